Context: an optimization exercise on an open-source flow, tuned for small area, a short achievable clock period and few clock cycles. The choices shown serve that exercise and are no tape-out recipe.
Function was checked by simulation only, so behaviour that the tests miss may differ from the original.
The runs stand in the order in which they began. Some may have run side by side, so a run need not build on the results above it, and the first need not be the original design.
Some runs may be left out. An edit can pass the tests and still lose a function that they never use.

$ cat design/flow/constraint.sdc
create_clock -name core_clock -period 12.0 [get_ports {clk}]
set_input_delay 2.4000 -clock core_clock [delete_from_list [all_inputs] [get_ports {clk}]]
set_output_delay 2.4000 -clock core_clock [all_outputs]
set_load 0.01 [all_outputs]
$ cat design/flow/config.mk
export PLATFORM = sky130hd
export DESIGN_NAME = tascardll_engine
export DESIGN_NICKNAME = tascardll_engine
export VERILOG_FILES = /design/flow/design.v
export SDC_FILE = /design/flow/constraint.sdc
export NUM_CORES = 4
export LEC_CHECK = 0
export CAP_MARGIN = 20
export CORE_MARGIN = 2
export CORE_UTILIZATION = 40
export SLEW_MARGIN = 20
$ cat design/flow/design.v
module tascardll_engine (
    input  wire        clk,
    input  wire        rst,
    input  wire        h_valid,
    input  wire        h_write,
    input  wire [7:0]  h_addr,
    input  wire [31:0] h_wdata,
    output wire        h_ready,
    output reg         h_rvalid,
    output reg  [31:0] h_rdata,
    output reg         m_valid,
    output reg         m_we,
    output reg  [31:0] m_addr,
    output reg  [7:0]  m_wdata,
    input  wire        m_ready,
    input  wire [7:0]  m_rdata
);
    localparam [7:0] MARKER_HEADER = 8'h48;
    localparam [7:0] MARKER_AUDIO  = 8'h41;
    localparam [3:0] E_SUCCESS = 4'd0, E_GENERIC = 4'd1, E_PTR = 4'd2, E_MEM = 4'd3,
                     E_NOTHDR = 4'd4, E_NOAUDIO = 4'd5, E_PROTO = 4'd6, E_DIMS = 4'd7,
                     E_CHKSUM = 4'd8;
    localparam [7:0] OP_CRC_INIT = 8'h01, OP_CRC_BYTE = 8'h02, OP_CRC_SPAN = 8'h03,
                     OP_CRC32 = 8'h04, OP_BUILD_DESC = 8'h10, OP_HDR_SIZE = 8'h11,
                     OP_AUDIO_SIZE = 8'h12, OP_ENC_HDR = 8'h20, OP_DEC_HDR = 8'h21,
                     OP_ENC_AUD = 8'h22, OP_DEC_AUD = 8'h23, OP_PARSE = 8'h24;
    localparam [4:0] S_IDLE     = 5'd0,
                     S_DECODE   = 5'd1,
                     S_CRC_RD   = 5'd2,
                     S_DESC_CRC = 5'd3,
                     S_EH_WR    = 5'd4,
                     S_DH_MARK  = 5'd5,
                     S_DH_RD    = 5'd6,
                     S_DH_CHK   = 5'd7,
                     S_AUD_CHK  = 5'd8,
                     S_EA_HDR   = 5'd9,
                     S_EA_SRD   = 5'd10,
                     S_EA_CONV  = 5'd11,
                     S_EA_PWR   = 5'd12,
                     S_DA_MARK  = 5'd13,
                     S_DA_CRC   = 5'd14,
                     S_DA_IDX   = 5'd15,
                     S_DA_PRD   = 5'd16,
                     S_DA_DIV   = 5'd17,
                     S_DA_NORM  = 5'd18,
                     S_DA_SWR   = 5'd19,
                     S_LOOP     = 5'd20;
    reg [31:0] buf_addr, buf_cap, smp_addr, smp_count, smp_index;
    reg [31:0] p_rate;
    reg [15:0] p_format, p_channels, p_framesize;
    reg [15:0] d_proto, d_fmt, d_ch, d_fs;
    reg [31:0] d_rate, d_crc;
    reg        desc_valid;
    reg [31:0] crc_acc;
    reg [3:0]  st_err;
    reg [3:0]  st_detail;
    reg [1:0]  st_kind;
    reg [63:0] result_len;
    reg [4:0]   state;
    reg [31:0]  cmd;
    reg         parse;        
    reg         decoding;     
    reg [31:0]  crc_w;        
    reg [127:0] rb;           
    reg [135:0] sh;           
    reg [4:0]   bcnt;         
    reg [31:0]  cnt;          
    reg [31:0]  n_smp;        
    reg [34:0]  f_size;       
    reg [31:0]  bptr;         
    reg [31:0]  sptr;         
    reg [31:0]  sbuf;         
    reg [31:0]  obuf;         
    reg [31:0]  idx_r;        
    reg         pcmf;         
    reg [55:0]  dvd;
    reg [15:0]  rem;
    reg [40:0]  quo;
    reg [5:0]   dcnt;
    reg         dsign;
    assign h_ready = (state == S_IDLE);
    function [31:0] crc_step;
        input [31:0] a;
        input [7:0]  b;
        integer i;
        reg [31:0] c;
        begin
            c = a ^ {24'd0, b};
            for (i = 0; i < 8; i = i + 1)
                c = c[0] ? ((c >> 1) ^ 32'hEDB88320) : (c >> 1);
            crc_step = c;
        end
    endfunction
    function [15:0] quantise;
        input [31:0] p;
        reg [7:0]  e;
        reg [23:0] mm;
        reg [8:0]  ee;
        reg [38:0] prod;
        reg [38:0] shr;
        reg [15:0] mag;
        reg [8:0]  k;
        begin
            e  = p[30:23];
            mm = (e == 8'd0) ? {1'b0, p[22:0]} : {1'b1, p[22:0]};
            ee = (e == 8'd0) ? 9'd1 : {1'b0, e};
            prod = ({mm, 15'd0}) - {15'd0, mm};
            if (ee >= 9'd150) begin
                k = ee - 9'd150;
                mag = (k >= 9'd16) ? 16'd0 : (prod[15:0] << k[3:0]);
            end else begin
                k = 9'd150 - ee;
                shr = prod >> k[5:0];
                mag = (k >= 9'd39) ? 16'd0 : shr[15:0];
            end
            if (e == 8'd255)
                quantise = 16'd0;
            else
                quantise = p[31] ? (16'd0 - mag) : mag;
        end
    endfunction
    function [5:0] lead_pos;
        input [40:0] q;
        integer i;
        begin
            lead_pos = 6'd25;
            for (i = 25; i <= 40; i = i + 1)
                if (q[i]) lead_pos = i[5:0];
        end
    endfunction
    reg [5:0]  nl;
    reg [40:0] qn;
    reg [24:0] mr;
    reg        rnd_up;
    reg [7:0]  rexp;
    reg [31:0] restored;
    always @(*) begin
        nl = lead_pos(quo);
        qn = quo << (6'd40 - nl);
        rnd_up = qn[16] & ((|qn[15:0]) | (rem != 16'd0) | qn[17]);
        mr = {1'b0, qn[40:17]} + {24'd0, rnd_up};
        rexp = {2'b00, nl} + 8'd87;
        if (mr[24])
            restored = {dsign, rexp + 8'd1, 23'd0};
        else
            restored = {dsign, rexp, mr[22:0]};
    end
    wire [31:0] n_desc    = d_ch * d_fs;
    wire        fmt_ok    = (d_fmt == 16'd0) || (d_fmt == 16'd1);
    wire [34:0] size_desc = ((d_fmt == 16'd1) ? {1'b0, n_desc, 2'b00} : {2'b00, n_desc, 1'b0}) + 35'd9;
    wire [127:0] ser_desc = {d_crc, d_fs, d_ch, d_rate, d_fmt, d_proto};
    reg [31:0] rd_mux;
    always @(*) begin
        case (h_addr)
            8'h04: rd_mux = {18'd0, st_kind, st_detail, 4'd0, st_err};
            8'h08: rd_mux = result_len[31:0];
            8'h0C: rd_mux = result_len[63:32];
            8'h10: rd_mux = buf_addr;
            8'h14: rd_mux = buf_cap;
            8'h18: rd_mux = smp_addr;
            8'h1C: rd_mux = smp_count;
            8'h20: rd_mux = smp_index;
            8'h24: rd_mux = p_rate;
            8'h28: rd_mux = {16'd0, p_format};
            8'h2C: rd_mux = {16'd0, p_channels};
            8'h30: rd_mux = {16'd0, p_framesize};
            8'h34: rd_mux = {d_fmt, d_proto};
            8'h38: rd_mux = d_rate;
            8'h3C: rd_mux = {d_fs, d_ch};
            8'h40: rd_mux = d_crc;
            8'h44: rd_mux = {31'd0, desc_valid};
            8'h48: rd_mux = crc_acc;
            8'h4C: rd_mux = ~crc_acc;
            default: rd_mux = 32'd0;
        endcase
    end
    always @(*) begin
        m_valid = 1'b0;
        m_we    = 1'b0;
        m_addr  = bptr;
        m_wdata = sh[7:0];
        case (state)
            S_CRC_RD, S_DH_MARK, S_DH_RD, S_DA_MARK, S_DA_CRC, S_DA_IDX, S_DA_PRD:
                m_valid = 1'b1;
            S_EH_WR, S_EA_HDR: begin
                m_valid = 1'b1;
                m_we    = 1'b1;
            end
            S_EA_SRD: begin
                m_valid = 1'b1;
                m_addr  = sptr;
            end
            S_EA_PWR: begin
                m_valid = 1'b1;
                m_we    = 1'b1;
                m_wdata = obuf[7:0];
            end
            S_DA_SWR: begin
                m_valid = 1'b1;
                m_we    = 1'b1;
                m_addr  = sptr;
                m_wdata = obuf[7:0];
            end
            default: ;
        endcase
    end
    wire mem_go = m_valid & m_ready;
    always @(posedge clk) begin
        h_rvalid <= 1'b0;
        if (rst) begin
            buf_addr   <= 32'd0;
            buf_cap    <= 32'd0;
            smp_addr   <= 32'd0;
            smp_count  <= 32'd0;
            smp_index  <= 32'd0;
            p_rate     <= 32'd0;
            p_format   <= 16'd0;
            p_channels <= 16'd0;
            p_framesize<= 16'd0;
            d_proto    <= 16'd0;
            d_fmt      <= 16'd0;
            d_rate     <= 32'd0;
            d_ch       <= 16'd0;
            d_fs       <= 16'd0;
            d_crc      <= 32'd0;
            desc_valid <= 1'b0;
            crc_acc    <= 32'hFFFFFFFF;
            st_err     <= 4'd0;
            st_detail  <= 4'd0;
            st_kind    <= 2'd0;
            result_len <= 64'd0;
            state      <= S_IDLE;
            h_rdata    <= 32'd0;
        end else begin
            case (state)
            S_IDLE: begin
                if (h_valid) begin
                    if (h_write) begin
                        case (h_addr)
                            8'h00: begin
                                cmd   <= h_wdata;
                                state <= S_DECODE;
                            end
                            8'h10: buf_addr    <= h_wdata;
                            8'h14: buf_cap     <= h_wdata;
                            8'h18: smp_addr    <= h_wdata;
                            8'h1C: smp_count   <= h_wdata;
                            8'h20: smp_index   <= h_wdata;
                            8'h24: p_rate      <= h_wdata;
                            8'h28: p_format    <= h_wdata[15:0];
                            8'h2C: p_channels  <= h_wdata[15:0];
                            8'h30: p_framesize <= h_wdata[15:0];
                            default: ;
                        endcase
                    end else begin
                        h_rdata  <= rd_mux;
                        h_rvalid <= 1'b1;
                    end
                end
            end
            S_DECODE: begin
                st_kind <= 2'd0;
                st_detail <= 4'd0;
                st_err <= E_SUCCESS;
                result_len <= 64'd0;
                parse <= (cmd[7:0] == OP_PARSE);
                decoding <= 1'b0;
                bptr <= buf_addr;
                sptr <= smp_addr;
                bcnt <= 5'd0;
                state <= S_IDLE;
                if (cmd[31:16] != 16'd0 || (cmd[7:0] != OP_CRC_BYTE && cmd[15:8] != 8'd0)) begin
                    st_err <= E_GENERIC;
                    st_detail <= 4'd1;
                end else begin
                    case (cmd[7:0])
                        OP_CRC_INIT: crc_acc <= 32'hFFFFFFFF;
                        OP_CRC_BYTE: crc_acc <= crc_step(crc_acc, cmd[15:8]);
                        OP_CRC_SPAN, OP_CRC32: begin
                            if (cmd[7:0] == OP_CRC32)
                                crc_acc <= 32'hFFFFFFFF;
                            cnt <= buf_cap;
                            result_len <= {32'd0, buf_cap};
                            if (buf_cap != 32'd0)
                                state <= S_CRC_RD;
                        end
                        OP_BUILD_DESC: begin
                            rb <= {32'd0, p_framesize, p_channels, p_rate, p_format, 16'd1};
                            crc_w <= 32'hFFFFFFFF;
                            state <= S_DESC_CRC;
                        end
                        OP_HDR_SIZE: result_len <= 64'd17;
                        OP_AUDIO_SIZE: begin
                            if (!desc_valid) begin
                                st_err <= E_GENERIC;
                                st_detail <= 4'd2;
                            end else if (!fmt_ok) begin
                                st_err <= E_GENERIC;
                                st_detail <= 4'd3;
                            end else
                                result_len <= {29'd0, size_desc};
                        end
                        OP_ENC_HDR: begin
                            if (!desc_valid) begin
                                st_err <= E_GENERIC;
                                st_detail <= 4'd2;
                            end else if (buf_addr == 32'd0)
                                st_err <= E_PTR;
                            else if (buf_cap < 32'd17)
                                st_err <= E_MEM;
                            else begin
                                sh <= {ser_desc, MARKER_HEADER};
                                state <= S_EH_WR;
                            end
                        end
                        OP_DEC_HDR, OP_PARSE: begin
                            if (buf_addr == 32'd0)
                                st_err <= E_PTR;
                            else if (buf_cap < 32'd17)
                                st_err <= E_MEM;
                            else
                                state <= S_DH_MARK;
                        end
                        OP_ENC_AUD: state <= S_AUD_CHK;
                        OP_DEC_AUD: begin
                            decoding <= 1'b1;
                            state <= S_AUD_CHK;
                        end
                        default: begin
                            st_err <= E_GENERIC;
                            st_detail <= 4'd1;
                        end
                    endcase
                end
            end
            S_CRC_RD: begin
                if (mem_go) begin
                    crc_acc <= crc_step(crc_acc, m_rdata);
                    bptr <= bptr + 32'd1;
                    cnt <= cnt - 32'd1;
                    if (cnt == 32'd1)
                        state <= S_IDLE;
                end
            end
            S_DESC_CRC: begin
                crc_w <= crc_step(crc_w, rb[8*bcnt[3:0] +: 8]);
                bcnt <= bcnt + 5'd1;
                if (bcnt == 5'd15) begin
                    d_proto <= rb[15:0];
                    d_fmt   <= rb[31:16];
                    d_rate  <= rb[63:32];
                    d_ch    <= rb[79:64];
                    d_fs    <= rb[95:80];
                    d_crc   <= ~crc_step(crc_w, rb[127:120]);
                    desc_valid <= 1'b1;
                    state <= S_IDLE;
                end
            end
            S_EH_WR: begin
                if (mem_go) begin
                    sh <= sh >> 8;
                    bptr <= bptr + 32'd1;
                    bcnt <= bcnt + 5'd1;
                    if (bcnt == 5'd16) begin
                        result_len <= 64'd17;
                        state <= S_IDLE;
                    end
                end
            end
            S_DH_MARK: begin
                if (mem_go) begin
                    if (m_rdata == MARKER_HEADER) begin
                        bptr <= bptr + 32'd1;
                        crc_w <= 32'hFFFFFFFF;
                        state <= S_DH_RD;
                    end else if (parse) begin
                        decoding <= 1'b1;
                        state <= S_AUD_CHK;
                    end else begin
                        st_err <= E_NOTHDR;
                        state <= S_IDLE;
                    end
                end
            end
            S_DH_RD: begin
                if (mem_go) begin
                    rb <= {m_rdata, rb[127:8]};
                    crc_w <= crc_step(crc_w, (bcnt >= 5'd12) ? 8'd0 : m_rdata);
                    bptr <= bptr + 32'd1;
                    bcnt <= bcnt + 5'd1;
                    if (bcnt == 5'd15)
                        state <= S_DH_CHK;
                end
            end
            S_DH_CHK: begin
                state <= S_IDLE;
                if (~crc_w != rb[127:96])
                    st_err <= E_CHKSUM;
                else if (rb[15:0] != 16'd1)
                    st_err <= E_PROTO;
                else begin
                    d_proto <= rb[15:0];
                    d_fmt   <= rb[31:16];
                    d_rate  <= rb[63:32];
                    d_ch    <= rb[79:64];
                    d_fs    <= rb[95:80];
                    d_crc   <= rb[127:96];
                    desc_valid <= 1'b1;
                    st_kind <= 2'd1;
                    result_len <= 64'd17;
                end
            end
            S_AUD_CHK: begin
                n_smp  <= n_desc;
                f_size <= size_desc;
                pcmf   <= (d_fmt == 16'd1);
                bptr   <= buf_addr;
                sptr   <= smp_addr;
                bcnt   <= 5'd0;
                cnt    <= 32'd0;
                state  <= S_IDLE;
                if (!desc_valid) begin
                    st_err <= E_GENERIC;
                    st_detail <= 4'd2;
                end else if (!fmt_ok) begin
                    st_err <= E_GENERIC;
                    st_detail <= 4'd3;
                end else if (smp_addr == 32'd0 || buf_addr == 32'd0)
                    st_err <= E_PTR;
                else if (smp_count != n_desc)
                    st_err <= E_DIMS;
                else if ({3'd0, buf_cap} < size_desc)
                    st_err <= E_MEM;
                else if (decoding)
                    state <= S_DA_MARK;
                else begin
                    sh <= {64'd0, smp_index, d_crc, MARKER_AUDIO};
                    state <= S_EA_HDR;
                end
            end
            S_EA_HDR: begin
                if (mem_go) begin
                    sh <= sh >> 8;
                    bptr <= bptr + 32'd1;
                    bcnt <= bcnt + 5'd1;
                    if (bcnt == 5'd8) begin
                        bcnt <= 5'd0;
                        state <= S_LOOP;
                    end
                end
            end
            S_EA_SRD: begin
                if (mem_go) begin
                    sbuf <= {m_rdata, sbuf[31:8]};
                    sptr <= sptr + 32'd1;
                    bcnt <= bcnt + 5'd1;
                    if (bcnt == 5'd3) begin
                        bcnt <= 5'd0;
                        state <= S_EA_CONV;
                    end
                end
            end
            S_EA_CONV: begin
                obuf <= pcmf ? sbuf : {16'd0, quantise(sbuf)};
                state <= S_EA_PWR;
            end
            S_EA_PWR: begin
                if (mem_go) begin
                    obuf <= obuf >> 8;
                    bptr <= bptr + 32'd1;
                    bcnt <= bcnt + 5'd1;
                    if (bcnt == (pcmf ? 5'd3 : 5'd1)) begin
                        bcnt <= 5'd0;
                        cnt <= cnt + 32'd1;
                        state <= S_LOOP;
                    end
                end
            end
            S_DA_MARK: begin
                if (mem_go) begin
                    bptr <= bptr + 32'd1;
                    if (m_rdata != MARKER_AUDIO) begin
                        st_err <= E_NOAUDIO;
                        state <= S_IDLE;
                    end else
                        state <= S_DA_CRC;
                end
            end
            S_DA_CRC: begin
                if (mem_go) begin
                    sbuf <= {m_rdata, sbuf[31:8]};
                    bptr <= bptr + 32'd1;
                    bcnt <= bcnt + 5'd1;
                    if (bcnt == 5'd3) begin
                        bcnt <= 5'd0;
                        if ({m_rdata, sbuf[31:8]} != d_crc) begin
                            st_err <= E_CHKSUM;
                            state <= S_IDLE;
                        end else
                            state <= S_DA_IDX;
                    end
                end
            end
            S_DA_IDX: begin
                if (mem_go) begin
                    sbuf <= {m_rdata, sbuf[31:8]};
                    bptr <= bptr + 32'd1;
                    bcnt <= bcnt + 5'd1;
                    if (bcnt == 5'd3) begin
                        bcnt <= 5'd0;
                        idx_r <= {m_rdata, sbuf[31:8]};
                        state <= S_LOOP;
                    end
                end
            end
            S_DA_PRD: begin
                if (mem_go) begin
                    sbuf <= {m_rdata, sbuf[31:8]};
                    bptr <= bptr + 32'd1;
                    bcnt <= bcnt + 5'd1;
                    if (bcnt == (pcmf ? 5'd3 : 5'd1)) begin
                        bcnt <= 5'd0;
                        if (pcmf) begin
                            obuf <= {m_rdata, sbuf[31:8]};
                            state <= S_DA_SWR;
                        end else begin
                            dsign <= m_rdata[7];
                            dvd <= {(m_rdata[7] ? (16'd0 - {m_rdata, sbuf[31:24]}) : {m_rdata, sbuf[31:24]}), 40'd0};
                            rem <= 16'd0;
                            quo <= 41'd0;
                            dcnt <= 6'd56;
                            if ({m_rdata, sbuf[31:24]} == 16'd0) begin
                                obuf <= 32'd0;
                                state <= S_DA_SWR;
                            end else
                                state <= S_DA_DIV;
                        end
                    end
                end
            end
            S_DA_DIV: begin
                if ({rem[14:0], dvd[55]} >= 16'd32767) begin
                    rem <= {rem[14:0], dvd[55]} - 16'd32767;
                    quo <= {quo[39:0], 1'b1};
                end else begin
                    rem <= {rem[14:0], dvd[55]};
                    quo <= {quo[39:0], 1'b0};
                end
                dvd <= dvd << 1;
                dcnt <= dcnt - 6'd1;
                if (dcnt == 6'd1)
                    state <= S_DA_NORM;
            end
            S_DA_NORM: begin
                obuf <= restored;
                state <= S_DA_SWR;
            end
            S_DA_SWR: begin
                if (mem_go) begin
                    obuf <= obuf >> 8;
                    sptr <= sptr + 32'd1;
                    bcnt <= bcnt + 5'd1;
                    if (bcnt == 5'd3) begin
                        bcnt <= 5'd0;
                        cnt <= cnt + 32'd1;
                        state <= S_LOOP;
                    end
                end
            end
            S_LOOP: begin
                if (cnt == n_smp) begin
                    result_len <= {29'd0, f_size};
                    if (decoding) begin
                        smp_index <= idx_r;
                        st_kind <= 2'd2;
                    end
                    state <= S_IDLE;
                end else if (decoding)
                    state <= S_DA_PRD;
                else
                    state <= S_EA_SRD;
            end
            default: state <= S_IDLE;
            endcase
        end
    end
endmodule
$ cat design/flow/run.sh
#!/bin/bash
# synth_recipe.tcl (not shown) runs the flow's synth.tcl, then flattens the netlist and writes it again
# the make line also repeats each setting of config.mk as NAME=value (left out here)
make -C /OpenROAD-flow-scripts/flow DESIGN_CONFIG=/design/flow/config.mk WORK_HOME=/design/flow/orfs CLKGATE_MAP_FILE= SYNTH_SCRIPT=/design/flow/synth_recipe.tcl finish
==> results of run 1 <==
==> through the flow <==
step / setup slack (ns) / std cells / hold WS, ns / utilization, %
after floorplan: 0.122 / 9204 / 0.432 / -
after global placement: 0.705 / 11600 / 0.446 / 42.4
after detailed placement: 0.665 / 11600 / 0.465 / 42.4
after CTS: 0.614 / 11800 / 0.474 / 44.8
after global routing: 0.0626 / 11800 / 0.490 / 44.8
final: 0.452 / 11800 / 0.475 / 44.8
==> worst max-delay path, delay by kind of cell, from the launching register on <==
kind            cells  cell delay, ns
simple gates       14            2.71
fa+ha+maj           8            3.52
flops               1            0.76
mux                 1            0.18
xor+xnor            1            0.74
compound gates      6            2.01
buf+inv             8            1.17
==> sequential cells by signal, summed over array words and instances (netlist names), 34 cells and up <==
signal and count:
result_len 35, rb 128, f_size 34, sh 136
quo 41
==> synth_stat cells, types with 163 or more instances <==
master / n / area [um^2]
nand2_1: 1926 / 7230
a21oi_1: 677 / 3390
edfxtp_1: 674 / 20200
clkbuf_1: 600 / 2250
nor2_1: 542 / 2030
dfxtp_1: 482 / 9650
xnor2_1: 422 / 3700
o21ai_0: 378 / 1890
inv_1: 343 / 1290
and2_1: 255 / 1600
a22oi_1: 254 / 1910
xor2_1: 237 / 2080
nor3_1: 196 / 981
fa_1: 194 / 3880
nand3_1: 174 / 871
ha_1: 163 / 2040
==> worst paths after layout <==
check                                       startpoint                     end  slack, ns  cells past startpoint
worst max-delay path              d_ch[6]$_SDFFE_PP0P_         sh[6]$_DFFE_PP_       0.45                     38
worst min-delay path            d_rate[4]$_SDFFE_PP0P_  d_rate[4]$_SDFFE_PP0P_       0.48                      2
worst max register to register    d_ch[6]$_SDFFE_PP0P_         sh[6]$_DFFE_PP_       0.45                     38
worst min register to register  d_rate[4]$_SDFFE_PP0P_  d_rate[4]$_SDFFE_PP0P_       0.48                      2
==> layout make-up <==
type	instances	area, um^2
clock inverters	62	756
diodes	16	40.0
inverters	350	1310
fillers	19400	109000
flip-flops and latches	1156	29900
clock buffers	195	3930
multi-input cells	7008	45600
well taps	2640	3300
repair buffers	406	3460
==> kinds of logic after synthesis <==
group / count (synthesis) / share of synthesized area (%)
simple gates: 3590 / 20.4
compound gates: 2217 / 18.6
mux: 183 / 3.36
buf+inv: 1040 / 5.05
fa+ha+maj: 358 / 7.50
flops: 1156 / 37.8
xor+xnor: 660 / 7.32
==> layer usage <==
metal	vias to the layer above	share of wire (%)	routed length, um
li1	32600	-	-
met1	37700	38	149000
met2	5002	43	170000
met3	1211	9.5	37300
met4	28	8.9	35100
met5	-	0.043	169
==> qor.csv, run 1 <==
stage;metric;value;unit
status;status;complete, no violations;
sta;Final setup viols;0;
sta;Max Slew Vio Count;0;
place;IO Port Bufs;128;
synth;EDFF count, synth;674;
sta;RSZ-0062 raised after global routing;false;
die;Core ar.;197000;um^2
synth;ys flop type;edfxtp_1;
critical_path;crit end category;flip-flop;
synth;Seq/Total Area, Yosys;37.8;%
global_routing;gr busiest metal;met2;
clocking;clk root buf;clkbuf_16;
clocking;clock slew at reported path FFs;0.06;ns
die;IO Count;129;
sta;final critical-path required period;11.55;ns
route;Residual DRC;0;
layout;finished layout cell area;88300;um^2
critical_path;Arr. time, crit path;12.01;ns
die;num rows;163;
sta;Max Freq;86.6;MHz
hold_path;Hold Path Class;flip-flop to flip-flop;
clocking;Longest Clk Path Bufs;3;
sta;headroom to the max-slew limit;9.40;%
layout;Layout area overhead;11.6;%
critical_path;kind of critical path;flip-flop to flip-flop;
layout;nets@finish;9470;
run;max cap viols;0;
die;DIE HEIGHT;449;um
synth;syn_area_per_cell;8.60;um^2
die;die area;201000;um^2
synth;distinct cell type count after synthesis;117;
sta;Worst-Margin Slew;1.36;ns
sta;clk_skew;0.0570;ns
global_routing;grt met2 use;56.7;%
die;die width;449;um
global_routing;largest net degree at the start of global routing;161;
clocking;clock tree from TritonCTS;built;
global_routing;vias in the first global route;70900;
sta;total negative slack;0;ns
global_routing;initial antenna violation count;33;
layout;share of cells above drive strength 1;8.31;%
critical_path;crit path max-delay cell type;dfxtp_1;
synth;syn nets;9614;
critical_path;worst-path fanout max;43;
synth;Mapped Area;79200;um^2
clocking;htree depth;4;
route;Wirelength per Cell;33.1;um
synth;Ys Warns;1;
clocking;TritonCTS buffer count;138;
clocking;clk sinks;1156;
clocking;clock latency (worst-skew pair);0.84;ns
layout;most frequent cells in the layout;1920 x nand2_1, 674 x edfxtp_1, 671 x a21oi_1, 524 x nor2_1, 482 x dfxtp_1;
sta;Hold Vio Cnt, Final;0;
synth;Synth Instances;9204;
global_routing;GRT Total Usage;37.5;%
place;area post-placement;83500;um^2
place;detailed-placement wirelength estimate;287;mm
critical_path;Data required, critical path;12.46;ns
global_routing;first-pass GRT wire length;549;mm
global_routing;M1 GR Usage;47.4;%
critical_path;Crit path largest cell delay;0.76;ns
route;initial drt markers;11200;
route;Pre-antenna DRT Iters;10;
layout;most common cell after layout, fill and taps aside;nand2_1;
route;routed via count;76500;
synth;Seq cells post-synth;1156;
route;ANT nets after route;0;
global_routing;grt total ovfl;0;
route;post-DR vias/cell;6.46;
clocking;post-cts sizing count;0;
critical_path;crit start category;flip-flop;
die;initial cell density of the core;40.2;%
route;Routed Wire Length;392;mm
place;Placer Congestion;1.05;
sta;final period utilization;96.2;%
synth;Async SR Flop Fraction;0;%
clocking;Post-CTS Setup Bufs;0;
global_routing;GR Util met3;7.40;%
clocking;CTS Hold Bufs;0;
Testbench counts, summed over its fixed seeds: cycles 629,167.
Power of run 1 is not shown: the default activity estimate is doubtful for this run.
==> inputs of run 2 (changes only) <==
==> design/flow/design.v (replaced) <==
module tascardll_engine (
    input  wire        clk,
    input  wire        rst,
    input  wire        h_valid,
    input  wire        h_write,
    input  wire [7:0]  h_addr,
    input  wire [31:0] h_wdata,
    output wire        h_ready,
    output reg         h_rvalid,
    output reg  [31:0] h_rdata,
    output reg         m_valid,
    output reg         m_we,
    output reg  [31:0] m_addr,
    output reg  [7:0]  m_wdata,
    input  wire        m_ready,
    input  wire [7:0]  m_rdata
);
    localparam [3:0] E_GENERIC = 4'd1, E_PTR = 4'd2, E_MEM = 4'd3,
                     E_NOTHDR = 4'd4, E_NOAUDIO = 4'd5, E_PROTO = 4'd6, E_DIMS = 4'd7,
                     E_CHKSUM = 4'd8;
    localparam [4:0] S_IDLE = 5'd0,  S_EXEC = 5'd1,  S_CRC  = 5'd2,  S_CRCE = 5'd3,
                     S_BD   = 5'd4,  S_EH   = 5'd5,  S_DH1  = 5'd6,  S_DHC  = 5'd7,
                     S_DH2  = 5'd8,  S_ADRN = 5'd9,  S_ACHK = 5'd10, S_MUL  = 5'd11,
                     S_CHK4 = 5'd12, S_CHK5 = 5'd13, S_EAH  = 5'd14, S_DAH  = 5'd15,
                     S_RD   = 5'd16, S_WR   = 5'd17, S_GAP1 = 5'd18, S_GAP2 = 5'd19,
                     S_COPY = 5'd20, S_DRN  = 5'd21, S_DEND = 5'd22;
    localparam [1:0] P_CRC = 2'd0, P_DH1 = 2'd1, P_DH2 = 2'd2, P_DAH = 2'd3;
    reg [31:0] buf_addr, buf_cap, smp_addr, smp_count, smp_index, p_rate;
    reg [15:0] p_format, p_channels, p_framesize;
    reg [15:0] d_fmt, d_ch, d_fs;
    reg [31:0] d_rate, d_crc;
    reg        desc_valid;             
    reg [31:0] crc_acc;
    reg [3:0]  st_err;
    reg [1:0]  st_detail;
    reg [1:0]  st_kind;
    reg [34:0] result_len;             
    reg        busy;
    reg [4:0]  state;
    reg [7:0]  op;
    reg        ill;
    reg        parse, dec, pcmf;
    reg [31:0] alt;                    
    reg [31:0] cnt;                    
    reg [4:0]  sc;                     
    reg [4:0]  pc;                     
    reg        vld;                    
    reg [1:0]  pmode;
    reg        ok;
    reg        first, lastw, s1p, s2p;
    reg [31:0] sbuf;                   
    reg [23:0] qbuf;                   
    reg        qinc;
    assign h_ready = ~busy;
    function [31:0] crc_step;
        input [31:0] a;
        input [7:0]  b;
        integer i;
        reg [31:0] c;
        begin
            c = a ^ {24'd0, b};
            for (i = 0; i < 8; i = i + 1)
                c = c[0] ? ((c >> 1) ^ 32'hEDB88320) : (c >> 1);
            crc_step = c;
        end
    endfunction
    function [46:0] enc_s1;
        input [31:0] p;
        reg [7:0]  e;
        reg [23:0] mm;
        reg [7:0]  ee;
        reg [38:0] pr;
        reg [7:0]  idx;
        reg        z;
        begin
            e  = p[30:23];
            mm = {(e != 8'd0), p[22:0]};
            ee = (e == 8'd0) ? 8'd1 : e;
            pr = {mm, 15'd0} - {15'd0, mm};
            idx = 8'd166 - ee;
            z  = (e == 8'd255) || (ee < 8'd112) || (ee > 8'd166);
            enc_s1 = {p[31], z, idx[5:0], pr};
        end
    endfunction
    function [16:0] enc_s2;
        input [46:0] s;
        reg [54:0] pe;
        reg [54:0] sh;
        reg [15:0] t;
        begin
            pe = {s[38:0], 16'd0};
            sh = pe >> s[44:39];
            t  = s[45] ? 16'd0 : sh[15:0];
            if (s[46])
                enc_s2 = {(t[7:0] == 8'd0), ~t[15:8], (~t[7:0]) + 8'd1};
            else
                enc_s2 = {1'b0, t[15:8], t[7:0]};
        end
    endfunction
    function [20:0] dec_s1;
        input [15:0] h;
        reg [15:0] a;
        reg [3:0]  p;
        integer i;
        begin
            a = h[15] ? (16'd0 - h) : h;
            p = 4'd0;
            for (i = 0; i < 15; i = i + 1)
                if (a[i]) p = i[3:0];
            dec_s1 = {p, h[15], a};
        end
    endfunction
    function [31:0] dec_s2;
        input [20:0] s;
        reg [15:0] a;
        reg [3:0]  p;
        reg        sg;
        reg [14:0] r;
        reg [23:0] m;
        begin
            a  = s[15:0];
            sg = s[16];
            p  = s[20:17];
            r  = a[14:0] << (4'd14 - p);
            m  = {r, r[14:6]} + {23'd0, r[5]};
            if (a == 16'd0)
                dec_s2 = 32'd0;
            else if (a[15])
                dec_s2 = 32'hBF800100;
            else if (a == 16'h7FFF)
                dec_s2 = {sg, 8'd127, 23'd0};
            else
                dec_s2 = {sg, 4'b0111, p, m[22:0]};
        end
    endfunction
    wire        fmt_ok   = (d_fmt[15:1] == 15'd0);
    wire [34:0] size_cnt = pcmf ? ({1'b0, cnt, 2'b00} + 35'd9) : ({2'b00, cnt, 1'b0} + 35'd9);
    wire [111:0] chain   = {d_crc, d_fs, d_ch, d_rate, d_fmt};
    wire [31:0] crc_nx   = crc_step(crc_acc, m_wdata);
    wire [31:0] m_inc    = m_addr + 32'd1;
    wire        go       = m_valid & m_ready;
    wire [1:0]  pcm1     = pc[1:0] - 2'd1;
    wire [7:0]  dcrc_b   = d_crc[8*pcm1 +: 8];
    reg [3:0] ch_msb;
    integer k;
    always @(*) begin
        ch_msb = 4'd0;
        for (k = 0; k < 16; k = k + 1)
            if (d_ch[k]) ch_msb = k[3:0];
    end
    wire [46:0] e1 = enc_s1(sbuf);
    wire [16:0] e2 = enc_s2({qbuf[14:0], sbuf});
    wire [20:0] d1 = dec_s1(sbuf[31:16]);
    wire [31:0] d2 = dec_s2(sbuf[20:0]);
    reg [31:0] rd_mux;
    always @(*) begin
        case (h_addr)
            8'h04: rd_mux = {18'd0, st_kind, 2'd0, st_detail, 4'd0, st_err};
            8'h08: rd_mux = result_len[31:0];
            8'h0C: rd_mux = {29'd0, result_len[34:32]};
            8'h10: rd_mux = buf_addr;
            8'h14: rd_mux = buf_cap;
            8'h18: rd_mux = smp_addr;
            8'h1C: rd_mux = smp_count;
            8'h20: rd_mux = smp_index;
            8'h24: rd_mux = p_rate;
            8'h28: rd_mux = {16'd0, p_format};
            8'h2C: rd_mux = {16'd0, p_channels};
            8'h30: rd_mux = {16'd0, p_framesize};
            8'h34: rd_mux = {d_fmt, 15'd0, desc_valid};
            8'h38: rd_mux = d_rate;
            8'h3C: rd_mux = {d_fs, d_ch};
            8'h40: rd_mux = d_crc;
            8'h44: rd_mux = {31'd0, desc_valid};
            8'h48: rd_mux = crc_acc;
            8'h4C: rd_mux = ~crc_acc;
            default: rd_mux = 32'd0;
        endcase
    end
    always @(posedge clk)
        h_rdata <= rd_mux;
    always @(posedge clk) begin
        if (rst) begin
            buf_addr    <= 32'd0;
            buf_cap     <= 32'd0;
            smp_addr    <= 32'd0;
            smp_count   <= 32'd0;
            smp_index   <= 32'd0;
            p_rate      <= 32'd0;
            p_format    <= 16'd0;
            p_channels  <= 16'd0;
            p_framesize <= 16'd0;
            d_fmt       <= 16'd0;
            d_rate      <= 32'd0;
            d_ch        <= 16'd0;
            d_fs        <= 16'd0;
            d_crc       <= 32'd0;
            desc_valid  <= 1'b0;
            crc_acc     <= 32'hFFFFFFFF;
            st_err      <= 4'd0;
            st_detail   <= 2'd0;
            st_kind     <= 2'd0;
            result_len  <= 35'd0;
            busy        <= 1'b0;
            state       <= S_IDLE;
            m_valid     <= 1'b0;
            h_rvalid    <= 1'b0;
            vld         <= 1'b0;
            s1p         <= 1'b0;
            s2p         <= 1'b0;
        end else begin
            h_rvalid <= 1'b0;
            vld      <= 1'b0;
            if (vld && state != S_DRN && state != S_ADRN) begin
                pc <= pc + 5'd1;
                case (pmode)
                    P_CRC: crc_acc <= crc_nx;
                    P_DH1: begin
                        if (pc == 5'd0) begin
                            if (m_wdata == 8'h48) begin
                                cnt     <= crc_acc;
                                crc_acc <= 32'hFFFFFFFF;
                            end
                        end else
                            crc_acc <= crc_nx;
                        if (pc == 5'd1) ok <= (m_wdata == 8'h01);
                        if (pc == 5'd2) ok <= ok & (m_wdata == 8'h00);
                    end
                    P_DH2: begin
                        {d_crc, d_fs, d_ch, d_rate, d_fmt} <= {m_wdata, chain[111:8]};
                    end
                    P_DAH: begin
                        if (pc[3:2] != 2'd0 && pc != 5'd4)
                            smp_index <= {m_wdata, smp_index[31:8]};
                    end
                endcase
            end
            case (state)
            S_IDLE: begin
                if (h_valid) begin
                    if (h_write) begin
                        case (h_addr)
                            8'h00: begin
                                busy    <= 1'b1;
                                state   <= S_EXEC;
                                op      <= h_wdata[7:0];
                                ill     <= (h_wdata[31:16] != 16'd0) ||
                                           (h_wdata[7:0] != 8'h02 && h_wdata[15:8] != 8'd0);
                                m_wdata <= h_wdata[15:8];
                            end
                            8'h10: buf_addr    <= h_wdata;
                            8'h14: buf_cap     <= h_wdata;
                            8'h18: smp_addr    <= h_wdata;
                            8'h1C: smp_count   <= h_wdata;
                            8'h20: smp_index   <= h_wdata;
                            8'h24: p_rate      <= h_wdata;
                            8'h28: p_format    <= h_wdata[15:0];
                            8'h2C: p_channels  <= h_wdata[15:0];
                            8'h30: p_framesize <= h_wdata[15:0];
                            default: ;
                        endcase
                    end else
                        h_rvalid <= 1'b1;
                end
            end
            S_EXEC: begin
                st_err     <= 4'd0;
                st_detail  <= 2'd0;
                st_kind    <= 2'd0;
                result_len <= 35'd0;
                parse      <= (op == 8'h24);
                dec        <= (op == 8'h23);
                pcmf       <= d_fmt[0];
                sc         <= 5'd0;
                pc         <= 5'd0;
                busy       <= 1'b0;
                state      <= S_IDLE;
                if (ill) begin
                    st_err    <= E_GENERIC;
                    st_detail <= 2'd1;
                end else begin
                    case (op)
                        8'h01: crc_acc <= 32'hFFFFFFFF;
                        8'h02: crc_acc <= crc_nx;
                        8'h03, 8'h04: begin
                            if (op[2])
                                crc_acc <= 32'hFFFFFFFF;
                            result_len <= {3'd0, buf_cap};
                            cnt        <= buf_cap;
                            m_addr     <= buf_addr;
                            m_we       <= 1'b0;
                            if (buf_cap != 32'd0) begin
                                m_valid <= 1'b1;
                                busy    <= 1'b1;
                                state   <= S_CRC;
                            end
                        end
                        8'h10: begin
                            d_fmt   <= p_format;
                            d_rate  <= p_rate;
                            d_ch    <= p_channels;
                            d_fs    <= p_framesize;
                            d_crc   <= 32'd0;
                            cnt     <= crc_acc;
                            crc_acc <= 32'hFFFFFFFF;
                            m_wdata <= 8'h01;
                            busy    <= 1'b1;
                            state   <= S_BD;
                        end
                        8'h11: result_len <= 35'd17;
                        8'h12, 8'h22, 8'h23: begin
                            busy  <= 1'b1;
                            state <= S_ACHK;
                        end
                        8'h20: begin
                            if (!desc_valid) begin
                                st_err    <= E_GENERIC;
                                st_detail <= 2'd2;
                            end else if (buf_addr == 32'd0)
                                st_err <= E_PTR;
                            else if (buf_cap < 32'd17)
                                st_err <= E_MEM;
                            else begin
                                m_addr  <= buf_addr;
                                m_valid <= 1'b1;
                                m_we    <= 1'b1;
                                m_wdata <= 8'h48;
                                busy    <= 1'b1;
                                state   <= S_EH;
                            end
                        end
                        8'h21, 8'h24: begin
                            if (buf_addr == 32'd0)
                                st_err <= E_PTR;
                            else if (buf_cap < 32'd17)
                                st_err <= E_MEM;
                            else begin
                                m_addr  <= buf_addr;
                                m_valid <= 1'b1;
                                m_we    <= 1'b0;
                                busy    <= 1'b1;
                                state   <= S_DH1;
                            end
                        end
                        default: begin
                            st_err    <= E_GENERIC;
                            st_detail <= 2'd1;
                        end
                    endcase
                end
            end
            S_CRC: begin
                if (go) begin
                    m_wdata <= m_rdata;
                    vld     <= 1'b1;
                    pmode   <= P_CRC;
                    m_addr  <= m_inc;
                    cnt     <= cnt - 32'd1;
                    if (cnt == 32'd1) begin
                        m_valid <= 1'b0;
                        state   <= S_CRCE;
                    end
                end
            end
            S_CRCE: begin
                busy  <= 1'b0;
                state <= S_IDLE;
            end
            S_BD: begin
                sc      <= sc + 5'd1;
                crc_acc <= crc_nx;
                m_wdata <= (sc == 5'd0) ? 8'h00 : chain[7:0];
                if (sc != 5'd0 && sc != 5'd15)
                    {d_crc, d_fs, d_ch, d_rate, d_fmt} <= {chain[7:0], chain[111:8]};
                if (sc == 5'd15) begin
                    d_crc      <= ~crc_nx;
                    crc_acc    <= cnt;
                    desc_valid <= 1'b1;
                    busy       <= 1'b0;
                    state      <= S_IDLE;
                end
            end
            S_EH: begin
                if (go) begin
                    sc     <= sc + 5'd1;
                    m_addr <= m_inc;
                    if (sc == 5'd0)
                        m_wdata <= 8'h01;
                    else if (sc == 5'd1)
                        m_wdata <= 8'h00;
                    else begin
                        m_wdata <= chain[7:0];
                        if (sc != 5'd16)
                            {d_crc, d_fs, d_ch, d_rate, d_fmt} <= {chain[7:0], chain[111:8]};
                    end
                    if (sc == 5'd16) begin
                        m_valid    <= 1'b0;
                        result_len <= 35'd17;
                        busy       <= 1'b0;
                        state      <= S_IDLE;
                    end
                end
            end
            S_DH1: begin
                if (sc < 5'd21 && (go || (sc >= 5'd13 && sc <= 5'd16))) begin
                    m_wdata <= (sc >= 5'd13 && sc <= 5'd16) ? 8'h00 : m_rdata;
                    vld     <= 1'b1;
                    pmode   <= P_DH1;
                    sc      <= sc + 5'd1;
                    if (go)
                        m_addr <= m_inc;
                    if (sc == 5'd2)
                        alt <= m_inc;
                    m_valid <= !(sc >= 5'd12 && sc <= 5'd15) && sc != 5'd20;
                end
                if (vld && pc == 5'd0 && m_wdata != 8'h48) begin
                    if (parse) begin
                        state <= S_ADRN;
                    end else begin
                        st_err <= E_NOTHDR;
                        state  <= S_DRN;
                    end
                    if (go)
                        m_valid <= 1'b0;
                end
                if (vld && pc == 5'd20)
                    state <= S_DHC;
            end
            S_DHC: begin
                crc_acc <= cnt;
                if (crc_acc != 32'hDEBB20E3) begin
                    st_err <= E_CHKSUM;
                    busy   <= 1'b0;
                    state  <= S_IDLE;
                end else if (!ok) begin
                    st_err <= E_PROTO;
                    busy   <= 1'b0;
                    state  <= S_IDLE;
                end else begin
                    m_addr  <= alt;
                    m_valid <= 1'b1;
                    sc      <= 5'd0;
                    pc      <= 5'd0;
                    state   <= S_DH2;
                end
            end
            S_DH2: begin
                if (go) begin
                    m_wdata <= m_rdata;
                    vld     <= 1'b1;
                    pmode   <= P_DH2;
                    sc      <= sc + 5'd1;
                    m_addr  <= m_inc;
                    if (sc == 5'd13)
                        m_valid <= 1'b0;
                end
                if (vld && pc == 5'd13) begin
                    desc_valid <= 1'b1;
                    st_kind    <= 2'd1;
                    result_len <= 35'd17;
                    busy       <= 1'b0;
                    state      <= S_IDLE;
                end
            end
            S_ADRN: begin
                if (go)
                    m_valid <= 1'b0;
                if (!m_valid || go) begin
                    dec   <= 1'b1;
                    state <= S_ACHK;
                end
            end
            S_ACHK: begin
                cnt <= 32'd0;
                sc  <= {1'b0, ch_msb};
                if (!desc_valid) begin
                    st_err    <= E_GENERIC;
                    st_detail <= 2'd2;
                    busy      <= 1'b0;
                    state     <= S_IDLE;
                end else if (!fmt_ok) begin
                    st_err    <= E_GENERIC;
                    st_detail <= 2'd3;
                    busy      <= 1'b0;
                    state     <= S_IDLE;
                end else if (op != 8'h12 && (smp_addr == 32'd0 || buf_addr == 32'd0)) begin
                    st_err <= E_PTR;
                    busy   <= 1'b0;
                    state  <= S_IDLE;
                end else if (d_ch == 16'd0)
                    state <= S_CHK4;
                else
                    state <= S_MUL;
            end
            S_MUL: begin
                cnt <= {cnt[30:0], 1'b0} + (d_ch[sc[3:0]] ? {16'd0, d_fs} : 32'd0);
                sc  <= sc - 5'd1;
                if (sc == 5'd0)
                    state <= S_CHK4;
            end
            S_CHK4: begin
                result_len <= size_cnt;
                if (op == 8'h12) begin
                    busy  <= 1'b0;
                    state <= S_IDLE;
                end else if (smp_count != cnt) begin
                    st_err     <= E_DIMS;
                    result_len <= 35'd0;
                    busy       <= 1'b0;
                    state      <= S_IDLE;
                end else
                    state <= S_CHK5;
            end
            S_CHK5: begin
                sc     <= 5'd0;
                pc     <= 5'd0;
                m_addr <= buf_addr;
                alt    <= smp_addr;
                first  <= 1'b1;
                lastw  <= 1'b0;
                if ({3'd0, buf_cap} < result_len) begin
                    st_err     <= E_MEM;
                    result_len <= 35'd0;
                    busy       <= 1'b0;
                    state      <= S_IDLE;
                end else if (dec) begin
                    m_valid <= 1'b1;
                    m_we    <= 1'b0;
                    state   <= S_DAH;
                end else begin
                    m_valid <= 1'b1;
                    m_we    <= 1'b1;
                    m_wdata <= 8'h41;
                    state   <= S_EAH;
                end
            end
            S_EAH: begin
                if (go) begin
                    sc <= sc + 5'd1;
                    if (sc[3:2] == 2'd0)
                        m_wdata <= d_crc[8*sc[1:0] +: 8];
                    else if (sc != 5'd8) begin
                        m_wdata   <= smp_index[7:0];
                        smp_index <= {smp_index[7:0], smp_index[31:8]};
                    end
                    if (sc == 5'd8) begin
                        sc <= 5'd0;
                        if (cnt == 32'd0) begin
                            m_valid <= 1'b0;
                            busy    <= 1'b0;
                            state   <= S_IDLE;
                        end else begin
                            m_addr <= alt;
                            alt    <= m_inc;
                            m_we   <= 1'b0;
                            state  <= pcmf ? S_COPY : S_RD;
                        end
                    end else
                        m_addr <= m_inc;
                end
            end
            S_DAH: begin
                if (go) begin
                    m_wdata <= m_rdata;
                    vld     <= 1'b1;
                    pmode   <= P_DAH;
                    sc      <= sc + 5'd1;
                    m_addr  <= m_inc;
                    if (sc == 5'd8) begin
                        sc <= 5'd0;
                        if (cnt == 32'd0) begin
                            m_valid <= 1'b0;
                            state   <= S_DEND;
                        end else
                            state <= pcmf ? S_COPY : S_RD;
                    end
                end
                if (vld && ((pc == 5'd0 && m_wdata != 8'h41) ||
                            (pc != 5'd0 && pc <= 5'd4 && m_wdata != dcrc_b))) begin
                    st_err     <= (pc == 5'd0) ? E_NOAUDIO : E_CHKSUM;
                    result_len <= 35'd0;
                    state      <= S_DRN;
                    if (go)
                        m_valid <= 1'b0;
                end
            end
            S_DEND: begin
                st_kind <= 2'd2;
                busy    <= 1'b0;
                state   <= S_IDLE;
            end
            S_COPY: begin
                if (go) begin
                    m_addr <= alt;
                    alt    <= m_inc;
                    m_we   <= ~m_we;
                    if (!m_we)
                        m_wdata <= m_rdata;
                    else begin
                        sc <= sc + 5'd1;
                        if (sc[1:0] == 2'd3) begin
                            cnt <= cnt - 32'd1;
                            if (cnt == 32'd1) begin
                                m_valid <= 1'b0;
                                st_kind <= {dec, 1'b0};
                                busy    <= 1'b0;
                                state   <= S_IDLE;
                            end
                        end
                    end
                end
            end
            S_RD: begin
                if (s2p) begin
                    s2p <= 1'b0;
                    if (dec) begin
                        m_wdata <= d2[7:0];
                        qbuf    <= d2[31:8];
                        qinc    <= 1'b0;
                    end else begin
                        m_wdata   <= e2[7:0];
                        qbuf[7:0] <= e2[15:8];
                        qinc      <= e2[16];
                    end
                end
                if (go) begin
                    sbuf <= {m_rdata, sbuf[31:8]};
                    sc   <= sc + 5'd1;
                    if (sc[1:0] == (dec ? 2'd1 : 2'd3)) begin
                        sc  <= 5'd0;
                        cnt <= cnt - 32'd1;
                        if (first) begin
                            first   <= 1'b0;
                            m_valid <= 1'b0;
                            m_addr  <= m_inc;
                            state   <= S_GAP1;
                        end else begin
                            m_addr <= alt;
                            alt    <= m_inc;
                            m_we   <= 1'b1;
                            s1p    <= 1'b1;
                            state  <= S_WR;
                        end
                    end else
                        m_addr <= m_inc;
                end
            end
            S_GAP1: begin
                if (dec)
                    sbuf[20:0] <= d1;
                else
                    {qbuf[14:0], sbuf} <= e1;
                s2p <= 1'b1;
                if (cnt == 32'd0) begin
                    m_addr <= alt;
                    alt    <= m_inc;
                    state  <= S_GAP2;
                end else begin
                    m_valid <= 1'b1;
                    state   <= S_RD;
                end
            end
            S_GAP2: begin
                s2p <= 1'b0;
                if (dec) begin
                    m_wdata <= d2[7:0];
                    qbuf    <= d2[31:8];
                    qinc    <= 1'b0;
                end else begin
                    m_wdata   <= e2[7:0];
                    qbuf[7:0] <= e2[15:8];
                    qinc      <= e2[16];
                end
                lastw   <= 1'b1;
                m_valid <= 1'b1;
                m_we    <= 1'b1;
                state   <= S_WR;
            end
            S_WR: begin
                if (go) begin
                    m_wdata <= qbuf[7:0] + {7'd0, qinc};
                    qinc    <= 1'b0;
                    if (dec)
                        qbuf <= {8'd0, qbuf[23:8]};
                    sc      <= sc + 5'd1;
                    if (s1p) begin
                        s1p <= 1'b0;
                        s2p <= 1'b1;
                        if (dec)
                            sbuf[20:0] <= d1;
                        else
                            {qbuf[14:0], sbuf} <= e1;
                    end
                    if (sc[1:0] == (dec ? 2'd3 : 2'd1)) begin
                        sc <= 5'd0;
                        if (lastw) begin
                            m_valid <= 1'b0;
                            st_kind <= {dec, 1'b0};
                            busy    <= 1'b0;
                            state   <= S_IDLE;
                        end else if (cnt == 32'd0) begin
                            m_valid <= 1'b0;
                            m_addr  <= m_inc;
                            state   <= S_GAP2;
                        end else begin
                            m_addr <= alt;
                            alt    <= m_inc;
                            m_we   <= 1'b0;
                            state  <= S_RD;
                        end
                    end else
                        m_addr <= m_inc;
                end
            end
            S_DRN: begin
                if (go)
                    m_valid <= 1'b0;
                if (!m_valid || go) begin
                    busy  <= 1'b0;
                    state <= S_IDLE;
                end
            end
            default: begin
                busy  <= 1'b0;
                state <= S_IDLE;
            end
            endcase
        end
    end
endmodule
==> run 2 against run 1 <==
Against the previous run: setup slack gained 5.8 ns; via count shrank 31%; clock skew shrank 0.024 ns; synthesized cell count shrank 34%; cell area shrank 40%; still clean on timing, DRC and antenna; cell count shrank 37%; register-to-register slack gained 5.8 ns; global-route usage grew 6.2 points; critical path depth shrank 23; critical endpoint is now cnt[22]$_DFFE_PN_; non-clock buffer count shrank 93.
==> qor.csv, run 2 <==
stage;metric;value;unit;change
clocking;clock slew at reported path FFs;0.06;ns;about the same
clocking;Longest Clk Path Bufs;3;;unchanged
clocking;clock tree from TritonCTS;built;;unchanged
place;pre-CTS setup slack;5.57;ns;was 0.665 ns
clocking;Post-CTS Setup Bufs;0;;unchanged
synth;count leader, synth;nand2_1;;unchanged
layout;share of cells above drive strength 1;9.06;%;was 8.31%
global_routing;first-pass GRT wire length;378;mm;was 549 mm
synth;Synth area leader;dfxtp_1;;was edfxtp_1
sta;hold_ws;0.481;ns;was 0.475 ns
sta;Max Freq;174;MHz;was 86.6 MHz
critical_path;crit end category;flip-flop;;unchanged
synth;synth top area cells;dfxtp_1 20%, edfxtp_1 12%, nand2_1 9.2%;;was edfxtp_1 26%, dfxtp_1 12%, nand2_1 9.1%
sta;Max Slew Vio Count;0;;unchanged
synth;ys flop type;dfxtp_1;;was edfxtp_1
run;max cap viols;0;;unchanged
place;IO Port Bufs;128;;unchanged
hold_path;Hold Path Class;flip-flop to flip-flop;;unchanged
synth;distinct cell type count after synthesis;94;;was 117
synth;Mapped Area;47000;um^2;was 79200 um^2
synth;Ys Warns;1;;unchanged
status;status;complete, no violations;;unchanged
layout;finished layout cell area;52600;um^2;was 88300 um^2
sta;Hold Vio Cnt, Final;0;;unchanged
clocking;TritonCTS buffer count;80;;was 138
route;Residual DRC;0;;unchanged
route;Pre-antenna DRT Iters;12;;was 10
critical_path;crit start category;flip-flop;;unchanged
critical_path;Arr. time, crit path;6.15;ns;was 12.01 ns
synth;syn nets;6181;;was 9614
clocking;clk sinks;660;;was 1156
route;initial drt markers;10200;;was 11200
sta;RSZ-0062 raised after global routing;false;;unchanged
sta;headroom to the max-slew limit;11.5;%;was 9.40%
clocking;htree depth;3;;was 4
synth;top cell type's share of synthesized area;20.1;%;was 25.6%
layout;Layout area overhead;12.0;%;was 11.6%
critical_path;critical path cell sequence;buf_4 -> mux4_2 -> mux4_2 -> and2_1 -> ha_1 -> a21o_1 -> a21oi_1 -> nor2b_1 -> o21a_1 -> o41ai_1 -> o32a_1 -> mux2_2 -> a21oi_1 -> a21oi_1 -> o21bai_1;;
critical_path;worst-path fanout max;16;;was 43
route;Wirelength per Cell;36.4;um;was 33.1 um
clocking;CTS Hold Bufs;0;;unchanged
global_routing;initial antenna violation count;19;;was 33
synth;Async SR Flop Fraction;0;%;unchanged
synth;synth cell count leaders;1153 x nand2_1, 594 x nor2_1, 471 x dfxtp_1;;was 1926 x nand2_1, 677 x a21oi_1, 674 x edfxtp_1
synth;Synth Instances;6041;;was 9204
route;routed via count;52800;;was 76500
global_routing;grt total ovfl;0;;unchanged
synth;Seq cells post-synth;660;;was 1156
place;Placer Congestion;1.08;;was 1.05
die;die area;120000;um^2;was 201000 um^2
clocking;clock latency (worst-skew pair);0.70;ns;was 0.84 ns
route;post-DR vias/cell;7.03;;was 6.46
die;initial cell density of the core;40.3;%;was 40.2%
die;DIE HEIGHT;347;um;was 449 um
synth;syn_area_per_cell;7.77;um^2;was 8.60 um^2
clocking;clk root buf;clkbuf_16;;unchanged
critical_path;kind of critical path;flip-flop to flip-flop;;unchanged
sta;clk_skew;0.0333;ns;was 0.0570 ns
critical_path;crit path max-delay cell type;mux4_2;;was dfxtp_1
global_routing;vias in the first global route;47300;;was 70900
layout;max reg flops;35;;was 136
layout;most frequent cells in the layout;1149 x nand2_1, 575 x nor2_1, 470 x dfxtp_1, 466 x a21oi_1, 321 x o21ai_0;;was 1920 x nand2_1, 674 x edfxtp_1, 671 x a21oi_1, 524 x nor2_1, 482 x dfxtp_1
sta;total negative slack;0;ns;unchanged
sta;Final setup viols;0;;unchanged
place;area post-placement;49700;um^2;was 83500 um^2
synth;Seq/Total Area, Yosys;32.2;%;was 37.8%
sta;setup ws final;6.27;ns;was 0.452 ns
critical_path;Data required, critical path;12.42;ns;was 12.46 ns
route;ANT nets after route;0;;unchanged
place;detailed-placement wirelength estimate;199;mm;was 287 mm
route;Routed Wire Length;273;mm;was 392 mm
synth;EDFF count, synth;189;;was 674
global_routing;GRT Total Usage;43.7;%;was 37.5%
critical_path;critical path's most frequent cell;a21oi_1;;
global_routing;largest net degree at the start of global routing;90;;was 161
die;IO Count;129;;unchanged
die;Core ar.;116000;um^2;was 197000 um^2
sta;final period utilization;47.8;%;was 96.2%
die;num rows;125;;was 163
layout;most common cell after layout, fill and taps aside;nand2_1;;unchanged
sta;Worst-Margin Slew;1.32;ns;was 1.36 ns
critical_path;WP buf/inv;1;;was 8
layout;nets@finish;6047;;was 9470
die;die width;347;um;was 449 um
sta;final critical-path required period;5.73;ns;was 11.55 ns
clocking;post-cts sizing count;0;;unchanged
critical_path;critical path's top delay family;compound AO/OA/AOI/OAI gates;;was adder cells
critical_path;Crit path largest cell delay;0.73;ns;was 0.76 ns
layout;register bank with the most flops;result_len;;was sh
[run 2: cell count changes in the layout (fill, tap and decap cells not counted), sizes merged, moves of 88 or more]
cell	change
buf	-88
nor3	-91
xor2	-125
fa	-193
xnor2	-203
clkbuf	-92
nand2	-774
a21oi	-209
edfxtp	-485
and2	-228
inv	-242
a222oi	+128
[run 2: final timing paths]
kind / start / to / slack (ns) / cells after the start
setup reg to reg: sc[0]$_DFFE_PP_ / cnt[22]$_DFFE_PN_ / 6.27 / 15
hold / removal: p_framesize[15]$_SDFFE_PP0P_ / p_framesize[15]$_SDFFE_PP0P_ / 0.48 / 2
hold reg to reg: p_framesize[15]$_SDFFE_PP0P_ / p_framesize[15]$_SDFFE_PP0P_ / 0.48 / 2
setup / recovery: sc[0]$_DFFE_PP_ / cnt[22]$_DFFE_PN_ / 6.27 / 15
[run 2: kinds of logic (layout without fill, tap and decap cells)]
family / after synthesis / after routing / synth area share (%)
AO/OA/AOI/OAI: 1752 / 1752 / 25.5
buffers and inverters: 636 / 565 / 5.30
XOR/XNOR: 331 / 331 / 6.24
other: 0 / 11 / 0
AND/OR/NAND/NOR: 2360 / 2360 / 22.0
multiplexers: 215 / 215 / 6.51
adder cells (fa/ha/maj): 87 / 87 / 2.33
flip-flops: 660 / 660 / 32.2
[run 2: area by class of cell]
class                   instances  area [um^2]
fillers                     11700        63800
inverters                     107          402
clock inverters                39          497
diodes                         11         27.5
well taps                    1524         1910
multi-input cells            4745        29600
clock buffers                 106         2310
flip-flops and latches        660        15100
repair buffers                313         2710
[run 2: metal layers]
metal / up-vias / global-route usage [%] / routed length [um]
met4: 24 / 26.3 / 19300
li1: 22000 / - / -
met1: 25600 / 58.1 / 106000
met5: - / 0 / 185
met2: 4324 / 60.2 / 108000
met3: 905 / 15.5 / 40300
[run 2: stage by stage]
stage	utilization [%]	std cells
final	45.2	7505
after global routing	45.2	7496
after CTS	45.1	7492
after detailed placement	42.7	7347
after global placement	42.7	7346
after floorplan	-	6041
[run 2: worst reg2reg max path, delay by kind of cell (launching register included)]
| family | cells | cell delay [ns] |
|---|---|---|
| simple gates | 2 | 0.39 |
| mux | 3 | 1.67 |
| flops | 1 | 0.50 |
| buf+inv | 1 | 0.35 |
| compound gates | 8 | 2.31 |
| fa+ha+maj | 1 | 0.27 |
Testbench counts for the RTL of run 2, summed over its fixed seeds: cycles 232,642.
Power of run 2 is not shown: the default activity estimate is doubtful for this run.
==> inputs of run 3 (changes only) <==
==> design/flow/design.v (replaced) <==
module tascardll_engine (
    input  wire        clk,
    input  wire        rst,
    input  wire        h_valid,
    input  wire        h_write,
    input  wire [7:0]  h_addr,
    input  wire [31:0] h_wdata,
    output wire        h_ready,
    output reg         h_rvalid,
    output reg  [31:0] h_rdata,
    output reg         m_valid,
    output reg         m_we,
    output reg  [31:0] m_addr,
    output reg  [7:0]  m_wdata,
    input  wire        m_ready,
    input  wire [7:0]  m_rdata
);
    localparam [3:0] E_GENERIC = 4'd1, E_PTR = 4'd2, E_MEM = 4'd3,
                     E_NOTHDR = 4'd4, E_NOAUDIO = 4'd5, E_PROTO = 4'd6, E_DIMS = 4'd7,
                     E_CHKSUM = 4'd8;
    localparam [4:0] S_IDLE = 5'd0,  S_EXEC = 5'd1,  S_CRC  = 5'd2,  S_CRCE = 5'd3,
                     S_BD   = 5'd4,  S_EH   = 5'd5,  S_DH1  = 5'd6,  S_DHC  = 5'd7,
                     S_DH2  = 5'd8,  S_ADRN = 5'd9,  S_ACHK = 5'd10, S_MUL  = 5'd11,
                     S_CHK4 = 5'd12, S_CHK5 = 5'd13, S_EAH  = 5'd14, S_DAH  = 5'd15,
                     S_RD   = 5'd16, S_WR   = 5'd17, S_GAP1 = 5'd18, S_GAP2 = 5'd19,
                     S_COPY = 5'd20, S_DRN  = 5'd21, S_DEND = 5'd22;
    localparam [1:0] P_CRC = 2'd0, P_DH1 = 2'd1, P_DH2 = 2'd2, P_DAH = 2'd3;
    reg [31:0] buf_addr, buf_cap, smp_addr, smp_count, smp_index, p_rate;
    reg [15:0] p_format, p_channels, p_framesize;
    reg [15:0] d_fmt, d_ch, d_fs;
    reg [31:0] d_rate, d_crc;
    reg        desc_valid;             
    reg [31:0] crc_acc;
    reg [3:0]  st_err;
    reg [1:0]  st_detail;
    reg [1:0]  st_kind;
    reg [34:0] result_len;             
    reg        busy;
    reg [4:0]  state;
    reg [7:0]  op;
    reg        ill;
    reg        parse, dec, pcmf;
    reg [31:0] alt;                    
    reg [31:0] cnt;                    
    reg [4:0]  sc;                     
    reg [4:0]  pc;                     
    reg        vld;                    
    reg [1:0]  pmode;
    reg        ok;
    reg        first, lastw, s1p, s2p;
    reg [31:0] sbuf;                   
    reg [23:0] qbuf;                   
    reg        qinc;
    reg        mbit;                   
    assign h_ready = ~busy;
    function [31:0] crc_step;
        input [31:0] a;
        input [7:0]  b;
        integer i;
        reg [31:0] c;
        begin
            c = a ^ {24'd0, b};
            for (i = 0; i < 8; i = i + 1)
                c = c[0] ? ((c >> 1) ^ 32'hEDB88320) : (c >> 1);
            crc_step = c;
        end
    endfunction
    function [46:0] enc_s1;
        input [31:0] p;
        reg [7:0]  e;
        reg [23:0] mm;
        reg [7:0]  ee;
        reg [38:0] pr;
        reg [7:0]  idx;
        reg        z;
        begin
            e  = p[30:23];
            mm = {(e != 8'd0), p[22:0]};
            ee = (e == 8'd0) ? 8'd1 : e;
            pr = {mm, 15'd0} - {15'd0, mm};
            idx = 8'd166 - ee;
            z  = (e == 8'd255) || (ee < 8'd112) || (ee > 8'd166);
            enc_s1 = {p[31], z, idx[5:0], pr};
        end
    endfunction
    function [16:0] enc_s2;
        input [46:0] s;
        reg [54:0] pe;
        reg [54:0] sh;
        reg [15:0] t;
        begin
            pe = {s[38:0], 16'd0};
            sh = pe >> s[44:39];
            t  = s[45] ? 16'd0 : sh[15:0];
            if (s[46])
                enc_s2 = {(t[7:0] == 8'd0), ~t[15:8], (~t[7:0]) + 8'd1};
            else
                enc_s2 = {1'b0, t[15:8], t[7:0]};
        end
    endfunction
    function [20:0] dec_s1;
        input [15:0] h;
        reg [15:0] a;
        reg [3:0]  p;
        integer i;
        begin
            a = h[15] ? (16'd0 - h) : h;
            p = 4'd0;
            for (i = 0; i < 15; i = i + 1)
                if (a[i]) p = i[3:0];
            dec_s1 = {p, h[15], a};
        end
    endfunction
    function [31:0] dec_s2;
        input [20:0] s;
        reg [15:0] a;
        reg [3:0]  p;
        reg        sg;
        reg [14:0] r;
        reg [23:0] m;
        begin
            a  = s[15:0];
            sg = s[16];
            p  = s[20:17];
            r  = a[14:0] << (4'd14 - p);
            m  = {r, r[14:6]} + {23'd0, r[5]};
            if (a == 16'd0)
                dec_s2 = 32'd0;
            else if (a[15])
                dec_s2 = 32'hBF800100;
            else if (a == 16'h7FFF)
                dec_s2 = {sg, 8'd127, 23'd0};
            else
                dec_s2 = {sg, 4'b0111, p, m[22:0]};
        end
    endfunction
    wire        fmt_ok   = (d_fmt[15:1] == 15'd0);
    wire [34:0] size_cnt = pcmf ? ({1'b0, cnt, 2'b00} + 35'd9) : ({2'b00, cnt, 1'b0} + 35'd9);
    wire [111:0] chain   = {d_crc, d_fs, d_ch, d_rate, d_fmt};
    wire [31:0] crc_nx   = crc_step(crc_acc, m_wdata);
    wire [31:0] m_inc    = m_addr + 32'd1;
    wire        go       = m_valid & m_ready;
    wire [31:0] cnt_dec  = cnt - 32'd1;
    wire [31:0] cnt_mul  = {cnt[30:0], 1'b0} + (mbit ? {16'd0, d_fs} : 32'd0);
    wire [4:0]  sc_inc   = sc + 5'd1;
    wire [4:0]  sc_dec   = sc - 5'd1;
    wire [4:0]  pc_inc   = pc + 5'd1;
    wire [1:0]  pcm1     = pc[1:0] - 2'd1;
    wire [7:0]  dcrc_b   = d_crc[8*pcm1 +: 8];
    wire [7:0]  dcrc_s   = d_crc[8*sc[1:0] +: 8];
    wire        cnt_is0  = (cnt == 32'd0);
    wire        cnt_is1  = (cnt == 32'd1);
    wire        is_aud   = (op == 8'h12) || (op == 8'h22) || (op == 8'h23);
    reg [3:0] ch_msb;
    integer k;
    always @(*) begin
        ch_msb = 4'd0;
        for (k = 0; k < 16; k = k + 1)
            if (d_ch[k]) ch_msb = k[3:0];
    end
    wire [46:0] e1 = enc_s1(sbuf);
    wire [16:0] e2 = enc_s2({qbuf[14:0], sbuf});
    wire [20:0] d1 = dec_s1(sbuf[31:16]);
    wire [31:0] d2 = dec_s2(sbuf[20:0]);
    reg [31:0] rd_mux;
    always @(*) begin
        case (h_addr)
            8'h04: rd_mux = {18'd0, st_kind, 2'd0, st_detail, 4'd0, st_err};
            8'h08: rd_mux = result_len[31:0];
            8'h0C: rd_mux = {29'd0, result_len[34:32]};
            8'h10: rd_mux = buf_addr;
            8'h14: rd_mux = buf_cap;
            8'h18: rd_mux = smp_addr;
            8'h1C: rd_mux = smp_count;
            8'h20: rd_mux = smp_index;
            8'h24: rd_mux = p_rate;
            8'h28: rd_mux = {16'd0, p_format};
            8'h2C: rd_mux = {16'd0, p_channels};
            8'h30: rd_mux = {16'd0, p_framesize};
            8'h34: rd_mux = {d_fmt, 15'd0, desc_valid};
            8'h38: rd_mux = d_rate;
            8'h3C: rd_mux = {d_fs, d_ch};
            8'h40: rd_mux = d_crc;
            8'h44: rd_mux = {31'd0, desc_valid};
            8'h48: rd_mux = crc_acc;
            8'h4C: rd_mux = ~crc_acc;
            default: rd_mux = 32'd0;
        endcase
    end
    always @(posedge clk)
        h_rdata <= rd_mux;
    wire hw = ~busy & h_valid & h_write;
    reg [4:0] state_n, sc_n, pc_n;
    reg       busy_n, m_valid_n, m_we_n, vld_n, ok_n, first_n, lastw_n, s1p_n, s2p_n, qinc_n;
    reg       dec_n, desc_valid_n;
    reg [1:0] pmode_n;
    reg       st_w;                  
    reg [3:0] st_err_n;
    reg [1:0] st_detail_n, st_kind_n;
    reg ma_buf, ma_alt, ma_inc;
    reg al_smp, al_inc;
    reg cn_cap, cn_acc, cn_dec, cn_mul, cn_fs, cn_zero;
    reg rl_zero, rl_17, rl_cap, rl_size;
    reg ca_ones, ca_step, ca_rest;
    reg ch_load, ch_shift, ch_rot, ch_crc;
    reg si_shift, si_rot;
    reg sb_shift, sb_e1, sb_d1;
    reg qb_shift, qb_e1, qb_d2, qb_e2;
    reg mw_rd, mw_h, mw_k, mw_ch, mw_dc, mw_si, mw_e2, mw_d2, mw_qb;
    reg [7:0] mw_kv;
    reg aud_start;
    always @(*) begin
        state_n = state; sc_n = sc; pc_n = pc;
        busy_n = busy; m_valid_n = m_valid; m_we_n = m_we; vld_n = 1'b0; ok_n = ok;
        first_n = first; lastw_n = lastw; s1p_n = s1p; s2p_n = s2p; qinc_n = qinc;
        dec_n = dec; desc_valid_n = desc_valid; pmode_n = pmode;
        st_w = 1'b0; st_err_n = 4'd0; st_detail_n = 2'd0; st_kind_n = 2'd0;
        ma_buf = 1'b0; ma_alt = 1'b0; ma_inc = 1'b0;
        al_smp = 1'b0; al_inc = 1'b0;
        cn_cap = 1'b0; cn_acc = 1'b0; cn_dec = 1'b0; cn_mul = 1'b0; cn_fs = 1'b0; cn_zero = 1'b0;
        rl_zero = 1'b0; rl_17 = 1'b0; rl_cap = 1'b0; rl_size = 1'b0;
        ca_ones = 1'b0; ca_step = 1'b0; ca_rest = 1'b0;
        ch_load = 1'b0; ch_shift = 1'b0; ch_rot = 1'b0; ch_crc = 1'b0;
        si_shift = 1'b0; si_rot = 1'b0;
        sb_shift = 1'b0; sb_e1 = 1'b0; sb_d1 = 1'b0;
        qb_shift = 1'b0; qb_e1 = 1'b0; qb_d2 = 1'b0; qb_e2 = 1'b0;
        mw_rd = 1'b0; mw_h = 1'b0; mw_k = 1'b0; mw_ch = 1'b0; mw_dc = 1'b0; mw_si = 1'b0;
        mw_e2 = 1'b0; mw_d2 = 1'b0; mw_qb = 1'b0; mw_kv = 8'h00;
        aud_start = 1'b0;
        if (vld && state != S_DRN && state != S_ADRN) begin
            pc_n = pc_inc;
            case (pmode)
                P_CRC: ca_step = 1'b1;
                P_DH1: begin
                    if (pc == 5'd0) begin
                        if (m_wdata == 8'h48) begin
                            cn_acc  = 1'b1;
                            ca_ones = 1'b1;
                        end
                    end else
                        ca_step = 1'b1;
                    if (pc == 5'd1) ok_n = (m_wdata == 8'h01);
                    if (pc == 5'd2) ok_n = ok & (m_wdata == 8'h00);
                end
                P_DH2: ch_shift = 1'b1;
                P_DAH: if (pc[3:2] != 2'd0 && pc != 5'd4) si_shift = 1'b1;
            endcase
        end
        case (state)
        S_IDLE: begin
            if (hw && h_addr == 8'h00) begin
                busy_n  = 1'b1;
                state_n = S_EXEC;
                mw_h    = 1'b1;
            end
        end
        S_EXEC: begin
            st_w    = 1'b1;
            rl_zero = 1'b1;
            dec_n   = (op == 8'h23);
            sc_n    = 5'd0;
            pc_n    = 5'd0;
            busy_n  = 1'b0;
            state_n = S_IDLE;
            if (ill) begin
                st_err_n    = E_GENERIC;
                st_detail_n = 2'd1;
            end else begin
                case (op)
                    8'h01: ca_ones = 1'b1;
                    8'h02: ca_step = 1'b1;
                    8'h03, 8'h04: begin
                        if (op[2]) ca_ones = 1'b1;
                        rl_zero = 1'b0;
                        rl_cap  = 1'b1;
                        cn_cap  = 1'b1;
                        ma_buf  = 1'b1;
                        m_we_n  = 1'b0;
                        if (buf_cap != 32'd0) begin
                            m_valid_n = 1'b1;
                            busy_n    = 1'b1;
                            state_n   = S_CRC;
                        end
                    end
                    8'h10: begin
                        ch_load = 1'b1;
                        cn_acc  = 1'b1;
                        ca_ones = 1'b1;
                        mw_k    = 1'b1;
                        mw_kv   = 8'h01;
                        busy_n  = 1'b1;
                        state_n = S_BD;
                    end
                    8'h11: begin
                        rl_zero = 1'b0;
                        rl_17   = 1'b1;
                    end
                    8'h12, 8'h22, 8'h23: aud_start = 1'b1;
                    8'h20: begin
                        if (!desc_valid) begin
                            st_err_n    = E_GENERIC;
                            st_detail_n = 2'd2;
                        end else if (buf_addr == 32'd0)
                            st_err_n = E_PTR;
                        else if (buf_cap < 32'd17)
                            st_err_n = E_MEM;
                        else begin
                            ma_buf    = 1'b1;
                            m_valid_n = 1'b1;
                            m_we_n    = 1'b1;
                            mw_k      = 1'b1;
                            mw_kv     = 8'h48;
                            busy_n    = 1'b1;
                            state_n   = S_EH;
                        end
                    end
                    8'h21, 8'h24: begin
                        if (buf_addr == 32'd0)
                            st_err_n = E_PTR;
                        else if (buf_cap < 32'd17)
                            st_err_n = E_MEM;
                        else begin
                            ma_buf    = 1'b1;
                            m_valid_n = 1'b1;
                            m_we_n    = 1'b0;
                            busy_n    = 1'b1;
                            state_n   = S_DH1;
                        end
                    end
                    default: begin
                        st_err_n    = E_GENERIC;
                        st_detail_n = 2'd1;
                    end
                endcase
            end
        end
        S_CRC: begin
            if (go) begin
                mw_rd   = 1'b1;
                vld_n   = 1'b1;
                pmode_n = P_CRC;
                ma_inc  = 1'b1;
                cn_dec  = 1'b1;
                if (cnt_is1) begin
                    m_valid_n = 1'b0;
                    state_n   = S_CRCE;
                end
            end
        end
        S_CRCE: begin
            busy_n  = 1'b0;
            state_n = S_IDLE;
        end
        S_BD: begin
            sc_n    = sc_inc;
            ca_step = 1'b1;
            if (sc == 5'd0) begin
                mw_k  = 1'b1;
                mw_kv = 8'h00;
            end else
                mw_ch = 1'b1;
            if (sc != 5'd0 && sc != 5'd15)
                ch_rot = 1'b1;
            if (sc == 5'd15) begin
                ch_crc       = 1'b1;
                ca_step      = 1'b0;
                ca_rest      = 1'b1;
                desc_valid_n = 1'b1;
                busy_n       = 1'b0;
                state_n      = S_IDLE;
            end
        end
        S_EH: begin
            if (go) begin
                sc_n   = sc_inc;
                ma_inc = 1'b1;
                if (sc == 5'd0) begin
                    mw_k  = 1'b1;
                    mw_kv = 8'h01;
                end else if (sc == 5'd1) begin
                    mw_k  = 1'b1;
                    mw_kv = 8'h00;
                end else begin
                    mw_ch = 1'b1;
                    if (sc != 5'd16)
                        ch_rot = 1'b1;
                end
                if (sc == 5'd16) begin
                    m_valid_n = 1'b0;
                    rl_17     = 1'b1;
                    busy_n    = 1'b0;
                    state_n   = S_IDLE;
                end
            end
        end
        S_DH1: begin
            if (sc < 5'd21 && (go || (sc >= 5'd13 && sc <= 5'd16))) begin
                if (sc >= 5'd13 && sc <= 5'd16) begin
                    mw_k  = 1'b1;
                    mw_kv = 8'h00;
                end else
                    mw_rd = 1'b1;
                vld_n   = 1'b1;
                pmode_n = P_DH1;
                sc_n    = sc_inc;
                if (go)
                    ma_inc = 1'b1;
                if (sc == 5'd2)
                    al_inc = 1'b1;
                m_valid_n = !(sc >= 5'd12 && sc <= 5'd15) && sc != 5'd20;
            end
            if (vld && pc == 5'd0 && m_wdata != 8'h48) begin
                if (parse)
                    state_n = S_ADRN;
                else begin
                    st_w     = 1'b1;
                    st_err_n = E_NOTHDR;
                    state_n  = S_DRN;
                end
                if (go)
                    m_valid_n = 1'b0;
            end
            if (vld && pc == 5'd20)
                state_n = S_DHC;
        end
        S_DHC: begin
            ca_rest = 1'b1;
            if (crc_acc != 32'hDEBB20E3) begin
                st_w     = 1'b1;
                st_err_n = E_CHKSUM;
                busy_n   = 1'b0;
                state_n  = S_IDLE;
            end else if (!ok) begin
                st_w     = 1'b1;
                st_err_n = E_PROTO;
                busy_n   = 1'b0;
                state_n  = S_IDLE;
            end else begin
                ma_alt    = 1'b1;
                m_valid_n = 1'b1;
                sc_n      = 5'd0;
                pc_n      = 5'd0;
                state_n   = S_DH2;
            end
        end
        S_DH2: begin
            if (go) begin
                mw_rd   = 1'b1;
                vld_n   = 1'b1;
                pmode_n = P_DH2;
                sc_n    = sc_inc;
                ma_inc  = 1'b1;
                if (sc == 5'd13)
                    m_valid_n = 1'b0;
            end
            if (vld && pc == 5'd13) begin
                desc_valid_n = 1'b1;
                st_w         = 1'b1;
                st_kind_n    = 2'd1;
                rl_17        = 1'b1;
                busy_n       = 1'b0;
                state_n      = S_IDLE;
            end
        end
        S_ADRN: begin
            if (go)
                m_valid_n = 1'b0;
            if (!m_valid || go) begin
                dec_n   = 1'b1;
                state_n = S_ACHK;
            end
        end
        S_ACHK: aud_start = 1'b1;
        S_MUL: begin
            cn_mul = 1'b1;
            sc_n   = sc_dec;
            if (sc == 5'd0)
                state_n = S_CHK4;
        end
        S_CHK4: begin
            rl_size = 1'b1;
            sc_n    = 5'd0;
            pc_n    = 5'd0;
            ma_buf  = 1'b1;
            al_smp  = 1'b1;
            first_n = 1'b1;
            lastw_n = 1'b0;
            if (op == 8'h12) begin
                st_w    = 1'b1;
                busy_n  = 1'b0;
                state_n = S_IDLE;
            end else if (smp_count != cnt) begin
                st_w     = 1'b1;
                st_err_n = E_DIMS;
                rl_size  = 1'b0;
                rl_zero  = 1'b1;
                busy_n   = 1'b0;
                state_n  = S_IDLE;
            end else
                state_n = S_CHK5;
        end
        S_CHK5: begin
            if ({3'd0, buf_cap} < result_len) begin
                st_w     = 1'b1;
                st_err_n = E_MEM;
                rl_zero  = 1'b1;
                busy_n   = 1'b0;
                state_n  = S_IDLE;
            end else if (dec) begin
                m_valid_n = 1'b1;
                m_we_n    = 1'b0;
                state_n   = S_DAH;
            end else begin
                m_valid_n = 1'b1;
                m_we_n    = 1'b1;
                mw_k      = 1'b1;
                mw_kv     = 8'h41;
                state_n   = S_EAH;
            end
        end
        S_EAH: begin
            if (go) begin
                sc_n = sc_inc;
                if (sc[3:2] == 2'd0)
                    mw_dc = 1'b1;
                else if (sc != 5'd8) begin
                    mw_si  = 1'b1;
                    si_rot = 1'b1;
                end
                if (sc == 5'd8) begin
                    sc_n = 5'd0;
                    if (cnt_is0) begin
                        m_valid_n = 1'b0;
                        st_w      = 1'b1;
                        busy_n    = 1'b0;
                        state_n   = S_IDLE;
                    end else begin
                        ma_alt  = 1'b1;
                        al_inc  = 1'b1;
                        m_we_n  = 1'b0;
                        state_n = pcmf ? S_COPY : S_RD;
                    end
                end else
                    ma_inc = 1'b1;
            end
        end
        S_DAH: begin
            if (go) begin
                mw_rd   = 1'b1;
                vld_n   = 1'b1;
                pmode_n = P_DAH;
                sc_n    = sc_inc;
                ma_inc  = 1'b1;
                if (sc == 5'd8) begin
                    sc_n = 5'd0;
                    if (cnt_is0) begin
                        m_valid_n = 1'b0;
                        state_n   = S_DEND;
                    end else
                        state_n = pcmf ? S_COPY : S_RD;
                end
            end
            if (vld && ((pc == 5'd0 && m_wdata != 8'h41) ||
                        (pc != 5'd0 && pc <= 5'd4 && m_wdata != dcrc_b))) begin
                st_w     = 1'b1;
                st_err_n = (pc == 5'd0) ? E_NOAUDIO : E_CHKSUM;
                rl_zero  = 1'b1;
                state_n  = S_DRN;
                if (go)
                    m_valid_n = 1'b0;
            end
        end
        S_DEND: begin
            st_w      = 1'b1;
            st_kind_n = 2'd2;
            busy_n    = 1'b0;
            state_n   = S_IDLE;
        end
        S_COPY: begin
            if (go) begin
                ma_alt = 1'b1;
                al_inc = 1'b1;
                m_we_n = ~m_we;
                if (!m_we)
                    mw_rd = 1'b1;
                else begin
                    sc_n = sc_inc;
                    if (sc[1:0] == 2'd3) begin
                        cn_dec = 1'b1;
                        if (cnt_is1) begin
                            m_valid_n = 1'b0;
                            st_w      = 1'b1;
                            st_kind_n = {dec, 1'b0};
                            busy_n    = 1'b0;
                            state_n   = S_IDLE;
                        end
                    end
                end
            end
        end
        S_RD: begin
            if (s2p) begin
                s2p_n = 1'b0;
                if (dec) begin
                    mw_d2  = 1'b1;
                    qb_d2  = 1'b1;
                    qinc_n = 1'b0;
                end else begin
                    mw_e2  = 1'b1;
                    qb_e2  = 1'b1;
                    qinc_n = e2[16];
                end
            end
            if (go) begin
                sb_shift = 1'b1;
                sc_n     = sc_inc;
                if (sc[1:0] == (dec ? 2'd1 : 2'd3)) begin
                    sc_n   = 5'd0;
                    cn_dec = 1'b1;
                    if (first) begin
                        first_n   = 1'b0;
                        m_valid_n = 1'b0;
                        ma_inc    = 1'b1;
                        state_n   = S_GAP1;
                    end else begin
                        ma_alt  = 1'b1;
                        al_inc  = 1'b1;
                        m_we_n  = 1'b1;
                        s1p_n   = 1'b1;
                        state_n = S_WR;
                    end
                end else
                    ma_inc = 1'b1;
            end
        end
        S_GAP1: begin
            if (dec)
                sb_d1 = 1'b1;
            else begin
                sb_e1 = 1'b1;
                qb_e1 = 1'b1;
            end
            s2p_n = 1'b1;
            if (cnt_is0) begin
                ma_alt  = 1'b1;
                al_inc  = 1'b1;
                state_n = S_GAP2;
            end else begin
                m_valid_n = 1'b1;
                state_n   = S_RD;
            end
        end
        S_GAP2: begin
            s2p_n = 1'b0;
            if (dec) begin
                mw_d2  = 1'b1;
                qb_d2  = 1'b1;
                qinc_n = 1'b0;
            end else begin
                mw_e2  = 1'b1;
                qb_e2  = 1'b1;
                qinc_n = e2[16];
            end
            lastw_n   = 1'b1;
            m_valid_n = 1'b1;
            m_we_n    = 1'b1;
            state_n   = S_WR;
        end
        S_WR: begin
            if (go) begin
                mw_qb  = 1'b1;
                qinc_n = 1'b0;
                if (dec)
                    qb_shift = 1'b1;
                sc_n = sc_inc;
                if (s1p) begin
                    s1p_n = 1'b0;
                    s2p_n = 1'b1;
                    if (dec)
                        sb_d1 = 1'b1;
                    else begin
                        sb_e1 = 1'b1;
                        qb_e1 = 1'b1;
                    end
                end
                if (sc[1:0] == (dec ? 2'd3 : 2'd1)) begin
                    sc_n = 5'd0;
                    if (lastw) begin
                        m_valid_n = 1'b0;
                        st_w      = 1'b1;
                        st_kind_n = {dec, 1'b0};
                        busy_n    = 1'b0;
                        state_n   = S_IDLE;
                    end else if (cnt_is0) begin
                        m_valid_n = 1'b0;
                        ma_inc    = 1'b1;
                        state_n   = S_GAP2;
                    end else begin
                        ma_alt  = 1'b1;
                        al_inc  = 1'b1;
                        m_we_n  = 1'b0;
                        state_n = S_RD;
                    end
                end else
                    ma_inc = 1'b1;
            end
        end
        S_DRN: begin
            if (go)
                m_valid_n = 1'b0;
            if (!m_valid || go) begin
                busy_n  = 1'b0;
                state_n = S_IDLE;
            end
        end
        default: begin
            busy_n  = 1'b0;
            state_n = S_IDLE;
        end
        endcase
        if (aud_start) begin
            busy_n = 1'b1;
            st_w   = 1'b1;
            if (!desc_valid) begin
                st_err_n    = E_GENERIC;
                st_detail_n = 2'd2;
                busy_n      = 1'b0;
                state_n     = S_IDLE;
            end else if (!fmt_ok) begin
                st_err_n    = E_GENERIC;
                st_detail_n = 2'd3;
                busy_n      = 1'b0;
                state_n     = S_IDLE;
            end else if (op != 8'h12 && (smp_addr == 32'd0 || buf_addr == 32'd0)) begin
                st_err_n = E_PTR;
                busy_n   = 1'b0;
                state_n  = S_IDLE;
            end else begin
                if (d_ch == 16'd0)
                    cn_zero = 1'b1;
                else
                    cn_fs = 1'b1;
                sc_n    = {1'b0, ch_msb} - 5'd1;
                state_n = (ch_msb == 4'd0) ? S_CHK4 : S_MUL;
            end
        end
    end
    always @(posedge clk) begin
        if (rst) begin
            buf_addr    <= 32'd0;
            buf_cap     <= 32'd0;
            smp_addr    <= 32'd0;
            smp_count   <= 32'd0;
            p_rate      <= 32'd0;
            p_format    <= 16'd0;
            p_channels  <= 16'd0;
            p_framesize <= 16'd0;
        end else if (hw) begin
            case (h_addr)
                8'h10: buf_addr    <= h_wdata;
                8'h14: buf_cap     <= h_wdata;
                8'h18: smp_addr    <= h_wdata;
                8'h1C: smp_count   <= h_wdata;
                8'h24: p_rate      <= h_wdata;
                8'h28: p_format    <= h_wdata[15:0];
                8'h2C: p_channels  <= h_wdata[15:0];
                8'h30: p_framesize <= h_wdata[15:0];
                default: ;
            endcase
        end
    end
    always @(posedge clk) begin
        if (rst) begin
            busy       <= 1'b0;
            state      <= S_IDLE;
            m_valid    <= 1'b0;
            h_rvalid   <= 1'b0;
            vld        <= 1'b0;
            s1p        <= 1'b0;
            s2p        <= 1'b0;
            desc_valid <= 1'b0;
            st_err     <= 4'd0;
            st_detail  <= 2'd0;
            st_kind    <= 2'd0;
        end else begin
            h_rvalid   <= ~busy & h_valid & ~h_write;
            busy       <= busy_n;
            state      <= state_n;
            m_valid    <= m_valid_n;
            vld        <= vld_n;
            s1p        <= s1p_n;
            s2p        <= s2p_n;
            desc_valid <= desc_valid_n;
            if (st_w) begin
                st_err    <= st_err_n;
                st_detail <= st_detail_n;
                st_kind   <= st_kind_n;
            end
        end
        m_we  <= m_we_n;
        sc    <= sc_n;
        pc    <= pc_n;
        ok    <= ok_n;
        first <= first_n;
        lastw <= lastw_n;
        qinc  <= qinc_n;
        dec   <= dec_n;
        pmode <= pmode_n;
        mbit  <= d_ch[sc_n[3:0]];
        if (state == S_IDLE) begin
            op    <= h_wdata[7:0];
            ill   <= (h_wdata[31:16] != 16'd0) ||
                     (h_wdata[7:0] != 8'h02 && h_wdata[15:8] != 8'd0);
            parse <= (h_wdata[7:0] == 8'h24);
            pcmf  <= d_fmt[0];
        end
    end
    always @(posedge clk) begin
        if (ma_buf | ma_alt | ma_inc)
            m_addr <= ({32{ma_buf}} & buf_addr) | ({32{ma_alt}} & alt) | ({32{ma_inc}} & m_inc);
        if (al_smp | al_inc)
            alt <= al_smp ? smp_addr : m_inc;
        if (cn_cap | cn_acc | cn_dec | cn_mul | cn_fs | cn_zero)
            cnt <= ({32{cn_cap}} & buf_cap) | ({32{cn_acc}} & crc_acc) | ({32{cn_dec}} & cnt_dec) |
                   ({32{cn_mul}} & cnt_mul) | ({32{cn_fs}} & {16'd0, d_fs});
        if (sb_shift)
            sbuf <= {m_rdata, sbuf[31:8]};
        else if (sb_e1)
            sbuf <= e1[31:0];
        else if (sb_d1)
            sbuf[20:0] <= d1;
        if (qb_e1)
            qbuf[14:0] <= e1[46:32];
        else if (qb_d2)
            qbuf <= d2[31:8];
        else if (qb_e2)
            qbuf[7:0] <= e2[15:8];
        else if (qb_shift)
            qbuf <= {8'd0, qbuf[23:8]};
        if (mw_rd | mw_h | mw_k | mw_ch | mw_dc | mw_si | mw_e2 | mw_d2 | mw_qb)
            m_wdata <= ({8{mw_rd}} & m_rdata) | ({8{mw_h}} & h_wdata[15:8]) | ({8{mw_k}} & mw_kv) |
                       ({8{mw_ch}} & chain[7:0]) | ({8{mw_dc}} & dcrc_s) | ({8{mw_si}} & smp_index[7:0]) |
                       ({8{mw_e2}} & e2[7:0]) | ({8{mw_d2}} & d2[7:0]) |
                       ({8{mw_qb}} & (qbuf[7:0] + {7'd0, qinc}));
    end
    always @(posedge clk) begin
        if (rst) begin
            d_fmt      <= 16'd0;
            d_rate     <= 32'd0;
            d_ch       <= 16'd0;
            d_fs       <= 16'd0;
            d_crc      <= 32'd0;
            crc_acc    <= 32'hFFFFFFFF;
            result_len <= 35'd0;
            smp_index  <= 32'd0;
        end else begin
            if (ch_load)
                {d_crc, d_fs, d_ch, d_rate, d_fmt} <= {32'd0, p_framesize, p_channels, p_rate, p_format};
            else if (ch_shift | ch_rot)
                {d_crc, d_fs, d_ch, d_rate, d_fmt} <= {(ch_shift ? m_wdata : chain[7:0]), chain[111:8]};
            else if (ch_crc)
                d_crc <= ~crc_nx;
            if (ca_ones | ca_step | ca_rest)
                crc_acc <= ({32{ca_ones}}) | ({32{ca_step}} & crc_nx) | ({32{ca_rest}} & cnt);
            if (rl_zero | rl_17 | rl_cap | rl_size)
                result_len <= ({35{rl_17}} & 35'd17) | ({35{rl_cap}} & {3'd0, buf_cap}) |
                              ({35{rl_size}} & size_cnt);
            if (hw && h_addr == 8'h20)
                smp_index <= h_wdata;
            else if (si_shift | si_rot)
                smp_index <= {(si_shift ? m_wdata : smp_index[7:0]), smp_index[31:8]};
        end
    end
endmodule
==> design/flow/flow/run.sh (new file) <==
#!/bin/bash
set -euo pipefail
bash standard.sh SETUP_SLACK_MARGIN=8 finish > standard_flow.log 2>&1
==> design/flow/standard.sh (new file) <==
#!/bin/bash
# synth_recipe.tcl (not shown) runs the flow's synth.tcl, then flattens the netlist and writes it again
# the make line also repeats each setting of config.mk as NAME=value (left out here)
make -C /OpenROAD-flow-scripts/flow DESIGN_CONFIG=/design/flow/config.mk WORK_HOME=/design/flow/orfs CLKGATE_MAP_FILE= SYNTH_SCRIPT=/design/flow/synth_recipe.tcl "${@:-finish}"
removed: design/flow/run.sh
==> run 3 against run 2 <==
Against the previous run: non-clock buffer count rose by 63; first-iteration DRC count shrank 17%; clock skew down 0.0086 ns; sequential cell count shrank 2; cell count shrank 7.6%; synthesized area decreased by 7.3%; worst hold slack worse by 0.036 ns; setup slack gained 1.6 ns; die area decreased by 7.2%; critical endpoint is now ill$_DFFE_PP_.
==> qor.csv, run 3 <==
stage;metric;value;unit;change
clocking;clock tree from TritonCTS;built;;unchanged
synth;syn nets;5562;;was 6181
synth;distinct cell type count after synthesis;114;;was 94
route;post-DR vias/cell;6.85;;was 7.03
clocking;clk root buf;clkbuf_16;;unchanged
die;initial cell density of the core;40.2;%;was 40.3%
layout;final core utilization;47.1;%;was 45.2%
global_routing;grt total ovfl;0;;unchanged
sta;RSZ-0062 raised after global routing;true;;was false
clocking;clock latency (worst-skew pair);0.69;ns;was 0.70 ns
clocking;Longest Clk Path Bufs;3;;unchanged
layout;share of cells above drive strength 1;12.8;%;was 9.06%
synth;Synth Instances;5423;;was 6041
critical_path;crit end category;flip-flop;;unchanged
layout;register bank with the most flops;result_len;;unchanged
sta;Worst-Margin Slew;1.33;ns;was 1.32 ns
clocking;TritonCTS buffer count;80;;unchanged
synth;Synth area leader;dfxtp_1;;unchanged
place;detailed-placement wirelength estimate;166;mm;was 199 mm
synth;synth cell count leaders;1096 x nand2_1, 482 x dfxtp_1, 467 x a21oi_1;;was 1153 x nand2_1, 594 x nor2_1, 471 x dfxtp_1
sta;Final setup viols;0;;unchanged
sta;total negative slack;0;ns;unchanged
die;DIE HEIGHT;334;um;was 347 um
global_routing;initial antenna violation count;26;;was 19
die;Core ar.;108000;um^2;was 116000 um^2
synth;syn_area_per_cell;8.03;um^2;was 7.77 um^2
route;Pre-antenna DRT Iters;12;;unchanged
place;Placer Congestion;1.11;;was 1.08
global_routing;vias in the first global route;42600;;was 47300
sta;headroom to the max-slew limit;11.2;%;was 11.5%
synth;count leader, synth;nand2_1;;unchanged
synth;Seq cells post-synth;658;;was 660
route;initial drt markers;8476;;was 10200
sta;final critical-path required period;4.14;ns;was 5.73 ns
global_routing;GRT Total Usage;40.6;%;was 43.7%
synth;Mapped Area;43500;um^2;was 47000 um^2
hold_path;Hold Path Class;flip-flop to flip-flop;;unchanged
clocking;CTS Hold Bufs;0;;unchanged
place;IO Port Bufs;128;;unchanged
sta;final period utilization;34.5;%;was 47.8%
critical_path;Worst Reg2Reg Path Length in Cells;8;;was 15
die;die area;111000;um^2;was 120000 um^2
die;num rows;121;;was 125
route;Wirelength per Cell;34.0;um;was 36.4 um
clocking;htree depth;3;;unchanged
critical_path;kind of critical path;primary input to flip-flop;;was flip-flop to flip-flop
die;die width;334;um;was 347 um
synth;top cell type's share of synthesized area;22.2;%;was 20.1%
sta;Max Freq;241;MHz;was 174 MHz
layout;most frequent cells in the layout;1081 x nand2_1, 469 x dfxtp_1, 452 x a21oi_1, 435 x nor2_1, 206 x buf_4;;was 1149 x nand2_1, 575 x nor2_1, 470 x dfxtp_1, 466 x a21oi_1, 321 x o21ai_0
layout;fillers;10600;;was 11700
die;IO Count;129;;unchanged
critical_path;crit start category;primary input;;was flip-flop
global_routing;largest net degree at the start of global routing;192;;was 90
global_routing;first-pass GRT wire length;328;mm;was 378 mm
route;routed via count;47500;;was 52800
critical_path;worst-path fanout max;7;;was 16
status;status;complete, no violations;;unchanged
sta;Hold Vio Cnt, Final;0;;unchanged
layout;nets@finish;5583;;was 6047
synth;ys flop type;dfxtp_1;;unchanged
route;ANT nets after route;0;;unchanged
layout;Layout area overhead;17.2;%;was 12.0%
route;Residual DRC;0;;unchanged
clocking;clk sinks;658;;was 660
layout;most common cell after layout, fill and taps aside;nand2_1;;unchanged
route;Routed Wire Length;236;mm;was 273 mm
critical_path;Data required, critical path;12.45;ns;was 12.42 ns
critical_path;Arr. time, crit path;4.59;ns;was 6.15 ns
sta;clk_skew;0.0247;ns;was 0.0333 ns
layout;register area;15000;um^2;was 15100 um^2
synth;Seq/Total Area, Yosys;34.3;%;was 32.2%
layout;max reg flops;35;;unchanged
synth;EDFF count, synth;176;;was 189
hold_path;Hold Path Depth;1;;was 2
layout;multi-input logic area;27400;um^2;was 29600 um^2
sta;Max Slew Vio Count;0;;unchanged
synth;Ys Warns;1;;unchanged
synth;synth top area cells;dfxtp_1 22%, edfxtp_1 12%, nand2_1 9.5%;;was dfxtp_1 20%, edfxtp_1 12%, nand2_1 9.2%
synth;Async SR Flop Fraction;0;%;unchanged
run;max cap viols;0;;unchanged
clocking;clock slew at reported path FFs;0.06;ns;about the same
## run 3: changes by cell type after synthesis, sizes merged, moves of 20 or more
cell,before,now
a221o,38,10
a221oi,150,112
a222oi,152,30
a22oi,175,120
a311oi,8,109
clkbuf,456,361
nand2,1153,1097
nand3,95,137
nand4,71,96
nor2,595,457
o21ai,333,202
o221ai,28,7
o22ai,54,22
o32ai,5,25
## run 3: cells by family (layout without fill, tap and decap cells)
| family | after synthesis | after routing | synth area share (%) |
|---|---|---|---|
| flops | 658 | 658 | 34.3 |
| mux | 207 | 207 | 7.11 |
| fa+ha+maj | 86 | 86 | 2.49 |
| xor+xnor | 319 | 319 | 6.56 |
| compound gates | 1406 | 1407 | 21.8 |
| simple gates | 2204 | 2214 | 22.7 |
| other cells | 0 | 10 | 0 |
| buf+inv | 543 | 619 | 5.03 |
## run 3: critical path, stage by stage
cell             delay [ns]
clkdlybuf4s50_1        0.82
nor4_1                 0.41
nand4_1                0.59
a21o_1                 0.35
## run 3: what timing repair did
item,CTS,global route
pin swaps,28,32
cloned,15,4
endpoints found under the setup margin,718,365
gates resized for setup,222,101
setup buffers,62,35
## run 3: worst paths after layout
path,startpoint,end,slack [ns]
max,h_wdata[18],ill$_DFFE_PP_,7.86
min,busy$_SDFFE_PP0P_,h_rvalid$_SDFF_PP0_,0.45
max reg2reg,smp_addr[26]$_SDFFE_PP0P_,state[1]$_SDFFE_PP0P_,8.02
min reg2reg,busy$_SDFFE_PP0P_,h_rvalid$_SDFF_PP0_,0.45
## run 3: layout make-up
| type | count | area share [%] |
|---|---|---|
| clock buffer | 107 | 4.57 |
| tap | 1414 | 3.47 |
| sequential | 658 | 29.3 |
| inverter | 95 | 0.699 |
| timing repair buffer | 376 | 7.04 |
| antenna | 10 | 0.0491 |
| multi-input combinational | 4233 | 53.7 |
| clock inverter | 41 | 1.12 |
## run 3: per-layer routing
metal / vias to the layer above / GRT usage, % / share of wire [%]
met5: - / 0.261 / 0.064
met4: 24 / 23.1 / 7.4
met3: 856 / 15.7 / 15
met2: 3745 / 56.3 / 39
met1: 23000 / 53.4 / 38
li1: 19900 / - / -
## run 3: per-stage QoR
stage / std cells / setup WS, ns / instance area (um^2) / hold slack [ns]
2_1_floorplan: 5423 / 7.54 / 43800 / 0.397
3_3_place_gp: 6658 / 6.04 / 46100 / 0.422
3_5_place_dp: 6659 / 5.98 / 46100 / 0.421
4_1_cts: 6884 / 7.87 / 50200 / 0.446
5_1_grt: 6925 / 7.90 / 51000 / 0.461
6_report: 6934 / 7.86 / 51000 / 0.446
Testbench counts for the RTL of run 3, summed over its fixed seeds: cycles 232,070.
Power of run 3 is not shown: the default activity estimate is doubtful for this run.
==> inputs of run 4 (changes only) <==
==> design/flow/design.v (replaced) <==
module tascardll_engine (
    input  wire        clk,
    input  wire        rst,
    input  wire        h_valid,
    input  wire        h_write,
    input  wire [7:0]  h_addr,
    input  wire [31:0] h_wdata,
    output wire        h_ready,
    output reg         h_rvalid,
    output reg  [31:0] h_rdata,
    output reg         m_valid,
    output reg         m_we,
    output reg  [31:0] m_addr,
    output reg  [7:0]  m_wdata,
    input  wire        m_ready,
    input  wire [7:0]  m_rdata
);
    localparam [3:0] E_GENERIC = 4'd1, E_PTR = 4'd2, E_MEM = 4'd3,
                     E_NOTHDR = 4'd4, E_NOAUDIO = 4'd5, E_PROTO = 4'd6, E_DIMS = 4'd7,
                     E_CHKSUM = 4'd8;
    localparam [4:0] S_IDLE = 5'd0,  S_EXEC = 5'd1,  S_CRC  = 5'd2,  S_CRCE = 5'd3,
                     S_BD   = 5'd4,  S_EH   = 5'd5,  S_DH1  = 5'd6,  S_DHC  = 5'd7,
                     S_DH2  = 5'd8,  S_ADRN = 5'd9,  S_ACHK = 5'd10, S_MUL  = 5'd11,
                     S_CHK4 = 5'd12, S_CHK5 = 5'd13, S_EAH  = 5'd14, S_DAH  = 5'd15,
                     S_RD   = 5'd16, S_WR   = 5'd17, S_GAP1 = 5'd18, S_GAP2 = 5'd19,
                     S_COPY = 5'd20, S_DRN  = 5'd21, S_DEND = 5'd22;
    localparam [1:0] P_CRC = 2'd0, P_DH1 = 2'd1, P_DH2 = 2'd2, P_DAH = 2'd3;
    reg [31:0] buf_addr, buf_cap, smp_addr, smp_count, smp_index, p_rate;
    reg [15:0] p_format, p_channels, p_framesize;
    reg [15:0] d_fmt, d_ch, d_fs;
    reg [31:0] d_rate, d_crc;
    reg        desc_valid;             
    reg [31:0] crc_acc;
    reg [3:0]  st_err;
    reg [1:0]  st_detail;
    reg [1:0]  st_kind;
    reg [34:0] result_len;             
    reg        busy;
    reg [4:0]  state;
    reg [7:0]  op;
    reg        ill;
    reg        dec;
    reg [31:0] alt;                    
    reg [31:0] cnt;                    
    reg [4:0]  sc;                     
    reg [4:0]  pc;                     
    reg        vld;                    
    reg [1:0]  pmode;
    reg        ok;
    reg        first, lastw, s1p, s2p;
    reg [31:0] sbuf;                   
    reg [23:0] qbuf;                   
    reg        qinc;
    reg        mbit;                   
    assign h_ready = ~busy;
    function [31:0] crc_step;
        input [31:0] a;
        input [7:0]  b;
        integer i;
        reg [31:0] c;
        begin
            c = a ^ {24'd0, b};
            for (i = 0; i < 8; i = i + 1)
                c = c[0] ? ((c >> 1) ^ 32'hEDB88320) : (c >> 1);
            crc_step = c;
        end
    endfunction
    function [46:0] enc_s1;
        input [31:0] p;
        reg [7:0]  e;
        reg [23:0] mm;
        reg [7:0]  ee;
        reg [38:0] pr;
        reg [7:0]  idx;
        reg        z;
        begin
            e  = p[30:23];
            mm = {(e != 8'd0), p[22:0]};
            ee = (e == 8'd0) ? 8'd1 : e;
            pr = {mm, 15'd0} - {15'd0, mm};
            idx = 8'd166 - ee;
            z  = (e == 8'd255) || (ee < 8'd112) || (ee > 8'd166);
            enc_s1 = {p[31], z, idx[5:0], pr};
        end
    endfunction
    function [16:0] enc_s2;
        input [46:0] s;
        reg [54:0] pe;
        reg [54:0] sh;
        reg [15:0] t;
        begin
            pe = {s[38:0], 16'd0};
            sh = pe >> s[44:39];
            t  = s[45] ? 16'd0 : sh[15:0];
            if (s[46])
                enc_s2 = {(t[7:0] == 8'd0), ~t[15:8], (~t[7:0]) + 8'd1};
            else
                enc_s2 = {1'b0, t[15:8], t[7:0]};
        end
    endfunction
    function [20:0] dec_s1;
        input [15:0] h;
        reg [15:0] a;
        reg [3:0]  p;
        integer i;
        begin
            a = h[15] ? (16'd0 - h) : h;
            p = 4'd0;
            for (i = 0; i < 15; i = i + 1)
                if (a[i]) p = i[3:0];
            dec_s1 = {p, h[15], a};
        end
    endfunction
    function [32:0] dec_s2;
        input [20:0] s;
        reg [15:0] a;
        reg [3:0]  p;
        reg        sg;
        reg [14:0] r;
        reg [23:0] m;
        reg [8:0]  b0;
        begin
            a  = s[15:0];
            sg = s[16];
            p  = s[20:17];
            r  = a[14:0] << (4'd14 - p);
            m  = {r, r[14:6]};
            b0 = {1'b0, m[7:0]} + {8'd0, r[5]};
            if (a == 16'd0)
                dec_s2 = 33'd0;
            else if (a[15])
                dec_s2 = {1'b0, 32'hBF800100};
            else if (a == 16'h7FFF)
                dec_s2 = {1'b0, sg, 8'd127, 23'd0};
            else
                dec_s2 = {b0[8], sg, 4'b0111, p, m[22:8], b0[7:0]};
        end
    endfunction
    wire        fmt_ok   = (d_fmt[15:1] == 15'd0);
    wire [34:0] size_cnt = pcmf ? ({1'b0, cnt, 2'b00} + 35'd9) : ({2'b00, cnt, 1'b0} + 35'd9);
    wire [111:0] chain   = {d_crc, d_fs, d_ch, d_rate, d_fmt};
    wire [31:0] crc_nx   = crc_step(crc_acc, m_wdata);
    wire [31:0] m_inc    = m_addr + 32'd1;
    wire        go       = m_valid & m_ready;
    wire [31:0] cnt_dec  = cnt - 32'd1;
    wire [31:0] cnt_mul  = {cnt[30:0], 1'b0} + (mbit ? {16'd0, d_fs} : 32'd0);
    wire [4:0]  sc_inc   = sc + 5'd1;
    wire [4:0]  sc_dec   = sc - 5'd1;
    wire [4:0]  pc_inc   = pc + 5'd1;
    wire [1:0]  pcm1     = pc[1:0] - 2'd1;
    wire [7:0]  dcrc_b   = d_crc[8*pcm1 +: 8];
    wire [7:0]  dcrc_s   = d_crc[8*sc[1:0] +: 8];
    wire        cnt_is0  = (cnt == 32'd0);
    wire        cnt_is1  = (cnt == 32'd1);
    wire        parse    = (op == 8'h24);
    wire        pcmf     = d_fmt[0];
    wire        is_aud   = (op == 8'h12) || (op == 8'h22) || (op == 8'h23);
    reg [3:0] ch_msb;
    integer k;
    always @(*) begin
        ch_msb = 4'd0;
        for (k = 0; k < 16; k = k + 1)
            if (d_ch[k]) ch_msb = k[3:0];
    end
    wire [46:0] e1 = enc_s1(sbuf);
    wire [16:0] e2 = enc_s2({qbuf[14:0], sbuf});
    wire [20:0] d1 = dec_s1(sbuf[31:16]);
    wire [32:0] d2 = dec_s2(sbuf[20:0]);
    reg [31:0] rd_mux;
    always @(*) begin
        case (h_addr)
            8'h04: rd_mux = {18'd0, st_kind, 2'd0, st_detail, 4'd0, st_err};
            8'h08: rd_mux = result_len[31:0];
            8'h0C: rd_mux = {29'd0, result_len[34:32]};
            8'h10: rd_mux = buf_addr;
            8'h14: rd_mux = buf_cap;
            8'h18: rd_mux = smp_addr;
            8'h1C: rd_mux = smp_count;
            8'h20: rd_mux = smp_index;
            8'h24: rd_mux = p_rate;
            8'h28: rd_mux = {16'd0, p_format};
            8'h2C: rd_mux = {16'd0, p_channels};
            8'h30: rd_mux = {16'd0, p_framesize};
            8'h34: rd_mux = {d_fmt, 15'd0, desc_valid};
            8'h38: rd_mux = d_rate;
            8'h3C: rd_mux = {d_fs, d_ch};
            8'h40: rd_mux = d_crc;
            8'h44: rd_mux = {31'd0, desc_valid};
            8'h48: rd_mux = crc_acc;
            8'h4C: rd_mux = ~crc_acc;
            default: rd_mux = 32'd0;
        endcase
    end
    always @(posedge clk)
        h_rdata <= rd_mux;
    wire hw = ~busy & h_valid & h_write;
    wire [4:0] state_n;
    wire [4:0] sc_n;
    wire [4:0] pc_n;
    wire  busy_n;
    wire  m_valid_n;
    wire  m_we_n;
    wire  vld_n;
    wire  ok_n;
    wire  first_n;
    wire  lastw_n;
    wire  s1p_n;
    wire  s2p_n;
    wire  qinc_n;
    wire  dec_n;
    wire  desc_valid_n;
    wire [1:0] pmode_n;
    wire st_w;
    wire [3:0] st_err_n;
    wire [1:0] st_detail_n;
    wire [1:0] st_kind_n;
    wire  ma_buf;
    wire  ma_alt;
    wire  ma_inc;
    wire  al_smp;
    wire  al_inc;
    wire  cn_cap;
    wire  cn_acc;
    wire  cn_dec;
    wire  cn_mul;
    wire  cn_fs;
    wire  cn_zero;
    wire  rl_zero;
    wire  rl_17;
    wire  rl_cap;
    wire  rl_size;
    wire  ca_ones;
    wire  ca_step;
    wire  ca_rest;
    wire  ch_load;
    wire  ch_shift;
    wire  ch_rot;
    wire  ch_crc;
    wire  si_shift;
    wire  si_rot;
    wire  sb_shift;
    wire  sb_e1;
    wire  sb_d1;
    wire  qb_shift;
    wire  qb_e1;
    wire  qb_d2;
    wire  qb_e2;
    wire  mw_rd;
    wire  mw_h;
    wire  mw_k;
    wire  mw_ch;
    wire  mw_dc;
    wire  mw_si;
    wire  mw_e2;
    wire  mw_d2;
    wire  mw_qb;
    wire [7:0] mw_kv;
    wire [85:0] ctl0, ctl1;
    genvar gi;
    generate for (gi = 0; gi < 2; gi = gi + 1) begin : CT
        localparam G = gi;
        reg [4:0] state_n_c;
        reg [4:0] sc_n_c;
        reg [4:0] pc_n_c;
        reg  busy_n_c;
        reg  m_valid_n_c;
        reg  m_we_n_c;
        reg  vld_n_c;
        reg  ok_n_c;
        reg  first_n_c;
        reg  lastw_n_c;
        reg  s1p_n_c;
        reg  s2p_n_c;
        reg  qinc_n_c;
        reg  dec_n_c;
        reg  desc_valid_n_c;
        reg [1:0] pmode_n_c;
        reg  st_w_c;
        reg [3:0] st_err_n_c;
        reg [1:0] st_detail_n_c;
        reg [1:0] st_kind_n_c;
        reg  ma_buf_c;
        reg  ma_alt_c;
        reg  ma_inc_c;
        reg  al_smp_c;
        reg  al_inc_c;
        reg  cn_cap_c;
        reg  cn_acc_c;
        reg  cn_dec_c;
        reg  cn_mul_c;
        reg  cn_fs_c;
        reg  cn_zero_c;
        reg  rl_zero_c;
        reg  rl_17_c;
        reg  rl_cap_c;
        reg  rl_size_c;
        reg  ca_ones_c;
        reg  ca_step_c;
        reg  ca_rest_c;
        reg  ch_load_c;
        reg  ch_shift_c;
        reg  ch_rot_c;
        reg  ch_crc_c;
        reg  si_shift_c;
        reg  si_rot_c;
        reg  sb_shift_c;
        reg  sb_e1_c;
        reg  sb_d1_c;
        reg  qb_shift_c;
        reg  qb_e1_c;
        reg  qb_d2_c;
        reg  qb_e2_c;
        reg  mw_rd_c;
        reg  mw_h_c;
        reg  mw_k_c;
        reg  mw_ch_c;
        reg  mw_dc_c;
        reg  mw_si_c;
        reg  mw_e2_c;
        reg  mw_d2_c;
        reg  mw_qb_c;
        reg [7:0] mw_kv_c;
        reg aud_start_c;
        always @(*) begin
            state_n_c = state; sc_n_c = sc; pc_n_c = pc;
            busy_n_c = busy; m_valid_n_c = m_valid; m_we_n_c = m_we; vld_n_c = 1'b0; ok_n_c = ok;
            first_n_c = first; lastw_n_c = lastw; s1p_n_c = s1p; s2p_n_c = s2p; qinc_n_c = qinc;
            dec_n_c = dec; desc_valid_n_c = desc_valid; pmode_n_c = pmode;
            st_w_c = 1'b0; st_err_n_c = 4'd0; st_detail_n_c = 2'd0; st_kind_n_c = 2'd0;
            ma_buf_c = 1'b0; ma_alt_c = 1'b0; ma_inc_c = 1'b0;
            al_smp_c = 1'b0; al_inc_c = 1'b0;
            cn_cap_c = 1'b0; cn_acc_c = 1'b0; cn_dec_c = 1'b0; cn_mul_c = 1'b0; cn_fs_c = 1'b0; cn_zero_c = 1'b0;
            rl_zero_c = 1'b0; rl_17_c = 1'b0; rl_cap_c = 1'b0; rl_size_c = 1'b0;
            ca_ones_c = 1'b0; ca_step_c = 1'b0; ca_rest_c = 1'b0;
            ch_load_c = 1'b0; ch_shift_c = 1'b0; ch_rot_c = 1'b0; ch_crc_c = 1'b0;
            si_shift_c = 1'b0; si_rot_c = 1'b0;
            sb_shift_c = 1'b0; sb_e1_c = 1'b0; sb_d1_c = 1'b0;
            qb_shift_c = 1'b0; qb_e1_c = 1'b0; qb_d2_c = 1'b0; qb_e2_c = 1'b0;
            mw_rd_c = 1'b0; mw_h_c = 1'b0; mw_k_c = 1'b0; mw_ch_c = 1'b0; mw_dc_c = 1'b0; mw_si_c = 1'b0;
            mw_e2_c = 1'b0; mw_d2_c = 1'b0; mw_qb_c = 1'b0; mw_kv_c = 8'h00;
            aud_start_c = 1'b0;
            if (vld && state != S_DRN && state != S_ADRN) begin
                pc_n_c = pc_inc;
                case (pmode)
                    P_CRC: ca_step_c = 1'b1;
                    P_DH1: begin
                        if (pc == 5'd0) begin
                            if (m_wdata == 8'h48) begin
                                cn_acc_c  = 1'b1;
                                ca_ones_c = 1'b1;
                            end
                        end else
                            ca_step_c = 1'b1;
                        if (pc == 5'd1) ok_n_c = (m_wdata == 8'h01);
                        if (pc == 5'd2) ok_n_c = ok & (m_wdata == 8'h00);
                    end
                    P_DH2: ch_shift_c = 1'b1;
                    P_DAH: if (pc[3:2] != 2'd0 && pc != 5'd4) si_shift_c = 1'b1;
                endcase
            end
            case (state)
            S_IDLE: begin
                if (hw && h_addr == 8'h00) begin
                    busy_n_c  = 1'b1;
                    state_n_c = S_EXEC;
                    mw_h_c    = 1'b1;
                end
            end
            S_EXEC: begin
                st_w_c    = 1'b1;
                rl_zero_c = 1'b1;
                dec_n_c   = (op == 8'h23);
                sc_n_c    = 5'd0;
                pc_n_c    = 5'd0;
                busy_n_c  = 1'b0;
                state_n_c = S_IDLE;
                if (ill) begin
                    st_err_n_c    = E_GENERIC;
                    st_detail_n_c = 2'd1;
                end else begin
                    case (op)
                        8'h01: ca_ones_c = 1'b1;
                        8'h02: ca_step_c = 1'b1;
                        8'h03, 8'h04: begin
                            if (op[2]) ca_ones_c = 1'b1;
                            rl_zero_c = 1'b0;
                            rl_cap_c  = 1'b1;
                            cn_cap_c  = 1'b1;
                            ma_buf_c  = 1'b1;
                            m_we_n_c  = 1'b0;
                            if (buf_cap != 32'd0) begin
                                m_valid_n_c = 1'b1;
                                busy_n_c    = 1'b1;
                                state_n_c   = S_CRC;
                            end
                        end
                        8'h10: begin
                            ch_load_c = 1'b1;
                            cn_acc_c  = 1'b1;
                            ca_ones_c = 1'b1;
                            mw_k_c    = 1'b1;
                            mw_kv_c   = 8'h01;
                            busy_n_c  = 1'b1;
                            state_n_c = S_BD;
                        end
                        8'h11: begin
                            rl_zero_c = 1'b0;
                            rl_17_c   = 1'b1;
                        end
                        8'h12, 8'h22, 8'h23: aud_start_c = 1'b1;
                        8'h20: begin
                            if (!desc_valid) begin
                                st_err_n_c    = E_GENERIC;
                                st_detail_n_c = 2'd2;
                            end else if (buf_addr == 32'd0)
                                st_err_n_c = E_PTR;
                            else if (buf_cap < 32'd17)
                                st_err_n_c = E_MEM;
                            else begin
                                ma_buf_c    = 1'b1;
                                m_valid_n_c = 1'b1;
                                m_we_n_c    = 1'b1;
                                mw_k_c      = 1'b1;
                                mw_kv_c     = 8'h48;
                                busy_n_c    = 1'b1;
                                state_n_c   = S_EH;
                            end
                        end
                        8'h21, 8'h24: begin
                            if (buf_addr == 32'd0)
                                st_err_n_c = E_PTR;
                            else if (buf_cap < 32'd17)
                                st_err_n_c = E_MEM;
                            else begin
                                ma_buf_c    = 1'b1;
                                m_valid_n_c = 1'b1;
                                m_we_n_c    = 1'b0;
                                busy_n_c    = 1'b1;
                                state_n_c   = S_DH1;
                            end
                        end
                        default: begin
                            st_err_n_c    = E_GENERIC;
                            st_detail_n_c = 2'd1;
                        end
                    endcase
                end
            end
            S_CRC: begin
                if (G) begin
                    mw_rd_c   = 1'b1;
                    vld_n_c   = 1'b1;
                    pmode_n_c = P_CRC;
                    ma_inc_c  = 1'b1;
                    cn_dec_c  = 1'b1;
                    if (cnt_is1) begin
                        m_valid_n_c = 1'b0;
                        state_n_c   = S_CRCE;
                    end
                end
            end
            S_CRCE: begin
                busy_n_c  = 1'b0;
                state_n_c = S_IDLE;
            end
            S_BD: begin
                sc_n_c    = sc_inc;
                ca_step_c = 1'b1;
                if (sc == 5'd0) begin
                    mw_k_c  = 1'b1;
                    mw_kv_c = 8'h00;
                end else
                    mw_ch_c = 1'b1;
                if (sc != 5'd0 && sc != 5'd15)
                    ch_rot_c = 1'b1;
                if (sc == 5'd15) begin
                    ch_crc_c       = 1'b1;
                    ca_step_c      = 1'b0;
                    ca_rest_c      = 1'b1;
                    desc_valid_n_c = 1'b1;
                    busy_n_c       = 1'b0;
                    state_n_c      = S_IDLE;
                end
            end
            S_EH: begin
                if (G) begin
                    sc_n_c   = sc_inc;
                    ma_inc_c = 1'b1;
                    if (sc == 5'd0) begin
                        mw_k_c  = 1'b1;
                        mw_kv_c = 8'h01;
                    end else if (sc == 5'd1) begin
                        mw_k_c  = 1'b1;
                        mw_kv_c = 8'h00;
                    end else begin
                        mw_ch_c = 1'b1;
                        if (sc != 5'd16)
                            ch_rot_c = 1'b1;
                    end
                    if (sc == 5'd16) begin
                        m_valid_n_c = 1'b0;
                        rl_17_c     = 1'b1;
                        busy_n_c    = 1'b0;
                        state_n_c   = S_IDLE;
                    end
                end
            end
            S_DH1: begin
                if (sc < 5'd21 && (G || (sc >= 5'd13 && sc <= 5'd16))) begin
                    if (sc >= 5'd13 && sc <= 5'd16) begin
                        mw_k_c  = 1'b1;
                        mw_kv_c = 8'h00;
                    end else
                        mw_rd_c = 1'b1;
                    vld_n_c   = 1'b1;
                    pmode_n_c = P_DH1;
                    sc_n_c    = sc_inc;
                    if (G)
                        ma_inc_c = 1'b1;
                    if (sc == 5'd2)
                        al_inc_c = 1'b1;
                    m_valid_n_c = !(sc >= 5'd12 && sc <= 5'd15) && sc != 5'd20;
                end
                if (vld && pc == 5'd0 && m_wdata != 8'h48) begin
                    if (parse)
                        state_n_c = S_ADRN;
                    else begin
                        st_w_c     = 1'b1;
                        st_err_n_c = E_NOTHDR;
                        state_n_c  = S_DRN;
                    end
                    if (G)
                        m_valid_n_c = 1'b0;
                end
                if (vld && pc == 5'd20)
                    state_n_c = S_DHC;
            end
            S_DHC: begin
                ca_rest_c = 1'b1;
                if (crc_acc != 32'hDEBB20E3) begin
                    st_w_c     = 1'b1;
                    st_err_n_c = E_CHKSUM;
                    busy_n_c   = 1'b0;
                    state_n_c  = S_IDLE;
                end else if (!ok) begin
                    st_w_c     = 1'b1;
                    st_err_n_c = E_PROTO;
                    busy_n_c   = 1'b0;
                    state_n_c  = S_IDLE;
                end else begin
                    ma_alt_c    = 1'b1;
                    m_valid_n_c = 1'b1;
                    sc_n_c      = 5'd0;
                    pc_n_c      = 5'd0;
                    state_n_c   = S_DH2;
                end
            end
            S_DH2: begin
                if (G) begin
                    mw_rd_c   = 1'b1;
                    vld_n_c   = 1'b1;
                    pmode_n_c = P_DH2;
                    sc_n_c    = sc_inc;
                    ma_inc_c  = 1'b1;
                    if (sc == 5'd13)
                        m_valid_n_c = 1'b0;
                end
                if (vld && pc == 5'd13) begin
                    desc_valid_n_c = 1'b1;
                    st_w_c         = 1'b1;
                    st_kind_n_c    = 2'd1;
                    rl_17_c        = 1'b1;
                    busy_n_c       = 1'b0;
                    state_n_c      = S_IDLE;
                end
            end
            S_ADRN: begin
                if (G)
                    m_valid_n_c = 1'b0;
                if (!m_valid || G) begin
                    dec_n_c   = 1'b1;
                    state_n_c = S_ACHK;
                end
            end
            S_ACHK: aud_start_c = 1'b1;
            S_MUL: begin
                cn_mul_c = 1'b1;
                sc_n_c   = sc_dec;
                if (sc == 5'd0)
                    state_n_c = S_CHK4;
            end
            S_CHK4: begin
                rl_size_c = 1'b1;
                sc_n_c    = 5'd0;
                pc_n_c    = 5'd0;
                ma_buf_c  = 1'b1;
                al_smp_c  = 1'b1;
                first_n_c = 1'b1;
                lastw_n_c = 1'b0;
                if (op == 8'h12) begin
                    st_w_c    = 1'b1;
                    busy_n_c  = 1'b0;
                    state_n_c = S_IDLE;
                end else if (smp_count != cnt) begin
                    st_w_c     = 1'b1;
                    st_err_n_c = E_DIMS;
                    rl_size_c  = 1'b0;
                    rl_zero_c  = 1'b1;
                    busy_n_c   = 1'b0;
                    state_n_c  = S_IDLE;
                end else
                    state_n_c = S_CHK5;
            end
            S_CHK5: begin
                if ({3'd0, buf_cap} < result_len) begin
                    st_w_c     = 1'b1;
                    st_err_n_c = E_MEM;
                    rl_zero_c  = 1'b1;
                    busy_n_c   = 1'b0;
                    state_n_c  = S_IDLE;
                end else if (dec) begin
                    m_valid_n_c = 1'b1;
                    m_we_n_c    = 1'b0;
                    state_n_c   = S_DAH;
                end else begin
                    m_valid_n_c = 1'b1;
                    m_we_n_c    = 1'b1;
                    mw_k_c      = 1'b1;
                    mw_kv_c     = 8'h41;
                    state_n_c   = S_EAH;
                end
            end
            S_EAH: begin
                if (G) begin
                    sc_n_c = sc_inc;
                    if (sc[3:2] == 2'd0)
                        mw_dc_c = 1'b1;
                    else if (sc != 5'd8) begin
                        mw_si_c  = 1'b1;
                        si_rot_c = 1'b1;
                    end
                    if (sc == 5'd8) begin
                        sc_n_c = 5'd0;
                        if (cnt_is0) begin
                            m_valid_n_c = 1'b0;
                            st_w_c      = 1'b1;
                            busy_n_c    = 1'b0;
                            state_n_c   = S_IDLE;
                        end else begin
                            ma_alt_c  = 1'b1;
                            al_inc_c  = 1'b1;
                            m_we_n_c  = 1'b0;
                            state_n_c = pcmf ? S_COPY : S_RD;
                        end
                    end else
                        ma_inc_c = 1'b1;
                end
            end
            S_DAH: begin
                if (G) begin
                    mw_rd_c   = 1'b1;
                    vld_n_c   = 1'b1;
                    pmode_n_c = P_DAH;
                    sc_n_c    = sc_inc;
                    ma_inc_c  = 1'b1;
                    if (sc == 5'd8) begin
                        sc_n_c = 5'd0;
                        if (cnt_is0) begin
                            m_valid_n_c = 1'b0;
                            state_n_c   = S_DEND;
                        end else
                            state_n_c = pcmf ? S_COPY : S_RD;
                    end
                end
                if (vld && ((pc == 5'd0 && m_wdata != 8'h41) ||
                            (pc != 5'd0 && pc <= 5'd4 && m_wdata != dcrc_b))) begin
                    st_w_c     = 1'b1;
                    st_err_n_c = (pc == 5'd0) ? E_NOAUDIO : E_CHKSUM;
                    rl_zero_c  = 1'b1;
                    state_n_c  = S_DRN;
                    if (G)
                        m_valid_n_c = 1'b0;
                end
            end
            S_DEND: begin
                st_w_c      = 1'b1;
                st_kind_n_c = 2'd2;
                busy_n_c    = 1'b0;
                state_n_c   = S_IDLE;
            end
            S_COPY: begin
                if (G) begin
                    ma_alt_c = 1'b1;
                    al_inc_c = 1'b1;
                    m_we_n_c = ~m_we;
                    if (!m_we)
                        mw_rd_c = 1'b1;
                    else begin
                        sc_n_c = sc_inc;
                        if (sc[1:0] == 2'd3) begin
                            cn_dec_c = 1'b1;
                            if (cnt_is1) begin
                                m_valid_n_c = 1'b0;
                                st_w_c      = 1'b1;
                                st_kind_n_c = {dec, 1'b0};
                                busy_n_c    = 1'b0;
                                state_n_c   = S_IDLE;
                            end
                        end
                    end
                end
            end
            S_RD: begin
                if (s2p) begin
                    s2p_n_c = 1'b0;
                    if (dec) begin
                        mw_d2_c  = 1'b1;
                        qb_d2_c  = 1'b1;
                        qinc_n_c = d2[32];
                    end else begin
                        mw_e2_c  = 1'b1;
                        qb_e2_c  = 1'b1;
                        qinc_n_c = e2[16];
                    end
                end
                if (G) begin
                    sb_shift_c = 1'b1;
                    sc_n_c     = sc_inc;
                    if (sc[1:0] == (dec ? 2'd1 : 2'd3)) begin
                        sc_n_c   = 5'd0;
                        cn_dec_c = 1'b1;
                        if (first) begin
                            first_n_c   = 1'b0;
                            m_valid_n_c = 1'b0;
                            ma_inc_c    = 1'b1;
                            state_n_c   = S_GAP1;
                        end else begin
                            ma_alt_c  = 1'b1;
                            al_inc_c  = 1'b1;
                            m_we_n_c  = 1'b1;
                            s1p_n_c   = 1'b1;
                            state_n_c = S_WR;
                        end
                    end else
                        ma_inc_c = 1'b1;
                end
            end
            S_GAP1: begin
                if (dec)
                    sb_d1_c = 1'b1;
                else begin
                    sb_e1_c = 1'b1;
                    qb_e1_c = 1'b1;
                end
                s2p_n_c = 1'b1;
                if (cnt_is0) begin
                    ma_alt_c  = 1'b1;
                    al_inc_c  = 1'b1;
                    state_n_c = S_GAP2;
                end else begin
                    m_valid_n_c = 1'b1;
                    state_n_c   = S_RD;
                end
            end
            S_GAP2: begin
                s2p_n_c = 1'b0;
                if (dec) begin
                    mw_d2_c  = 1'b1;
                    qb_d2_c  = 1'b1;
                    qinc_n_c = d2[32];
                end else begin
                    mw_e2_c  = 1'b1;
                    qb_e2_c  = 1'b1;
                    qinc_n_c = e2[16];
                end
                lastw_n_c   = 1'b1;
                m_valid_n_c = 1'b1;
                m_we_n_c    = 1'b1;
                state_n_c   = S_WR;
            end
            S_WR: begin
                if (G) begin
                    mw_qb_c  = 1'b1;
                    qinc_n_c = qinc & (qbuf[7:0] == 8'hFF);
                    if (dec)
                        qb_shift_c = 1'b1;
                    sc_n_c = sc_inc;
                    if (s1p) begin
                        s1p_n_c = 1'b0;
                        s2p_n_c = 1'b1;
                        if (dec)
                            sb_d1_c = 1'b1;
                        else begin
                            sb_e1_c = 1'b1;
                            qb_e1_c = 1'b1;
                        end
                    end
                    if (sc[1:0] == (dec ? 2'd3 : 2'd1)) begin
                        sc_n_c = 5'd0;
                        if (lastw) begin
                            m_valid_n_c = 1'b0;
                            st_w_c      = 1'b1;
                            st_kind_n_c = {dec, 1'b0};
                            busy_n_c    = 1'b0;
                            state_n_c   = S_IDLE;
                        end else if (cnt_is0) begin
                            m_valid_n_c = 1'b0;
                            ma_inc_c    = 1'b1;
                            state_n_c   = S_GAP2;
                        end else begin
                            ma_alt_c  = 1'b1;
                            al_inc_c  = 1'b1;
                            m_we_n_c  = 1'b0;
                            state_n_c = S_RD;
                        end
                    end else
                        ma_inc_c = 1'b1;
                end
            end
            S_DRN: begin
                if (G)
                    m_valid_n_c = 1'b0;
                if (!m_valid || G) begin
                    busy_n_c  = 1'b0;
                    state_n_c = S_IDLE;
                end
            end
            default: begin
                busy_n_c  = 1'b0;
                state_n_c = S_IDLE;
            end
            endcase
            if (aud_start_c) begin
                busy_n_c = 1'b1;
                st_w_c   = 1'b1;
                if (!desc_valid) begin
                    st_err_n_c    = E_GENERIC;
                    st_detail_n_c = 2'd2;
                    busy_n_c      = 1'b0;
                    state_n_c     = S_IDLE;
                end else if (!fmt_ok) begin
                    st_err_n_c    = E_GENERIC;
                    st_detail_n_c = 2'd3;
                    busy_n_c      = 1'b0;
                    state_n_c     = S_IDLE;
                end else if (op != 8'h12 && (smp_addr == 32'd0 || buf_addr == 32'd0)) begin
                    st_err_n_c = E_PTR;
                    busy_n_c   = 1'b0;
                    state_n_c  = S_IDLE;
                end else begin
                    if (d_ch == 16'd0)
                        cn_zero_c = 1'b1;
                    else
                        cn_fs_c = 1'b1;
                    sc_n_c    = {1'b0, ch_msb} - 5'd1;
                    state_n_c = (ch_msb == 4'd0) ? S_CHK4 : S_MUL;
                end
            end
        end
        if (gi == 0) begin : C0
            assign ctl0 = {state_n_c, sc_n_c, pc_n_c, busy_n_c, m_valid_n_c, m_we_n_c, vld_n_c, ok_n_c, first_n_c, lastw_n_c, s1p_n_c, s2p_n_c, qinc_n_c, dec_n_c, desc_valid_n_c, pmode_n_c, st_w_c, st_err_n_c, st_detail_n_c, st_kind_n_c, ma_buf_c, ma_alt_c, ma_inc_c, al_smp_c, al_inc_c, cn_cap_c, cn_acc_c, cn_dec_c, cn_mul_c, cn_fs_c, cn_zero_c, rl_zero_c, rl_17_c, rl_cap_c, rl_size_c, ca_ones_c, ca_step_c, ca_rest_c, ch_load_c, ch_shift_c, ch_rot_c, ch_crc_c, si_shift_c, si_rot_c, sb_shift_c, sb_e1_c, sb_d1_c, qb_shift_c, qb_e1_c, qb_d2_c, qb_e2_c, mw_rd_c, mw_h_c, mw_k_c, mw_ch_c, mw_dc_c, mw_si_c, mw_e2_c, mw_d2_c, mw_qb_c, mw_kv_c};
        end else begin : C1
            assign ctl1 = {state_n_c, sc_n_c, pc_n_c, busy_n_c, m_valid_n_c, m_we_n_c, vld_n_c, ok_n_c, first_n_c, lastw_n_c, s1p_n_c, s2p_n_c, qinc_n_c, dec_n_c, desc_valid_n_c, pmode_n_c, st_w_c, st_err_n_c, st_detail_n_c, st_kind_n_c, ma_buf_c, ma_alt_c, ma_inc_c, al_smp_c, al_inc_c, cn_cap_c, cn_acc_c, cn_dec_c, cn_mul_c, cn_fs_c, cn_zero_c, rl_zero_c, rl_17_c, rl_cap_c, rl_size_c, ca_ones_c, ca_step_c, ca_rest_c, ch_load_c, ch_shift_c, ch_rot_c, ch_crc_c, si_shift_c, si_rot_c, sb_shift_c, sb_e1_c, sb_d1_c, qb_shift_c, qb_e1_c, qb_d2_c, qb_e2_c, mw_rd_c, mw_h_c, mw_k_c, mw_ch_c, mw_dc_c, mw_si_c, mw_e2_c, mw_d2_c, mw_qb_c, mw_kv_c};
        end
    end endgenerate
    assign {state_n, sc_n, pc_n, busy_n, m_valid_n, m_we_n, vld_n, ok_n, first_n, lastw_n, s1p_n, s2p_n, qinc_n, dec_n, desc_valid_n, pmode_n, st_w, st_err_n, st_detail_n, st_kind_n, ma_buf, ma_alt, ma_inc, al_smp, al_inc, cn_cap, cn_acc, cn_dec, cn_mul, cn_fs, cn_zero, rl_zero, rl_17, rl_cap, rl_size, ca_ones, ca_step, ca_rest, ch_load, ch_shift, ch_rot, ch_crc, si_shift, si_rot, sb_shift, sb_e1, sb_d1, qb_shift, qb_e1, qb_d2, qb_e2, mw_rd, mw_h, mw_k, mw_ch, mw_dc, mw_si, mw_e2, mw_d2, mw_qb, mw_kv} = go ? ctl1 : ctl0;
    always @(posedge clk) begin
        if (rst) begin
            buf_addr    <= 32'd0;
            buf_cap     <= 32'd0;
            smp_addr    <= 32'd0;
            smp_count   <= 32'd0;
            p_rate      <= 32'd0;
            p_format    <= 16'd0;
            p_channels  <= 16'd0;
            p_framesize <= 16'd0;
        end else if (hw) begin
            case (h_addr)
                8'h10: buf_addr    <= h_wdata;
                8'h14: buf_cap     <= h_wdata;
                8'h18: smp_addr    <= h_wdata;
                8'h1C: smp_count   <= h_wdata;
                8'h24: p_rate      <= h_wdata;
                8'h28: p_format    <= h_wdata[15:0];
                8'h2C: p_channels  <= h_wdata[15:0];
                8'h30: p_framesize <= h_wdata[15:0];
                default: ;
            endcase
        end
    end
    always @(posedge clk) begin
        if (rst) begin
            busy       <= 1'b0;
            state      <= S_IDLE;
            m_valid    <= 1'b0;
            h_rvalid   <= 1'b0;
            vld        <= 1'b0;
            s1p        <= 1'b0;
            s2p        <= 1'b0;
            desc_valid <= 1'b0;
            st_err     <= 4'd0;
            st_detail  <= 2'd0;
            st_kind    <= 2'd0;
        end else begin
            h_rvalid   <= ~busy & h_valid & ~h_write;
            busy       <= busy_n;
            state      <= state_n;
            m_valid    <= m_valid_n;
            vld        <= vld_n;
            s1p        <= s1p_n;
            s2p        <= s2p_n;
            desc_valid <= desc_valid_n;
            if (st_w) begin
                st_err    <= st_err_n;
                st_detail <= st_detail_n;
                st_kind   <= st_kind_n;
            end
        end
        m_we  <= m_we_n;
        sc    <= sc_n;
        pc    <= pc_n;
        ok    <= ok_n;
        first <= first_n;
        lastw <= lastw_n;
        qinc  <= qinc_n;
        dec   <= dec_n;
        pmode <= pmode_n;
        mbit  <= d_ch[sc_n[3:0]];
        if (state == S_IDLE) begin
            op    <= h_wdata[7:0];
            ill   <= (h_wdata[31:16] != 16'd0) ||
                     (h_wdata[7:0] != 8'h02 && h_wdata[15:8] != 8'd0);
        end
    end
    always @(posedge clk) begin
        if (ma_buf | ma_alt | ma_inc)
            m_addr <= ({32{ma_buf}} & buf_addr) | ({32{ma_alt}} & alt) | ({32{ma_inc}} & m_inc);
        if (al_smp | al_inc)
            alt <= al_smp ? smp_addr : m_inc;
        if (cn_cap | cn_acc | cn_dec | cn_mul | cn_fs | cn_zero)
            cnt <= ({32{cn_cap}} & buf_cap) | ({32{cn_acc}} & crc_acc) | ({32{cn_dec}} & cnt_dec) |
                   ({32{cn_mul}} & cnt_mul) | ({32{cn_fs}} & {16'd0, d_fs});
        if (sb_shift)
            sbuf <= {m_rdata, sbuf[31:8]};
        else if (sb_e1)
            sbuf <= e1[31:0];
        else if (sb_d1)
            sbuf[20:0] <= d1;
        if (qb_e1)
            qbuf[14:0] <= e1[46:32];
        else if (qb_d2)
            qbuf <= d2[31:8];
        else if (qb_e2)
            qbuf[7:0] <= e2[15:8];
        else if (qb_shift)
            qbuf <= {8'd0, qbuf[23:8]};
        if (mw_rd | mw_h | mw_k | mw_ch | mw_dc | mw_si | mw_e2 | mw_d2 | mw_qb)
            m_wdata <= ({8{mw_rd}} & m_rdata) | ({8{mw_h}} & h_wdata[15:8]) | ({8{mw_k}} & mw_kv) |
                       ({8{mw_ch}} & chain[7:0]) | ({8{mw_dc}} & dcrc_s) | ({8{mw_si}} & smp_index[7:0]) |
                       ({8{mw_e2}} & e2[7:0]) | ({8{mw_d2}} & d2[7:0]) |
                       ({8{mw_qb}} & (qbuf[7:0] + {7'd0, qinc}));
    end
    always @(posedge clk) begin
        if (rst) begin
            d_fmt      <= 16'd0;
            d_rate     <= 32'd0;
            d_ch       <= 16'd0;
            d_fs       <= 16'd0;
            d_crc      <= 32'd0;
            crc_acc    <= 32'hFFFFFFFF;
            result_len <= 35'd0;
            smp_index  <= 32'd0;
        end else begin
            if (ch_load)
                {d_crc, d_fs, d_ch, d_rate, d_fmt} <= {32'd0, p_framesize, p_channels, p_rate, p_format};
            else if (ch_shift | ch_rot)
                {d_crc, d_fs, d_ch, d_rate, d_fmt} <= {(ch_shift ? m_wdata : chain[7:0]), chain[111:8]};
            else if (ch_crc)
                d_crc <= ~crc_nx;
            if (ca_ones | ca_step | ca_rest)
                crc_acc <= ({32{ca_ones}}) | ({32{ca_step}} & crc_nx) | ({32{ca_rest}} & cnt);
            if (rl_zero | rl_17 | rl_cap | rl_size)
                result_len <= ({35{rl_17}} & 35'd17) | ({35{rl_cap}} & {3'd0, buf_cap}) |
                              ({35{rl_size}} & size_cnt);
            if (hw && h_addr == 8'h20)
                smp_index <= h_wdata;
            else if (si_shift | si_rot)
                smp_index <= {(si_shift ? m_wdata : smp_index[7:0]), smp_index[31:8]};
        end
    end
endmodule
--- a/design/flow/config.mk
+++ b/design/flow/config.mk
@@ -9,3 +9,4 @@
 export CORE_MARGIN = 2
 export CORE_UTILIZATION = 40
+export CTS_BUF_LIST = sky130_fd_sc_hd__clkbuf_4 sky130_fd_sc_hd__clkbuf_8
 export SLEW_MARGIN = 20
==> run 4 against run 3 <==
Against the previous run: non-clock buffer count increased by 12; cell area down 1.9%; setup slack better by 0.0077 ns; synthesized area fell by 1.1%; first-iteration DRC count rose by 4.6%; clock-buffer cell count grew 66; fmax increased by 0.19%; via count down 0.24%; routed wire length down 6.0%; die area decreased by 1.1%; sequential share of layout area grew 0.41 points; register-to-register slack worse by 0.16 ns; critical path type is now flip-flop to flip-flop.
==> qor.csv, run 4 <==
stage;metric;value;unit;change
die;Core ar.;107000;um^2;was 108000 um^2
place;Placer Congestion;1.09;;was 1.11
synth;Seq cells post-synth;656;;was 658
die;initial cell density of the core;40.3;%;was 40.2%
critical_path;crit start category;flip-flop;;was primary input
critical_path;Crit path largest cell delay;0.88;ns;was 0.82 ns
route;Pre-antenna DRT Iters;11;;was 12
sta;headroom to the max-slew limit;23.7;%;was 11.2%
clocking;clk sinks;656;;was 658
route;post-DR vias/cell;6.81;;was 6.85
synth;top cell type's share of synthesized area;22.4;%;was 22.2%
route;met2 wire length;86.2;mm;was 92.3 mm
synth;ys flop type;dfxtp_1;;unchanged
synth;Synth area leader;dfxtp_1;;unchanged
route;Residual DRC;0;;unchanged
clocking;clk root buf;clkbuf_8;;was clkbuf_16
sta;hold_ws;0.476;ns;was 0.446 ns
synth;EDFF count, synth;174;;was 176
synth;Mapped Area;43100;um^2;was 43500 um^2
clocking;clock latency (worst-skew pair);0.85;ns;was 0.69 ns
die;die area;110000;um^2;was 111000 um^2
synth;syn_area_per_cell;8.03;um^2;about the same
global_routing;grt total ovfl;0;;unchanged
die;DIE HEIGHT;332;um;was 334 um
global_routing;GRT Total Usage;38.1;%;was 40.6%
critical_path;crit end category;flip-flop;;unchanged
sta;total negative slack;0;ns;unchanged
run;max cap viols;0;;unchanged
layout;share of cells above drive strength 1;13.4;%;was 12.8%
route;routed via count;47400;;was 47500
synth;Synth Instances;5360;;was 5423
status;status;complete, no violations;;unchanged
sta;Hold Vio Cnt, Final;0;;unchanged
layout;most common cell after layout, fill and taps aside;nand2_1;;unchanged
synth;Ys Warns;1;;unchanged
route;Wirelength per Cell;31.8;um;was 34.0 um
sta;Max Slew Vio Count;0;;unchanged
place;IO Port Bufs;128;;unchanged
synth;synth top area cells;dfxtp_1 22%, edfxtp_1 12%, nand2_1 9.2%;;was dfxtp_1 22%, edfxtp_1 12%, nand2_1 9.5%
synth;Async SR Flop Fraction;0;%;unchanged
synth;count leader, synth;nand2_1;;unchanged
critical_path;CP startpoint;buf_addr[23]$_SDFFE_PP0P_;;was h_wdata[18]
layout;fillers;10500;;was 10600
clocking;htree depth;3;;unchanged
critical_path;kind of critical path;flip-flop to flip-flop;;was primary input to flip-flop
place;area post-placement;45400;um^2;was 46100 um^2
sta;RSZ-0062 raised after global routing;true;;unchanged
sta;final critical-path required period;4.14;ns;about the same
layout;nets@finish;5575;;was 5583
layout;max reg flops;35;;unchanged
route;M1 WL;86.7;mm;was 90.7 mm
critical_path;crit path max-delay cell type;nor2_1;;was clkdlybuf4s50_1
global_routing;initial antenna violation count;20;;was 26
die;num rows;120;;was 121
critical_path;critical path cell sequence;nor4_1 -> nand4_1 -> o22ai_1 -> a211oi_4 -> nor2_1 -> nand2_4;;was clkdlybuf4s50_1 -> nor4_1 -> nand4_1 -> a21o_1
clocking;TritonCTS buffer count;117;;was 80
route;Routed Wire Length;222;mm;was 236 mm
sta;Max Freq;242;MHz;was 241 MHz
route;ANT nets after route;0;;unchanged
sta;clk_skew;0.0558;ns;was 0.0247 ns
global_routing;first-pass GRT wire length;309;mm;was 328 mm
synth;Seq/Total Area, Yosys;34.5;%;was 34.3%
critical_path;worst-path fanout max;16;;was 7
sta;Final setup viols;0;;unchanged
critical_path;Arr. time, crit path;4.59;ns;about the same
route;highest routed layer;met5;;unchanged
critical_path;Worst Reg2Reg Path Length in Cells;6;;was 8
die;IO Count;129;;unchanged
hold_path;Hold Path Depth;2;;was 1
global_routing;largest net degree at the start of global routing;111;;was 192
clocking;clock slew at reported path FFs;0.06;ns;about the same
critical_path;RR Endpoint;cnt[29]$_DFFE_PP_;;was state[1]$_SDFFE_PP0P_
synth;synth cell count leaders;1052 x nand2_1, 482 x dfxtp_1, 463 x a21oi_1;;was 1096 x nand2_1, 482 x dfxtp_1, 467 x a21oi_1
critical_path;R2R Setup Slk;7.86;ns;was 8.02 ns
sta;final period utilization;34.5;%;about the same
hold_path;Hold Path Origin;p_framesize[7]$_SDFFE_PP0P_;;was busy$_SDFFE_PP0P_
die;die width;332;um;was 334 um
layout;Layout area overhead;16.2;%;was 17.2%
layout;most frequent cells in the layout;1043 x nand2_1, 478 x dfxtp_1, 455 x a21oi_1, 424 x nor2_1, 222 x buf_4;;was 1081 x nand2_1, 469 x dfxtp_1, 452 x a21oi_1, 435 x nor2_1, 206 x buf_4
clocking;clock tree from TritonCTS;built;;unchanged
critical_path;Reg-to-Reg Start;buf_addr[23]$_SDFFE_PP0P_;;was smp_addr[26]$_SDFFE_PP0P_
layout;register bank with the most flops;result_len;;unchanged
synth;distinct cell type count after synthesis;112;;was 114
route;met3 WL;33.7;mm;was 35.1 mm
synth;syn nets;5498;;was 5562
layout;finished layout cell area;50000;um^2;was 51000 um^2
layout;final core utilization;46.8;%;was 47.1%
critical_path;Data required, critical path;12.46;ns;was 12.45 ns
place;detailed-placement wirelength estimate;154;mm;was 166 mm
global_routing;vias in the first global route;41200;;was 42600
route;initial drt markers;8864;;was 8476
sta;Worst-Margin Slew;1.13;ns;was 1.33 ns
clocking;Longest Clk Path Bufs;3;;unchanged
hold_path;Hold Path Class;flip-flop to flip-flop;;unchanged
critical_path;crit path capture;cnt[29]$_DFFE_PP_;;was ill$_DFFE_PP_
==> run 4: cell types whose count changed in the layout (fill, tap and decap cells not counted), moves of 28 or more <==
| cell | before | now |
|---|---|---|
| nand2_1 | 1081 | 1043 |
| clkbuf_8 | 8 | 149 |
| o21ai_1 | 47 | 15 |
| clkbuf_16 | 90 | 3 |
| a221o_1 | 10 | 66 |
| mux2i_1 | 102 | 74 |
==> run 4: kinds of logic (layout without fill, tap and decap cells) <==
| family | Yosys count | in the layout | share of synthesized area [%] |
|---|---|---|---|
| xor gates and xnor gates | 332 | 332 | 6.79 |
| DFF | 656 | 656 | 34.5 |
| buffers and inverters | 539 | 706 | 5.05 |
| and+or+nand+nor | 2162 | 2176 | 22.6 |
| muxes | 159 | 159 | 5.58 |
| adders and majority gates | 85 | 85 | 2.49 |
| other | 0 | 14 | 0 |
| AOI/OAI and AO/OA | 1427 | 1427 | 23.0 |
==> run 4: area by class of cell <==
cell class | instances | area [um^2] | area share [%]
repair inverters | 1 | 5.00 | 0.0100
multi-input cells | 4179 | 26900 | 53.7
clock buffers | 173 | 2220 | 4.45
diodes | 14 | 35.0 | 0.0700
clock inverters | 50 | 453 | 0.905
repair buffers | 388 | 3440 | 6.88
inverters | 94 | 370 | 0.740
well taps | 1403 | 1760 | 3.51
flip-flops and latches | 656 | 14900 | 29.7
==> run 4: worst min-delay path by stage <==
stage / slack (ns) / to
2_1_floorplan: 0.41 / h_rvalid$_SDFF_PP0_
3_3_place_gp: 0.45 / h_rvalid$_SDFF_PP0_
3_5_place_dp: 0.45 / h_rvalid$_SDFF_PP0_
4_1_cts: 0.46 / h_rvalid$_SDFF_PP0_
5_1_grt: 0.49 / p_rate[29]$_SDFFE_PP0P_
6_report: 0.48 / p_framesize[7]$_SDFFE_PP0P_
==> run 4: timing repair <==
action	4_1_cts	5_1_grt
setup buffers	83	62
setup endpoints to repair	778	358
pin swaps	20	26
gates cloned	13	7
resized for setup	198	64
hold buffers	0	0
==> run 4: through the flow <==
step	setup slack, ns	cells
after floorplan	7.57	5360
after global placement	5.59	6555
after detailed placement	5.52	6556
after CTS	7.91	6875
after global routing	7.88	6945
final	7.86	6958
==> run 4: critical path, delay by kind of cell, from the launching register on <==
family / cells / cell delay [ns]
DFF: 1 / 0.39
AOI/OAI and AO/OA: 2 / 1.05
and+or+nand+nor: 4 / 2.32
==> run 4: routing by layer <==
metal | vias up | GRT usage, %
met4 | 4 | 20.6
met3 | 756 | 12.5
met2 | 3909 | 52.0
met1 | 22900 | 52.6
li1 | 19900 | -
met5 | - | 0
Testbench counts for the RTL of run 4, summed over its fixed seeds: cycles 232,070.
Power of run 4 is not shown: the default activity estimate is doubtful for this run.
==> inputs of run 5 (changes only) <==
--- a/design/flow/design.v
+++ b/design/flow/design.v
@@ -25,4 +25,7 @@
                      S_RD   = 5'd16, S_WR   = 5'd17, S_GAP1 = 5'd18, S_GAP2 = 5'd19,
                      S_COPY = 5'd20, S_DRN  = 5'd21, S_DEND = 5'd22;
+    localparam [3:0] C_INIT = 4'd1, C_BYTE = 4'd2, C_SPAN = 4'd3, C_C32 = 4'd4, C_BUILD = 4'd5,
+                     C_HSIZE = 4'd6, C_ASIZE = 4'd7, C_EH = 4'd8, C_DH = 4'd9, C_EA = 4'd10,
+                     C_DA = 4'd11, C_PARSE = 4'd12;
     localparam [1:0] P_CRC = 2'd0, P_DH1 = 2'd1, P_DH2 = 2'd2, P_DAH = 2'd3;
     reg [31:0] buf_addr, buf_cap, smp_addr, smp_count, smp_index, p_rate;
@@ -38,6 +41,5 @@
     reg        busy;
     reg [4:0]  state;
-    reg [7:0]  op;
-    reg        ill;
+    reg [3:0]  op;                     
     reg        dec;
     reg [31:0] alt;                    
@@ -153,7 +155,7 @@
     wire        cnt_is0  = (cnt == 32'd0);
     wire        cnt_is1  = (cnt == 32'd1);
-    wire        parse    = (op == 8'h24);
+    wire        parse    = (op == C_PARSE);
     wire        pcmf     = d_fmt[0];
-    wire        is_aud   = (op == 8'h12) || (op == 8'h22) || (op == 8'h23);
+    wire        is_aud   = (op == C_ASIZE) || (op == C_EA) || (op == C_DA);
     reg [3:0] ch_msb;
     integer k;
@@ -195,4 +197,24 @@
         h_rdata <= rd_mux;
     wire hw = ~busy & h_valid & h_write;
+    reg [3:0] cmd_code;
+    always @(*) begin
+        case (h_wdata[7:0])
+            8'h01: cmd_code = C_INIT;
+            8'h02: cmd_code = C_BYTE;
+            8'h03: cmd_code = C_SPAN;
+            8'h04: cmd_code = C_C32;
+            8'h10: cmd_code = C_BUILD;
+            8'h11: cmd_code = C_HSIZE;
+            8'h12: cmd_code = C_ASIZE;
+            8'h20: cmd_code = C_EH;
+            8'h21: cmd_code = C_DH;
+            8'h22: cmd_code = C_EA;
+            8'h23: cmd_code = C_DA;
+            8'h24: cmd_code = C_PARSE;
+            default: cmd_code = 4'd0;
+        endcase
+        if (h_wdata[31:16] != 16'd0 || (h_wdata[7:0] != 8'h02 && h_wdata[15:8] != 8'd0))
+            cmd_code = 4'd0;
+    end
     wire [4:0] state_n;
     wire [4:0] sc_n;
@@ -370,18 +392,18 @@
                 st_w_c    = 1'b1;
                 rl_zero_c = 1'b1;
-                dec_n_c   = (op == 8'h23);
+                dec_n_c   = (op == C_DA);
                 sc_n_c    = 5'd0;
                 pc_n_c    = 5'd0;
                 busy_n_c  = 1'b0;
                 state_n_c = S_IDLE;
-                if (ill) begin
+                if (op == 4'd0) begin
                     st_err_n_c    = E_GENERIC;
                     st_detail_n_c = 2'd1;
                 end else begin
                     case (op)
-                        8'h01: ca_ones_c = 1'b1;
-                        8'h02: ca_step_c = 1'b1;
-                        8'h03, 8'h04: begin
-                            if (op[2]) ca_ones_c = 1'b1;
+                        C_INIT: ca_ones_c = 1'b1;
+                        C_BYTE: ca_step_c = 1'b1;
+                        C_SPAN, C_C32: begin
+                            if (op == C_C32) ca_ones_c = 1'b1;
                             rl_zero_c = 1'b0;
                             rl_cap_c  = 1'b1;
@@ -395,5 +417,5 @@
                             end
                         end
-                        8'h10: begin
+                        C_BUILD: begin
                             ch_load_c = 1'b1;
                             cn_acc_c  = 1'b1;
@@ -404,10 +426,10 @@
                             state_n_c = S_BD;
                         end
-                        8'h11: begin
+                        C_HSIZE: begin
                             rl_zero_c = 1'b0;
                             rl_17_c   = 1'b1;
                         end
-                        8'h12, 8'h22, 8'h23: aud_start_c = 1'b1;
-                        8'h20: begin
+                        C_ASIZE, C_EA, C_DA: aud_start_c = 1'b1;
+                        C_EH: begin
                             if (!desc_valid) begin
                                 st_err_n_c    = E_GENERIC;
@@ -427,5 +449,5 @@
                             end
                         end
-                        8'h21, 8'h24: begin
+                        C_DH, C_PARSE: begin
                             if (buf_addr == 32'd0)
                                 st_err_n_c = E_PTR;
@@ -598,5 +620,5 @@
                 first_n_c = 1'b1;
                 lastw_n_c = 1'b0;
-                if (op == 8'h12) begin
+                if (op == C_ASIZE) begin
                     st_w_c    = 1'b1;
                     busy_n_c  = 1'b0;
@@ -844,5 +866,5 @@
                     busy_n_c      = 1'b0;
                     state_n_c     = S_IDLE;
-                end else if (op != 8'h12 && (smp_addr == 32'd0 || buf_addr == 32'd0)) begin
+                end else if (op != C_ASIZE && (smp_addr == 32'd0 || buf_addr == 32'd0)) begin
                     st_err_n_c = E_PTR;
                     busy_n_c   = 1'b0;
@@ -865,27 +887,15 @@
     end endgenerate
     assign {state_n, sc_n, pc_n, busy_n, m_valid_n, m_we_n, vld_n, ok_n, first_n, lastw_n, s1p_n, s2p_n, qinc_n, dec_n, desc_valid_n, pmode_n, st_w, st_err_n, st_detail_n, st_kind_n, ma_buf, ma_alt, ma_inc, al_smp, al_inc, cn_cap, cn_acc, cn_dec, cn_mul, cn_fs, cn_zero, rl_zero, rl_17, rl_cap, rl_size, ca_ones, ca_step, ca_rest, ch_load, ch_shift, ch_rot, ch_crc, si_shift, si_rot, sb_shift, sb_e1, sb_d1, qb_shift, qb_e1, qb_d2, qb_e2, mw_rd, mw_h, mw_k, mw_ch, mw_dc, mw_si, mw_e2, mw_d2, mw_qb, mw_kv} = go ? ctl1 : ctl0;
+    wire [31:0] hwd = h_wdata & {32{~rst}};
+    wire        hwe = rst | hw;
     always @(posedge clk) begin
-        if (rst) begin
-            buf_addr    <= 32'd0;
-            buf_cap     <= 32'd0;
-            smp_addr    <= 32'd0;
-            smp_count   <= 32'd0;
-            p_rate      <= 32'd0;
-            p_format    <= 16'd0;
-            p_channels  <= 16'd0;
-            p_framesize <= 16'd0;
-        end else if (hw) begin
-            case (h_addr)
-                8'h10: buf_addr    <= h_wdata;
-                8'h14: buf_cap     <= h_wdata;
-                8'h18: smp_addr    <= h_wdata;
-                8'h1C: smp_count   <= h_wdata;
-                8'h24: p_rate      <= h_wdata;
-                8'h28: p_format    <= h_wdata[15:0];
-                8'h2C: p_channels  <= h_wdata[15:0];
-                8'h30: p_framesize <= h_wdata[15:0];
-                default: ;
-            endcase
-        end
+        if (hwe && (rst || h_addr == 8'h10)) buf_addr    <= hwd;
+        if (hwe && (rst || h_addr == 8'h14)) buf_cap     <= hwd;
+        if (hwe && (rst || h_addr == 8'h18)) smp_addr    <= hwd;
+        if (hwe && (rst || h_addr == 8'h1C)) smp_count   <= hwd;
+        if (hwe && (rst || h_addr == 8'h24)) p_rate      <= hwd;
+        if (hwe && (rst || h_addr == 8'h28)) p_format    <= hwd[15:0];
+        if (hwe && (rst || h_addr == 8'h2C)) p_channels  <= hwd[15:0];
+        if (hwe && (rst || h_addr == 8'h30)) p_framesize <= hwd[15:0];
     end
     always @(posedge clk) begin
@@ -928,7 +938,5 @@
         mbit  <= d_ch[sc_n[3:0]];
         if (state == S_IDLE) begin
-            op    <= h_wdata[7:0];
-            ill   <= (h_wdata[31:16] != 16'd0) ||
-                     (h_wdata[7:0] != 8'h02 && h_wdata[15:8] != 8'd0);
+            op    <= cmd_code;
         end
     end
==> run 5 against run 4 <==
Against the previous run: cell area fell by 0.66%; non-clock buffer count fell by 25; critical path depth did not move; setup slack improved by 0.090 ns.
==> qor.csv, run 5 <==
stage;metric;value;unit;change
synth;Seq/Total Area, Yosys;39.5;%;was 34.5%
critical_path;RR Endpoint;mbit$_DFF_P_;;was cnt[29]$_DFFE_PP_
critical_path;crit end category;flip-flop;;unchanged
sta;setup ws final;7.95;ns;was 7.86 ns
critical_path;kind of critical path;primary input to flip-flop;;was flip-flop to flip-flop
global_routing;grt total ovfl;0;;unchanged
status;status;complete, no violations;;unchanged
place;IO Port Bufs;128;;unchanged
layout;max reg flops;35;;unchanged
layout;register area;16800;um^2;was 14900 um^2
hold_path;Hold EP;d_fmt[10]$_SDFFE_PP0P_;;was p_framesize[7]$_SDFFE_PP0P_
hold_path;Hold Path Depth;2;;unchanged
sta;clk_skew;0.0873;ns;was 0.0558 ns
synth;synth cell count leaders;674 x nand2_1, 485 x nor2_1, 377 x edfxtp_1;;was 1052 x nand2_1, 482 x dfxtp_1, 463 x a21oi_1
critical_path;Worst Reg2Reg Path Length in Cells;9;;was 6
clocking;clock latency (worst-skew pair);0.87;ns;was 0.85 ns
route;post-DR vias/cell;6.90;;was 6.81
synth;Mapped Area;42600;um^2;was 43100 um^2
sta;RSZ-0062 raised after global routing;true;;unchanged
route;routed via count;44100;;was 47400
sta;headroom to the max-slew limit;21.8;%;was 23.7%
global_routing;largest net degree at the start of global routing;95;;was 111
synth;count leader, synth;nand2_1;;unchanged
place;Placer Congestion;1.05;;was 1.09
route;ANT nets after route;0;;unchanged
die;DIE HEIGHT;330;um;was 332 um
layout;register bank with the most flops;result_len;;unchanged
route;initial drt markers;7736;;was 8864
die;Core ar.;105000;um^2;was 107000 um^2
place;detailed-placement wirelength estimate;155;mm;was 154 mm
clocking;clock slew at reported path FFs;0.06;ns;about the same
synth;distinct cell type count after synthesis;102;;was 112
route;Wirelength per Cell;34.4;um;was 31.8 um
synth;EDFF count, synth;377;;was 174
global_routing;GRT Total Usage;39.0;%;was 38.1%
route;Residual DRC;0;;unchanged
route;Routed Wire Length;220;mm;was 222 mm
critical_path;worst-path fanout max;34;;was 16
sta;Max Freq;247;MHz;was 242 MHz
hold_path;Hold Path Class;flip-flop to flip-flop;;unchanged
sta;Final setup viols;0;;unchanged
synth;synth top area cells;edfxtp_1 27%, dfxtp_1 13%, nand2_1 5.9%;;was dfxtp_1 22%, edfxtp_1 12%, nand2_1 9.2%
global_routing;vias in the first global route;40000;;was 41200
synth;syn nets;4902;;was 5498
global_routing;first-pass GRT wire length;305;mm;was 309 mm
clocking;TritonCTS buffer count;116;;was 117
critical_path;Data required, critical path;12.47;ns;was 12.46 ns
route;Pre-antenna DRT Iters;19;;was 11
layout;multi-input logic area;24800;um^2;was 26900 um^2
run;max cap viols;0;;unchanged
synth;Ys Warns;1;;unchanged
global_routing;initial antenna violation count;21;;was 20
synth;ys flop type;edfxtp_1;;was dfxtp_1
clocking;clock tree from TritonCTS;built;;unchanged
layout;nets@finish;5015;;was 5575
layout;fillers;10200;;was 10500
synth;Synth area leader;edfxtp_1;;was dfxtp_1
clocking;CTS Hold Bufs;0;;unchanged
clocking;htree depth;3;;unchanged
critical_path;Reg-to-Reg Start;buf_addr[3]$_DFFE_PP_;;was buf_addr[23]$_SDFFE_PP0P_
sta;Max Slew Vio Count;0;;unchanged
sta;Hold Vio Cnt, Final;0;;unchanged
die;die width;330;um;was 332 um
critical_path;CP startpoint;h_addr[1];;was buf_addr[23]$_SDFFE_PP0P_
critical_path;crit start category;primary input;;was flip-flop
synth;Synth Instances;4764;;was 5360
synth;Seq cells post-synth;651;;was 656
layout;most common cell after layout, fill and taps aside;nand2_1;;unchanged
place;pre-CTS setup slack;5.97;ns;was 5.52 ns
clocking;Longest Clk Path Bufs;3;;unchanged
critical_path;R2R Setup Slk;7.98;ns;was 7.86 ns
layout;most frequent cells in the layout;668 x nand2_1, 455 x nor2_1, 377 x edfxtp_1, 267 x dfxtp_1, 253 x a21oi_1;;was 1043 x nand2_1, 478 x dfxtp_1, 455 x a21oi_1, 424 x nor2_1, 222 x buf_4
sta;Worst-Margin Slew;1.17;ns;was 1.13 ns
critical_path;Arr. time, crit path;4.51;ns;was 4.59 ns
synth;Async SR Flop Fraction;0;%;unchanged
die;die area;109000;um^2;was 110000 um^2
synth;top cell type's share of synthesized area;26.6;%;was 22.4%
die;initial cell density of the core;40.4;%;was 40.3%
layout;final core utilization;47.2;%;was 46.8%
synth;syn_area_per_cell;8.93;um^2;was 8.03 um^2
layout;share of cells above drive strength 1;14.6;%;was 13.4%
die;num rows;119;;was 120
clocking;clk sinks;651;;was 656
hold_path;Hold Path Origin;d_rate[2]$_SDFFE_PP0P_;;was p_framesize[7]$_SDFFE_PP0P_
layout;Layout area overhead;16.8;%;was 16.2%
sta;total negative slack;0;ns;unchanged
clocking;clk root buf;clkbuf_8;;unchanged
sta;final period utilization;33.7;%;was 34.5%
die;IO Count;129;;unchanged
sta;final critical-path required period;4.05;ns;was 4.14 ns
## run 5: changes by cell type after synthesis, sizes merged, moves of 22 or more
cell	before	now
nor2	450	485
xnor2	202	176
edfxtp	174	377
nor2b	36	64
dfxtp	482	274
clkbuf	354	281
a21oi	466	256
a211oi	32	64
o2bb2ai	30	0
a311oi	109	87
nand2	1054	674
## run 5: worst max path at each step
stage	endpoint	slack, ns
after detailed placement	d_fs[6]$_SDFFE_PP0P_	5.97
after floorplan	m_wdata[0]$_DFFE_PP_	7.80
after global placement	d_rate[8]$_SDFFE_PP0P_	6.08
after global routing	smp_addr[16]$_DFFE_PP_	7.96
final	buf_addr[1]$_DFFE_PP_	7.95
after CTS	m_wdata[4]$_DFFE_PP_	7.91
## run 5: timing repair
item / CTS / global route
pin swaps: 24 / 20
setup endpoints to repair: 703 / 336
gates cloned: 17 / 3
resized for setup: 193 / 82
setup buffers: 75 / 43
## run 5: cells by family (layout without fill, tap and decap cells)
| logic type | after synthesis | after routing | share of synthesized area (%) |
|---|---|---|---|
| simple gates | 1845 | 1851 | 20.2 |
| compound gates | 1220 | 1223 | 20.9 |
| flops | 651 | 651 | 39.5 |
| buf+inv | 467 | 672 | 4.40 |
| xor+xnor | 320 | 320 | 6.59 |
| mux | 176 | 177 | 5.97 |
| fa+ha+maj | 85 | 85 | 2.52 |
| other cells | 0 | 15 | 0 |
## run 5: cell type report
class                           count  share of cell area (%)
Sequential cell                   651                    33.8
Tap cell                         1391                    3.50
Clock buffer                      190                    4.67
Multi-Input combinational cell   3656                    49.8
Timing Repair Buffer              363                    6.88
Inverter                           89                   0.695
Antenna cell                       15                  0.0755
Clock inverter                     30                   0.534
## run 5: metrics by stage
stage / instances / hold slack (ns) / instance area (um^2)
floorplan: 4764 / 0.432 / 42900
global placement: 6012 / 0.488 / 45200
detailed placement: 6012 / 0.489 / 45200
CTS: 6324 / 0.460 / 48900
global route: 6379 / 0.503 / 49700
finish: 6385 / 0.460 / 49700
## run 5: worst max-delay path, stage by stage
cell and delay [ns]:
dlygate4sd2_1 0.24, or4_4 0.58, buf_4 0.17, nor2_4 0.06, buf_4 0.51, a21o_4 0.50
## run 5: per-layer routing
| layer | track usage [%] | vias up | wire, um |
|---|---|---|---|
| met4 | 22.9 | 16 | 15800 |
| met3 | 15.2 | 746 | 33800 |
| met1 | 51.6 | 21500 | 83200 |
| met2 | 53.4 | 3645 | 87000 |
| li1 | - | 18200 | - |
| met5 | 0.174 | - | 103 |
Testbench counts for the RTL of run 5, summed over its fixed seeds: cycles 232,070.
Power of run 5 is not shown: the default activity estimate is doubtful for this run.
==> inputs of run 6 (changes only) <==
--- a/design/flow/config.mk
+++ b/design/flow/config.mk
@@ -8,5 +8,5 @@
 export CAP_MARGIN = 20
 export CORE_MARGIN = 2
-export CORE_UTILIZATION = 40
+export CORE_UTILIZATION = 50
 export CTS_BUF_LIST = sky130_fd_sc_hd__clkbuf_4 sky130_fd_sc_hd__clkbuf_8
 export SLEW_MARGIN = 20
==> run 6 against run 5 <==
Against the previous run: worst hold slack improved by 0.015 ns; synthesized area unchanged; core utilization grew 11 points; first-iteration DRC count is 11% higher; critical path type unchanged; highest routed layer unchanged; critical path depth up 3; non-clock buffer count decreased by 5; setup slack lost 0.047 ns; still clean on timing, DRC and antenna; clock-buffer cell count decreased by 31; sequential cell count is the same; synthesized cell count stayed put; register-to-register slack improved by 0.06 ns; critical endpoint is now h_rdata[8]$_SDFF_PN0_; die area shrank 20%.
==> qor.csv, run 6 <==
stage;metric;value;unit;change
clocking;TritonCTS buffer count;113;;was 116
global_routing;initial antenna violation count;35;;was 21
die;Core ar.;84000;um^2;was 105000 um^2
layout;fillers;7628;;was 10200
sta;hold_ws;0.475;ns;was 0.460 ns
sta;Max Freq;244;MHz;was 247 MHz
global_routing;grt total ovfl;0;;unchanged
synth;syn nets;4902;;unchanged
sta;Hold Vio Cnt, Final;0;;unchanged
synth;synth top area cells;edfxtp_1 27%, dfxtp_1 13%, nand2_1 5.9%;;unchanged
layout;share of cells above drive strength 1;13.8;%;was 14.6%
synth;ys flop type;edfxtp_1;;unchanged
critical_path;crit end category;flip-flop;;unchanged
sta;RSZ-0062 raised after global routing;true;;unchanged
synth;Ys Warns;1;;unchanged
hold_path;Hold Path Origin;busy$_SDFFE_PP0P_;;was d_rate[2]$_SDFFE_PP0P_
sta;headroom to the max-slew limit;7.36;%;was 21.8%
synth;Mapped Area;42600;um^2;unchanged
hold_path;Hold EP;h_rvalid$_SDFF_PP0_;;was d_fmt[10]$_SDFFE_PP0P_
sta;final critical-path required period;4.09;ns;was 4.05 ns
layout;Layout area overhead;15.3;%;was 16.8%
critical_path;Arr. time, crit path;4.61;ns;was 4.51 ns
synth;count leader, synth;nand2_1;;unchanged
sta;clk_skew;0.0588;ns;was 0.0873 ns
synth;top cell type's share of synthesized area;26.6;%;unchanged
clocking;htree depth;3;;unchanged
layout;register bank with the most flops;result_len;;unchanged
layout;max reg flops;35;;unchanged
sta;Max Slew Vio Count;0;;unchanged
synth;Synth area leader;edfxtp_1;;unchanged
clocking;CTS Hold Bufs;0;;unchanged
route;ANT nets after route;0;;unchanged
route;Pre-antenna DRT Iters;11;;was 19
global_routing;GRT Total Usage;48.3;%;was 39.0%
status;status;complete, no violations;;unchanged
clocking;clock slew at reported path FFs;0.08;ns;was 0.06 ns
synth;Async SR Flop Fraction;0;%;unchanged
sta;final period utilization;34.1;%;was 33.7%
hold_path;Hold Path Depth;1;;was 2
sta;total negative slack;0;ns;unchanged
clocking;clock tree from TritonCTS;built;;unchanged
route;Wirelength per Cell;35.7;um;was 34.4 um
place;Placed Cells;5746;;was 6012
die;IO Count;129;;unchanged
die;num rows;106;;was 119
die;die area;87500;um^2;was 109000 um^2
synth;Seq cells post-synth;651;;unchanged
die;die width;296;um;was 330 um
synth;EDFF count, synth;377;;unchanged
critical_path;RR Endpoint;cnt[24]$_DFFE_PP_;;was mbit$_DFF_P_
die;DIE HEIGHT;296;um;was 330 um
die;initial cell density of the core;50.7;%;was 40.4%
layout;most common cell after layout, fill and taps aside;nand2_1;;unchanged
place;Placer Congestion;1.06;;was 1.05
clocking;Longest Clk Path Bufs;3;;unchanged
route;Residual DRC;0;;unchanged
clocking;clock latency (worst-skew pair);0.85;ns;was 0.87 ns
clocking;clk sinks;651;;unchanged
critical_path;kind of critical path;primary input to flip-flop;;unchanged
synth;Synth Instances;4764;;unchanged
critical_path;Worst Reg2Reg Path Length in Cells;12;;was 9
global_routing;largest net degree at the start of global routing;100;;was 95
run;max cap viols;0;;unchanged
synth;synth cell count leaders;674 x nand2_1, 485 x nor2_1, 377 x edfxtp_1;;unchanged
critical_path;worst-path fanout max;16;;was 34
global_routing;first-pass GRT wire length;299;mm;was 305 mm
layout;most frequent cells in the layout;668 x nand2_1, 455 x nor2_1, 377 x edfxtp_1, 263 x dfxtp_1, 252 x a21oi_1;;was 668 x nand2_1, 455 x nor2_1, 377 x edfxtp_1, 267 x dfxtp_1, 253 x a21oi_1
place;IO Port Bufs;128;;unchanged
synth;Seq/Total Area, Yosys;39.5;%;unchanged
critical_path;R2R Setup Slk;8.04;ns;was 7.98 ns
route;routed via count;44400;;was 44100
sta;Worst-Margin Slew;1.39;ns;was 1.17 ns
critical_path;Data required, critical path;12.52;ns;was 12.47 ns
sta;Final setup viols;0;;unchanged
route;post-DR vias/cell;7.25;;was 6.90
route;Routed Wire Length;219;mm;was 220 mm
layout;nets@finish;5008;;was 5015
critical_path;Reg-to-Reg Start;d_fs[2]$_SDFFE_PP0P_;;was buf_addr[3]$_DFFE_PP_
layout;Post-Layout Cell Count;6123;;was 6385
global_routing;vias in the first global route;38800;;was 40000
hold_path;Hold Path Class;flip-flop to flip-flop;;unchanged
synth;syn_area_per_cell;8.93;um^2;unchanged
clocking;clk root buf;clkbuf_8;;unchanged
route;initial drt markers;8600;;was 7736
synth;distinct cell type count after synthesis;102;;unchanged
critical_path;crit start category;primary input;;unchanged
place;detailed-placement wirelength estimate;155;mm;about the same
## run 6: cell count changes in the layout (fill, tap and decap cells not counted), sizes merged, moves of 2 or more
cell           previous run  this run
inv                      88        90
clkbuf                  193       165
clkdlybuf4s15            17        10
a21o                     35        37
diode                    15        22
buf                     230       227
bufinv                    2        10
clkinv                   25        40
dlygate4sd2              64        67
clkinvlp                  4         2
## run 6: layout make-up
type,instances,area (um^2),share of cell area [%]
well taps,1134,1420,2.89
flip-flops and latches,651,16800,34.3
inverters,89,342,0.696
repair buffers,358,3310,6.74
multi-input cells,3657,24600,50.1
clock buffers,159,1960,4.00
diodes,22,55.1,0.112
clock inverters,53,553,1.13
## run 6: cell families (layout without fill, tap and decap cells)
family / Yosys count / after routing / synth area share (%)
AOI/OAI and AO/OA: 1220 / 1225 / 20.9
xor gates and xnor gates: 320 / 320 / 6.59
adders and majority gates: 85 / 85 / 2.52
buffers and inverters: 467 / 659 / 4.40
DFF: 651 / 651 / 39.5
muxes: 176 / 176 / 5.97
other: 0 / 22 / 0
and+or+nand+nor: 1845 / 1851 / 20.2
## run 6: repair_timing
| action | in CTS | in global routing |
|---|---|---|
| pin swaps | 23 | 14 |
| hold endpoints to repair | 0 | 0 |
| gates cloned | 14 | 4 |
| setup endpoints to repair | 674 | 306 |
| resized for setup | 176 | 66 |
| setup buffers | 76 | 49 |
## run 6: critical path, stage by stage
cell and delay, ns:
dlymetal6s2s_1 0.20, nor2_1 0.15, nand3b_1 0.17, buf_4 0.15, buf_4 0.15, or2_2 0.49
o21ai_0 0.19, a221oi_1 0.24, nand4_1 0.46
## run 6: stage by stage
step                      setup slack (ns)  util [%]  cell area, um^2
after floorplan                       7.80         -            42900
after global placement                6.09      53.3            44800
after detailed placement              5.96      53.3            44800
after CTS                             7.92      57.6            48300
after global routing                  7.93      58.4            49000
final                                 7.91      58.5            49100
## run 6: how the worst max path moves through the flow
stage / from / endpoint / cells past startpoint
6_report: h_addr[4] / h_rdata[8]$_SDFF_PN0_ / 9
5_1_grt: d_fs[2]$_SDFFE_PP0P_ / cnt[24]$_DFFE_PP_ / 12
4_1_cts: m_ready / sbuf[20]$_DFFE_PP_ / 11
3_5_place_dp: m_ready / d_fs[12]$_SDFFE_PP0P_ / 8
3_3_place_gp: m_ready / d_rate[4]$_SDFFE_PP0P_ / 8
2_1_floorplan: h_addr[1] / m_wdata[0]$_DFFE_PP_ / 7
## run 6: layer usage
layer	wire, um	vias up	track usage (%)
met3	37400	861	23.8
met5	675	-	2.99
met1	82900	21400	64.5
met4	14700	46	25.0
met2	83300	3896	63.3
li1	-	18200	-
Power of run 6 is not shown: the default activity estimate is doubtful for this run.

[re-timing with driven ports]
Ports are ideal in the flow. The routed layouts listed here were re-timed in OpenROAD.
Step 1, drivers: a clkbuf_16 drives clk and a buf_2 each remaining input, both assumed.
Step 2 adds t to the input delays and takes it off the output delays; t is the mean of the earliest and latest rising clock arrival at the registers after step 1. Input paths then give back, and output paths get back, about the clock's delay inside the block.
Slacks: ideal ports / drivers / drivers and shift; pairs: ideal ports / drivers.
run	shift t [ns]	setup WS [ns]	clock arrival spread, ns	slew at the worst register clock pin (ns)	worst data-port slew with drivers (ns)
run 1	0.899	0.452 / 0.452 / 0.452	0.060 / 0.060	0.07 / 0.07	0.17
run 2	0.761	6.266 / 6.266 / 5.575	0.035 / 0.034	0.07 / 0.07	0.19
run 3	0.754	7.856 / 7.909 / 7.155	0.026 / 0.026	0.07 / 0.07	0.09
run 4	0.897	7.864 / 7.864 / 7.023	0.056 / 0.056	0.07 / 0.07	0.12
run 5	0.900	7.954 / 7.946 / 7.111	0.096 / 0.095	0.07 / 0.07	0.12
run 6	0.899	7.907 / 7.803 / 6.905	0.059 / 0.059	0.08 / 0.08	0.18
After both steps setup and hold are still met in every run listed. For run 6, which loses most, drivers alone change the setup slack by -0.104 ns; drivers and shift together by -1.002 ns.
